Background: an optimization exercise with open tools, aiming at small area, a short achievable clock period and few clock cycles. Do not read the settings as production practice.
Only simulation tests tie the RTL to the original design; equivalence was not proved.
The runs stand in the order in which they began. Some may have run side by side, so a run need not build on the results above it, and the first need not be the original design.
Some runs may be left out. An edit can pass the tests and still lose a function that they never use.

==> design.v <==
module flash_seq (
    input             clk,
    input             rst,
    input             start,
    input      [2:0]  op,
    input             family_b,    
    input      [3:0]  mask,        
    input      [21:0] addr,        
    input      [21:0] len,         
    input      [31:0] wdata,       
    input             verify,      
    output reg        done,
    output reg [31:0] rd,          
    output reg [31:0] id_mfr,
    output reg [31:0] id_dev,
    output reg        bus_req,
    output reg        bus_we,
    output reg [20:0] bus_addr,
    output reg [31:0] bus_wdata,
    input             bus_ack,
    input      [31:0] bus_rdata
);
    localparam OP_IDENT      = 3'd0;
    localparam OP_ERASE_ALL  = 3'd1;
    localparam OP_ERASE_SECT = 3'd2;
    localparam OP_PROG_BEGIN = 3'd3;
    localparam OP_PROG_WORD  = 3'd4;
    localparam OP_PROG_END   = 3'd5;
    localparam OP_READ       = 3'd6;
    localparam S_IDLE    = 5'd0;
    localparam S_UL1     = 5'd1;
    localparam S_UL2     = 5'd2;
    localparam S_CMD     = 5'd3;
    localparam S_SECT    = 5'd4;
    localparam S_BOOT    = 5'd5;
    localparam S_ID_MFR  = 5'd6;
    localparam S_ID_DEV  = 5'd7;
    localparam S_ID_EXIT = 5'd8;
    localparam S_BYP_A0  = 5'd9;
    localparam S_DATA    = 5'd10;
    localparam S_POLL0   = 5'd11;
    localparam S_POLL    = 5'd12;
    localparam S_VERIFY  = 5'd13;
    localparam S_BEXIT1  = 5'd14;
    localparam S_BEXIT2  = 5'd15;
    localparam S_READ    = 5'd16;
    localparam S_DONE    = 5'd17;
    reg [4:0]  state;
    reg [2:0]  cur_op;
    reg        second;       
    reg [3:0]  m;            
    reg [21:0] a;            
    reg [9:0]  sect_left;    
    reg [1:0]  boot_idx;     
    reg [31:0] word;         
    reg        do_verify;
    reg [31:0] prev;         
    wire [20:0] ua1 = family_b ? 21'h0AAAAA : 21'h155555;
    wire [20:0] ua2 = family_b ? 21'h155555 : 21'h0AAAAA;
    wire [31:0] lm = {{8{m[3]}}, {8{m[2]}}, {8{m[1]}}, {8{m[0]}}};
    function [31:0] rep;
        input [7:0] b;
        rep = {b, b, b, b};
    endfunction
    reg [7:0] cmd_byte;
    always @(*) begin
        case (cur_op)
            OP_IDENT:      cmd_byte = 8'h90;
            OP_ERASE_ALL:  cmd_byte = second ? 8'h10 : 8'h80;
            OP_ERASE_SECT: cmd_byte = 8'h80;
            OP_PROG_BEGIN: cmd_byte = 8'h20;
            default:       cmd_byte = 8'hA0;
        endcase
    end
    reg [20:0] boot_addr;
    always @(*) begin
        case (boot_idx)
            2'd0:    boot_addr = 21'h004000;
            2'd1:    boot_addr = 21'h006000;
            default: boot_addr = 21'h008000;
        endcase
    end
    always @(*) begin
        bus_req   = 1'b1;
        bus_we    = 1'b1;
        bus_addr  = 21'd0;
        bus_wdata = 32'd0;
        case (state)
            S_UL1:     begin bus_addr = ua1; bus_wdata = rep(8'hAA) & lm; end
            S_UL2:     begin bus_addr = ua2; bus_wdata = rep(8'h55) & lm; end
            S_CMD:     begin bus_addr = ua1; bus_wdata = rep(cmd_byte) & lm; end
            S_SECT:    begin bus_addr = a[20:0]; bus_wdata = rep(8'h30) & lm; end
            S_BOOT:    begin bus_addr = boot_addr; bus_wdata = rep(8'h30) & lm; end
            S_ID_MFR:  begin bus_we = 1'b0; bus_addr = 21'd0; end
            S_ID_DEV:  begin bus_we = 1'b0; bus_addr = family_b ? 21'd2 : 21'd1; end
            S_ID_EXIT: begin bus_addr = 21'd0; bus_wdata = rep(8'hF0); end
            S_BYP_A0:  begin bus_addr = 21'd0; bus_wdata = rep(8'hA0) & lm; end
            S_DATA:    begin bus_addr = a[20:0]; bus_wdata = word & lm; end
            S_POLL0,
            S_POLL:    begin bus_we = 1'b0; bus_addr = 21'd0; end
            S_VERIFY,
            S_READ:    begin bus_we = 1'b0; bus_addr = a[20:0]; end
            S_BEXIT1:  begin bus_addr = 21'd0; bus_wdata = rep(8'h90) & lm; end
            S_BEXIT2:  begin bus_addr = 21'd0; bus_wdata = 32'd0; end
            default:   begin bus_req = 1'b0; bus_we = 1'b0; end
        endcase
    end
    wire [21:0] ss = family_b ? 22'h010000 : 22'h001000;
    always @(posedge clk) begin
        done <= 1'b0;
        if (rst) begin
            state <= S_IDLE;
        end else begin
            case (state)
                S_IDLE: if (start) begin
                    cur_op    <= op;
                    second    <= 1'b0;
                    m         <= (op == OP_IDENT) ? 4'hF : mask;
                    a         <= addr;
                    word      <= wdata;
                    do_verify <= verify;
                    boot_idx  <= 2'd0;
                    sect_left <= family_b ? {4'd0, len[21:16]} : len[21:12];
                    case (op)
                        OP_IDENT, OP_ERASE_ALL: state <= S_UL1;
                        OP_ERASE_SECT:
                            if (!family_b && (len[21:12] == 10'd0)) state <= S_DONE;
                            else state <= S_UL1;
                        OP_PROG_BEGIN: state <= family_b ? S_UL1 : S_DONE;
                        OP_PROG_WORD:  state <= family_b ? S_BYP_A0 : S_UL1;
                        OP_PROG_END:   state <= family_b ? S_BEXIT1 : S_DONE;
                        default:       state <= S_READ;
                    endcase
                end
                S_UL1: if (bus_ack) state <= S_UL2;
                S_UL2: if (bus_ack) begin
                    if (cur_op == OP_ERASE_SECT && second)
                        state <= (sect_left == 10'd0) ? S_POLL0 : S_SECT;
                    else
                        state <= S_CMD;
                end
                S_CMD: if (bus_ack) begin
                    case (cur_op)
                        OP_IDENT: state <= S_ID_MFR;
                        OP_ERASE_ALL, OP_ERASE_SECT:
                            if (!second) begin
                                second <= 1'b1;
                                state  <= S_UL1;
                            end else begin
                                state <= S_POLL0;
                            end
                        OP_PROG_BEGIN: state <= S_DONE;
                        default:       state <= S_DATA;
                    endcase
                end
                S_SECT: if (bus_ack) begin
                    if (!family_b) begin
                        state <= S_POLL0;
                    end else if (a == 22'd0) begin
                        state <= S_BOOT;
                    end else begin
                        a         <= a + ss;
                        sect_left <= sect_left - 10'd1;
                        state     <= (sect_left == 10'd1) ? S_POLL0 : S_SECT;
                    end
                end
                S_BOOT: if (bus_ack) begin
                    boot_idx <= boot_idx + 2'd1;
                    if (boot_idx == 2'd2) begin
                        a         <= a + ss;
                        sect_left <= sect_left - 10'd1;
                        state     <= (sect_left == 10'd1) ? S_POLL0 : S_SECT;
                    end
                end
                S_ID_MFR: if (bus_ack) begin
                    id_mfr <= bus_rdata;
                    state  <= S_ID_DEV;
                end
                S_ID_DEV: if (bus_ack) begin
                    id_dev <= bus_rdata;
                    state  <= S_ID_EXIT;
                end
                S_ID_EXIT: if (bus_ack) state <= S_DONE;
                S_BYP_A0:  if (bus_ack) state <= S_DATA;
                S_DATA:    if (bus_ack) state <= S_POLL0;
                S_POLL0: if (bus_ack) begin
                    prev  <= bus_rdata;
                    state <= S_POLL;
                end
                S_POLL: if (bus_ack) begin
                    prev <= bus_rdata;
                    if (bus_rdata == prev) begin
                        case (cur_op)
                            OP_ERASE_SECT:
                                if (!family_b) begin
                                    a         <= a + ss;
                                    sect_left <= sect_left - 10'd1;
                                    second    <= 1'b0;
                                    state     <= (sect_left == 10'd1) ? S_DONE : S_UL1;
                                end else begin
                                    state <= S_DONE;
                                end
                            OP_PROG_WORD: state <= do_verify ? S_VERIFY : S_DONE;
                            default:      state <= S_DONE;
                        endcase
                    end
                end
                S_VERIFY, S_READ: if (bus_ack) begin
                    rd    <= bus_rdata;
                    state <= S_DONE;
                end
                S_BEXIT1: if (bus_ack) state <= S_BEXIT2;
                S_BEXIT2: if (bus_ack) state <= S_DONE;
                S_DONE: begin
                    done  <= 1'b1;
                    state <= S_IDLE;
                end
                default: state <= S_IDLE;
            endcase
        end
    end
endmodule
module flash_prog (
    input             clk,
    input             rst,
    input      [7:0]  rx_data,
    input             rx_valid,
    output            rx_ready,
    output reg [7:0]  tx_data,
    output reg        tx_valid,
    input             tx_ready,
    output            bus_req,
    output            bus_we,
    output     [20:0] bus_addr,
    output     [31:0] bus_wdata,
    input             bus_ack,
    input      [31:0] bus_rdata,
    output            handed_off
);
    localparam D_IDLE     = 5'd0;
    localparam D_SEND     = 5'd1;    
    localparam D_ID_WAIT  = 5'd2;
    localparam D_ID_SEND  = 5'd3;
    localparam D_RPOS     = 5'd4;
    localparam D_RLEN     = 5'd5;
    localparam D_RREAD    = 5'd6;
    localparam D_RWAIT    = 5'd7;
    localparam D_RSEND    = 5'd8;
    localparam D_RACK     = 5'd9;
    localparam D_WPOS     = 5'd10;
    localparam D_WCTRL    = 5'd11;
    localparam D_WBEGIN   = 5'd12;
    localparam D_WBODY    = 5'd13;
    localparam D_WPROG    = 5'd14;
    localparam D_WEND     = 5'd15;
    localparam D_EFIELD   = 5'd16;
    localparam D_EWAIT    = 5'd17;
    localparam D_CEWAIT   = 5'd18;
    localparam D_MASK     = 5'd19;
    localparam D_HANDOFF  = 5'd20;
    localparam D_SEND_W   = 5'd21;    
    localparam OP_IDENT      = 3'd0;
    localparam OP_ERASE_ALL  = 3'd1;
    localparam OP_ERASE_SECT = 3'd2;
    localparam OP_PROG_BEGIN = 3'd3;
    localparam OP_PROG_WORD  = 3'd4;
    localparam OP_PROG_END   = 3'd5;
    localparam OP_READ       = 3'd6;
    reg [4:0]  state;
    reg        family_b;
    reg [3:0]  chip_mask;
    reg        verify_en;
    reg [31:0] pos;
    reg [31:0] len;
    reg [2:0]  cnt;
    reg [21:0] cursor;
    reg [13:0] end_cursor;
    reg [7:0]  widx;         
    reg [1:0]  bidx;         
    reg [2:0]  id_idx;
    reg [31:0] word;
    reg [3:0]  fail_mask;
    reg [7:0]  pend_byte;
    reg        seq_start;
    reg [2:0]  seq_op;
    reg [21:0] seq_addr;
    reg [21:0] seq_len;
    wire       seq_done;
    wire [31:0] seq_rd, id_mfr, id_dev;
    flash_seq u_seq (
        .clk(clk), .rst(rst),
        .start(seq_start), .op(seq_op), .family_b(family_b), .mask(chip_mask),
        .addr(seq_addr), .len(seq_len), .wdata(word), .verify(verify_en),
        .done(seq_done), .rd(seq_rd), .id_mfr(id_mfr), .id_dev(id_dev),
        .bus_req(bus_req), .bus_we(bus_we), .bus_addr(bus_addr),
        .bus_wdata(bus_wdata), .bus_ack(bus_ack), .bus_rdata(bus_rdata)
    );
    wire tx_free = !tx_valid;
    assign rx_ready = tx_free &&
        (state == D_IDLE || state == D_RPOS || state == D_RLEN ||
         state == D_RACK || state == D_WPOS || state == D_WCTRL ||
         state == D_WBODY || state == D_EFIELD || state == D_MASK);
    wire rx_take = rx_valid && rx_ready;
    assign handed_off = (state == D_HANDOFF);
    wire [31:0] byte_sh  = {24'd0, rx_data} << {cnt[1:0], 3'b000};
    wire [31:0] pos_next = pos | byte_sh;
    wire [31:0] len_next = len | byte_sh;
    wire [32:0] rd_end    = {1'b0, pos} + {1'b0, len_next};
    wire        rd_refuse = (len_next == 32'd0) || (len_next[9:0] != 10'd0) ||
                            (pos[9:0] != 10'd0) || (rd_end > 33'h000800000);
    wire [32:0] er_limit  = family_b ? 33'h000800000 : 33'h000200000;
    wire        er_refuse = (pos[17:0] != 18'd0) || (len_next[17:0] != 18'd0) ||
                            (rd_end > er_limit);
    wire [1:0]  id_lane = 2'd3 - id_idx[2:1];
    wire [31:0] id_word = id_idx[0] ? id_dev : id_mfr;
    wire [7:0]  id_byte = id_word[{id_lane, 3'b000} +: 8];
    wire [1:0]  rd_lane = 2'd3 - bidx;
    wire [7:0]  rd_byte = seq_rd[{rd_lane, 3'b000} +: 8];
    wire [3:0] lane_diff;
    assign lane_diff[0] = seq_rd[7:0]   != word[7:0];
    assign lane_diff[1] = seq_rd[15:8]  != word[15:8];
    assign lane_diff[2] = seq_rd[23:16] != word[23:16];
    assign lane_diff[3] = seq_rd[31:24] != word[31:24];
    wire [3:0] fail_next = fail_mask | (lane_diff & chip_mask);
    always @(posedge clk) begin
        seq_start <= 1'b0;
        if (tx_valid && tx_ready) tx_valid <= 1'b0;
        if (rst) begin
            state     <= D_IDLE;
            family_b  <= 1'b0;
            chip_mask <= 4'hF;
            verify_en <= 1'b0;
            tx_valid  <= 1'b0;
        end else begin
            case (state)
                D_IDLE: if (rx_take) begin
                    tx_valid <= 1'b1;
                    tx_data  <= 8'h00;
                    case (rx_data)
                        8'h00, 8'h09: ;
                        8'h01: begin pend_byte <= 8'h01; state <= D_SEND; end
                        8'h02: begin
                            seq_op    <= OP_IDENT;
                            seq_start <= 1'b1;
                            state     <= D_ID_WAIT;
                        end
                        8'h04: begin
                            pos <= 32'd0; len <= 32'd0; cnt <= 3'd0;
                            state <= D_RLEN;
                        end
                        8'h05: begin
                            tx_valid  <= 1'b0;
                            seq_op    <= OP_ERASE_ALL;
                            seq_start <= 1'b1;
                            state     <= D_CEWAIT;
                        end
                        8'h06: begin cursor <= 22'd0; state <= D_WCTRL; end
                        8'h07: begin pend_byte <= 8'h01; state <= D_SEND; end
                        8'h08: state <= D_HANDOFF;
                        8'h0B: family_b <= 1'b0;
                        8'h0C: family_b <= 1'b1;
                        8'h0D: verify_en <= 1'b1;
                        8'h0E: verify_en <= 1'b0;
                        8'h0F: begin
                            pos <= 32'd0; len <= 32'd0; cnt <= 3'd0;
                            state <= D_EFIELD;
                        end
                        8'h10: begin
                            pos <= 32'd0; cnt <= 3'd0;
                            state <= D_WPOS;
                        end
                        8'h11: begin
                            pos <= 32'd0; len <= 32'd0; cnt <= 3'd0;
                            state <= D_RPOS;
                        end
                        8'h12: state <= D_MASK;
                        default: tx_data <= 8'h02;    
                    endcase
                end
                D_SEND: if (tx_free) begin
                    tx_valid <= 1'b1;
                    tx_data  <= pend_byte;
                    state    <= D_IDLE;
                end
                D_ID_WAIT: if (seq_done) begin
                    id_idx <= 3'd0;
                    state  <= D_ID_SEND;
                end
                D_ID_SEND: if (tx_free) begin
                    tx_valid <= 1'b1;
                    tx_data  <= id_byte;
                    id_idx   <= id_idx + 3'd1;
                    if (id_idx == 3'd7) begin
                        pend_byte <= 8'h00;
                        state     <= D_SEND;
                    end
                end
                D_CEWAIT: if (seq_done) begin
                    pend_byte <= 8'h00;
                    state     <= D_SEND;
                end
                D_RPOS: if (rx_take) begin
                    pos <= pos_next;
                    cnt <= cnt + 3'd1;
                    if (cnt == 3'd3) begin
                        cnt      <= 3'd0;
                        len      <= 32'd0;
                        tx_valid <= 1'b1;
                        tx_data  <= 8'h00;
                        state    <= D_RLEN;
                    end
                end
                D_RLEN: if (rx_take) begin
                    len <= len_next;
                    cnt <= cnt + 3'd1;
                    if (cnt == 3'd3) begin
                        tx_valid <= 1'b1;
                        if (rd_refuse) begin
                            tx_data <= 8'h01;
                            state   <= D_IDLE;
                        end else begin
                            tx_data    <= 8'h00;
                            cursor     <= {9'd0, pos[22:10]};
                            end_cursor <= rd_end[23:10];
                            widx       <= 8'd0;
                            state      <= D_RREAD;
                        end
                    end
                end
                D_RREAD: begin
                    seq_op    <= OP_READ;
                    seq_addr  <= {1'b0, cursor[12:0], widx};
                    seq_start <= 1'b1;
                    state     <= D_RWAIT;
                end
                D_RWAIT: if (seq_done) begin
                    bidx  <= 2'd0;
                    state <= D_RSEND;
                end
                D_RSEND: if (tx_free) begin
                    tx_valid <= 1'b1;
                    tx_data  <= rd_byte;
                    bidx     <= bidx + 2'd1;
                    if (bidx == 2'd3) begin
                        widx <= widx + 8'd1;
                        state <= (widx == 8'hFF) ? D_RACK : D_RREAD;
                    end
                end
                D_RACK: if (rx_take) begin
                    if (rx_data == 8'h00) begin
                        cursor   <= cursor + 22'd1;
                        tx_valid <= 1'b1;
                        if (cursor + 22'd1 >= {8'd0, end_cursor}) begin
                            tx_data <= 8'h03;
                            state   <= D_IDLE;
                        end else begin
                            tx_data <= 8'h02;
                            widx    <= 8'd0;
                            state   <= D_RREAD;
                        end
                    end else if (rx_data == 8'h01) begin
                        tx_valid <= 1'b1;
                        tx_data  <= 8'h04;
                        state    <= D_IDLE;
                    end
                end
                D_WPOS: if (rx_take) begin
                    pos <= pos_next;
                    cnt <= cnt + 3'd1;
                    if (cnt == 3'd3) begin
                        tx_valid <= 1'b1;
                        if (pos_next[9:0] != 10'd0) begin
                            tx_data <= 8'h01;
                            state   <= D_IDLE;
                        end else begin
                            tx_data <= 8'h00;
                            cursor  <= pos_next[31:10];
                            state   <= D_WCTRL;
                        end
                    end
                end
                D_WCTRL: if (rx_take) begin
                    case (rx_data)
                        8'h00: begin
                            tx_valid <= 1'b1;
                            if (cursor >= 22'h002000) begin
                                tx_data <= 8'h01;
                                state   <= D_IDLE;
                            end else begin
                                tx_data   <= 8'h00;
                                fail_mask <= 4'd0;
                                widx      <= 8'd0;
                                bidx      <= 2'd0;
                                seq_op    <= OP_PROG_BEGIN;
                                seq_start <= 1'b1;
                                state     <= D_WBEGIN;
                            end
                        end
                        8'h01: begin
                            tx_valid <= 1'b1;
                            tx_data  <= 8'h00;
                            state    <= D_IDLE;
                        end
                        8'h02: begin
                            tx_valid <= 1'b1;
                            tx_data  <= 8'h02;
                            state    <= D_IDLE;
                        end
                        default: ;
                    endcase
                end
                D_WBEGIN: if (seq_done) state <= D_WBODY;
                D_WBODY: if (rx_take) begin
                    word <= {word[23:0], rx_data};
                    bidx <= bidx + 2'd1;
                    if (bidx == 2'd3) begin
                        seq_op    <= OP_PROG_WORD;
                        seq_addr  <= {1'b0, cursor[12:0], widx};
                        seq_start <= 1'b1;
                        state     <= D_WPROG;
                    end
                end
                D_WPROG: if (seq_done) begin
                    if (verify_en) fail_mask <= fail_next;
                    widx <= widx + 8'd1;
                    if (widx == 8'hFF) begin
                        seq_op    <= OP_PROG_END;
                        seq_start <= 1'b1;
                        state     <= D_WEND;
                    end else begin
                        state <= D_WBODY;
                    end
                end
                D_WEND: if (seq_done) begin
                    if (fail_mask != 4'd0) begin
                        pend_byte <= {4'h8, fail_mask[0], fail_mask[1], fail_mask[2], fail_mask[3]};
                        state     <= D_SEND;
                    end else begin
                        cursor    <= cursor + 22'd1;
                        pend_byte <= 8'h00;
                        state     <= D_SEND_W;
                    end
                end
                D_EFIELD: if (rx_take) begin
                    if (cnt[2]) len <= len_next;
                    else        pos <= pos_next;
                    cnt <= cnt + 3'd1;
                    if (cnt == 3'd7) begin
                        tx_valid <= 1'b1;
                        if (er_refuse) begin
                            tx_data <= 8'h01;
                            state   <= D_IDLE;
                        end else begin
                            tx_data   <= 8'h00;
                            seq_op    <= OP_ERASE_SECT;
                            seq_addr  <= pos[23:2];
                            seq_len   <= len_next[23:2];
                            seq_start <= 1'b1;
                            state     <= D_EWAIT;
                        end
                    end
                end
                D_EWAIT: if (seq_done) begin
                    pend_byte <= 8'h02;
                    state     <= D_SEND;
                end
                D_MASK: if (rx_take) begin
                    tx_valid <= 1'b1;
                    if (rx_data[7:4] == 4'd0) begin
                        chip_mask <= rx_data[3:0];
                        tx_data   <= 8'h00;
                    end else begin
                        tx_data <= 8'h01;
                    end
                    state <= D_IDLE;
                end
                D_HANDOFF: ;
                D_SEND_W: if (tx_free) begin
                    tx_valid <= 1'b1;
                    tx_data  <= 8'h00;
                    state    <= D_WCTRL;
                end
                default: state <= D_IDLE;
            endcase
        end
    end
endmodule
==> run.sh <==
#!/bin/bash
# synth_recipe.tcl (not shown) runs the flow's synth.tcl, then flattens the netlist and writes it again
# the make line also repeats each setting of config.mk as NAME=value (left out here)
make -C /OpenROAD-flow-scripts/flow DESIGN_CONFIG=/design/flow/config.mk WORK_HOME=/design/flow/orfs CLKGATE_MAP_FILE= SYNTH_SCRIPT=/design/flow/synth_recipe.tcl finish
==> config.mk <==
export PLATFORM = sky130hd
export DESIGN_NAME = flash_prog
export DESIGN_NICKNAME = flash_prog
export VERILOG_FILES = /design/flow/design.v
export SDC_FILE = /design/flow/constraint.sdc
export NUM_CORES = 4
export LEC_CHECK = 0
export CAP_MARGIN = 20
export CORE_MARGIN = 2
export CORE_UTILIZATION = 40
export SLEW_MARGIN = 20
==> constraint.sdc <==
create_clock -name core_clock -period 8.0 [get_ports {clk}]
set_input_delay 1.6000 -clock core_clock [delete_from_list [all_inputs] [get_ports {clk}]]
set_output_delay 1.6000 -clock core_clock [all_outputs]
set_load 0.01 [all_outputs]
==> qor.csv, run 1 <==
metric,value,unit
status,"complete, no violations",
post-synthesis async set-or-reset flop share,0,
max-slew violation count,0,
Routed WL,78100,um
first-pass GRT wire length,117000,um
crit-path cells,clkdlybuf4s50_1 > and3b_1 > nor2_1 > inv_1 > ha_1 > a21oi_1 > o21ai_0 > o31ai_1 > a31oi_1 > a22o_1 > o22ai_1 > nor4b_2 > nand4b_1 > or3_4 > nor3_2,
Tmin final,6560,ps
CTS Root Cell,clkbuf_16,
Max Clk Rate,152,MHz
H-Tree Depth,2,
CTS Sinks,422,
pin count of the biggest net entering global routing,54,
Hold WC Path Type,register to register,
worst slew pin tran,1050,ps
Finish-stage setup viols,0,
Worst path max stage delay,700,ps
core area,0.0589,sq mm
Setup CP Type,input pin to register,
synth top area cells,"edfxtp_1 (51%), a21oi_1 (3.8%), xor2_1 (3.6%)",
Netlist cell types,93,
Synth Register Bits,422,
wire length per cell,24.8,um
Post-synth EDFFs,403,
"Reg clk slew, reported paths",70,ps
crit end category,register,
hold_buf cts,0,
synthesized area,0.0238,sq mm
Syn Inst Count,2259,
drt first pass iters,6,
via count,19200,
max layer used,met5,
vias in the first global route,17900,
Rows,89,
Worst setup SP type,input pin,
post-synth top area cell,edfxtp_1,
Fillers,5387,
I/O pin cnt,111,
YS warnings,2,
Setup Skew,24.4,ps
Post-synth top cells,"edfxtp_1 (403), nor2_1 (212), nand2_1 (207), a21oi_1 (180), o21ai_0 (127)",
crit-path max FO,10,
Max-cap violations,0,
CTS buffer count,46,
TritonCTS clock tree,done,
GRT Overall Usage,0.252,
setup TNS,0,ps
syn_area_per_cell,10.5,sq um
"Seq/Total Area, Yosys",0.525,
area grow syn2layout,14.6,%
final hold violations,0,
total global routing overflow,0,
fin nets,2448,
Synth Net Count,2371,
vias per cell,6.09,
Clock Path Buffers,3,
most common cell in the netlist,edfxtp_1,
clk latency of the worst-skew pair,600,ps
antenna violations before repair,3,
area fraction of the dominant cell type after synthesis,0.509,
CP max stage cell,clkdlybuf4s50_1,
DR WL met2,33800,um
Max-slew headroom,0.299,
chip width,248,um
Required @ worst endpoint,8220,ps
RSZ-0062 raised after global routing,false,
share of post-route cells with drive strength above 1,0.0809,
post-cts sizing count,0,
# port buffers,110,
Main synth FF type,edfxtp_1,
Met3 Wirelength,7390,um
Die ar.,0.0614,sq mm
final antenna-violating net count,0,
First DRT Iteration DRCs,2334,
Initial Util,0.403,
post-DP HPWL,57100,um
Final Wtd Congestion,0.952,
CP arrival,6790,ps
DRC,0,
Met1 Wirelength,35100,um
fin crit share,0.820,
Post-CTS Setup Bufs,0,
Die Ht,248,um
==> worst paths after layout <==
check                     startpoint                       end  slack (ps)  depth (start not counted)
setup / recovery          rx_data[7]     seq_len[12]$_DFFE_PP_        1440                         15
hold / removal    word[31]$_DFFE_PP_  u_seq.word[31]$_DFFE_PP_         480                          0
setup reg to reg    cnt[1]$_DFFE_PP_     seq_len[12]$_DFFE_PP_        2020                         13
hold reg to reg   word[31]$_DFFE_PP_  u_seq.word[31]$_DFFE_PP_         480                          0
==> logic make-up after synthesis <==
family	after synthesis	share of synthesized area
AO/OA/AOI/OAI	610	0.163
XOR/XNOR	130	0.0479
adder cells (fa/ha/maj)	67	0.0356
buffers and inverters	191	0.0308
flip-flops	422	0.525
multiplexers	44	0.0314
AND/OR/NAND/NOR	795	0.166
==> worst max-delay path, delay by kind of cell <==
| family | cells | cell delay, ps |
|---|---|---|
| buffers and inverters | 2 | 820 |
| and+or+nand+nor | 6 | 2350 |
| adders and majority gates | 1 | 480 |
| AOI/OAI and AO/OA | 6 | 1510 |
==> registers in the layout (all words and copies together), names as in the netlist, 4 cells and up <==
signal	flops
u_seq.word	32
state	5
word	32
fail_mask	4
tx_data	8
u_seq.prev	32
end_cursor	14
u_seq.id_dev	32
widx	8
seq_addr	22
u_seq.m	4
u_seq.a	22
seq_len	10
u_seq.sect_left	10
u_seq.id_mfr	32
chip_mask	4
len	32
pend_byte	5
u_seq.state	5
u_seq.rd	32
pos	32
cursor	22
==> metal layers <==
metal  vias up  track usage
met5         -            0
met4         4       0.0696
met3       114       0.0465
met2      1003        0.373
met1      9391        0.375
li1       8664            -
==> through the flow <==
step,instance area (sq um),worst slack [ps],std cells,util,hold slack (ps)
2_1_floorplan,23800,1110,2259,-,440
3_3_place_gp,25800,1120,3061,0.438,470
3_5_place_dp,25800,908,3061,0.438,473
5_1_grt,27200,1070,3147,0.462,504
4_1_cts,27200,1520,3146,0.462,488
6_report,27200,1440,3148,0.462,485
==> area by class of cell <==
cell class | count | area, sq um | area share
inverters | 57 | 214 | 0.00786
clock inverters | 27 | 236 | 0.00869
diodes | 2 | 5.00 | 0.000184
clock buffers | 58 | 1200 | 0.0439
multi-input cells | 1646 | 10600 | 0.390
flip-flops and latches | 422 | 12500 | 0.458
well taps | 773 | 967 | 0.0355
repair buffers | 163 | 1500 | 0.0551
==> cell usage in the layout, fill, tap and decap left out, types with 11 or more instances in the layout <==
master / count
clkinv_1: 12
xnor2_1: 33
or2_2: 11
nand2b_1: 18
a31oi_1: 28
a211oi_1: 20
o21ai_0: 126
nand3_1: 65
clkbuf_1: 12
and2_1: 29
nor2_1: 208
mux4_2: 24
a21oi_1: 180
clkdlybuf4s50_1: 110
o221ai_1: 11
inv_1: 56
nand2_1: 207
nand4_1: 35
xor2_1: 97
or3_1: 17
and3_1: 20
buf_4: 53
o22ai_1: 26
a21o_1: 65
nor4_1: 43
a22oi_1: 15
ha_1: 66
edfxtp_1: 403
o211ai_1: 12
o21a_1: 26
nor3_1: 41
nor2b_1: 30
dfxtp_1: 19
mux2i_1: 16
clkbuf_16: 46
Testbench counts, summed over its fixed seeds: cycles 119,998.
Power of run 1 is not shown: the default activity estimate is doubtful for this run.
==> inputs of run 2 (changes only) <==
==> design.v (replaced) <==
module flash_seq (
    input      [4:0]  state,
    input             op_id,       
    input             family_b,    
    input      [3:0]  mask,
    input      [7:0]  cmd_byte,    
    input      [1:0]  boot_idx,    
    input      [21:0] a,           
    input      [31:0] word,        
    input             hold,        
    output reg        bus_req,
    output reg        bus_we,
    output reg [20:0] bus_addr,
    output reg [31:0] bus_wdata
);
    localparam S_IDLE  = 5'd0,  S_MASK  = 5'd1,  S_FLD   = 5'd2,  S_PEV   = 5'd3,
               S_LEV   = 5'd4,  S_WCTRL = 5'd5,  S_RACK  = 5'd6,  S_RD    = 5'd7,
               S_UL1   = 5'd8,  S_UL2   = 5'd9,  S_CMD   = 5'd10, S_SECT  = 5'd11,
               S_BOOT  = 5'd12, S_IDM   = 5'd13, S_IDD   = 5'd14, S_IDX   = 5'd15,
               S_IDH2  = 5'd16, S_A0    = 5'd17, S_DATA  = 5'd18, S_POLL0 = 5'd19,
               S_POLL  = 5'd20, S_VER   = 5'd21, S_BEX1  = 5'd22, S_BEX2  = 5'd23,
               S_PWAIT = 5'd24, S_FIN   = 5'd25, S_HAND  = 5'd26;
    wire [20:0] ua1 = family_b ? 21'h0AAAAA : 21'h155555;
    wire [20:0] ua2 = family_b ? 21'h155555 : 21'h0AAAAA;
    wire [3:0]  m   = mask | {4{op_id}};
    wire [31:0] lm  = {{8{m[3]}}, {8{m[2]}}, {8{m[1]}}, {8{m[0]}}};
    reg [20:0] boot_addr;
    always @(*) begin
        case (boot_idx)
            2'd0:    boot_addr = 21'h004000;
            2'd1:    boot_addr = 21'h006000;
            default: boot_addr = 21'h008000;
        endcase
    end
    always @(*) begin
        bus_req = 1'b1;
        bus_we  = 1'b1;
        bus_addr = 21'd0;
        bus_wdata = 32'd0;
        case (state)
            S_UL1:   begin bus_addr = ua1; bus_wdata = {4{8'hAA}} & lm; end
            S_UL2:   begin bus_addr = ua2; bus_wdata = {4{8'h55}} & lm; end
            S_CMD:   begin bus_addr = ua1; bus_wdata = {4{cmd_byte}} & lm; end
            S_SECT:  begin bus_addr = a[20:0]; bus_wdata = {4{8'h30}} & lm; end
            S_BOOT:  begin bus_addr = boot_addr; bus_wdata = {4{8'h30}} & lm; end
            S_IDM:   begin bus_req = !hold; bus_we = 1'b0; end
            S_IDD:   begin bus_req = !hold; bus_we = 1'b0; bus_addr = family_b ? 21'd2 : 21'd1; end
            S_IDX:   begin bus_wdata = {4{8'hF0}}; end
            S_A0:    begin bus_wdata = {4{8'hA0}} & lm; end
            S_DATA:  begin bus_addr = a[20:0]; bus_wdata = word & lm; end
            S_POLL0: begin bus_req = !hold; bus_we = 1'b0; end
            S_POLL:  begin bus_we = 1'b0; end
            S_VER:   begin bus_we = 1'b0; bus_addr = a[20:0]; end
            S_RD:    begin bus_req = !hold; bus_we = 1'b0; bus_addr = a[20:0]; end
            S_BEX1:  begin bus_wdata = {4{8'h90}} & lm; end
            S_BEX2:  begin bus_wdata = 32'd0; end
            default: begin bus_req = 1'b0; bus_we = 1'b0; end
        endcase
    end
endmodule
module flash_prog (
    input             clk,
    input             rst,
    input      [7:0]  rx_data,
    input             rx_valid,
    output            rx_ready,
    output reg [7:0]  tx_data,
    output reg        tx_valid,
    input             tx_ready,
    output            bus_req,
    output            bus_we,
    output     [20:0] bus_addr,
    output     [31:0] bus_wdata,
    input             bus_ack,
    input      [31:0] bus_rdata,
    output            handed_off
);
    localparam S_IDLE  = 5'd0,  S_MASK  = 5'd1,  S_FLD   = 5'd2,  S_PEV   = 5'd3,
               S_LEV   = 5'd4,  S_WCTRL = 5'd5,  S_RACK  = 5'd6,  S_RD    = 5'd7,
               S_UL1   = 5'd8,  S_UL2   = 5'd9,  S_CMD   = 5'd10, S_SECT  = 5'd11,
               S_BOOT  = 5'd12, S_IDM   = 5'd13, S_IDD   = 5'd14, S_IDX   = 5'd15,
               S_IDH2  = 5'd16, S_A0    = 5'd17, S_DATA  = 5'd18, S_POLL0 = 5'd19,
               S_POLL  = 5'd20, S_VER   = 5'd21, S_BEX1  = 5'd22, S_BEX2  = 5'd23,
               S_PWAIT = 5'd24, S_FIN   = 5'd25, S_HAND  = 5'd26;
    localparam O_ID = 3'd0, O_CE = 3'd1, O_ER = 3'd2, O_WR = 3'd3, O_RD = 3'd4;
    reg [4:0]  state;
    reg [2:0]  op;
    reg        second;      
    reg        pb;          
    reg        fld_len;     
    reg        family_b;
    reg [3:0]  chip_mask;
    reg        verify_en;
    reg [21:0] a;
    reg        phi;         
    reg        plo;         
    reg [13:0] C;
    reg [31:0] N;
    reg [2:0]  nb;          
    reg [31:0] W;
    reg [31:0] P;
    reg [2:0]  bcnt;
    reg [3:0]  fail;
    wire hold = (bcnt != 3'd0);
    reg [7:0] cmd_byte;
    always @(*) begin
        case (op)
            O_ID:    cmd_byte = 8'h90;
            O_CE:    cmd_byte = second ? 8'h10 : 8'h80;
            O_ER:    cmd_byte = 8'h80;
            default: cmd_byte = pb ? 8'h20 : 8'hA0;
        endcase
    end
    flash_seq u_seq (
        .state(state), .op_id(op == O_ID), .family_b(family_b), .mask(chip_mask),
        .cmd_byte(cmd_byte), .boot_idx(nb[1:0]), .a(a), .word(W), .hold(hold),
        .bus_req(bus_req), .bus_we(bus_we), .bus_addr(bus_addr), .bus_wdata(bus_wdata)
    );
    wire bus_hs = bus_req && bus_ack;
    wire in_word = (state == S_UL1) || (state == S_UL2) || (state == S_CMD) ||
                   (state == S_A0) || (state == S_DATA) || (state == S_POLL0) ||
                   (state == S_POLL) || (state == S_VER);
    wire intake  = (nb != 3'd4) &&
                   ((state == S_PWAIT) || (op == O_WR && in_word && a[7:0] != 8'hFF));
    assign rx_ready = (!hold && (state == S_IDLE || state == S_MASK ||
                                 state == S_WCTRL || state == S_RACK)) ||
                      (state == S_FLD) || intake;
    wire rx_take = rx_valid && rx_ready;
    assign handed_off = (state == S_HAND);
    wire [7:0] f0 = N[31:24], f1 = N[23:16], f2 = N[15:8], f3 = N[7:0];
    wire [13:0] len_k = {f2, f1[7:2]};                  
    wire [14:0] S     = {1'b0, a[21:8]} + {1'b0, len_k};
    wire        len_hi = (f3 != 8'd0);
    wire        rd_refuse = ({f3, f2, f1, f0} == 32'd0) || (f1[1:0] != 2'd0) ||
                            (f0 != 8'd0) || plo || (a[7:0] != 8'd0) || phi ||
                            len_hi || (S > 15'h2000);
    wire        er_refuse = plo || (a[15:0] != 16'd0) || phi || len_hi ||
                            (f2[1:0] != 2'd0) || (f1 != 8'd0) || (f0 != 8'd0) ||
                            (S > (family_b ? 15'h2000 : 15'h0800));
    wire [9:0] sect = family_b ? {4'd0, C[13:8]} : C[13:4];
    wire [13:0] sect_dec = family_b ? 14'h0100 : 14'h0010;
    wire [3:0] lane_diff;
    assign lane_diff[0] = bus_rdata[7:0]   != W[7:0];
    assign lane_diff[1] = bus_rdata[15:8]  != W[15:8];
    assign lane_diff[2] = bus_rdata[23:16] != W[23:16];
    assign lane_diff[3] = bus_rdata[31:24] != W[31:24];
    reg        push;
    reg [2:0]  push_n;
    reg [31:0] push_w;
    wire slotfree = !tx_valid || tx_ready;
    wire last_word = (a[7:0] == 8'hFF);
    wire [4:0] word_first = family_b ? S_A0 : S_UL1;
    always @(*) begin
        push   = 1'b0;
        push_n = 3'd1;
        push_w = 32'd0;
        case (state)
            S_IDLE: if (rx_take) begin
                push = (rx_data != 8'h05);
                if (rx_data == 8'h01 || rx_data == 8'h07) begin
                    push_n = 3'd2; push_w = 32'h00010000;
                end else if (rx_data == 8'h03 || rx_data == 8'h0A || rx_data >= 8'h13)
                    push_w = 32'h02000000;
            end
            S_MASK: if (rx_take) begin
                push = 1'b1;
                push_w = (rx_data[7:4] == 4'd0) ? 32'h00000000 : 32'h01000000;
            end
            S_PEV: if (!hold && op != O_ER) begin
                push = 1'b1;
                push_w = (op == O_WR && (f1[1:0] != 2'd0 || f0 != 8'd0)) ? 32'h01000000 : 32'h00000000;
            end
            S_LEV: if (!hold) begin
                push = 1'b1;
                push_w = ((op == O_RD) ? rd_refuse : er_refuse) ? 32'h01000000 : 32'h00000000;
            end
            S_WCTRL: if (rx_take) begin
                case (rx_data)
                    8'h00: begin push = 1'b1; push_w = (a[21] || phi) ? 32'h01000000 : 32'h0; end
                    8'h01: push = 1'b1;
                    8'h02: begin push = 1'b1; push_w = 32'h02000000; end
                    default: ;
                endcase
            end
            S_RACK: if (rx_take) begin
                if (rx_data == 8'h00) begin
                    push = 1'b1; push_w = (C == 14'd1) ? 32'h03000000 : 32'h02000000;
                end else if (rx_data == 8'h01) begin
                    push = 1'b1; push_w = 32'h04000000;
                end
            end
            S_RD: if (bus_hs) begin
                push = 1'b1; push_n = 3'd4; push_w = bus_rdata;
            end
            S_IDD: if (bus_hs) begin
                push = 1'b1; push_n = 3'd4;
                push_w = {P[31:24], bus_rdata[31:24], P[23:16], bus_rdata[23:16]};
            end
            S_IDH2: if (!hold) begin
                push = 1'b1; push_n = 3'd4; push_w = W;
            end
            S_FIN: if (!hold) begin
                push = 1'b1;
                case (op)
                    O_ER:    push_w = 32'h02000000;
                    O_WR:    push_w = {(fail != 4'd0), 3'd0, fail[0], fail[1], fail[2], fail[3], 24'd0};
                    default: push_w = 32'h0;
                endcase
            end
            default: ;
        endcase
    end
    always @(posedge clk) begin
        if (slotfree) begin
            if (hold) begin
                tx_valid <= 1'b1;
                tx_data  <= P[31:24];
                P        <= {P[23:0], 8'h00};
                bcnt     <= bcnt - 3'd1;
            end else if (push) begin
                tx_valid <= 1'b1;
                tx_data  <= push_w[31:24];
                P        <= {push_w[23:0], 8'h00};
                bcnt     <= push_n - 3'd1;
            end else begin
                tx_valid <= 1'b0;
            end
        end else if (push) begin
            P    <= push_w;
            bcnt <= push_n;
        end
        if (rx_take && (state == S_FLD || intake)) begin
            N  <= {N[23:0], rx_data};
            nb <= nb + 3'd1;
        end
        case (state)
            S_IDLE: if (rx_take) begin
                nb      <= 3'd0;
                fld_len <= 1'b0;
                a       <= 22'd0;
                phi     <= 1'b0;
                plo     <= 1'b0;
                case (rx_data)
                    8'h02: begin op <= O_ID; state <= S_UL1; end
                    8'h04: begin op <= O_RD; fld_len <= 1'b1; state <= S_FLD; end
                    8'h05: begin op <= O_CE; second <= 1'b0; state <= S_UL1; end
                    8'h06: begin op <= O_WR; state <= S_WCTRL; end
                    8'h08: state <= S_HAND;
                    8'h0B: family_b <= 1'b0;
                    8'h0C: family_b <= 1'b1;
                    8'h0D: verify_en <= 1'b1;
                    8'h0E: verify_en <= 1'b0;
                    8'h0F: begin op <= O_ER; state <= S_FLD; end
                    8'h10: begin op <= O_WR; state <= S_FLD; end
                    8'h11: begin op <= O_RD; state <= S_FLD; end
                    8'h12: state <= S_MASK;
                    default: ;
                endcase
            end
            S_MASK: if (rx_take) begin
                if (rx_data[7:4] == 4'd0) chip_mask <= rx_data[3:0];
                state <= S_IDLE;
            end
            S_FLD: if (rx_take && nb == 3'd3)
                state <= fld_len ? S_LEV : S_PEV;
            S_PEV: if (!hold || op == O_ER) begin
                a       <= {f2, f1, f0[7:2]};
                phi     <= (f3 != 8'd0);
                plo     <= (f0[1:0] != 2'd0);
                nb      <= 3'd0;
                fld_len <= 1'b1;
                if (op == O_WR)
                    state <= (f1[1:0] != 2'd0 || f0 != 8'd0) ? S_IDLE : S_WCTRL;
                else
                    state <= S_FLD;
            end
            S_LEV: if (!hold) begin
                nb     <= 3'd0;
                C      <= len_k;
                second <= 1'b0;
                if (op == O_RD)
                    state <= rd_refuse ? S_IDLE : S_RD;
                else if (er_refuse)
                    state <= S_IDLE;
                else if (!family_b && f2[7:6] == 2'd0 && f1[7:6] == 2'd0 && f2[5:0] == 6'd0)
                    state <= S_FIN;                       
                else
                    state <= S_UL1;
            end
            S_RD: if (bus_hs) begin
                a <= a + 22'd1;
                if (last_word) state <= S_RACK;
            end
            S_RACK: if (rx_take) begin
                if (rx_data == 8'h00) begin
                    C <= C - 14'd1;
                    state <= (C == 14'd1) ? S_IDLE : S_RD;
                end else if (rx_data == 8'h01) begin
                    state <= S_IDLE;
                end
            end
            S_WCTRL: if (rx_take) begin
                case (rx_data)
                    8'h00: begin
                        nb   <= 3'd0;
                        fail <= 4'd0;
                        pb   <= 1'b1;
                        if (a[21] || phi) state <= S_IDLE;
                        else state <= family_b ? S_UL1 : S_PWAIT;
                    end
                    8'h01, 8'h02: state <= S_IDLE;
                    default: ;
                endcase
            end
            S_PWAIT: if (nb == 3'd4) begin
                W     <= N;
                nb    <= 3'd0;
                pb    <= 1'b0;
                state <= word_first;
            end
            S_A0:   if (bus_hs) state <= S_DATA;
            S_DATA: if (bus_hs) state <= S_POLL0;
            S_VER:  if (bus_hs) begin
                fail <= fail | (lane_diff & chip_mask);
                a    <= a + 22'd1;
                if (last_word) state <= family_b ? S_BEX1 : S_FIN;
                else if (nb == 3'd4) begin
                    W <= N; nb <= 3'd0; state <= word_first;
                end else state <= S_PWAIT;
            end
            S_BEX1: if (bus_hs) state <= S_BEX2;
            S_BEX2: if (bus_hs) state <= S_FIN;
            S_UL1: if (bus_hs) state <= S_UL2;
            S_UL2: if (bus_hs) begin
                if (op == O_ER && second)
                    state <= (sect == 10'd0) ? S_POLL0 : S_SECT;
                else
                    state <= S_CMD;
            end
            S_CMD: if (bus_hs) begin
                case (op)
                    O_ID: state <= S_IDM;
                    O_CE, O_ER: begin
                        second <= 1'b1;
                        state  <= second ? S_POLL0 : S_UL1;
                    end
                    default: begin
                        if (pb) state <= S_PWAIT;
                        else    state <= S_DATA;
                    end
                endcase
            end
            S_SECT: if (bus_hs) begin
                if (!family_b) begin
                    state <= S_POLL0;
                end else if (a == 22'd0) begin
                    nb    <= 3'd0;
                    state <= S_BOOT;
                end else begin
                    a     <= a + 22'h010000;
                    C     <= C - 14'h0100;
                    state <= (sect == 10'd1) ? S_POLL0 : S_SECT;
                end
            end
            S_BOOT: if (bus_hs) begin
                nb <= nb + 3'd1;
                if (nb[1:0] == 2'd2) begin
                    a     <= a + 22'h010000;
                    C     <= C - 14'h0100;
                    state <= (sect == 10'd1) ? S_POLL0 : S_SECT;
                end
            end
            S_IDM: if (bus_hs) begin
                P     <= bus_rdata;
                state <= S_IDD;
            end
            S_IDD: if (bus_hs) begin
                W     <= {P[15:8], bus_rdata[15:8], P[7:0], bus_rdata[7:0]};
                state <= S_IDX;
            end
            S_IDX:  if (bus_hs) state <= S_IDH2;
            S_IDH2: if (!hold) state <= S_FIN;
            S_POLL0: if (bus_hs) begin
                P     <= bus_rdata;
                state <= S_POLL;
            end
            S_POLL: if (bus_hs) begin
                P <= bus_rdata;
                if (bus_rdata == P) begin
                    case (op)
                        O_ER: if (!family_b) begin
                            a      <= a + 22'h001000;
                            C      <= C - 14'h0010;
                            second <= 1'b0;
                            state  <= (sect == 10'd1) ? S_FIN : S_UL1;
                        end else begin
                            state <= S_FIN;
                        end
                        O_WR: if (verify_en) state <= S_VER;
                        else begin
                            a <= a + 22'd1;
                            if (last_word) state <= family_b ? S_BEX1 : S_FIN;
                            else if (nb == 3'd4) begin
                                W <= N; nb <= 3'd0; state <= word_first;
                            end else state <= S_PWAIT;
                        end
                        default: state <= S_FIN;
                    endcase
                end
            end
            S_FIN: if (!hold) begin
                if (op == O_WR && fail == 4'd0) state <= S_WCTRL;
                else state <= S_IDLE;
            end
            S_HAND: ;
            default: state <= S_IDLE;
        endcase
        if (rst) begin
            state     <= S_IDLE;
            family_b  <= 1'b0;
            chip_mask <= 4'hF;
            verify_en <= 1'b0;
            tx_valid  <= 1'b0;
            bcnt      <= 3'd0;
        end
    end
endmodule
==> run 2 against run 1 <==
Effect of this change: first-iteration DRC count increased by 1.2%; clock-buffer cell count decreased by 38; routed wire length fell by 25%; non-clock buffer count is 20 lower; global-route usage increased by 8.5 points; clock skew fell by 5.1 ps; flip-flop and latch count is 252 lower; worst setup slack gained 1100 ps; via count down 25%; utilization is 1.0 points higher; largest cell class is now multi-input gates; register-to-register slack improved by 1500 ps; maximum frequency up 20%; critical endpoint is now bus_wdata[5].
==> qor.csv, run 2 <==
metric,value,unit,change
post-synth top area cell,edfxtp_1,,
Post-synth top cells,"nand2_1 (300), a21oi_1 (175), o21ai_0 (142), edfxtp_1 (120), nor2_1 (116)",,
core area,0.0325,sq mm,-45%
Routed WL,58500,um,-25%
post-placement setup slack,2500,ps,+1600 ps
crit-path max FO,45,,+35
CP arrival,3860,ps,-2930 ps
pin count of the biggest net entering global routing,46,,-15%
Main synth FF type,edfxtp_1,,
syn_area_per_cell,7.85,sq um,-25%
First DRT Iteration DRCs,2362,,+1.2%
synth top area cells,"edfxtp_1 (27%), nand2_1 (8.5%), dfxtp_1 (7.6%)",,
GRT Overall Usage,0.336,,+0.0850
vias per cell,6.53,,+7.3%
Die Ht,186,um,-25%
max-slew violation count,0,,unchanged
antenna violations before repair,0,,-3
Clock Path Buffers,2,,-1
Setup Skew,19.3,ps,-5.07 ps
most common cell in the netlist,nand2_1,,
Final Wtd Congestion,1.01,,+5.6%
Tmin final,5460,ps,-1100 ps
most frequent cells in the layout,"nand2_1 (300), a21oi_1 (174), o21ai_0 (141)",,
Die ar.,0.0345,sq mm,-44%
setup TNS,0,ps,unchanged
share of post-route cells with drive strength above 1,0.0585,,-0.0224
clk latency of the worst-skew pair,460,ps,-140 ps
"Seq/Total Area, Yosys",0.348,,-0.177
Initial Util,0.406,,+0.00292
hold_ws,475,ps,-9.64 ps
Worst path max stage delay,840,ps,+140 ps
Netlist cell types,87,,-6.5%
YS warnings,2,,unchanged
Rows,66,,-26%
final design utilization,0.472,,+0.0103
post-DP HPWL,43100,um,-25%
TritonCTS clock tree,done,,
RSZ-0062 raised after global routing,false,,
Setup CP Type,register to output port,,
vias in the first global route,13300,,-26%
area occupied by multi-input gates,0.00810,sq mm,-24%
Max-cap violations,0,,unchanged
final hold violations,0,,unchanged
worst slew pin tran,1010,ps,-41.7 ps
chip width,186,um,-25%
drt first pass iters,8,,+2
Post-synth EDFFs,120,,-70%
wire length per cell,26.6,um,+7.1%
area fraction of the dominant cell type after synthesis,0.273,,-0.237
post-synthesis async set-or-reset flop share,0,,unchanged
CTS buffer count,17,,-63%
via count,14400,,-25%
setup slack after layout,2540,ps,+1100 ps
Max-slew headroom,0.324,,+0.0254
# port buffers,110,,unchanged
antenna cells,0,,-2
total global routing overflow,0,,unchanged
final antenna-violating net count,0,,unchanged
Post-CTS Setup Bufs,0,,unchanged
Top Registers,"N x32, P x32, W x32",,
status,"complete, no violations",,
first-pass GRT wire length,86000,um,-26%
Finish-stage setup viols,0,,unchanged
"commonest non-fill, non-tap cell in the layout",nand2_1,,
area grow syn2layout,16.3,%,
I/O pin cnt,111,,unchanged
post-cts sizing count,0,,unchanged
CTS Root Cell,clkbuf_16,,
Hold WC Path Type,register to register,,
Synth Net Count,1762,,-26%
"Reg clk slew, reported paths",70,ps,about the same
register area,0.00460,sq mm,-63%
fin crit share,0.683,,-0.137
Synth Register Bits,170,,-60%
CP max stage cell,nor3_1,,
Worst setup SP type,register,,
H-Tree Depth,4,,+2
Syn Inst Count,1684,,-25%
fin nets,1826,,-25%
Required @ worst endpoint,6400,ps,-1820 ps
Fillers,3235,,-40%
synthesized area,0.0132,sq mm,-44%
DRC,0,,unchanged
CTS Sinks,170,,-60%
hold_buf cts,0,,unchanged
crit-path cells,buf_4 > inv_1 > nor3_1 > nor2_1 > buf_4 > o21ai_0 > a21oi_1 > o21ai_0 > clkdlybuf4s50_1,,
Max Clk Rate,183,MHz,+20%
crit end category,output port,,
[run 2: per-layer routing]
metal  GRT usage  vias to the layer above  routed length [um]
met2       0.468                     1002               23900
met4       0.151                        0                2860
li1            -                     6368                   -
met5           0                        -                   0
met1       0.492                     6857               24900
met3      0.0753                      167                6860
[run 2: logic make-up (layout without fill, tap and decap cells)]
kind of cell	after synthesis	in the layout	share of synthesized area
AOI/OAI and AO/OA	563	563	0.270
xor gates and xnor gates	91	91	0.0603
adders and majority gates	34	34	0.0326
buffers and inverters	144	221	0.0435
DFF	170	170	0.348
muxes	6	6	0.00464
and+or+nand+nor	676	676	0.241
[run 2: layout make-up]
type | instances | area share
clock buffers | 20 | 0.0312
clock inverters | 12 | 0.00619
inverters | 46 | 0.0112
multi-input cells | 1370 | 0.527
flip-flops and latches | 170 | 0.300
well taps | 442 | 0.0360
repair buffers | 143 | 0.0890
[run 2: metrics by stage]
| step | instance area [sq um] | std cells |
|---|---|---|
| detailed placement | 14800 | 2168 |
| floorplan | 13200 | 1684 |
| CTS | 15300 | 2200 |
| global placement | 14700 | 2168 |
| global route | 15400 | 2203 |
| finish | 15400 | 2203 |
[run 2: path summary, 6_finish.rpt]
check	slack (ps)	start	end	cells past startpoint
max	2540	state[2]$_SDFFE_PP0P_	bus_wdata[5]	9
min reg2reg	480	N[0]$_DFFE_PN_	N[8]$_DFFE_PN_	0
min	480	N[0]$_DFFE_PN_	N[8]$_DFFE_PN_	0
max reg2reg	3540	N[9]$_DFFE_PN_	tx_data[0]$_DFFE_PP_	15
[run 2: worst max-delay path: cells and delay by family, from the launching register on]
family / cells / cell delay [ps]
buffers and inverters: 4 / 1620
flip-flops: 1 / 310
AND/OR/NAND/NOR: 2 / 950
AO/OA/AOI/OAI: 3 / 510
Testbench counts for the RTL of run 2, summed over its fixed seeds: cycles 58,308.
Power of run 2 is not shown: the default activity estimate is doubtful for this run.
==> inputs of run 3 (changes only) <==
==> design.v (replaced) <==
module flash_seq (
    input      [4:0]  state,
    input             op_id,       
    input             family_b,    
    input      [3:0]  mask,
    input      [7:0]  cmd_byte,    
    input      [1:0]  boot_idx,    
    input      [21:0] a,           
    input      [31:0] word,        
    input             word_ok,     
    input             hold,        
    input             at_end,      
    output reg        bus_req,
    output reg        bus_we,
    output reg [20:0] bus_addr,
    output reg [31:0] bus_wdata
);
    localparam S_IDLE  = 5'd0,  S_MASK  = 5'd1,  S_FLD   = 5'd2,  S_PEV   = 5'd3,
               S_LEV   = 5'd4,  S_WCTRL = 5'd5,  S_RACK  = 5'd6,  S_RD    = 5'd7,
               S_UL1   = 5'd8,  S_UL2   = 5'd9,  S_CMD   = 5'd10, S_SECT  = 5'd11,
               S_BOOT  = 5'd12, S_IDM   = 5'd13, S_IDD   = 5'd14, S_IDX   = 5'd15,
               S_IDO   = 5'd16, S_A0    = 5'd17, S_DATA  = 5'd18, S_POLL0 = 5'd19,
               S_POLL  = 5'd20, S_VER   = 5'd21, S_BEX1  = 5'd22, S_BEX2  = 5'd23,
               S_FIN   = 5'd25, S_HAND  = 5'd26;
    wire [20:0] ua1 = family_b ? 21'h0AAAAA : 21'h155555;
    wire [20:0] ua2 = family_b ? 21'h155555 : 21'h0AAAAA;
    wire [3:0]  m   = mask | {4{op_id}};
    wire [31:0] lm  = {{8{m[3]}}, {8{m[2]}}, {8{m[1]}}, {8{m[0]}}};
    reg [20:0] boot_addr;
    always @(*) begin
        case (boot_idx)
            2'd0:    boot_addr = 21'h004000;
            2'd1:    boot_addr = 21'h006000;
            default: boot_addr = 21'h008000;
        endcase
    end
    always @(*) begin
        bus_req = 1'b1;
        bus_we  = 1'b1;
        bus_addr = 21'd0;
        bus_wdata = 32'd0;
        case (state)
            S_UL1:   begin bus_addr = ua1; bus_wdata = {4{8'hAA}} & lm; end
            S_UL2:   begin bus_addr = ua2; bus_wdata = {4{8'h55}} & lm; end
            S_CMD:   begin bus_addr = ua1; bus_wdata = {4{cmd_byte}} & lm; end
            S_SECT:  begin bus_req = !at_end; bus_addr = a[20:0]; bus_wdata = {4{8'h30}} & lm; end
            S_BOOT:  begin bus_addr = boot_addr; bus_wdata = {4{8'h30}} & lm; end
            S_IDM:   begin bus_we = 1'b0; end
            S_IDD:   begin bus_we = 1'b0; bus_addr = family_b ? 21'd2 : 21'd1; end
            S_IDX:   begin bus_wdata = {4{8'hF0}}; end
            S_A0:    begin bus_wdata = {4{8'hA0}} & lm; end
            S_DATA:  begin bus_req = word_ok; bus_addr = a[20:0]; bus_wdata = word & lm; end
            S_POLL0,
            S_POLL:  begin bus_we = 1'b0; end
            S_VER:   begin bus_we = 1'b0; bus_addr = a[20:0]; end
            S_RD:    begin bus_req = !hold; bus_we = 1'b0; bus_addr = a[20:0]; end
            S_BEX1:  begin bus_wdata = {4{8'h90}} & lm; end
            S_BEX2:  begin bus_wdata = 32'd0; end
            default: begin bus_req = 1'b0; bus_we = 1'b0; end
        endcase
    end
endmodule
module flash_prog (
    input             clk,
    input             rst,
    input      [7:0]  rx_data,
    input             rx_valid,
    output            rx_ready,
    output reg [7:0]  tx_data,
    output reg        tx_valid,
    input             tx_ready,
    output            bus_req,
    output            bus_we,
    output     [20:0] bus_addr,
    output     [31:0] bus_wdata,
    input             bus_ack,
    input      [31:0] bus_rdata,
    output            handed_off
);
    localparam S_IDLE  = 5'd0,  S_MASK  = 5'd1,  S_FLD   = 5'd2,  S_PEV   = 5'd3,
               S_LEV   = 5'd4,  S_WCTRL = 5'd5,  S_RACK  = 5'd6,  S_RD    = 5'd7,
               S_UL1   = 5'd8,  S_UL2   = 5'd9,  S_CMD   = 5'd10, S_SECT  = 5'd11,
               S_BOOT  = 5'd12, S_IDM   = 5'd13, S_IDD   = 5'd14, S_IDX   = 5'd15,
               S_IDO   = 5'd16, S_A0    = 5'd17, S_DATA  = 5'd18, S_POLL0 = 5'd19,
               S_POLL  = 5'd20, S_VER   = 5'd21, S_BEX1  = 5'd22, S_BEX2  = 5'd23,
               S_FIN   = 5'd25, S_HAND  = 5'd26;
    localparam O_ID = 3'd0, O_CE = 3'd1, O_ER = 3'd2, O_WR = 3'd3, O_RD = 3'd4,
               O_S1 = 3'd5;
    reg [4:0]  state;
    reg [2:0]  op;
    reg        second;      
    reg        pb;          
    reg        fld_len;     
    reg        family_b;
    reg [3:0]  chip_mask;
    reg        verify_en;
    reg [21:0] a;
    reg        phi;         
    reg        plo;         
    reg [23:0] N;
    wire [13:0] E = N[13:0];
    reg [1:0]  nb;          
    reg [31:0] W;
    reg        wv;          
    reg        lastin;      
    reg [31:0] P;
    reg [2:0]  rcnt;        
    reg        rid;         
    reg [3:0]  fail;
    wire hold = (rcnt != 3'd0);
    wire slotfree = !tx_valid || tx_ready;
    reg [7:0] cmd_byte;
    always @(*) begin
        case (op)
            O_ID:    cmd_byte = 8'h90;
            O_CE:    cmd_byte = second ? 8'h10 : 8'h80;
            O_ER:    cmd_byte = 8'h80;
            default: cmd_byte = pb ? 8'h20 : 8'hA0;
        endcase
    end
    flash_seq u_seq (
        .state(state), .op_id(op == O_ID), .family_b(family_b), .mask(chip_mask),
        .cmd_byte(cmd_byte), .boot_idx(nb), .a(a), .word(W), .word_ok(wv),
        .hold(hold), .at_end(aend),
        .bus_req(bus_req), .bus_we(bus_we), .bus_addr(bus_addr), .bus_wdata(bus_wdata)
    );
    wire bus_hs = bus_req && bus_ack;
    wire last_word = (a[7:0] == 8'hFF);
    wire in_word = (state == S_UL1) || (state == S_UL2) || (state == S_CMD) ||
                   (state == S_A0) || (state == S_DATA) || (state == S_POLL0) ||
                   (state == S_POLL) || (state == S_VER);
    wire intake  = (op == O_WR) && in_word && !lastin &&
                   (nb != 2'd3 || !wv);
    wire reply_st = (state == S_IDLE) || (state == S_MASK) ||
                    (state == S_WCTRL) || (state == S_RACK);
    assign rx_ready = (reply_st && !tx_valid && !hold) || (state == S_FLD) || intake;
    wire rx_take = rx_valid && rx_ready;
    assign handed_off = (state == S_HAND);
    wire [7:0] f0 = W[31:24], f1 = W[23:16], f2 = W[15:8], f3 = W[7:0];
    wire [13:0] len_k = {f2, f1[7:2]};                  
    wire [14:0] S     = {1'b0, a[21:8]} + {1'b0, len_k};
    wire        len_hi = (f3 != 8'd0);
    wire        rd_refuse = (W == 32'd0) || (f1[1:0] != 2'd0) ||
                            (f0 != 8'd0) || plo || (a[7:0] != 8'd0) || phi ||
                            len_hi || (S > 15'h2000);
    wire        er_refuse = plo || (a[15:0] != 16'd0) || phi || len_hi ||
                            (f2[1:0] != 2'd0) || (f1 != 8'd0) || (f0 != 8'd0) ||
                            (S > (family_b ? 15'h2000 : 15'h0800));
    wire        wp_refuse = (f1[1:0] != 2'd0) || (f0 != 8'd0);
    wire        st_er  = (op == O_ER);
    wire [21:0] a_inc  = a + {5'd0, st_er & family_b, 3'd0, st_er & !family_b, 11'd0, !st_er};
    wire        aend   = (a[21:8] == E);
    wire [3:0] lane_diff;
    assign lane_diff[0] = bus_rdata[7:0]   != W[7:0];
    assign lane_diff[1] = bus_rdata[15:8]  != W[15:8];
    assign lane_diff[2] = bus_rdata[23:16] != W[23:16];
    assign lane_diff[3] = bus_rdata[31:24] != W[31:24];
    wire [2:0]  rpos     = rcnt - 3'd1;
    wire [1:0]  lane     = rid ? rpos[2:1] : rpos[1:0];
    wire [31:0] src      = (rid && rcnt[0]) ? W : P;
    wire [7:0]  buf_byte = src[{lane, 3'b000} +: 8];
    wire        can_send = slotfree && !hold;
    reg       push;
    reg [7:0] push_byte;
    always @(*) begin
        push      = 1'b0;
        push_byte = 8'h00;
        case (state)
            S_IDLE: if (rx_take) begin
                push = (rx_data != 8'h05);
                if (rx_data == 8'h03 || rx_data == 8'h0A || rx_data >= 8'h13)
                    push_byte = 8'h02;
            end
            S_MASK: if (rx_take) begin
                push = 1'b1;
                push_byte = {7'd0, rx_data[7:4] != 4'd0};
            end
            S_PEV: if (can_send && op != O_ER) begin
                push = 1'b1;
                push_byte = {7'd0, op == O_WR && wp_refuse};
            end
            S_LEV: if (can_send) begin
                push = 1'b1;
                push_byte = {7'd0, (op == O_RD) ? rd_refuse : er_refuse};
            end
            S_WCTRL: if (rx_take) begin
                case (rx_data)
                    8'h00: begin push = 1'b1; push_byte = {7'd0, a[21] || phi}; end
                    8'h01: push = 1'b1;
                    8'h02: begin push = 1'b1; push_byte = 8'h02; end
                    default: ;
                endcase
            end
            S_RACK: if (rx_take) begin
                if (rx_data == 8'h00) begin
                    push = 1'b1; push_byte = aend ? 8'h03 : 8'h02;
                end else if (rx_data == 8'h01) begin
                    push = 1'b1; push_byte = 8'h04;
                end
            end
            S_RD: if (bus_hs) begin
                push = 1'b1; push_byte = bus_rdata[31:24];
            end
            S_IDO: if (can_send) begin
                push = 1'b1; push_byte = P[31:24];
            end
            S_FIN: if (can_send) begin
                push = 1'b1;
                case (op)
                    O_ER:    push_byte = 8'h02;
                    O_S1:    push_byte = 8'h01;
                    O_WR:    push_byte = {(fail != 4'd0), 3'd0, fail[0], fail[1], fail[2], fail[3]};
                    default: push_byte = 8'h00;
                endcase
            end
            default: ;
        endcase
    end
    always @(posedge clk) begin
        if (slotfree) begin
            if (hold) begin
                tx_valid <= 1'b1;
                tx_data  <= buf_byte;
                rcnt     <= rcnt - 3'd1;
            end else if (push) begin
                tx_valid <= 1'b1;
                tx_data  <= push_byte;
            end else begin
                tx_valid <= 1'b0;
            end
        end
        if (rx_take && (state == S_FLD || intake)) begin
            if (nb == 2'd3) begin
                W  <= {N, rx_data};
                wv <= 1'b1;
                if (last_word) lastin <= 1'b1;
            end else begin
                N  <= {N[15:0], rx_data};
            end
            nb <= nb + 2'd1;
        end
        case (state)
            S_IDLE: begin
                nb      <= 2'd0;
                a       <= 22'd0;
                phi     <= 1'b0;
                plo     <= 1'b0;
                second  <= 1'b0;
                fld_len <= (rx_data == 8'h04);
                case (rx_data)
                    8'h01, 8'h07: op <= O_S1;
                    8'h04, 8'h11: op <= O_RD;
                    8'h05:        op <= O_CE;
                    8'h06, 8'h10: op <= O_WR;
                    8'h0F:        op <= O_ER;
                    default:      op <= O_ID;
                endcase
                if (rx_take) begin
                    case (rx_data)
                        8'h01, 8'h07: state <= S_FIN;
                        8'h02: state <= S_UL1;
                        8'h04: state <= S_FLD;
                        8'h05: state <= S_UL1;
                        8'h06: state <= S_WCTRL;
                        8'h08: state <= S_HAND;
                        8'h0B: family_b <= 1'b0;
                        8'h0C: family_b <= 1'b1;
                        8'h0D: verify_en <= 1'b1;
                        8'h0E: verify_en <= 1'b0;
                        8'h0F, 8'h10, 8'h11: state <= S_FLD;
                        8'h12: state <= S_MASK;
                        default: ;
                    endcase
                end
            end
            S_MASK: if (rx_take) begin
                if (rx_data[7:4] == 4'd0) chip_mask <= rx_data[3:0];
                state <= S_IDLE;
            end
            S_FLD: if (rx_take && nb == 2'd3)
                state <= fld_len ? S_LEV : S_PEV;
            S_PEV: if (can_send || op == O_ER) begin
                a       <= {f2, f1, f0[7:2]};
                phi     <= (f3 != 8'd0);
                plo     <= (f0[1:0] != 2'd0);
                fld_len <= 1'b1;
                if (op == O_WR)
                    state <= wp_refuse ? S_IDLE : S_WCTRL;
                else
                    state <= S_FLD;
            end
            S_LEV: if (can_send) begin
                N[13:0] <= S[13:0];
                if (op == O_RD)
                    state <= rd_refuse ? S_IDLE : S_RD;
                else if (er_refuse)
                    state <= S_IDLE;
                else if (!family_b && len_k[13:4] == 10'd0)
                    state <= S_FIN;                       
                else
                    state <= S_UL1;
            end
            S_RD: if (bus_hs) begin
                P    <= bus_rdata;
                rcnt <= slotfree ? 3'd3 : 3'd4;
                rid  <= 1'b0;
                a    <= a_inc;
                if (last_word) state <= S_RACK;
            end
            S_RACK: if (rx_take) begin
                if (rx_data == 8'h00)
                    state <= aend ? S_IDLE : S_RD;
                else if (rx_data == 8'h01)
                    state <= S_IDLE;
            end
            S_WCTRL: if (rx_take) begin
                case (rx_data)
                    8'h00: begin
                        nb   <= 2'd0;
                        wv   <= 1'b0;
                        lastin <= 1'b0;
                        fail <= 4'd0;
                        pb   <= family_b;
                        state <= (a[21] || phi) ? S_IDLE : S_UL1;
                    end
                    8'h01, 8'h02: state <= S_IDLE;
                    default: ;
                endcase
            end
            S_A0:   if (bus_hs) state <= S_DATA;
            S_DATA: if (bus_hs) begin
                if (!verify_en) begin
                    a  <= a_inc;
                    wv <= 1'b0;
                end
                state <= S_POLL0;
            end
            S_VER:  if (bus_hs) begin
                fail  <= fail | (lane_diff & chip_mask);
                a     <= a_inc;
                wv    <= 1'b0;
                if (lastin) state <= family_b ? S_BEX1 : S_FIN;
                else           state <= family_b ? S_A0 : S_UL1;
            end
            S_BEX1: if (bus_hs) state <= S_BEX2;
            S_BEX2: if (bus_hs) state <= S_FIN;
            S_UL1: if (bus_hs) state <= S_UL2;
            S_UL2: if (bus_hs) begin
                if (op == O_ER && second)
                    state <= S_SECT;
                else
                    state <= S_CMD;
            end
            S_CMD: if (bus_hs) begin
                case (op)
                    O_ID: state <= S_IDM;
                    O_CE, O_ER: begin
                        second <= 1'b1;
                        state  <= second ? S_POLL0 : S_UL1;
                    end
                    default: begin
                        pb    <= 1'b0;
                        state <= pb ? S_A0 : S_DATA;
                    end
                endcase
            end
            S_SECT: if (aend) begin
                state <= S_POLL0;                        
            end else if (bus_hs) begin
                if (!family_b) begin
                    a     <= a_inc;
                    state <= S_POLL0;
                end else if (a == 22'd0) begin
                    nb    <= 2'd0;
                    state <= S_BOOT;
                end else begin
                    a     <= a_inc;
                end
            end
            S_BOOT: if (bus_hs) begin
                nb <= nb + 2'd1;
                if (nb == 2'd2) begin
                    a     <= a_inc;
                    state <= S_SECT;
                end
            end
            S_IDM: if (bus_hs) begin
                P     <= bus_rdata;
                state <= S_IDD;
            end
            S_IDD: if (bus_hs) begin
                W     <= bus_rdata;
                state <= S_IDX;
            end
            S_IDX: if (bus_hs) state <= S_IDO;
            S_IDO: if (can_send) begin
                rcnt  <= 3'd7;
                rid   <= 1'b1;
                state <= S_FIN;
            end
            S_POLL0: if (bus_hs) begin
                P     <= bus_rdata;
                state <= S_POLL;
            end
            S_POLL: if (bus_hs) begin
                P <= bus_rdata;
                if (bus_rdata == P) begin
                    case (op)
                        O_ER: if (!family_b && !aend) begin
                            second <= 1'b0;
                            state  <= S_UL1;
                        end else begin
                            state <= S_FIN;
                        end
                        O_WR: if (verify_en) state <= S_VER;
                        else if (lastin && !wv) state <= family_b ? S_BEX1 : S_FIN;
                        else state <= family_b ? S_A0 : S_UL1;
                        default: state <= S_FIN;
                    endcase
                end
            end
            S_FIN: if (can_send) begin
                if (op == O_WR && fail == 4'd0) state <= S_WCTRL;
                else state <= S_IDLE;
            end
            S_HAND: ;
            default: state <= S_IDLE;
        endcase
        if (rst) begin
            state     <= S_IDLE;
            family_b  <= 1'b0;
            chip_mask <= 4'hF;
            verify_en <= 1'b0;
            tx_valid  <= 1'b0;
            rcnt      <= 3'd0;
        end
    end
endmodule
==> run 3 against run 2 <==
Effect of this change: utilization grew 1.1 points; non-clock buffer count decreased by 1; worst setup slack improved by 100 ps; largest cell class unchanged; die area is 14% lower; synthesized cell count decreased by 18%; critical endpoint is now bus_wdata[18]; still clean.
==> qor.csv, run 3 <==
metric,value,unit,change
Tmin final,5360,ps,-101 ps
post-synthesis async set-or-reset flop share,0,,unchanged
pin count of the biggest net entering global routing,65,,+41%
Max Clk Rate,186,MHz,+1.9%
Setup CP Type,register to output port,,
final antenna-violating net count,0,,unchanged
antenna cells,0,,unchanged
area fraction of the dominant cell type after synthesis,0.224,,-0.0485
most frequent cells in the layout,"nand2_1 (148), nor2_1 (122), o21ai_0 (122)",,
Post-synth EDFFs,85,,-29%
Setup Skew,16.0,ps,-3.33 ps
# port buffers,110,,unchanged
Main synth FF type,edfxtp_1,,
First DRT Iteration DRCs,1654,,-30%
hold_buf cts,0,,unchanged
DRC,0,,unchanged
H-Tree Depth,4,,unchanged
antenna violations before repair,1,,+1
Post-synth top cells,"nand2_1 (148), nor2_1 (124), o21ai_0 (122), a21oi_1 (109), edfxtp_1 (85)",,
share of post-route cells with drive strength above 1,0.0704,,+0.0119
CTS Root Cell,clkbuf_16,,
total global routing overflow,0,,unchanged
Post-CTS Setup Bufs,0,,unchanged
Top Registers,"P x32, W x32, N x24",,
YS warnings,2,,unchanged
gr busiest metal,met2,,
Worst setup SP type,register,,
Rows,61,,-7.6%
area grow syn2layout,18.5,%,
Required @ worst endpoint,6400,ps,about the same
Die ar.,0.0298,sq mm,-14%
via count,11800,,-18%
chip width,173,um,-7.0%
GRT Overall Usage,0.330,,-0.00671
Syn Inst Count,1373,,-18%
Max-cap violations,0,,unchanged
core area,0.0279,sq mm,-14%
vias per cell,6.39,,-2.2%
status,"complete, no violations",,
Fillers,2747,,-15%
final hold violations,0,,unchanged
worst slew pin tran,1200,ps,+189 ps
wire length per cell,27.3,um,+2.9%
first-pass GRT wire length,73500,um,-15%
Max-slew headroom,0.195,,-0.129
fin crit share,0.670,,-0.0127
grt met2 use,0.506,,+0.0379
Die Ht,173,um,-7.0%
"Seq/Total Area, Yosys",0.338,,-0.00992
most common cell in the netlist,nand2_1,,
met3 Use GR,0.0594,,-0.0160
Netlist cell types,78,,-10%
Hold WC Path Type,register to register,,
Finish-stage setup viols,0,,unchanged
crit-path max FO,37,,-18%
crit end category,output port,,
drt first pass iters,6,,-2
"Reg clk slew, reported paths",80,ps,about the same
I/O pin cnt,111,,unchanged
"commonest non-fill, non-tap cell in the layout",nand2_1,,
clk latency of the worst-skew pair,460,ps,about the same
Final Wtd Congestion,0.987,,-1.8%
synthesized area,0.0114,sq mm,-14%
fin nets,1532,,-16%
CTS Sinks,150,,-12%
max-slew violation count,0,,unchanged
setup TNS,0,ps,unchanged
CP arrival,3760,ps,-100 ps
synth top area cells,"edfxtp_1 (22%), dfxtp_1 (11%), o21ai_0 (5.4%)",,
syn_area_per_cell,8.29,sq um,+5.7%
post-cts sizing count,0,,unchanged
Synth Net Count,1455,,-17%
TritonCTS clock tree,done,,
post-synth top area cell,edfxtp_1,,
RSZ-0062 raised after global routing,false,,
post-DP HPWL,37800,um,-12%
Routed WL,50400,um,-14%
Synth Register Bits,150,,-12%
Initial Util,0.408,,+0.00139
Clock Path Buffers,2,,unchanged
M1 GR Usage,0.458,,-0.0343
vias in the first global route,10900,,-18%
CTS buffer count,17,,unchanged
==> run 3: changes by cell type after synthesis, moves of 13 or more <==
| cell | change |
|---|---|
| xnor2_1 | +32 |
| nand2_1 | -152 |
| edfxtp_1 | -35 |
| inv_1 | -13 |
| a22o_1 | -17 |
| dfxtp_1 | +15 |
| mux2_2 | +13 |
| nand3_1 | -13 |
| o21ai_0 | -20 |
| a21oi_1 | -66 |
| a22oi_1 | -23 |
| o21ai_1 | -13 |
| mux2i_1 | +47 |
==> run 3: logic make-up after synthesis <==
group,share of synthesized area
xor gates and xnor gates,0.0885
buffers and inverters,0.0401
DFF,0.338
and+or+nand+nor,0.201
AOI/OAI and AO/OA,0.228
adders and majority gates,0.0422
muxes,0.0615
==> run 3: routing by layer <==
metal	part of all wire	vias up
li1	-	5235
met4	0.040	0
met2	0.44	740
met5	0	-
met3	0.093	110
met1	0.42	5685
==> run 3: area by class of cell <==
type | instances | area (sq um) | share of cell area
Clock buffer | 18 | 450 | 0.0334
Inverter | 34 | 128 | 0.00946
Tap cell | 378 | 473 | 0.0351
Sequential cell | 150 | 3850 | 0.286
Timing Repair Buffer | 142 | 1340 | 0.0994
Clock inverter | 14 | 145 | 0.0108
Multi-Input combinational cell | 1105 | 7100 | 0.526
==> run 3: path summary, 6_finish.rpt <==
kind	slack, ps	from	end	cells after the start
max	2640	state[0]$_SDFFE_PP0P_	bus_wdata[18]	8
min	460	N[15]$_DFFE_PP_	N[23]$_DFFE_PP_	0
max reg2reg	3700	W[22]$_DFF_P_	state[4]$_SDFFE_PP0P_	12
min reg2reg	460	N[15]$_DFFE_PP_	N[23]$_DFFE_PP_	0
==> run 3: worst max-delay path: stages, from the launching register on <==
cell	delay, ps
dfxtp_1	310
buf_4	360
nor2b_1	880
o21ai_0	420
a22oi_1	350
buf_4	260
or2_2	160
a21oi_1	40
clkdlybuf4s50_1	510
==> run 3: metrics by stage <==
| step | cells | cell area, sq um | hold slack (ps) | util | setup WS, ps |
|---|---|---|---|---|---|
| after global placement | 1809 | 12900 | 428 | 0.462 | 3080 |
| after CTS | 1841 | 13500 | 459 | 0.483 | 2790 |
| after floorplan | 1373 | 11400 | 426 | - | 4020 |
| after global routing | 1841 | 13500 | 475 | 0.483 | 2570 |
| after detailed placement | 1809 | 12900 | 439 | 0.462 | 3040 |
| final | 1841 | 13500 | 457 | 0.483 | 2640 |
Testbench counts for the RTL of run 3, summed over its fixed seeds: cycles 58,371.
Power of run 3 is not shown: the default activity estimate is doubtful for this run.
==> inputs of run 4 (changes only) <==
--- a/config.mk
+++ b/config.mk
@@ -8,4 +8,5 @@
 export CAP_MARGIN = 20
 export CORE_MARGIN = 2
 export CORE_UTILIZATION = 40
+export SETUP_SLACK_MARGIN = 4.5
 export SLEW_MARGIN = 20
==> run 4 against run 3 <==
Effect of this change: flip-flop and latch count is the same; routed wire length grew 11%; worst setup slack gained 1500 ps; sequential share of layout area shrank 4.7 points; first-iteration DRC count grew 22%; synthesized cell count is the same; via count grew 12%; clock skew grew 2.6 ps; hold slack lost 4.9 ps; cell area grew 21%; cell count grew 9.7%; largest cell class unchanged; highest routed layer unchanged.
==> qor.csv, run 4 <==
metric,value,unit,change
crit end category,output port,,
GRT Overall Usage,0.354,,+0.0242
post-DP HPWL,37100,um,-1.7%
Hold Crit Depth,0,,unchanged
Setup Skew,18.6,ps,+2.63 ps
Die Ht,173,um,unchanged
Final Wtd Congestion,1.01,,+2.7%
final antenna-violating net count,0,,unchanged
most frequent cells in the layout,"buf_4 (140), nand2_1 (131), nor2_1 (102)",,
design area,0.0163,sq mm,+21%
Finish-stage setup viols,0,,unchanged
Max-cap violations,0,,unchanged
Clock Path Buffers,2,,unchanged
Post-synth EDFFs,85,,unchanged
H-Tree Depth,4,,unchanged
Die ar.,0.0298,sq mm,unchanged
drt first pass iters,8,,+2
via count,13100,,+12%
antenna cells,0,,unchanged
Synth Net Count,1455,,unchanged
setup TNS,0,ps,unchanged
antenna violations before repair,2,,+1
synthesized area,0.0114,sq mm,unchanged
Post-DP Area,0.0129,sq mm,about the same
hold_buf cts,0,,unchanged
area grow syn2layout,43.4,%,
I/O pin cnt,111,,unchanged
First DRT Iteration DRCs,2019,,+22%
Setup CP Type,register to output port,,
Syn Inst Count,1373,,unchanged
worst slew pin tran,942,ps,-254 ps
Placed Cells,1807,,-0.11%
post-synthesis async set-or-reset flop share,0,,unchanged
# port buffers,110,,unchanged
CTS buffer count,17,,unchanged
fin crit share,0.487,,-0.183
CTS Sinks,150,,unchanged
chip width,173,um,unchanged
most common cell in the netlist,nand2_1,,
max-slew violation count,0,,unchanged
HP Start,N[15]$_DFFE_PP_,,
CP arrival,2300,ps,-1460 ps
crit-path cells,buf_12 > nand2b_4 > buf_6 > nor3_4 > buf_12 > buf_8 > buf_6 > nand2_2 > a21oi_2 > nor2_1 > o21ai_1 > buf_2,,
syn_area_per_cell,8.29,sq um,unchanged
Synth Register Bits,150,,unchanged
reg-to-reg critical path endpoint,tx_data[0]$_DFFE_PP_,,
Worst Reg-to-Reg Cells,13,,+1
Post-synth top cells,"nand2_1 (148), nor2_1 (124), o21ai_0 (122), a21oi_1 (109), edfxtp_1 (85)",,
DRC,0,,unchanged
Worst path max stage delay,370,ps,-510 ps
pin count of the biggest net entering global routing,65,,unchanged
clk latency of the worst-skew pair,440,ps,-20 ps
Main synth FF type,edfxtp_1,,
wire length per cell,27.7,um,+1.3%
first-pass GRT wire length,79700,um,+8.4%
Worst setup SP type,register,,
Hold WC Path Type,register to register,,
YS warnings,2,,unchanged
vias per cell,6.50,,+1.6%
post-synth top area cell,edfxtp_1,,
Hold Path End,N[23]$_DFFE_PP_,,
area fraction of the dominant cell type after synthesis,0.224,,unchanged
Top Registers,"P x32, W x32, N x24",,
Routed WL,56000,um,+11%
Required @ worst endpoint,6400,ps,about the same
synth top area cells,"edfxtp_1 (22%), dfxtp_1 (11%), o21ai_0 (5.4%)",,
Initial Util,0.408,,unchanged
total global routing overflow,0,,unchanged
CTS Root Cell,clkbuf_16,,
"Seq/Total Area, Yosys",0.338,,unchanged
CP max stage cell,dfxtp_4,,
Worst R2R Setup Slack,4500,ps,+800 ps
Tmin final,3900,ps,-1470 ps
RSZ-0062 raised after global routing,true,,
fin nets,1711,,+12%
"commonest non-fill, non-tap cell in the layout",buf_4,,
post-route non-filler standard cell count,2020,,+9.7%
Rows,61,,unchanged
Max-slew headroom,0.366,,+0.171
vias in the first global route,12200,,+12%
status,"complete, no violations",,
Netlist cell types,78,,unchanged
TritonCTS clock tree,done,,
share of post-route cells with drive strength above 1,0.333,,+0.263
crit-path max FO,7,,-81%
R2R Path Start,a[11]$_DFFE_PP_,,
core area,0.0279,sq mm,unchanged
final hold violations,0,,unchanged
"Reg clk slew, reported paths",80,ps,about the same
Max Clk Rate,257,MHz,+38%
[run 4: layout make-up]
cell class	count	area, sq um
clock buffer	17	425
sequential	150	3890
inverter	34	149
timing repair buffer	320	2920
multi-input combinational	1106	8300
fill	2489	11600
clock inverter	15	164
tap	378	473
[run 4: kinds of logic (layout without fill, tap and decap cells)]
family	after synthesis	after routing	synth area share
DFF	150	150	0.338
and+or+nand+nor	475	475	0.201
xor gates and xnor gates	115	115	0.0885
adders and majority gates	38	38	0.0422
buffers and inverters	118	386	0.0401
AOI/OAI and AO/OA	410	411	0.228
muxes	67	67	0.0615
[run 4: metal layers]
layer / share of wire / vias up / track usage
li1: - / 5620 / -
met1: 0.38 / 6272 / 0.467
met2: 0.44 / 1019 / 0.557
met3: 0.12 / 216 / 0.0829
met4: 0.055 / 0 / 0.151
met5: 0 / - / 0
[run 4: how the worst max path moves through the flow]
stage | slack, ps | endpoint | start
after floorplan | 4390 | state[1]$_SDFFE_PP0P_ | rx_data[5]
after global placement | 3050 | bus_wdata[29] | state[1]$_SDFFE_PP0P_
after detailed placement | 3050 | bus_wdata[29] | state[1]$_SDFFE_PP0P_
after CTS | 4130 | bus_wdata[3] | state[2]$_SDFFE_PP0P_
after global routing | 4020 | bus_wdata[4] | state[2]$_SDFFE_PP0P_
final | 4100 | bus_wdata[7] | state[2]$_SDFFE_PP0P_
[run 4: worst max-delay path, delay by kind of cell, from the launching register on]
family,cells,cell delay (ps)
AOI/OAI and AO/OA,2,230
buffers and inverters,6,840
DFF,1,370
and+or+nand+nor,4,420
[run 4: timing repair]
action | in CTS | in global routing
endpoints found under the hold margin | 0 | 0
setup buffers | 120 | 46
setup endpoints to repair | 126 | 99
cloned | 13 | 2
pin swaps | 72 | 65
resized for setup | 555 | 154
[run 4: through the flow]
stage	util	setup WS, ps	hold slack, ps
floorplan	-	4390	426
global placement	0.462	3050	435
detailed placement	0.462	3050	439
CTS	0.552	4130	454
global route	0.585	4020	471
finish	0.585	4100	453
Power of run 4 is not shown: the default activity estimate is doubtful for this run.
==> inputs of run 5 (changes only) <==
==> design.v (replaced) <==
module flash_seq (
    input             req,         
    input             we,
    input             sel_a,       
    input             even,        
    input             odd,         
    input      [4:0]  fix,         
    input      [7:0]  cbyte,       
    input             sel_w,       
    input      [3:0]  lm,          
    input             gate_rd,     
    input             gate_wd,     
    input      [20:0] a,
    input      [31:0] word,
    output            bus_req,
    output            bus_we,
    output     [20:0] bus_addr,
    output     [31:0] bus_wdata
);
    assign bus_req = req && !gate_rd && !gate_wd;
    assign bus_we  = we;
    genvar i;
    generate
        for (i = 0; i < 21; i = i + 1) begin : g_addr
            wire f = (i == 0)  ? fix[0] :
                     (i == 1)  ? fix[1] :
                     (i == 13) ? fix[2] :
                     (i == 14) ? fix[3] :
                     (i == 15) ? fix[4] : 1'b0;
            assign bus_addr[i] = (sel_a && a[i]) || ((i % 2 == 0) ? even : odd) || f;
        end
        for (i = 0; i < 32; i = i + 1) begin : g_data
            assign bus_wdata[i] = lm[i / 8] && (cbyte[i % 8] || (sel_w && word[i]));
        end
    endgenerate
endmodule
module flash_prog (
    input             clk,
    input             rst,
    input      [7:0]  rx_data,
    input             rx_valid,
    output            rx_ready,
    output reg [7:0]  tx_data,
    output reg        tx_valid,
    input             tx_ready,
    output            bus_req,
    output            bus_we,
    output     [20:0] bus_addr,
    output     [31:0] bus_wdata,
    input             bus_ack,
    input      [31:0] bus_rdata,
    output            handed_off
);
    localparam S_IDLE  = 0,  S_MASK  = 1,  S_FLD   = 2,  S_PEV   = 3,
               S_LEV   = 4,  S_WCTRL = 5,  S_RACK  = 6,  S_RD    = 7,
               S_UL1   = 8,  S_UL2   = 9,  S_CMD   = 10, S_SECT  = 11,
               S_BOOT  = 12, S_IDM   = 13, S_IDD   = 14, S_IDX   = 15,
               S_IDO   = 16, S_A0    = 17, S_DATA  = 18, S_POLL0 = 19,
               S_POLL  = 20, S_VER   = 21, S_BEX1  = 22, S_BEX2  = 23,
               S_FIN   = 24, S_HAND  = 25;
    localparam NS = 26;
    localparam O_ID = 0, O_CE = 1, O_ER = 2, O_WR = 3, O_RD = 4, O_S1 = 5;
    reg [NS-1:0] st;
    reg [5:0]  op;
    reg        second;      
    reg        pb;          
    reg        fld_len;     
    reg        family_b;
    reg [3:0]  chip_mask;
    reg        verify_en;
    reg [21:0] a;
    reg        phi;         
    reg        plo;         
    reg [23:0] N;
    wire [13:0] E = N[13:0];
    reg [1:0]  nb;          
    reg [31:0] W;
    reg        wv;          
    reg        lastin;      
    reg [31:0] P;
    reg [2:0]  rcnt;        
    reg        rid;         
    reg [3:0]  fail;
    reg        q_req, q_we, q_sela, q_even, q_odd;
    reg [7:0]  q_byte;
    reg        q_reply;     
    reg        q_inw;       
    wire hold     = (rcnt != 3'd0);
    wire slotfree = !tx_valid || tx_ready;
    wire can_send = slotfree && !hold;
    wire [4:0] fix = {st[S_BOOT] && nb == 2'd2,
                      st[S_BOOT] && nb != 2'd2,
                      st[S_BOOT] && nb == 2'd1,
                      st[S_IDD] && family_b,
                      st[S_IDD] && !family_b};
    wire [3:0] lm = chip_mask | {4{op[O_ID] | st[S_IDX]}};
    flash_seq u_seq (
        .req(q_req), .we(q_we), .sel_a(q_sela), .even(q_even), .odd(q_odd),
        .fix(fix), .cbyte(q_byte), .sel_w(st[S_DATA]), .lm(lm),
        .gate_rd(st[S_RD] && hold), .gate_wd(st[S_DATA] && !wv),
        .a(a[20:0]), .word(W),
        .bus_req(bus_req), .bus_we(bus_we), .bus_addr(bus_addr), .bus_wdata(bus_wdata)
    );
    wire hs = bus_req && bus_ack;
    wire last_word = (a[7:0] == 8'hFF);
    wire intake    = op[O_WR] && q_inw && !lastin && (nb != 2'd3 || !wv);
    assign rx_ready = (q_reply && !tx_valid && !hold) || st[S_FLD] || intake;
    wire take = rx_valid && rx_ready;
    assign handed_off = st[S_HAND];
    wire rx00 = (rx_data == 8'h00);
    wire rx01 = (rx_data == 8'h01);
    wire rx02 = (rx_data == 8'h02);
    wire [7:0] f0 = W[31:24], f1 = W[23:16], f2 = W[15:8], f3 = W[7:0];
    wire [13:0] len_k = {f2, f1[7:2]};                  
    wire [14:0] S     = {1'b0, a[21:8]} + {1'b0, len_k};
    wire        len_hi = (f3 != 8'd0);
    wire        s_gt   = S[14] || (S[13] && S[12:0] != 13'd0);      
    wire        rd_refuse = (len_k == 14'd0) || (f1[1:0] != 2'd0) ||
                            (f0 != 8'd0) || plo || (a[7:0] != 8'd0) || phi ||
                            len_hi || s_gt;
    wire        er_refuse = plo || (a[15:0] != 16'd0) || phi || len_hi ||
                            (f2[1:0] != 2'd0) || (f1 != 8'd0) || (f0 != 8'd0) ||
                            (family_b ? s_gt : (S > 15'h0800));
    wire        wp_refuse = (f1[1:0] != 2'd0) || (f0 != 8'd0);
    wire        er_none   = !family_b && len_k[13:4] == 10'd0;   
    wire        ovf       = a[21] || phi;
    wire [21:0] a_inc  = a + {5'd0, op[O_ER] & family_b, 3'd0, op[O_ER] & !family_b, 11'd0, !op[O_ER]};
    wire        aend   = (a[21:8] == E);
    wire        aend_i = (a_inc[21:8] == E);
    wire eq = (bus_rdata == P);
    wire [3:0] lane_diff;
    assign lane_diff[0] = bus_rdata[7:0]   != W[7:0];
    assign lane_diff[1] = bus_rdata[15:8]  != W[15:8];
    assign lane_diff[2] = bus_rdata[23:16] != W[23:16];
    assign lane_diff[3] = bus_rdata[31:24] != W[31:24];
    reg [NS-1:0] sn;
    always @(*) begin
        sn = {NS{1'b0}};
        if (st[S_IDLE]) begin
            if (take) begin
                case (rx_data)
                    8'h01, 8'h07:               sn[S_FIN]   = 1'b1;
                    8'h02, 8'h05:               sn[S_UL1]   = 1'b1;
                    8'h04, 8'h0F, 8'h10, 8'h11: sn[S_FLD]   = 1'b1;
                    8'h06:                      sn[S_WCTRL] = 1'b1;
                    8'h08:                      sn[S_HAND]  = 1'b1;
                    8'h12:                      sn[S_MASK]  = 1'b1;
                    default:                    sn[S_IDLE]  = 1'b1;
                endcase
            end else sn[S_IDLE] = 1'b1;
        end
        if (st[S_MASK]) begin
            if (take) sn[S_IDLE] = 1'b1; else sn[S_MASK] = 1'b1;
        end
        if (st[S_FLD]) begin
            if (take && nb == 2'd3) begin
                if (fld_len) sn[S_LEV] = 1'b1; else sn[S_PEV] = 1'b1;
            end else sn[S_FLD] = 1'b1;
        end
        if (st[S_PEV]) begin
            if (can_send || op[O_ER]) begin
                if (!op[O_WR])      sn[S_FLD]   = 1'b1;
                else if (wp_refuse) sn[S_IDLE]  = 1'b1;
                else                sn[S_WCTRL] = 1'b1;
            end else sn[S_PEV] = 1'b1;
        end
        if (st[S_LEV]) begin
            if (can_send) begin
                if (op[O_RD]) begin
                    if (rd_refuse) sn[S_IDLE] = 1'b1; else sn[S_RD] = 1'b1;
                end else begin
                    if (er_refuse)    sn[S_IDLE] = 1'b1;
                    else if (er_none) sn[S_FIN]  = 1'b1;
                    else              sn[S_UL1]  = 1'b1;
                end
            end else sn[S_LEV] = 1'b1;
        end
        if (st[S_WCTRL]) begin
            if (take && rx00 && !ovf)             sn[S_UL1]   = 1'b1;
            else if (take && (rx00 || rx01 || rx02)) sn[S_IDLE] = 1'b1;
            else                                  sn[S_WCTRL] = 1'b1;
        end
        if (st[S_RACK]) begin
            if (take && rx00 && !aend)            sn[S_RD]   = 1'b1;
            else if (take && (rx00 || rx01))      sn[S_IDLE] = 1'b1;
            else                                  sn[S_RACK] = 1'b1;
        end
        if (st[S_RD]) begin
            if (hs && last_word) sn[S_RACK] = 1'b1; else sn[S_RD] = 1'b1;
        end
        if (st[S_UL1]) begin
            if (hs) sn[S_UL2] = 1'b1; else sn[S_UL1] = 1'b1;
        end
        if (st[S_UL2]) begin
            if (hs) begin
                if (!(op[O_ER] && second)) sn[S_CMD]   = 1'b1;
                else if (aend)             sn[S_POLL0] = 1'b1;    
                else                       sn[S_SECT]  = 1'b1;
            end else sn[S_UL2] = 1'b1;
        end
        if (st[S_CMD]) begin
            if (hs) begin
                if (op[O_ID])       sn[S_IDM]   = 1'b1;
                else if (op[O_WR])  sn[pb ? S_A0 : S_DATA] = 1'b1;
                else if (second)    sn[S_POLL0] = 1'b1;
                else                sn[S_UL1]   = 1'b1;
            end else sn[S_CMD] = 1'b1;
        end
        if (st[S_SECT]) begin
            if (hs) begin
                if (!family_b)        sn[S_POLL0] = 1'b1;
                else if (a == 22'd0)  sn[S_BOOT]  = 1'b1;
                else if (aend_i)      sn[S_POLL0] = 1'b1;
                else                  sn[S_SECT]  = 1'b1;
            end else sn[S_SECT] = 1'b1;
        end
        if (st[S_BOOT]) begin
            if (hs && nb == 2'd2) begin
                if (aend_i) sn[S_POLL0] = 1'b1; else sn[S_SECT] = 1'b1;
            end else sn[S_BOOT] = 1'b1;
        end
        if (st[S_IDM]) begin
            if (hs) sn[S_IDD] = 1'b1; else sn[S_IDM] = 1'b1;
        end
        if (st[S_IDD]) begin
            if (hs) sn[S_IDX] = 1'b1; else sn[S_IDD] = 1'b1;
        end
        if (st[S_IDX]) begin
            if (hs) sn[S_IDO] = 1'b1; else sn[S_IDX] = 1'b1;
        end
        if (st[S_IDO]) begin
            if (can_send) sn[S_FIN] = 1'b1; else sn[S_IDO] = 1'b1;
        end
        if (st[S_A0]) begin
            if (hs) sn[S_DATA] = 1'b1; else sn[S_A0] = 1'b1;
        end
        if (st[S_DATA]) begin
            if (hs) sn[S_POLL0] = 1'b1; else sn[S_DATA] = 1'b1;
        end
        if (st[S_POLL0]) begin
            if (hs) sn[S_POLL] = 1'b1; else sn[S_POLL0] = 1'b1;
        end
        if (st[S_POLL]) begin
            if (hs && eq) begin
                if (op[O_ER]) begin
                    if (!family_b && !aend) sn[S_UL1] = 1'b1; else sn[S_FIN] = 1'b1;
                end else if (op[O_WR]) begin
                    if (verify_en)           sn[S_VER] = 1'b1;
                    else if (lastin && !wv)  sn[family_b ? S_BEX1 : S_FIN] = 1'b1;
                    else                     sn[family_b ? S_A0 : S_UL1] = 1'b1;
                end else sn[S_FIN] = 1'b1;
            end else sn[S_POLL] = 1'b1;
        end
        if (st[S_VER]) begin
            if (hs) begin
                if (lastin) sn[family_b ? S_BEX1 : S_FIN] = 1'b1;
                else        sn[family_b ? S_A0 : S_UL1] = 1'b1;
            end else sn[S_VER] = 1'b1;
        end
        if (st[S_BEX1]) begin
            if (hs) sn[S_BEX2] = 1'b1; else sn[S_BEX1] = 1'b1;
        end
        if (st[S_BEX2]) begin
            if (hs) sn[S_FIN] = 1'b1; else sn[S_BEX2] = 1'b1;
        end
        if (st[S_FIN]) begin
            if (can_send) begin
                if (op[O_WR] && fail == 4'd0) sn[S_WCTRL] = 1'b1; else sn[S_IDLE] = 1'b1;
            end else sn[S_FIN] = 1'b1;
        end
        if (st[S_HAND]) sn[S_HAND] = 1'b1;
    end
    wire [7:0] cmd_byte = op[O_ID] ? 8'h90 :
                          op[O_WR] ? (pb ? 8'h20 : 8'hA0) :
                          (op[O_CE] && second) ? 8'h10 : 8'h80;
    wire [2:0]  rpos     = rcnt - 3'd1;
    wire [1:0]  lane     = rid ? rpos[2:1] : rpos[1:0];
    wire [31:0] src      = (rid && rcnt[0]) ? W : P;
    wire [7:0]  buf_byte = src[{lane, 3'b000} +: 8];
    reg       push;
    reg [7:0] push_byte;
    always @(*) begin
        push      = 1'b0;
        push_byte = 8'h00;
        if (st[S_IDLE] && take) begin
            push = (rx_data != 8'h05);
            if (rx_data == 8'h03 || rx_data == 8'h0A || rx_data >= 8'h13)
                push_byte = 8'h02;
        end
        if (st[S_MASK] && take) begin
            push = 1'b1;
            push_byte = {7'd0, rx_data[7:4] != 4'd0};
        end
        if (st[S_PEV] && can_send && !op[O_ER]) begin
            push = 1'b1;
            push_byte = {7'd0, op[O_WR] && wp_refuse};
        end
        if (st[S_LEV] && can_send) begin
            push = 1'b1;
            push_byte = {7'd0, op[O_RD] ? rd_refuse : er_refuse};
        end
        if (st[S_WCTRL] && take && (rx00 || rx01 || rx02)) begin
            push = 1'b1;
            push_byte = rx02 ? 8'h02 : {7'd0, rx00 && ovf};
        end
        if (st[S_RACK] && take && (rx00 || rx01)) begin
            push = 1'b1;
            push_byte = rx01 ? 8'h04 : aend ? 8'h03 : 8'h02;
        end
        if (st[S_RD] && hs) begin
            push = 1'b1;
            push_byte = bus_rdata[31:24];
        end
        if (st[S_IDO] && can_send) begin
            push = 1'b1;
            push_byte = P[31:24];
        end
        if (st[S_FIN] && can_send) begin
            push = 1'b1;
            push_byte = op[O_ER] ? 8'h02 :
                        op[O_S1] ? 8'h01 :
                        op[O_WR] ? {(fail != 4'd0), 3'd0, fail[0], fail[1], fail[2], fail[3]} :
                        8'h00;
        end
    end
    always @(posedge clk) begin
        st <= sn;
        q_req  <= sn[S_UL1] | sn[S_UL2] | sn[S_CMD] | sn[S_SECT] | sn[S_BOOT] |
                  sn[S_IDM] | sn[S_IDD] | sn[S_IDX] | sn[S_A0] | sn[S_DATA] |
                  sn[S_POLL0] | sn[S_POLL] | sn[S_VER] | sn[S_RD] | sn[S_BEX1] |
                  sn[S_BEX2];
        q_we   <= sn[S_UL1] | sn[S_UL2] | sn[S_CMD] | sn[S_SECT] | sn[S_BOOT] |
                  sn[S_IDX] | sn[S_A0] | sn[S_DATA] | sn[S_BEX1] | sn[S_BEX2];
        q_sela <= sn[S_SECT] | sn[S_DATA] | sn[S_VER] | sn[S_RD];
        q_even <= ((sn[S_UL1] | sn[S_CMD]) & !family_b) | (sn[S_UL2] & family_b);
        q_odd  <= ((sn[S_UL1] | sn[S_CMD]) & family_b) | (sn[S_UL2] & !family_b);
        q_byte <= ({8{sn[S_UL1]}} & 8'hAA) | ({8{sn[S_UL2]}} & 8'h55) |
                  ({8{sn[S_CMD]}} & cmd_byte) | ({8{sn[S_SECT] | sn[S_BOOT]}} & 8'h30) |
                  ({8{sn[S_IDX]}} & 8'hF0) | ({8{sn[S_A0]}} & 8'hA0) |
                  ({8{sn[S_BEX1]}} & 8'h90);
        q_reply <= sn[S_IDLE] | sn[S_MASK] | sn[S_WCTRL] | sn[S_RACK];
        q_inw   <= sn[S_UL1] | sn[S_UL2] | sn[S_CMD] | sn[S_A0] | sn[S_DATA] |
                   sn[S_POLL0] | sn[S_POLL] | sn[S_VER];
        if (slotfree) begin
            if (hold) begin
                tx_valid <= 1'b1;
                tx_data  <= buf_byte;
                rcnt     <= rcnt - 3'd1;
            end else if (push) begin
                tx_valid <= 1'b1;
                tx_data  <= push_byte;
            end else begin
                tx_valid <= 1'b0;
            end
        end
        if (take && (st[S_FLD] || intake)) begin
            if (nb == 2'd3) begin
                W  <= {N, rx_data};
                wv <= 1'b1;
                if (last_word) lastin <= 1'b1;
            end else begin
                N  <= {N[15:0], rx_data};
            end
            nb <= nb + 2'd1;
        end
        if (st[S_IDLE]) begin
            nb      <= 2'd0;
            a       <= 22'd0;
            phi     <= 1'b0;
            plo     <= 1'b0;
            second  <= 1'b0;
            fld_len <= (rx_data == 8'h04);
            op      <= {rx_data == 8'h01 || rx_data == 8'h07,
                        rx_data == 8'h04 || rx_data == 8'h11,
                        rx_data == 8'h06 || rx_data == 8'h10,
                        rx_data == 8'h0F,
                        rx_data == 8'h05,
                        rx_data == 8'h02};
            if (take) begin
                if (rx_data == 8'h0B) family_b  <= 1'b0;
                if (rx_data == 8'h0C) family_b  <= 1'b1;
                if (rx_data == 8'h0D) verify_en <= 1'b1;
                if (rx_data == 8'h0E) verify_en <= 1'b0;
            end
        end
        if (st[S_MASK] && take && rx_data[7:4] == 4'd0) chip_mask <= rx_data[3:0];
        if (st[S_PEV] && (can_send || op[O_ER])) begin
            a       <= {f2, f1, f0[7:2]};
            phi     <= (f3 != 8'd0);
            plo     <= (f0[1:0] != 2'd0);
            fld_len <= 1'b1;
        end
        if (st[S_LEV] && can_send) N[13:0] <= S[13:0];
        if (st[S_RD] && hs) begin
            P    <= bus_rdata;
            rcnt <= slotfree ? 3'd3 : 3'd4;
            rid  <= 1'b0;
            a    <= a_inc;
        end
        if (st[S_WCTRL] && take && rx00) begin
            nb     <= 2'd0;
            wv     <= 1'b0;
            lastin <= 1'b0;
            fail   <= 4'd0;
            pb     <= family_b;
        end
        if (st[S_CMD] && hs) begin
            pb <= 1'b0;
            if (op[O_CE] || op[O_ER]) second <= 1'b1;
        end
        if (st[S_DATA] && hs && !verify_en) begin
            a  <= a_inc;
            wv <= 1'b0;
        end
        if (st[S_VER] && hs) begin
            fail <= fail | (lane_diff & chip_mask);
            a    <= a_inc;
            wv   <= 1'b0;
        end
        if (st[S_SECT] && hs) begin
            if (family_b && a == 22'd0) nb <= 2'd0;
            else                        a  <= a_inc;
        end
        if (st[S_BOOT] && hs) begin
            nb <= nb + 2'd1;
            if (nb == 2'd2) a <= a_inc;
        end
        if (st[S_IDM] && hs) P <= bus_rdata;
        if (st[S_IDD] && hs) W <= bus_rdata;
        if (st[S_IDO] && can_send) begin
            rcnt <= 3'd7;
            rid  <= 1'b1;
        end
        if ((st[S_POLL0] || st[S_POLL]) && hs) P <= bus_rdata;
        if (st[S_POLL] && hs && eq && op[O_ER]) second <= 1'b0;
        if (rst) begin
            st        <= {{(NS-1){1'b0}}, 1'b1};
            q_req     <= 1'b0;
            q_reply   <= 1'b1;
            q_inw     <= 1'b0;
            family_b  <= 1'b0;
            chip_mask <= 4'hF;
            verify_en <= 1'b0;
            tx_valid  <= 1'b0;
            rcnt      <= 3'd0;
        end
    end
endmodule
==> run 5 against run 4 <==
Effect of this change: clock-buffer cell count stayed put; hold slack better by 2.2 ps; synthesized area is 5.7% higher; utilization is 6.6 points lower; die area is 5.5% higher; non-clock buffer count is 105 lower; largest cell class unchanged; still clean; sequential share of layout area is 7.8 points higher; via count is 9.4% lower.
==> qor.csv, run 5 <==
metric,value,unit,change
M1 GR Usage,0.440,,-0.0271
Placed Cells,1734,,-4.0%
post-placement setup slack,3200,ps,+147 ps
post-synth top area cell,edfxtp_1,,
DRC,0,,unchanged
most frequent cells in the layout,"a21oi_1 (112), edfxtp_1 (108), nor2_1 (103)",,
hold_ws,455,ps,+2.22 ps
XOR/XNOR Fraction of Synth Area,0.0697,,-0.0188
complex-gate fraction of the synthesized area,0.197,,-0.0310
chip width,177,um,+2.7%
CTS Sinks,187,,+25%
wire length per cell,27.9,um,+0.71%
Syn Inst Count,1293,,-5.8%
Simple-Gate Fraction of Synth Area,0.195,,-0.00561
pin count of the biggest net entering global routing,47,,-28%
# port buffers,110,,unchanged
H-Tree Depth,4,,unchanged
fin crit share,0.451,,-0.0365
share of post-route cells with drive strength above 1,0.252,,-0.0812
CP arrival,3920,ps,+1620 ps
grt met2 use,0.494,,-0.0627
Routed WL,51700,um,-7.7%
TritonCTS clock tree,done,,
gr busiest metal,met2,,
crit end category,register,,
RSZ-0062 raised after global routing,true,,
vias per cell,6.42,,-1.1%
setup slack after layout,4390,ps,+292 ps
Clock Path Buffers,2,,unchanged
area grow syn2layout,27.6,%,
vias in the first global route,11000,,-10%
via count,11900,,-9.4%
fin nets,1522,,-11%
Post-synth EDFFs,108,,+27%
CTS buffer count,17,,unchanged
max-slew violation count,0,,unchanged
Synth Net Count,1367,,-6.0%
Die ar.,0.0315,sq mm,+5.5%
Max Clk Rate,277,MHz,+8.1%
status,"complete, no violations",,
area fraction of the dominant cell type after synthesis,0.270,,+0.0453
setup TNS,0,ps,unchanged
synthesized area,0.0120,sq mm,+5.7%
Synth Register Bits,187,,+25%
final antenna-violating net count,0,,unchanged
Finish-stage setup viols,0,,unchanged
post-DP HPWL,35600,um,-4.1%
Top Registers,"P x32, W x32, st x26",,
Main synth FF type,edfxtp_1,,
Setup CP Type,register to register,,
met3 Use GR,0.0679,,-0.0150
antenna violations before repair,0,,-2
post-synthesis mux area share,0.0616,,about the same
clk latency of the worst-skew pair,460,ps,+20 ps
hold_buf cts,0,,unchanged
crit-path max FO,5,,-2
"Reg clk slew, reported paths",90,ps,about the same
I/O pin cnt,111,,unchanged
first-pass GRT wire length,74200,um,-7.0%
"Seq/Total Area, Yosys",0.401,,+0.0625
Required @ worst endpoint,8320,ps,+1920 ps
drt first pass iters,6,,-2
"commonest non-fill, non-tap cell in the layout",a21oi_1,,
largest family of logic cells by synthesized area,compound AO/OA/AOI/OAI gates,,
Worst setup SP type,register,,
Die Ht,177,um,+2.7%
syn_area_per_cell,9.31,sq um,+12%
worst slew pin tran,1010,ps,+70.1 ps
most common cell in the netlist,a21oi_1,,
synth top area cells,"edfxtp_1 (27%), dfxtp_1 (13%), a21oi_1 (5.0%)",,
Hold WC Path Type,register to register,,
total global routing overflow,0,,unchanged
GRT Overall Usage,0.324,,-0.0301
Post-synth top cells,"a21oi_1 (121), nor2_1 (117), edfxtp_1 (108), nand2_1 (92), dfxtp_1 (79)",,
core area,0.0296,sq mm,+6.1%
Initial Util,0.406,,-0.00161
Max-cap violations,0,,unchanged
Rows,63,,+3.3%
Max-slew headroom,0.320,,-0.0461
Netlist cell types,95,,+22%
post-synthesis async set-or-reset flop share,0,,unchanged
Setup Skew,29.9,ps,+11.3 ps
First DRT Iteration DRCs,1593,,-21%
final hold violations,0,,unchanged
Tmin final,3610,ps,-292 ps
post-synthesis adder-cell area fraction,0.0308,,-0.0114
YS warnings,1,,-1
post-route non-filler standard cell count,1852,,-8.3%
CTS Root Cell,clkbuf_16,,
Final Wtd Congestion,0.969,,-4.4%
run 5: changes by cell type after synthesis, sizes merged, moves of 10 or more:
cell    before  now
a21oi      109  121
mux2i       52   20
nand2      148   92
xnor2       51   24
dfxtp       65   79
o21ai      124   52
nand3       26   41
nor2b       18    8
edfxtp      85  108
mux2        14   44
nor4        28   46
a221o        8   23
and3         9   24
run 5: path summary, 6_finish.rpt:
kind / end / cells after the start / start / slack (ps)
min reg2reg: N[23]$_DFFE_PP_ / 0 / N[15]$_DFFE_PP_ / 450
max reg2reg: q_we$_DFF_P_ / 12 / W[19]$_DFFE_PP_ / 4390
max: q_we$_DFF_P_ / 12 / W[19]$_DFFE_PP_ / 4390
min: N[23]$_DFFE_PP_ / 0 / N[15]$_DFFE_PP_ / 450
run 5: stage by stage:
step            util  instance area [sq um]
4_1_cts        0.509                  15100
6_report       0.518                  15400
3_5_place_dp   0.453                  13400
3_3_place_gp   0.453                  13400
5_1_grt        0.518                  15400
2_1_floorplan      -                  12100
run 5: kinds of logic after synthesis:
kind of cell	Yosys count
buffers and inverters	113
and+or+nand+nor	452
adders and majority gates	29
AOI/OAI and AO/OA	352
muxes	66
DFF	187
xor gates and xnor gates	94
run 5: timing repair:
action                                  in CTS  in global routing
setup buffers                               66                 17
pin swaps                                   42                 27
cloned                                       1                  1
gates resized for setup                    260                 77
endpoints found under the setup margin     163                 56
run 5: metal layers:
| metal | wire [um] | part of all wire | vias up |
|---|---|---|---|
| li1 | - | - | 5222 |
| met1 | 20900 | 0.40 | 5759 |
| met2 | 22500 | 0.43 | 779 |
| met3 | 5710 | 0.11 | 138 |
| met4 | 2630 | 0.051 | 0 |
| met5 | 0 | 0 | - |
run 5: worst max-delay path, cell delays in order (launching register included):
cell and delay (ps):
edfxtp_1 560, buf_6 190, ha_1 310, a21o_1 150, and4_1 230, o21ai_0 180, a2111o_1 500, nand4_1 160
o41ai_4 100, buf_4 160, o311ai_4 360, o21bai_4 120, or4_4 440
run 5: final cells by class:
type / instances / area (sq um)
diodes: 1 / 2.50
clock buffers: 17 / 425
clock inverters: 15 / 204
fillers: 2774 / 14300
inverters: 34 / 144
multi-input cells: 993 / 7350
flip-flops and latches: 187 / 4860
well taps: 390 / 488
repair buffers: 215 / 1890
Testbench counts for the RTL of run 5, summed over its fixed seeds: cycles 58,368.
Power of run 5 is not shown: the default activity estimate is doubtful for this run.
==> inputs of run 6 (changes only) <==
--- a/config.mk
+++ b/config.mk
@@ -8,5 +8,5 @@
 export CAP_MARGIN = 20
 export CORE_MARGIN = 2
 export CORE_UTILIZATION = 40
-export SETUP_SLACK_MARGIN = 4.5
+export SETUP_SLACK_MARGIN = 5.0
 export SLEW_MARGIN = 20
==> run 6 against run 5 <==
Effect of this change: routed wire length is 7.5% higher; synthesized cell count stayed put; register-to-register slack about the same; via count grew 5.2%; non-clock buffer count up 62; utilization increased by 4.7 points; clock-buffer cell count did not move; synthesized area did not move; critical path depth rose by 1; maximum frequency rose by 0.27%; critical path type unchanged; largest cell class unchanged.
==> qor.csv, run 6 <==
metric,value,unit,change
status,"complete, no violations",,
via count,12500,,+5.2%
Setup CP Type,register to register,,
Die ar.,0.0315,sq mm,unchanged
Clock Path Buffers,2,,unchanged
setup slack after layout,4400,ps,+9.60 ps
"Seq/Total Area, Yosys",0.401,,unchanged
Max-slew headroom,0.388,,+0.0682
fin nets,1587,,+4.3%
CP top delay family,simple AND/OR/NAND/NOR gates,,
Post-synth top cells,"a21oi_1 (121), nor2_1 (117), edfxtp_1 (108), nand2_1 (92), dfxtp_1 (79)",,
Worst R2R Setup Slack,4400,ps,about the same
crit end category,register,,
Synth Register Bits,187,,unchanged
CP arrival,3990,ps,+70 ps
DRC,0,,unchanged
core area,0.0296,sq mm,unchanged
TritonCTS clock tree,done,,
final hold violations,0,,unchanged
Met3 Wirelength,6230,um,+9.0%
Netlist cell types,95,,unchanged
Max-cap violations,0,,unchanged
share of post-route cells with drive strength above 1,0.364,,+0.112
clk latency of the worst-skew pair,450,ps,about the same
chip width,177,um,unchanged
final antenna-violating net count,0,,unchanged
Required @ worst endpoint,8390,ps,+70 ps
syn_area_per_cell,9.31,sq um,unchanged
Hold WC Path Type,register to register,,
area grow syn2layout,39.3,%,
fin crit share,0.450,,-0.00120
worst slew pin tran,911,ps,-101 ps
Setup Skew,15.1,ps,-14.8 ps
post-synthesis async set-or-reset flop share,0,,unchanged
CP max stage cell,or4b_4,,
Worst path depth,13,,+1
wire length per cell,29.0,um,+3.9%
CTS Sinks,187,,unchanged
Worst Reg-to-Reg Cells,13,,+1
Met1 Wirelength,21800,um,+4.6%
first-pass GRT wire length,78800,um,+6.3%
Finish-stage setup viols,0,,unchanged
max-slew violation count,0,,unchanged
Top Registers,"P x32, W x32, st x26",,
HP Start,N[14]$_DFFE_PP_,,
Syn Inst Count,1293,,unchanged
Routed WL,55500,um,+7.5%
R2R Path Start,W[18]$_DFFE_PP_,,
post-placement setup slack,3250,ps,+53.7 ps
CP Launch Point,W[18]$_DFFE_PP_,,
vias in the first global route,11700,,+6.4%
post-route non-filler standard cell count,1916,,+3.5%
total global routing overflow,0,,unchanged
post-DP HPWL,35500,um,-0.29%
I/O pin cnt,111,,unchanged
RSZ-0062 raised after global routing,true,,
Main synth FF type,edfxtp_1,,
CP endpoint,q_req$_SDFF_PP0_,,
Worst path max stage delay,600,ps,+40 ps
crit-path max FO,3,,-2
Final Wtd Congestion,0.959,,-1.0%
"commonest non-fill, non-tap cell in the layout",a21oi_1,,
"Reg clk slew, reported paths",90,ps,about the same
Rows,63,,unchanged
crit-path cells,buf_6 > ha_4 > fa_2 > nand3_2 > a21oi_2 > or3_1 > o311a_1 > or4b_4 > o41ai_4 > buf_4 > o311ai_4 > nor2_2 > o41a_1,,
Fillers,2623,,-5.4%
worst path bufs/invs,2,,unchanged
First DRT Iteration DRCs,1778,,+12%
max layer used,met4,,
# port buffers,110,,unchanged
Post-synth EDFFs,108,,unchanged
Synth Net Count,1367,,unchanged
final design utilization,0.565,,+0.0473
synth top area cells,"edfxtp_1 (27%), dfxtp_1 (13%), a21oi_1 (5.0%)",,
Worst setup SP type,register,,
DR WL met2,23700,um,+5.3%
Tmin final,3600,ps,-9.60 ps
Initial Util,0.406,,unchanged
drt first pass iters,6,,unchanged
most frequent cells in the layout,"a21oi_1 (109), edfxtp_1 (108), buf_4 (108)",,
YS warnings,1,,unchanged
post-synth top area cell,edfxtp_1,,
vias per cell,6.53,,+1.7%
antenna cells,0,,-1
Die Ht,177,um,unchanged
area fraction of the dominant cell type after synthesis,0.270,,unchanged
Placed Cells,1727,,-0.40%
pin count of the biggest net entering global routing,49,,+4.3%
most common cell in the netlist,a21oi_1,,
synthesized area,0.0120,sq mm,unchanged
H-Tree Depth,4,,unchanged
CTS Root Cell,clkbuf_16,,
GRT Overall Usage,0.346,,+0.0219
reg-to-reg critical path endpoint,q_req$_SDFF_PP0_,,
Max Clk Rate,278,MHz,+0.27%
CTS buffer count,17,,unchanged
antenna violations before repair,0,,unchanged
setup TNS,0,ps,unchanged
-- run 6: cell counts after synthesis --
No cell type changed its count.
-- run 6: layout make-up --
| cell class | instances | area, sq um | share of cell area |
|---|---|---|---|
| clock buffer | 17 | 425 | 0.0254 |
| multi-input combinational | 996 | 7940 | 0.473 |
| timing repair buffer | 277 | 2670 | 0.159 |
| clock inverter | 15 | 186 | 0.0111 |
| inverter | 34 | 158 | 0.00941 |
| sequential | 187 | 4900 | 0.292 |
| tap | 390 | 488 | 0.0291 |
-- run 6: worst min path at each step --
stage | depth (start not counted) | endpoint | slack (ps)
after floorplan | 0 | N[22]$_DFFE_PP_ | 420
after global placement | 2 | st[4]$_SDFF_PP0_ | 460
after detailed placement | 2 | st[4]$_SDFF_PP0_ | 460
after CTS | 0 | N[23]$_DFFE_PP_ | 480
after global routing | 0 | N[23]$_DFFE_PP_ | 500
final | 0 | N[22]$_DFFE_PP_ | 480
-- run 6: metrics by stage --
stage | hold slack, ps | instance area, sq um
after global placement | 455 | 13500
final | 475 | 16800
after CTS | 479 | 16100
after floorplan | 420 | 12300
after global routing | 500 | 16800
after detailed placement | 460 | 13500
-- run 6: worst reg2reg max path, stage by stage (launching register included) --
cell and delay [ps]:
edfxtp_1 410, buf_6 150, ha_4 170, fa_2 390, nand3_2 100, a21oi_2 70, or3_1 310, o311a_1 360
or4b_4 600, o41ai_4 290, buf_4 190, o311ai_4 120, nor2_2 220, o41a_1 170
-- run 6: repair_timing --
item | 4_1_cts | 5_1_grt
pin swaps | 71 | 59
hold buffers | 0 | 0
setup buffers | 121 | 28
setup endpoints to repair | 273 | 159
gates resized for setup | 544 | 189
gates cloned | 7 | 1
-- run 6: cells by family after synthesis --
family	synth area share
simple gates	0.195
compound gates	0.197
flops	0.401
buf+inv	0.0444
xor+xnor	0.0697
mux	0.0616
fa+ha+maj	0.0308
-- run 6: per-layer routing --
layer  vias to the layer above  GRT usage
met3                       217     0.0968
met1                      6066      0.453
met5                         -          0
met2                       890      0.508
li1                       5344          -
met4                         0      0.201
Power of run 6 is not shown: the default activity estimate is doubtful for this run.
==> inputs of run 7 (changes only) <==
--- a/design.v
+++ b/design.v
@@ -57,8 +57,8 @@
                S_BOOT  = 12, S_IDM   = 13, S_IDD   = 14, S_IDX   = 15,
                S_IDO   = 16, S_A0    = 17, S_DATA  = 18, S_POLL0 = 19,
                S_POLL  = 20, S_VER   = 21, S_BEX1  = 22, S_BEX2  = 23,
-               S_FIN   = 24, S_HAND  = 25;
-    localparam NS = 26;
+               S_FIN   = 24, S_HAND  = 25, S_LEV0  = 26;
+    localparam NS = 27;
     localparam O_ID = 0, O_CE = 1, O_ER = 2, O_WR = 3, O_RD = 4, O_S1 = 5;
     reg [NS-1:0] st;
     reg [5:0]  op;
@@ -85,6 +85,8 @@
     reg [7:0]  q_byte;
     reg        q_reply;     
     reg        q_inw;       
+    reg        r_rd_ref, r_er_ref, r_er_none;
+    reg [13:0] r_S;
     wire hold     = (rcnt != 3'd0);
     wire slotfree = !tx_valid || tx_ready;
     wire can_send = slotfree && !hold;
@@ -154,7 +156,7 @@
         end
         if (st[S_FLD]) begin
             if (take && nb == 2'd3) begin
-                if (fld_len) sn[S_LEV] = 1'b1; else sn[S_PEV] = 1'b1;
+                if (fld_len) sn[S_LEV0] = 1'b1; else sn[S_PEV] = 1'b1;
             end else sn[S_FLD] = 1'b1;
         end
         if (st[S_PEV]) begin
@@ -164,14 +166,15 @@
                 else                sn[S_WCTRL] = 1'b1;
             end else sn[S_PEV] = 1'b1;
         end
+        if (st[S_LEV0]) sn[S_LEV] = 1'b1;
         if (st[S_LEV]) begin
             if (can_send) begin
                 if (op[O_RD]) begin
-                    if (rd_refuse) sn[S_IDLE] = 1'b1; else sn[S_RD] = 1'b1;
+                    if (r_rd_ref) sn[S_IDLE] = 1'b1; else sn[S_RD] = 1'b1;
                 end else begin
-                    if (er_refuse)    sn[S_IDLE] = 1'b1;
-                    else if (er_none) sn[S_FIN]  = 1'b1;
-                    else              sn[S_UL1]  = 1'b1;
+                    if (r_er_ref)       sn[S_IDLE] = 1'b1;
+                    else if (r_er_none) sn[S_FIN]  = 1'b1;
+                    else                sn[S_UL1]  = 1'b1;
                 end
             end else sn[S_LEV] = 1'b1;
         end
@@ -297,7 +300,7 @@
         end
         if (st[S_LEV] && can_send) begin
             push = 1'b1;
-            push_byte = {7'd0, op[O_RD] ? rd_refuse : er_refuse};
+            push_byte = {7'd0, op[O_RD] ? r_rd_ref : r_er_ref};
         end
         if (st[S_WCTRL] && take && (rx00 || rx01 || rx02)) begin
             push = 1'b1;
@@ -390,7 +393,11 @@
             plo     <= (f0[1:0] != 2'd0);
             fld_len <= 1'b1;
         end
-        if (st[S_LEV] && can_send) N[13:0] <= S[13:0];
+        r_rd_ref  <= rd_refuse;
+        r_er_ref  <= er_refuse;
+        r_er_none <= er_none;
+        r_S       <= S[13:0];
+        if (st[S_LEV] && can_send) N[13:0] <= r_S;
         if (st[S_RD] && hs) begin
             P    <= bus_rdata;
             rcnt <= slotfree ? 3'd3 : 3'd4;
==> flow/run.sh (new file) <==
#!/bin/bash
# The standard layout (standard.sh: the standard flow's own ORFS make flow, unchanged synthesis), with the
# ports buffered by plain buffers instead of the delay buffers buffer_ports picks by default.
set -euo pipefail
bash standard.sh "BUFFER_PORTS_ARGS=-buffer_cell sky130_fd_sc_hd__buf_2" finish > standard.log 2>&1
==> standard.sh (new file) <==
#!/bin/bash
# synth_recipe.tcl (not shown) runs the flow's synth.tcl, then flattens the netlist and writes it again
# the make line also repeats each setting of config.mk as NAME=value (left out here)
make -C /OpenROAD-flow-scripts/flow DESIGN_CONFIG=/design/flow/config.mk WORK_HOME=/design/flow/orfs CLKGATE_MAP_FILE= SYNTH_SCRIPT=/design/flow/synth_recipe.tcl "${@:-finish}"
--- a/config.mk
+++ b/config.mk
@@ -8,5 +8,5 @@
 export CAP_MARGIN = 20
 export CORE_MARGIN = 2
 export CORE_UTILIZATION = 40
-export SETUP_SLACK_MARGIN = 5.0
+export SETUP_SLACK_MARGIN = 4.5
 export SLEW_MARGIN = 20
removed: run.sh
==> run 7 against run 6 <==
Effect of this change: global-route usage shrank 5.7 points; clock-buffer cell count grew 16; via count shrank 6.7%; non-clock buffer count shrank 129; critical path type is now input pin to register; largest cell class unchanged.
==> qor.csv, run 7 <==
metric,value,unit,change
Synth Register Bits,205,,+9.6%
Final Wtd Congestion,1.00,,+4.3%
"Reg clk slew, reported paths",70,ps,-20 ps
CP top delay family,compound AO/OA/AOI/OAI gates,,
Placed Cells,1764,,+2.1%
Max-slew headroom,0.311,,-0.0777
TritonCTS clock tree,done,,
area grow syn2layout,18.9,%,
Netlist cell types,85,,-11%
Post-synth EDFFs,108,,unchanged
worst path bufs/invs,2,,unchanged
Initial Util,0.409,,+0.00261
total global routing overflow,0,,unchanged
synth top area cells,"edfxtp_1 (27%), dfxtp_1 (16%), xor2_1 (5.7%)",,
via count,11700,,-6.7%
hold_buf cts,0,,unchanged
Setup CP Type,input pin to register,,
Top Registers,"P x32, W x32, st x27",,
Rows,63,,unchanged
synthesized area,0.0122,sq mm,+1.4%
"Seq/Total Area, Yosys",0.425,,+0.0238
Worst setup SP type,input pin,,
Die ar.,0.0319,sq mm,+1.4%
Max-cap violations,0,,unchanged
Worst path max stage delay,410,ps,-190 ps
max-slew violation count,0,,unchanged
Tmin final,3610,ps,+9.94 ps
CTS Sinks,205,,+9.6%
Finish-stage setup viols,0,,unchanged
post-route non-filler standard cell count,1831,,-4.4%
Worst R2R Setup Slack,4560,ps,+160 ps
Clock Path Buffers,3,,+1
worst slew pin tran,1030,ps,+120 ps
post-synth top area cell,edfxtp_1,,
H-Tree Depth,1,,-3
fin crit share,0.451,,+0.00124
crit-path cells,buf_2 > clkinvlp_4 > ha_2 > nor2b_2 > nand3_2 > o41ai_4 > a21oi_1 > o2111ai_2 > a2111oi_4 > a2111oi_1 > o31ai_1,,
"commonest non-fill, non-tap cell in the layout",nor2_1,,
RSZ-0062 raised after global routing,true,,
reg-to-reg critical path endpoint,r_er_ref$_DFF_P_,,
vias in the first global route,10600,,-9.3%
Routed WL,47300,um,-15%
YS warnings,1,,unchanged
# port buffers,110,,unchanged
R2R Path Start,W[18]$_DFFE_PP_,,
Worst Reg-to-Reg Cells,10,,-3
CP endpoint,tx_data[1]$_DFFE_PP_,,
post-DP HPWL,34700,um,-2.2%
First DRT Iteration DRCs,1472,,-17%
setup TNS,0,ps,unchanged
GRT Overall Usage,0.288,,-0.0574
CP arrival,3900,ps,-90 ps
wire length per cell,25.8,um,-11%
antenna cells,0,,unchanged
fin nets,1497,,-5.7%
crit-path max FO,5,,+2
Synth Net Count,1390,,+1.7%
Max Clk Rate,277,MHz,-0.28%
syn_area_per_cell,9.28,sq um,-0.33%
final design utilization,0.486,,-0.0799
most frequent cells in the layout,"nor2_1 (135), nand2_1 (117), buf_2 (109)",,
CP Launch Point,rx_data[0],,
final antenna-violating net count,0,,unchanged
Hold WC Path Type,register to register,,
share of post-route cells with drive strength above 1,0.206,,-0.158
Required @ worst endpoint,8290,ps,-100 ps
final hold violations,0,,unchanged
antenna violations before repair,0,,unchanged
first-pass GRT wire length,68000,um,-14%
Main synth FF type,edfxtp_1,,
I/O pin cnt,111,,unchanged
most common cell in the netlist,nor2_1,,
clk latency of the worst-skew pair,530,ps,+80 ps
Post-synth top cells,"nor2_1 (139), nand2_1 (118), a21oi_1 (110), edfxtp_1 (108), dfxtp_1 (97)",,
drt first pass iters,6,,unchanged
vias per cell,6.38,,-2.4%
pin count of the biggest net entering global routing,42,,-14%
post-synthesis async set-or-reset flop share,0,,unchanged
chip width,179,um,+0.70%
area fraction of the dominant cell type after synthesis,0.266,,-0.00384
Syn Inst Count,1316,,+1.8%
crit end category,register,,
Die Ht,179,um,+0.70%
status,"complete, no violations",,
CTS Root Cell,clkbuf_16,,
core area,0.0299,sq mm,+0.80%
CTS buffer count,24,,+7
Setup Skew,13.7,ps,-1.45 ps
Worst path depth,11,,-2
CP max stage cell,o31ai_1,,
DRC,0,,unchanged
-- run 7: layout make-up --
| type | instances | area [sq um] |
|---|---|---|
| multi-input combinational | 1014 | 7040 |
| sequential | 205 | 5190 |
| clock inverter | 11 | 96.3 |
| clock buffer | 33 | 686 |
| inverter | 30 | 129 |
| fill | 2875 | 15400 |
| timing repair buffer | 148 | 878 |
| tap | 390 | 488 |
-- run 7: logic make-up after synthesis --
| logic type | Yosys count | share of synthesized area |
|---|---|---|
| fa+ha+maj | 29 | 0.0303 |
| mux | 59 | 0.0543 |
| compound gates | 349 | 0.194 |
| buf+inv | 98 | 0.0322 |
| flops | 205 | 0.425 |
| xor+xnor | 100 | 0.0729 |
| simple gates | 476 | 0.192 |
-- run 7: routing by layer --
layer	up-vias	global-route usage	routed length (um)	part of all wire
li1	5161	-	-	-
met1	5711	0.402	19800	0.42
met2	691	0.449	21200	0.45
met3	113	0.0426	4150	0.088
met4	0	0.117	2130	0.045
met5	-	0	0	0
-- run 7: worst register-to-register path: stages (launching register included) --
cell	delay, ps
edfxtp_1	470
ha_1	270
fa_2	400
a21oi_4	160
o2111ai_1	170
xor2_1	210
or4_1	520
or3_1	300
or4_1	440
o21bai_1	200
a21o_1	190
-- run 7: worst min path at each step --
stage	start	to	slack, ps	depth (start not counted)
floorplan	st[26]$_SDFF_PP0_	st[4]$_SDFF_PP0_	410	2
CTS	st[26]$_SDFF_PP0_	st[4]$_SDFF_PP0_	440	2
global route	N[14]$_DFFE_PP_	N[22]$_DFFE_PP_	490	0
finish	st[26]$_SDFF_PP0_	st[4]$_SDFF_PP0_	440	2
global placement	st[26]$_SDFF_PP0_	st[4]$_SDFF_PP0_	420	2
detailed placement	st[26]$_SDFF_PP0_	st[4]$_SDFF_PP0_	440	2
-- run 7: timing repair --
| item | 4_1_cts | 5_1_grt |
|---|---|---|
| setup buffers | 12 | 10 |
| cloned | 0 | 1 |
| gates resized for setup | 48 | 34 |
| pin swaps | 8 | 17 |
| endpoints found under the setup margin | 63 | 66 |
-- run 7: per-stage QoR --
| stage | hold slack [ps] | setup slack [ps] | area [sq um] |
|---|---|---|---|
| floorplan | 413 | 4340 | 12200 |
| global placement | 420 | 3560 | 13100 |
| detailed placement | 437 | 3570 | 13100 |
| CTS | 439 | 4410 | 14200 |
| global route | 486 | 4400 | 14500 |
| finish | 443 | 4390 | 14500 |
Testbench counts for the RTL of run 7, summed over its fixed seeds: cycles 58,384.
Power of run 7 is not shown: the default activity estimate is doubtful for this run.
==> inputs of run 8 (changes only) <==
==> run.sh (new file) <==
#!/bin/bash
# synth_recipe.tcl (not shown) runs the flow's synth.tcl, then flattens the netlist and writes it again
# the make line also repeats each setting of config.mk as NAME=value (left out here)
make -C /OpenROAD-flow-scripts/flow DESIGN_CONFIG=/design/flow/config.mk WORK_HOME=/design/flow/orfs CLKGATE_MAP_FILE= SYNTH_SCRIPT=/design/flow/synth_recipe.tcl finish
removed: flow/run.sh
removed: standard.sh
==> run 8 against run 7 <==
Effect of this change: largest cell class unchanged; sequential share of layout area fell by 1.8 points; still clean on timing, DRC and antenna; clock-buffer cell count is 1 lower; clock skew is 3.7 ps lower; maximum frequency grew 3.8%; cell count rose by 2.0%; flip-flop and latch count stayed put; register-to-register slack lost 30 ps; utilization increased by 2.8 points; non-clock buffer count is 35 higher.
==> qor.csv, run 8 <==
metric,value,unit,change
status,"complete, no violations",,
Tmin final,3470,ps,-133 ps
Placed Cells,1763,,-0.057%
Syn Inst Count,1316,,unchanged
Routed WL,49100,um,+3.9%
Met1 Wirelength,20200,um,+1.7%
vias per cell,6.30,,-1.2%
CP arrival,3890,ps,about the same
Top Registers,"P x32, W x32, st x27",,
Clock Path Buffers,3,,unchanged
share of post-route cells with drive strength above 1,0.196,,-0.00963
Met3 Wirelength,5110,um,+23%
Setup Skew,9.98,ps,-3.69 ps
post-synth top area cell,edfxtp_1,,
Final Wtd Congestion,0.947,,-5.2%
antenna violations before repair,1,,+1
TritonCTS clock tree,done,,
CTS buffer count,24,,unchanged
post-route non-filler standard cell count,1867,,+2.0%
fin nets,1534,,+2.5%
R2R Path Start,W[20]$_DFFE_PP_,,
chip width,179,um,unchanged
most frequent cells in the layout,"nor2_1 (133), nand2_1 (115), edfxtp_1 (108)",,
wire length per cell,26.3,um,+1.9%
Max-cap violations,0,,unchanged
clk latency of the worst-skew pair,530,ps,about the same
Finish-stage setup viols,0,,unchanged
# port buffers,110,,unchanged
Die ar.,0.0319,sq mm,unchanged
max-slew violation count,0,,unchanged
Fillers,2825,,-1.7%
drt first pass iters,6,,unchanged
YS warnings,1,,unchanged
crit-path max FO,6,,+1
register area,0.00521,sq mm,+0.34%
"commonest non-fill, non-tap cell in the layout",nor2_1,,
fin crit share,0.434,,-0.0166
worst path bufs/invs,0,,-2
crit end category,register,,
CP top delay family,simple AND/OR/NAND/NOR gates,,
setup TNS,0,ps,unchanged
area occupied by multi-input gates,0.00717,sq mm,+1.8%
"Reg clk slew, reported paths",60,ps,about the same
Synth Register Bits,205,,unchanged
GRT Overall Usage,0.305,,+0.0169
RSZ-0062 raised after global routing,true,,
Initial Util,0.409,,unchanged
Worst path max stage delay,620,ps,+210 ps
area grow syn2layout,25.7,%,
synth top area cells,"edfxtp_1 (27%), dfxtp_1 (16%), xor2_1 (5.7%)",,
area fraction of the dominant cell type after synthesis,0.266,,unchanged
CTS Sinks,205,,unchanged
most common cell in the netlist,nor2_1,,
max layer used,met4,,
Die Ht,179,um,unchanged
pin count of the biggest net entering global routing,41,,-2.4%
hold_ws,440,ps,-3.69 ps
synthesized area,0.0122,sq mm,unchanged
crit-path cells,ha_1 > a21oi_4 > o2111ai_1 > xor2_1 > or4_1 > or3_1 > or4_1 > o21bai_1 > a21o_1,,
Max-slew headroom,0.433,,+0.122
syn_area_per_cell,9.28,sq um,unchanged
total global routing overflow,0,,unchanged
HP Start,st[26]$_SDFF_PP0_,,
Setup CP Type,register to register,,
H-Tree Depth,1,,unchanged
via count,11800,,+0.79%
CP max stage cell,edfxtp_1,,
Max Clk Rate,288,MHz,+3.8%
First DRT Iteration DRCs,1534,,+4.2%
Crit path top cell by count,or4_1,,
CTS Root Cell,clkbuf_16,,
final antenna-violating net count,0,,unchanged
DRC,0,,unchanged
CP Launch Point,W[20]$_DFFE_PP_,,
first-pass GRT wire length,72200,um,+6.1%
final hold violations,0,,unchanged
"Seq/Total Area, Yosys",0.425,,unchanged
DR WL met2,22000,um,+3.7%
I/O pin cnt,111,,unchanged
Required @ worst endpoint,8410,ps,+120 ps
Main synth FF type,edfxtp_1,,
Post-synth top cells,"nor2_1 (139), nand2_1 (118), a21oi_1 (110), edfxtp_1 (108), dfxtp_1 (97)",,
post-synthesis async set-or-reset flop share,0,,unchanged
vias in the first global route,10900,,+2.6%
Rows,63,,unchanged
Worst setup SP type,register,,
post-DP HPWL,34700,um,about the same
worst slew pin tran,851,ps,-180 ps
core area,0.0299,sq mm,unchanged
Hold WC Path Type,register to register,,
Post-synth EDFFs,108,,unchanged
Netlist cell types,85,,unchanged
Synth Net Count,1390,,unchanged
-- run 8: path summary, 6_finish.rpt --
kind | endpoint | slack, ps | depth (start not counted)
min reg2reg | st[4]$_SDFF_PP0_ | 440 | 2
min | st[4]$_SDFF_PP0_ | 440 | 2
max reg2reg | r_er_ref$_DFF_P_ | 4530 | 9
max | r_er_ref$_DFF_P_ | 4530 | 9
-- run 8: through the flow --
| stage | instance area (sq um) | utilization | worst slack [ps] |
|---|---|---|---|
| after global routing | 15300 | 0.513 | 4500 |
| after global placement | 13700 | 0.458 | 3180 |
| final | 15300 | 0.513 | 4530 |
| after detailed placement | 13700 | 0.458 | 3150 |
| after floorplan | 12200 | - | 4340 |
| after CTS | 15100 | 0.506 | 4290 |
-- run 8: tightest hold or removal path, cell delays in order (launching register included) --
cell,delay [ps]
dfxtp_1,310
a21oi_1,40
nor2_1,70
-- run 8: routing by layer --
layer	GRT usage	vias up
met2	0.481	720
met3	0.0598	120
li1	-	5232
met5	0	-
met4	0.0969	0
met1	0.422	5696
-- run 8: kinds of logic after synthesis --
group,after synthesis,share of synthesized area
AOI/OAI and AO/OA,349,0.194
xor gates and xnor gates,100,0.0729
adders and majority gates,29,0.0303
buffers and inverters,98,0.0322
DFF,205,0.425
muxes,59,0.0543
and+or+nand+nor,476,0.192
-- run 8: layout make-up --
type	instances	area share
multi-input combinational	1016	0.467
timing repair buffer	183	0.104
antenna	1	0.000163
tap	390	0.0318
sequential	205	0.340
clock inverter	10	0.00620
clock buffer	32	0.0432
inverter	30	0.00791
-- run 8: what timing repair did --
| action | CTS | global route |
|---|---|---|
| setup buffers | 36 | 19 |
| gates resized for setup | 213 | 82 |
| cloned | 4 | 1 |
| pin swaps | 26 | 32 |
| endpoints found under the setup margin | 158 | 77 |
| hold buffers | 0 | 0 |
Power of run 8 is not shown: the default activity estimate is doubtful for this run.
==> inputs of run 9 (changes only) <==
--- a/design.v
+++ b/design.v
@@ -86,7 +86,6 @@
     reg        q_reply;     
     reg        q_inw;       
     reg        r_rd_ref, r_er_ref, r_er_none;
-    reg [13:0] r_S;
     wire hold     = (rcnt != 3'd0);
     wire slotfree = !tx_valid || tx_ready;
     wire can_send = slotfree && !hold;
@@ -396,8 +395,7 @@
         r_rd_ref  <= rd_refuse;
         r_er_ref  <= er_refuse;
         r_er_none <= er_none;
-        r_S       <= S[13:0];
-        if (st[S_LEV] && can_send) N[13:0] <= r_S;
+        if (st[S_LEV0]) N[13:0] <= S[13:0];
         if (st[S_RD] && hs) begin
             P    <= bus_rdata;
             rcnt <= slotfree ? 3'd3 : 3'd4;
==> flow/run.sh (new file) <==
#!/bin/bash
# The standard layout (standard.sh: the standard flow's own ORFS make flow, unchanged synthesis), with the
# ports buffered by plain buffers instead of the delay buffers buffer_ports picks by default.
set -euo pipefail
bash standard.sh "BUFFER_PORTS_ARGS=-buffer_cell sky130_fd_sc_hd__buf_2" finish > standard.log 2>&1
==> standard.sh (new file) <==
#!/bin/bash
# synth_recipe.tcl (not shown) runs the flow's synth.tcl, then flattens the netlist and writes it again
# the make line also repeats each setting of config.mk as NAME=value (left out here)
make -C /OpenROAD-flow-scripts/flow DESIGN_CONFIG=/design/flow/config.mk WORK_HOME=/design/flow/orfs CLKGATE_MAP_FILE= SYNTH_SCRIPT=/design/flow/synth_recipe.tcl "${@:-finish}"
removed: run.sh
==> run 9 against run 8 <==
Effect of this change: sequential share of layout area is 1.5 points higher; register-to-register slack worse by 280 ps; utilization is 4.4 points lower; via count is 3.1% lower; cell count is 3.4% lower; worst setup slack worse by 280 ps; routed wire length is 2.9% lower; critical endpoint is now q_byte[4]$_DFF_P_.
==> qor.csv, run 9 <==
metric,value,unit,change
post-route non-filler standard cell count,1804,,-3.4%
Max-cap violations,0,,unchanged
drt first pass iters,5,,-1
worst slew pin tran,895,ps,+44.5 ps
Die Ht,177,um,-1.1%
RSZ-0062 raised after global routing,true,,
Finish-stage setup viols,0,,unchanged
Main synth FF type,edfxtp_1,,
Setup Skew,14.9,ps,+4.92 ps
pin count of the biggest net entering global routing,47,,+15%
Hold WC Path Type,register to register,,
reg-to-reg critical path endpoint,q_byte[4]$_DFF_P_,,
area fraction of the dominant cell type after synthesis,0.271,,+0.00582
vias per cell,6.32,,+0.32%
CP endpoint,q_byte[4]$_DFF_P_,,
Post-synth EDFFs,108,,unchanged
hold_buf cts,0,,unchanged
Setup CP Type,register to register,,
Clock Path Buffers,2,,-1
vias in the first global route,10500,,-3.2%
"Reg clk slew, reported paths",90,ps,+30 ps
R2R Path Start,op[2]$_DFFE_PP_,,
total global routing overflow,0,,unchanged
share of post-route cells with drive strength above 1,0.212,,+0.0151
crit end category,register,,
H-Tree Depth,4,,+3
via count,11400,,-3.1%
Worst Reg-to-Reg Cells,11,,+2
final antenna-violating net count,0,,unchanged
post-synth top area cell,edfxtp_1,,
# port buffers,110,,unchanged
CTS buffer count,17,,-29%
status,"complete, no violations",,
post-placement setup slack,3640,ps,+488 ps
"commonest non-fill, non-tap cell in the layout",nor2_1,,
chip width,177,um,-1.1%
Max Clk Rate,267,MHz,-7.4%
Max-slew headroom,0.403,,-0.0297
post-DP HPWL,35200,um,+1.3%
antenna violations before repair,1,,unchanged
Rows,63,,unchanged
area grow syn2layout,16.1,%,
max-slew violation count,0,,unchanged
fin nets,1474,,-3.9%
fin crit share,0.469,,+0.0348
Synth Register Bits,191,,-6.8%
CP Launch Point,op[2]$_DFFE_PP_,,
"Seq/Total Area, Yosys",0.411,,-0.0142
syn_area_per_cell,9.20,sq um,-0.86%
Initial Util,0.404,,-0.00449
core area,0.0296,sq mm,-1.1%
I/O pin cnt,111,,unchanged
Tmin final,3750,ps,+279 ps
Syn Inst Count,1299,,-1.3%
DRC,0,,unchanged
Synth Net Count,1373,,-1.2%
First DRT Iteration DRCs,1314,,-14%
Routed WL,47700,um,-2.9%
Fillers,2884,,+2.1%
Worst setup SP type,register,,
Final Wtd Congestion,0.948,,about the same
hold_ws,461,ps,+21.3 ps
Worst R2R Setup Slack,4250,ps,-280 ps
final hold violations,0,,unchanged
YS warnings,1,,unchanged
most common cell in the netlist,nor2_1,,
crit-path max FO,6,,unchanged
post-synthesis async set-or-reset flop share,0,,unchanged
wire length per cell,26.4,um,+0.44%
synth top area cells,"edfxtp_1 (27%), dfxtp_1 (14%), xor2_1 (5.4%)",,
most frequent cells in the layout,"nor2_1 (128), nand2_1 (120), a21oi_1 (111)",,
CP arrival,4070,ps,+180 ps
Post-synth top cells,"nor2_1 (134), nand2_1 (121), a21oi_1 (112), edfxtp_1 (108), dfxtp_1 (83)",,
GRT Overall Usage,0.301,,-0.00470
Required @ worst endpoint,8320,ps,-90 ps
Top Registers,"P x32, W x32, st x27",,
Die ar.,0.0313,sq mm,-2.1%
TritonCTS clock tree,done,,
setup TNS,0,ps,unchanged
Netlist cell types,88,,+3.5%
synthesized area,0.0119,sq mm,-2.1%
Placed Cells,1741,,-1.2%
CTS Root Cell,clkbuf_16,,
first-pass GRT wire length,68600,um,-5.0%
CTS Sinks,191,,-6.8%
clk latency of the worst-skew pair,450,ps,-80 ps
setup slack after layout,4250,ps,-279 ps
-- run 9: cell count changes in the layout (fill, tap and decap cells not counted), moves of 8 or more --
cell | before | now
o22ai_1 | 10 | 20
o21ai_0 | 57 | 43
clkdlybuf4s15_2 | 10 | 0
clkbuf_16 | 25 | 17
buf_2 | 9 | 110
a221o_1 | 23 | 15
clkdlybuf4s50_1 | 31 | 0
clkbuf_2 | 17 | 0
dlygate4sd2_1 | 39 | 0
buf_4 | 65 | 44
-- run 9: kinds of logic (layout without fill, tap and decap cells) --
| logic type | count (synthesis) | after routing | synth area share |
|---|---|---|---|
| simple gates | 475 | 475 | 0.199 |
| flops | 191 | 191 | 0.411 |
| mux | 64 | 64 | 0.0609 |
| xor+xnor | 97 | 97 | 0.0718 |
| compound gates | 337 | 337 | 0.189 |
| buf+inv | 106 | 220 | 0.0378 |
| fa+ha+maj | 29 | 29 | 0.0310 |
| other cells | 0 | 1 | 0 |
-- run 9: how the worst min path moves through the flow --
stage / from / end / slack, ps / cells past startpoint
6_report: N[15]$_DFFE_PP_ / N[23]$_DFFE_PP_ / 460 / 0
4_1_cts: N[15]$_DFFE_PP_ / N[23]$_DFFE_PP_ / 460 / 0
5_1_grt: N[15]$_DFFE_PP_ / N[23]$_DFFE_PP_ / 480 / 0
2_1_floorplan: N[14]$_DFFE_PP_ / N[22]$_DFFE_PP_ / 420 / 0
3_5_place_dp: N[15]$_DFFE_PP_ / N[23]$_DFFE_PP_ / 430 / 0
3_3_place_gp: N[15]$_DFFE_PP_ / N[23]$_DFFE_PP_ / 430 / 0
-- run 9: cell type report --
cell class,count,area (sq um),share of cell area
multi-input combinational,1002,6870,0.495
inverter,33,135,0.00974
tap,390,488,0.0352
clock inverter,14,140,0.0101
antenna,1,2.50,0.000180
timing repair buffer,155,892,0.0643
clock buffer,18,429,0.0309
sequential,191,4920,0.354
-- run 9: repair_timing --
action                                  4_1_cts  5_1_grt
endpoints found under the setup margin      101       49
pin swaps                                     9       10
setup buffers                                10       20
resized for setup                            28       25
cloned                                        0        0
-- run 9: metrics by stage --
| step | cell area [sq um] | utilization |
|---|---|---|
| 3_5_place_dp | 12900 | 0.435 |
| 3_3_place_gp | 12900 | 0.435 |
| 5_1_grt | 13900 | 0.469 |
| 4_1_cts | 13600 | 0.461 |
| 2_1_floorplan | 12000 | - |
| 6_report | 13900 | 0.469 |
-- run 9: metal layers --
| layer | vias to the layer above | part of all wire | global-route usage |
|---|---|---|---|
| met5 | - | 0 | 0 |
| met4 | 0 | 0.047 | 0.139 |
| met3 | 119 | 0.086 | 0.0509 |
| met2 | 620 | 0.44 | 0.458 |
| met1 | 5595 | 0.43 | 0.417 |
| li1 | 5073 | - | - |
-- run 9: critical path, cell delays in order, from the launching register on --
cell and delay, ps:
edfxtp_1 500, clkinv_4 140, nor2_4 200, ha_4 230
and4_4 200, and2_4 170, a32oi_4 260, mux2i_1 120
or4_1 480, or4_4 540, o31ai_4 290, or4b_4 480
Testbench counts for the RTL of run 9, summed over its fixed seeds: cycles 58,384.
Power of run 9 is not shown: the default activity estimate is doubtful for this run.
==> inputs of run 10 (changes only) <==
--- a/config.mk
+++ b/config.mk
@@ -7,6 +7,6 @@
 export LEC_CHECK = 0
 export CAP_MARGIN = 20
 export CORE_MARGIN = 2
-export CORE_UTILIZATION = 40
+export CORE_UTILIZATION = 60
 export SETUP_SLACK_MARGIN = 4.5
 export SLEW_MARGIN = 20
==> run 10 against run 9 <==
Effect of this change: first-iteration DRC count is 37% higher; hold slack got worse by 1.7 ps; still clean; sequential share of layout area barely moved.
==> qor.csv, run 10 <==
metric,value,unit,change
Synth Register Bits,191,,unchanged
Post-DP Area,0.0127,sq mm,-1.3%
Clock Path Buffers,2,,unchanged
clk latency of the worst-skew pair,440,ps,about the same
most common cell in the netlist,nor2_1,,
Max-slew headroom,0.424,,+0.0205
Worst R2R Setup Slack,4330,ps,+90 ps
pin count of the biggest net entering global routing,47,,unchanged
Hold Path End,N[23]$_DFFE_PP_,,
antenna cells,0,,-1
# port buffers,110,,unchanged
First DRT Iteration DRCs,1801,,+37%
Setup Skew,11.8,ps,-3.06 ps
final antenna-violating net count,0,,unchanged
RSZ-0062 raised after global routing,true,,
Synth Net Count,1373,,unchanged
design area,0.0139,sq mm,about the same
Die Ht,145,um,-18%
Worst setup SP type,register,,
GRT Overall Usage,0.416,,+0.116
Syn Inst Count,1299,,unchanged
Max Clk Rate,273,MHz,+2.3%
wire length per cell,27.0,um,+2.3%
worst slew pin tran,864,ps,-30.7 ps
chip width,145,um,-18%
CP arrival,3980,ps,-90 ps
Tmin final,3670,ps,-86.1 ps
fin nets,1476,,+0.14%
Worst path max stage delay,540,ps,about the same
I/O pin cnt,111,,unchanged
post-DP HPWL,32600,um,-7.4%
post-synth top area cell,edfxtp_1,,
Main synth FF type,edfxtp_1,,
crit end category,register,,
via count,11800,,+3.6%
setup TNS,0,ps,unchanged
crit-path max FO,6,,unchanged
Netlist cell types,88,,unchanged
Post-synth top cells,"nor2_1 (134), nand2_1 (121), a21oi_1 (112), edfxtp_1 (108), dfxtp_1 (83)",,
Hold Crit Depth,0,,unchanged
Setup CP Type,register to register,,
hold_buf cts,0,,unchanged
YS warnings,1,,unchanged
"Seq/Total Area, Yosys",0.411,,unchanged
first-pass GRT wire length,66400,um,-3.2%
area fraction of the dominant cell type after synthesis,0.271,,unchanged
max-slew violation count,0,,unchanged
Finish-stage setup viols,0,,unchanged
crit-path cells,clkinv_4 > nor2_4 > ha_4 > and4_4 > buf_6 > a311oi_2 > a21oi_1 > or4_1 > or4_4 > o31ai_4 > or4b_1,,
total global routing overflow,0,,unchanged
CTS buffer count,17,,unchanged
reg-to-reg critical path endpoint,q_byte[4]$_DFF_P_,,
Initial Util,0.612,,+0.208
hold_ws,459,ps,-1.65 ps
R2R Path Start,op[2]$_DFFE_PP_,,
HP Start,N[15]$_DFFE_PP_,,
Final Wtd Congestion,1.02,,+7.3%
antenna violations before repair,0,,-1
"commonest non-fill, non-tap cell in the layout",nor2_1,,
post-synthesis async set-or-reset flop share,0,,unchanged
H-Tree Depth,4,,unchanged
Hold WC Path Type,register to register,,
Routed WL,45400,um,-4.8%
synth top area cells,"edfxtp_1 (27%), dfxtp_1 (14%), xor2_1 (5.4%)",,
area grow syn2layout,16.1,%,about the same
Required @ worst endpoint,8320,ps,about the same
TritonCTS clock tree,done,,
drt first pass iters,8,,+3
syn_area_per_cell,9.20,sq um,unchanged
CTS Root Cell,clkbuf_16,,
core area,0.0195,sq mm,-34%
status,"complete, no violations",,
vias per cell,7.04,,+11%
Worst Reg-to-Reg Cells,11,,unchanged
CTS Sinks,191,,unchanged
DRC,0,,unchanged
Max-cap violations,0,,unchanged
vias in the first global route,10600,,+0.80%
Rows,51,,-19%
synthesized area,0.0119,sq mm,unchanged
most frequent cells in the layout,"nor2_1 (130), nand2_1 (120), a21oi_1 (111)",,
share of post-route cells with drive strength above 1,0.209,,-0.00242
"Reg clk slew, reported paths",80,ps,about the same
final hold violations,0,,unchanged
Top Registers,"P x32, W x32, st x27",,
CP max stage cell,or4_4,,
fin crit share,0.458,,-0.0108
Die ar.,0.0211,sq mm,-33%
Post-synth EDFFs,108,,unchanged
-- run 10: cells by family after synthesis --
family | after synthesis | synth area share
xor gates and xnor gates | 97 | 0.0718
DFF | 191 | 0.411
adders and majority gates | 29 | 0.0310
and+or+nand+nor | 475 | 0.199
muxes | 64 | 0.0609
AOI/OAI and AO/OA | 337 | 0.189
buffers and inverters | 106 | 0.0378
-- run 10: worst max-delay path, delay by kind of cell, from the launching register on --
| family | cells | cell delay [ps] |
|---|---|---|
| and+or+nand+nor | 5 | 1920 |
| adders and majority gates | 1 | 230 |
| buffers and inverters | 2 | 290 |
| DFF | 1 | 530 |
| AOI/OAI and AO/OA | 3 | 570 |
-- run 10: how the worst max path moves through the flow --
stage	startpoint	endpoint	cells past startpoint
2_1_floorplan	op[2]$_DFFE_PP_	q_byte[4]$_DFF_P_	13
6_report	op[2]$_DFFE_PP_	q_byte[4]$_DFF_P_	11
4_1_cts	op[2]$_DFFE_PP_	q_byte[4]$_DFF_P_	11
5_1_grt	op[2]$_DFFE_PP_	q_byte[4]$_DFF_P_	11
3_5_place_dp	bus_ack	q_req$_SDFF_PP0_	8
3_3_place_gp	bus_ack	q_req$_SDFF_PP0_	8
-- run 10: layout make-up --
| cell class | instances | area (sq um) |
|---|---|---|
| Multi-Input combinational cell | 1003 | 6890 |
| Fill cell | 1546 | 5660 |
| Sequential cell | 191 | 4910 |
| Timing Repair Buffer | 156 | 928 |
| Clock buffer | 17 | 425 |
| Tap cell | 265 | 332 |
| Clock inverter | 15 | 238 |
| Inverter | 33 | 135 |
-- run 10: metal layers --
metal	global-route usage	wire (um)
met5	0	0
met4	0.193	2480
met3	0.0814	5900
met2	0.644	20300
met1	0.567	16700
-- run 10: per-stage QoR --
stage	setup WS [ps]	utilization	std cells
2_1_floorplan	4490	-	1299
3_3_place_gp	3520	0.649	1615
3_5_place_dp	3480	0.649	1615
4_1_cts	4350	0.693	1657
5_1_grt	4300	0.710	1680
6_report	4330	0.710	1680
-- run 10: what timing repair did --
item                                   4_1_cts  5_1_grt
endpoints found under the hold margin        0        0
pin swaps                                    8       18
setup buffers                               10       22
gates resized for setup                     24       33
gates cloned                                 0        1
setup endpoints to repair                  106       59
Power of run 10 is not shown: the default activity estimate is doubtful for this run.
==> inputs of run 11 (changes only) <==
--- a/design.v
+++ b/design.v
@@ -57,8 +57,9 @@
                S_BOOT  = 12, S_IDM   = 13, S_IDD   = 14, S_IDX   = 15,
                S_IDO   = 16, S_A0    = 17, S_DATA  = 18, S_POLL0 = 19,
                S_POLL  = 20, S_VER   = 21, S_BEX1  = 22, S_BEX2  = 23,
-               S_FIN   = 24, S_HAND  = 25, S_LEV0  = 26;
-    localparam NS = 27;
+               S_FIN   = 24, S_HAND  = 25, S_LEV0  = 26, S_LEV1  = 27,
+               S_GO    = 28, S_GORD  = 29;
+    localparam NS = 30;
     localparam O_ID = 0, O_CE = 1, O_ER = 2, O_WR = 3, O_RD = 4, O_S1 = 5;
     reg [NS-1:0] st;
     reg [5:0]  op;
@@ -85,6 +86,7 @@
     reg [7:0]  q_byte;
     reg        q_reply;     
     reg        q_inw;       
+    reg        r_sgt, r_sgt8;
     reg        r_rd_ref, r_er_ref, r_er_none;
     wire hold     = (rcnt != 3'd0);
     wire slotfree = !tx_valid || tx_ready;
@@ -118,16 +120,17 @@
     wire        s_gt   = S[14] || (S[13] && S[12:0] != 13'd0);      
     wire        rd_refuse = (len_k == 14'd0) || (f1[1:0] != 2'd0) ||
                             (f0 != 8'd0) || plo || (a[7:0] != 8'd0) || phi ||
-                            len_hi || s_gt;
+                            len_hi || r_sgt;
     wire        er_refuse = plo || (a[15:0] != 16'd0) || phi || len_hi ||
                             (f2[1:0] != 2'd0) || (f1 != 8'd0) || (f0 != 8'd0) ||
-                            (family_b ? s_gt : (S > 15'h0800));
+                            (family_b ? r_sgt : r_sgt8);
     wire        wp_refuse = (f1[1:0] != 2'd0) || (f0 != 8'd0);
     wire        er_none   = !family_b && len_k[13:4] == 10'd0;   
     wire        ovf       = a[21] || phi;
     wire [21:0] a_inc  = a + {5'd0, op[O_ER] & family_b, 3'd0, op[O_ER] & !family_b, 11'd0, !op[O_ER]};
     wire        aend   = (a[21:8] == E);
-    wire        aend_i = (a_inc[21:8] == E);
+    wire [5:0]  a_hi_inc = a[21:16] + 6'd1;
+    wire        aend_i = (a_hi_inc == E[13:8]);               
     wire eq = (bus_rdata == P);
     wire [3:0] lane_diff;
     assign lane_diff[0] = bus_rdata[7:0]   != W[7:0];
@@ -141,7 +144,7 @@
             if (take) begin
                 case (rx_data)
                     8'h01, 8'h07:               sn[S_FIN]   = 1'b1;
-                    8'h02, 8'h05:               sn[S_UL1]   = 1'b1;
+                    8'h02, 8'h05:               sn[S_GO]    = 1'b1;
                     8'h04, 8'h0F, 8'h10, 8'h11: sn[S_FLD]   = 1'b1;
                     8'h06:                      sn[S_WCTRL] = 1'b1;
                     8'h08:                      sn[S_HAND]  = 1'b1;
@@ -165,7 +168,10 @@
                 else                sn[S_WCTRL] = 1'b1;
             end else sn[S_PEV] = 1'b1;
         end
-        if (st[S_LEV0]) sn[S_LEV] = 1'b1;
+        if (st[S_LEV0]) sn[S_LEV1] = 1'b1;
+        if (st[S_LEV1]) sn[S_LEV]  = 1'b1;
+        if (st[S_GO])   sn[S_UL1]  = 1'b1;
+        if (st[S_GORD]) sn[S_RD]   = 1'b1;
         if (st[S_LEV]) begin
             if (can_send) begin
                 if (op[O_RD]) begin
@@ -178,12 +184,12 @@
             end else sn[S_LEV] = 1'b1;
         end
         if (st[S_WCTRL]) begin
-            if (take && rx00 && !ovf)             sn[S_UL1]   = 1'b1;
+            if (take && rx00 && !ovf)             sn[S_GO]    = 1'b1;
             else if (take && (rx00 || rx01 || rx02)) sn[S_IDLE] = 1'b1;
             else                                  sn[S_WCTRL] = 1'b1;
         end
         if (st[S_RACK]) begin
-            if (take && rx00 && !aend)            sn[S_RD]   = 1'b1;
+            if (take && rx00 && !aend)            sn[S_GORD] = 1'b1;
             else if (take && (rx00 || rx01))      sn[S_IDLE] = 1'b1;
             else                                  sn[S_RACK] = 1'b1;
         end
@@ -279,52 +285,30 @@
     wire [1:0]  lane     = rid ? rpos[2:1] : rpos[1:0];
     wire [31:0] src      = (rid && rcnt[0]) ? W : P;
     wire [7:0]  buf_byte = src[{lane, 3'b000} +: 8];
-    reg       push;
-    reg [7:0] push_byte;
-    always @(*) begin
-        push      = 1'b0;
-        push_byte = 8'h00;
-        if (st[S_IDLE] && take) begin
-            push = (rx_data != 8'h05);
-            if (rx_data == 8'h03 || rx_data == 8'h0A || rx_data >= 8'h13)
-                push_byte = 8'h02;
-        end
-        if (st[S_MASK] && take) begin
-            push = 1'b1;
-            push_byte = {7'd0, rx_data[7:4] != 4'd0};
-        end
-        if (st[S_PEV] && can_send && !op[O_ER]) begin
-            push = 1'b1;
-            push_byte = {7'd0, op[O_WR] && wp_refuse};
-        end
-        if (st[S_LEV] && can_send) begin
-            push = 1'b1;
-            push_byte = {7'd0, op[O_RD] ? r_rd_ref : r_er_ref};
-        end
-        if (st[S_WCTRL] && take && (rx00 || rx01 || rx02)) begin
-            push = 1'b1;
-            push_byte = rx02 ? 8'h02 : {7'd0, rx00 && ovf};
-        end
-        if (st[S_RACK] && take && (rx00 || rx01)) begin
-            push = 1'b1;
-            push_byte = rx01 ? 8'h04 : aend ? 8'h03 : 8'h02;
-        end
-        if (st[S_RD] && hs) begin
-            push = 1'b1;
-            push_byte = bus_rdata[31:24];
-        end
-        if (st[S_IDO] && can_send) begin
-            push = 1'b1;
-            push_byte = P[31:24];
-        end
-        if (st[S_FIN] && can_send) begin
-            push = 1'b1;
-            push_byte = op[O_ER] ? 8'h02 :
-                        op[O_S1] ? 8'h01 :
-                        op[O_WR] ? {(fail != 4'd0), 3'd0, fail[0], fail[1], fail[2], fail[3]} :
-                        8'h00;
-        end
-    end
+    wire idle_bad = (rx_data == 8'h03) || (rx_data == 8'h0A) || (rx_data >= 8'h13);
+    wire [7:0] fin_byte = op[O_ER] ? 8'h02 :
+                          op[O_S1] ? 8'h01 :
+                          op[O_WR] ? {(fail != 4'd0), 3'd0, fail[0], fail[1], fail[2], fail[3]} :
+                          8'h00;
+    wire [7:0] push_byte =
+        ({8{st[S_IDLE]}}  & {6'd0, idle_bad, 1'b0}) |
+        ({8{st[S_MASK]}}  & {7'd0, rx_data[7:4] != 4'd0}) |
+        ({8{st[S_PEV]}}   & {7'd0, op[O_WR] && wp_refuse}) |
+        ({8{st[S_LEV]}}   & {7'd0, op[O_RD] ? r_rd_ref : r_er_ref}) |
+        ({8{st[S_WCTRL]}} & (rx02 ? 8'h02 : {7'd0, rx00 && ovf})) |
+        ({8{st[S_RACK]}}  & (rx01 ? 8'h04 : aend ? 8'h03 : 8'h02)) |
+        ({8{st[S_RD]}}    & bus_rdata[31:24]) |
+        ({8{st[S_IDO]}}   & P[31:24]) |
+        ({8{st[S_FIN]}}   & fin_byte);
+    wire push = (st[S_IDLE]  && take && rx_data != 8'h05) ||
+                (st[S_MASK]  && take) ||
+                (st[S_PEV]   && can_send && !op[O_ER]) ||
+                (st[S_LEV]   && can_send) ||
+                (st[S_WCTRL] && take && (rx00 || rx01 || rx02)) ||
+                (st[S_RACK]  && take && (rx00 || rx01)) ||
+                (st[S_RD]    && hs) ||
+                (st[S_IDO]   && can_send) ||
+                (st[S_FIN]   && can_send);
     always @(posedge clk) begin
         st <= sn;
         q_req  <= sn[S_UL1] | sn[S_UL2] | sn[S_CMD] | sn[S_SECT] | sn[S_BOOT] |
@@ -344,16 +328,9 @@
         q_inw   <= sn[S_UL1] | sn[S_UL2] | sn[S_CMD] | sn[S_A0] | sn[S_DATA] |
                    sn[S_POLL0] | sn[S_POLL] | sn[S_VER];
         if (slotfree) begin
-            if (hold) begin
-                tx_valid <= 1'b1;
-                tx_data  <= buf_byte;
-                rcnt     <= rcnt - 3'd1;
-            end else if (push) begin
-                tx_valid <= 1'b1;
-                tx_data  <= push_byte;
-            end else begin
-                tx_valid <= 1'b0;
-            end
+            tx_valid <= hold || push;
+            tx_data  <= hold ? buf_byte : push_byte;
+            if (hold) rcnt <= rcnt - 3'd1;
         end
         if (take && (st[S_FLD] || intake)) begin
             if (nb == 2'd3) begin
@@ -392,12 +369,14 @@
             plo     <= (f0[1:0] != 2'd0);
             fld_len <= 1'b1;
         end
+        r_sgt     <= s_gt;
+        r_sgt8    <= (S > 15'h0800);
         r_rd_ref  <= rd_refuse;
         r_er_ref  <= er_refuse;
         r_er_none <= er_none;
         if (st[S_LEV0]) N[13:0] <= S[13:0];
+        if (st[S_RD] && !hold) P <= bus_rdata;
         if (st[S_RD] && hs) begin
-            P    <= bus_rdata;
             rcnt <= slotfree ? 3'd3 : 3'd4;
             rid  <= 1'b0;
             a    <= a_inc;
@@ -430,13 +409,13 @@
             nb <= nb + 2'd1;
             if (nb == 2'd2) a <= a_inc;
         end
-        if (st[S_IDM] && hs) P <= bus_rdata;
-        if (st[S_IDD] && hs) W <= bus_rdata;
+        if (st[S_IDM]) P <= bus_rdata;
+        if (st[S_IDD]) W <= bus_rdata;
         if (st[S_IDO] && can_send) begin
             rcnt <= 3'd7;
             rid  <= 1'b1;
         end
-        if ((st[S_POLL0] || st[S_POLL]) && hs) P <= bus_rdata;
+        if (st[S_POLL0] || (st[S_POLL] && hs)) P <= bus_rdata;
         if (st[S_POLL] && hs && eq && op[O_ER]) second <= 1'b0;
         if (rst) begin
             st        <= {{(NS-1){1'b0}}, 1'b1};
--- a/config.mk
+++ b/config.mk
@@ -7,6 +7,6 @@
 export LEC_CHECK = 0
 export CAP_MARGIN = 20
 export CORE_MARGIN = 2
-export CORE_UTILIZATION = 60
+export CORE_UTILIZATION = 40
 export SETUP_SLACK_MARGIN = 4.5
 export SLEW_MARGIN = 20
==> run 11 against run 10 <==
Effect of this change: critical path type is now input pin to register; largest cell class unchanged; critical path depth fell by 4; cell area is 3.6% lower; still clean on timing, DRC and antenna; register-to-register slack gained 340 ps; flip-flop and latch count is 5 higher; hold slack got worse by 3.4 ps; clock skew rose by 6.5 ps.
==> qor.csv, run 11 <==
metric,value,unit,change
clk latency of the worst-skew pair,460,ps,+20 ps
Top Registers,"P x32, W x32, st x30",,
Synth Net Count,1309,,-4.7%
share of post-route cells with drive strength above 1,0.189,,-0.0199
Synth Register Bits,196,,+2.6%
Finish-stage setup viols,0,,unchanged
R2R Path Start,a[19]$_DFF_P_,,
CP max stage cell,or4_1,,
# port buffers,110,,unchanged
H-Tree Depth,4,,unchanged
Worst setup SP type,input pin,,
Hold WC Path Type,register to register,,
Post-synth EDFFs,108,,unchanged
wire length per cell,25.4,um,-6.0%
Initial Util,0.407,,-0.205
setup TNS,0,ps,unchanged
Worst R2R Setup Slack,4670,ps,+340 ps
CP top delay family,simple AND/OR/NAND/NOR gates,,
area occupied by multi-input gates,0.00639,sq mm,-7.3%
Worst Reg-to-Reg Cells,7,,-4
most common cell in the netlist,nor2_1,,
CP endpoint,q_reply$_SDFF_PP1_,,
first-pass GRT wire length,64400,um,-3.0%
crit end category,register,,
vias in the first global route,10000,,-5.7%
Worst path max stage delay,740,ps,+200 ps
Max-cap violations,0,,unchanged
Syn Inst Count,1233,,-5.1%
Tmin final,3440,ps,-222 ps
Fillers,2796,,+81%
area fraction of the dominant cell type after synthesis,0.277,,+0.00542
status,"complete, no violations",,
vias per cell,6.27,,-11%
via count,10700,,-9.3%
CTS buffer count,17,,unchanged
Routed WL,43400,um,-4.3%
antenna cells,0,,unchanged
Required @ worst endpoint,8340,ps,+20 ps
CTS Sinks,196,,+2.6%
Final Wtd Congestion,0.950,,-6.6%
Max Clk Rate,290,MHz,+6.4%
antenna violations before repair,3,,+3
worst path bufs/invs,1,,-1
Setup CP Type,input pin to register,,
"commonest non-fill, non-tap cell in the layout",nor2_1,,
max-slew violation count,0,,unchanged
"Seq/Total Area, Yosys",0.427,,+0.0168
Rows,62,,+22%
"Reg clk slew, reported paths",70,ps,about the same
Clock Path Buffers,2,,unchanged
RSZ-0062 raised after global routing,true,,
CP arrival,3780,ps,-200 ps
final hold violations,0,,unchanged
crit-path cells,buf_2 > or4_1 > nor3_4 > nand3_1 > o31a_1 > a211o_1 > or2_1,,
chip width,175,um,+21%
pin count of the biggest net entering global routing,43,,-8.5%
Setup Skew,18.3,ps,+6.50 ps
Netlist cell types,82,,-6.8%
syn_area_per_cell,9.50,sq um,+3.3%
GRT Overall Usage,0.282,,-0.134
Post-synth top cells,"nor2_1 (115), edfxtp_1 (108), a21oi_1 (101), nand2_1 (101), dfxtp_1 (88)",,
TritonCTS clock tree,done,,
drt first pass iters,8,,unchanged
crit-path max FO,7,,+1
Worst path depth,7,,-4
area grow syn2layout,14.2,%,
CTS Root Cell,clkbuf_16,,
post-DP HPWL,31900,um,-2.3%
DRC,0,,unchanged
synthesized area,0.0117,sq mm,-2.0%
total global routing overflow,0,,unchanged
post-placement setup slack,3510,ps,+34.9 ps
setup slack after layout,4560,ps,+222 ps
I/O pin cnt,111,,unchanged
reg-to-reg critical path endpoint,q_req$_SDFF_PP0_,,
worst slew pin tran,1200,ps,+339 ps
post-synth top area cell,edfxtp_1,,
Main synth FF type,edfxtp_1,,
Max-slew headroom,0.191,,-0.233
fin nets,1389,,-5.9%
CP Launch Point,rx_data[4],,
final antenna-violating net count,0,,unchanged
First DRT Iteration DRCs,1338,,-26%
Die ar.,0.0307,sq mm,+46%
hold_buf cts,0,,unchanged
Die Ht,175,um,+21%
register area,0.00501,sq mm,+1.9%
core area,0.0288,sq mm,+47%
most frequent cells in the layout,"nor2_1 (115), buf_2 (110), edfxtp_1 (108)",,
YS warnings,1,,unchanged
post-synthesis async set-or-reset flop share,0,,unchanged
fin crit share,0.430,,-0.0277
synth top area cells,"edfxtp_1 (28%), dfxtp_1 (15%), xor2_1 (5.6%)",,
run 11: changes by cell type after synthesis, moves of 6 or more:
cell | previous run | this run
nand2_1 | 121 | 101
nor2_1 | 134 | 115
and3_1 | 22 | 7
nor4_1 | 44 | 30
a21oi_1 | 112 | 101
o22ai_1 | 20 | 10
o21ai_1 | 0 | 8
a221oi_1 | 1 | 8
o21a_1 | 7 | 0
buf_1 | 4 | 10
o221ai_1 | 3 | 9
run 11: stage by stage:
step	hold slack [ps]	std cells	area, sq um	util
after floorplan	413	1233	11700	-
after global placement	429	1665	12500	0.436
after detailed placement	439	1665	12500	0.436
after CTS	455	1703	13300	0.461
after global routing	484	1710	13400	0.465
final	456	1710	13400	0.465
run 11: final cells by class:
| type | instances | share of cell area |
|---|---|---|
| Timing Repair Buffer | 135 | 0.0558 |
| Sequential cell | 196 | 0.375 |
| Inverter | 38 | 0.0112 |
| Clock buffer | 21 | 0.0369 |
| Clock inverter | 11 | 0.00758 |
| Tap cell | 384 | 0.0359 |
| Multi-Input combinational cell | 925 | 0.478 |
run 11: how the worst min path moves through the flow:
stage	start	end	slack, ps	cells after the start
floorplan	st[27]$_SDFF_PP0_	st[4]$_SDFF_PP0_	410	2
global placement	st[27]$_SDFF_PP0_	st[4]$_SDFF_PP0_	430	2
detailed placement	st[27]$_SDFF_PP0_	st[4]$_SDFF_PP0_	440	2
CTS	st[27]$_SDFF_PP0_	st[4]$_SDFF_PP0_	460	2
global route	N[15]$_DFFE_PP_	N[23]$_DFFE_PP_	480	0
finish	st[27]$_SDFF_PP0_	st[4]$_SDFF_PP0_	460	2
run 11: what timing repair did:
action	in CTS	in global routing
gates resized for setup	17	12
setup endpoints to repair	69	50
setup buffers	6	7
pin swaps	2	2
gates cloned	0	0
run 11: layer usage:
metal | part of all wire | vias up | GRT usage | wire [um]
li1 | - | 4789 | - | -
met1 | 0.43 | 5233 | 0.395 | 18500
met2 | 0.44 | 608 | 0.429 | 19100
met3 | 0.10 | 90 | 0.0640 | 4480
met4 | 0.030 | 6 | 0.0962 | 1290
met5 | 0.00092 | - | 0 | 40
run 11: kinds of logic after synthesis:
group / after synthesis / synth area share
flip-flops: 196 / 0.427
XOR/XNOR: 94 / 0.0703
AND/OR/NAND/NOR: 403 / 0.172
multiplexers: 64 / 0.0654
adder cells (fa/ha/maj): 31 / 0.0338
AO/OA/AOI/OAI: 333 / 0.193
buffers and inverters: 112 / 0.0386
run 11: worst reg2reg max path, stage by stage, from the launching register on:
cell	delay [ps]
dfxtp_1	660
xor2_1	170
or4_1	570
nor4_2	920
o31ai_1	190
a21oi_2	290
and4b_1	250
a41oi_1	100
Testbench counts for the RTL of run 11, summed over its fixed seeds: cycles 58,432.
Power of run 11 is not shown: the default activity estimate is doubtful for this run.
==> inputs of run 12 (changes only) <==
--- a/config.mk
+++ b/config.mk
@@ -8,5 +8,5 @@
 export CAP_MARGIN = 20
 export CORE_MARGIN = 2
 export CORE_UTILIZATION = 40
-export SETUP_SLACK_MARGIN = 4.5
+export SETUP_SLACK_MARGIN = 5.0
 export SLEW_MARGIN = 20
==> run 12 against run 11 <==
Effect of this change: critical endpoint is now rx_ready; clock-buffer cell count down 4; flip-flop and latch count unchanged; synthesized area unchanged; still clean on timing, DRC and antenna; maximum frequency increased by 4.2%; routed wire length increased by 10%; worst setup slack gained 140 ps; via count is 7.3% higher; synthesized cell count stayed put; utilization is 6.9 points higher; largest cell class unchanged; global-route usage rose by 2.3 points; non-clock buffer count increased by 102; critical path depth is 2 lower.
==> qor.csv, run 12 <==
metric,value,unit,change
most common cell in the netlist,nor2_1,,
post-synth top area cell,edfxtp_1,,
Max-slew headroom,0.297,,+0.106
GRT Overall Usage,0.305,,+0.0229
fin nets,1494,,+7.6%
synth top area cells,"edfxtp_1 (28%), dfxtp_1 (15%), xor2_1 (5.6%)",,
synthesized area,0.0117,sq mm,unchanged
core area,0.0288,sq mm,unchanged
CTS buffer count,17,,unchanged
Netlist cell types,82,,unchanged
share of post-route cells with drive strength above 1,0.335,,+0.146
worst slew pin tran,1050,ps,-149 ps
Top Registers,"P x32, W x32, st x30",,
pin count of the biggest net entering global routing,43,,unchanged
"commonest non-fill, non-tap cell in the layout",edfxtp_1,,
vias in the first global route,10500,,+4.8%
final hold violations,0,,unchanged
Tmin final,3310,ps,-138 ps
drt first pass iters,6,,-2
via count,11500,,+7.3%
vias per cell,6.34,,+1.1%
crit end category,output port,,
CP arrival,1710,ps,-2070 ps
wire length per cell,26.4,um,+3.9%
hold_buf cts,0,,unchanged
Worst setup SP type,register,,
Max-cap violations,0,,unchanged
Fillers,2529,,-9.5%
crit-path max FO,4,,-3
area grow syn2layout,31.2,%,
Clock Path Buffers,2,,unchanged
Post-synth top cells,"nor2_1 (115), edfxtp_1 (108), a21oi_1 (101), nand2_1 (101), dfxtp_1 (88)",,
"Reg clk slew, reported paths",80,ps,about the same
setup TNS,0,ps,unchanged
I/O pin cnt,111,,unchanged
Routed WL,47900,um,+10%
first-pass GRT wire length,69200,um,+7.5%
RSZ-0062 raised after global routing,true,,
post-synthesis async set-or-reset flop share,0,,unchanged
CTS Sinks,196,,unchanged
Post-synth EDFFs,108,,unchanged
Synth Net Count,1309,,unchanged
Final Wtd Congestion,0.982,,+3.3%
Setup CP Type,register to output port,,
Syn Inst Count,1233,,unchanged
antenna violations before repair,0,,-3
Rows,62,,unchanged
# port buffers,110,,unchanged
most frequent cells in the layout,"edfxtp_1 (108), buf_4 (98), nand2_1 (96)",,
final antenna-violating net count,0,,unchanged
Die ar.,0.0307,sq mm,unchanged
antenna cells,0,,unchanged
H-Tree Depth,4,,unchanged
TritonCTS clock tree,done,,
setup slack after layout,4690,ps,+138 ps
Main synth FF type,edfxtp_1,,
post-DP HPWL,32100,um,+0.65%
clk latency of the worst-skew pair,460,ps,about the same
First DRT Iteration DRCs,1490,,+11%
Required @ worst endpoint,6400,ps,-1940 ps
total global routing overflow,0,,unchanged
Initial Util,0.407,,unchanged
Setup Skew,17.6,ps,-0.750 ps
syn_area_per_cell,9.50,sq um,unchanged
Synth Register Bits,196,,unchanged
CTS Root Cell,clkbuf_16,,
Finish-stage setup viols,0,,unchanged
area fraction of the dominant cell type after synthesis,0.277,,unchanged
max-slew violation count,0,,unchanged
post-placement setup slack,3630,ps,+114 ps
status,"complete, no violations",,
fin crit share,0.413,,-0.0172
YS warnings,1,,unchanged
Max Clk Rate,302,MHz,+4.2%
chip width,175,um,unchanged
DRC,0,,unchanged
Die Ht,175,um,unchanged
"Seq/Total Area, Yosys",0.427,,unchanged
Hold WC Path Type,register to register,,
run 12: path summary, 6_finish.rpt:
path / start / to / slack, ps / cells after the start
setup / recovery: rcnt[0]$_SDFFE_PP0P_ / rx_ready / 4690 / 5
hold reg to reg: N[15]$_DFFE_PP_ / N[23]$_DFFE_PP_ / 450 / 0
setup reg to reg: W[19]$_DFFE_PP_ / r_sgt$_DFF_P_ / 5070 / 10
hold / removal: N[15]$_DFFE_PP_ / N[23]$_DFFE_PP_ / 450 / 0
run 12: per-layer routing:
metal | vias to the layer above | global-route usage | routed length [um]
met2 | 712 | 0.477 | 21700
met5 | - | 0 | 0
li1 | 5004 | - | -
met3 | 147 | 0.0642 | 4640
met1 | 5643 | 0.403 | 19000
met4 | 0 | 0.144 | 2580
run 12: cell families after synthesis:
family          count (synthesis)  synth area share
simple gates                  403             0.172
compound gates                333             0.193
flops                         196             0.427
buf+inv                       112            0.0386
xor+xnor                       94            0.0703
mux                            64            0.0654
fa+ha+maj                      31            0.0338
run 12: worst max-delay path, stage by stage, from the launching register on:
cell	delay, ps
dfxtp_4	360
clkinvlp_4	110
ha_4	200
nor4bb_4	150
a211o_1	280
buf_2	150
run 12: timing repair:
action	4_1_cts	5_1_grt
pin swaps	60	27
endpoints found under the setup margin	218	90
setup buffers	73	41
cloned	4	2
endpoints found under the hold margin	0	0
gates resized for setup	162	115
run 12: area by class of cell:
type | instances | area (sq um) | area share
multi-input cells | 928 | 7130 | 0.464
flip-flops and latches | 196 | 5040 | 0.328
repair buffers | 237 | 1950 | 0.127
well taps | 384 | 480 | 0.0313
clock buffers | 17 | 425 | 0.0277
clock inverters | 15 | 175 | 0.0114
inverters | 38 | 161 | 0.0105
run 12: per-stage QoR:
| stage | std cells | util | cell area (sq um) | hold slack [ps] |
|---|---|---|---|---|
| after floorplan | 1233 | - | 11800 | 413 |
| after global placement | 1663 | 0.437 | 12600 | 432 |
| after detailed placement | 1663 | 0.437 | 12600 | 435 |
| after CTS | 1772 | 0.504 | 14500 | 457 |
| after global routing | 1815 | 0.534 | 15400 | 473 |
| final | 1815 | 0.534 | 15400 | 455 |
Power of run 12 is not shown: the default activity estimate is doubtful for this run.
==> inputs of run 13 (changes only) <==
--- a/config.mk
+++ b/config.mk
@@ -8,5 +8,5 @@
 export CAP_MARGIN = 20
 export CORE_MARGIN = 2
 export CORE_UTILIZATION = 40
-export SETUP_SLACK_MARGIN = 5.0
+export SETUP_SLACK_MARGIN = 4.0
 export SLEW_MARGIN = 20
==> run 13 against run 12 <==
Effect of this change: clock-buffer cell count is the same; register-to-register slack lost 900 ps; routed wire length shrank 8.0%; hold slack lost 4.8 ps; clock skew shrank 5.1 ps; cell area shrank 15%; flip-flop and latch count is the same; still clean.
==> qor.csv, run 13 <==
metric,value,unit,change
Required @ worst endpoint,8360,ps,+1960 ps
DRC,0,,unchanged
antenna violations before repair,1,,+1
area occupied by multi-input gates,0.00630,sq mm,-12%
total global routing overflow,0,,unchanged
chip width,175,um,unchanged
CTS Root Cell,clkbuf_16,,
synthesized area,0.0117,sq mm,unchanged
Final Wtd Congestion,0.937,,-4.6%
post-DP HPWL,32400,um,+0.97%
Post-CTS Setup Bufs,0,,-100%
CP top delay family,simple AND/OR/NAND/NOR gates,,
fin nets,1376,,-7.9%
setup TNS,0,ps,unchanged
Max-cap violations,0,,unchanged
"Reg clk slew, reported paths",70,ps,about the same
core area,0.0288,sq mm,unchanged
final antenna-violating net count,0,,unchanged
H-Tree Depth,4,,unchanged
worst slew pin tran,969,ps,-85.8 ps
status,"complete, no violations",,
post-synth top area cell,edfxtp_1,,
pin count of the biggest net entering global routing,43,,unchanged
most common cell in the netlist,nor2_1,,
Post-synth EDFFs,108,,unchanged
Worst setup SP type,input pin,,
share of post-route cells with drive strength above 1,0.171,,-0.165
Netlist cell types,82,,unchanged
Die ar.,0.0307,sq mm,unchanged
Worst Reg-to-Reg Cells,9,,-1
RSZ-0062 raised after global routing,true,,
via count,10700,,-6.8%
max-slew violation count,0,,unchanged
CTS buffer count,17,,unchanged
Routed WL,44100,um,-8.0%
wire length per cell,26.0,um,-1.6%
Top Registers,"P x32, W x32, st x30",,
CP arrival,4290,ps,+2580 ps
Hold WC Path Type,register to register,,
Finish-stage setup viols,0,,unchanged
Clock Path Buffers,2,,unchanged
crit-path cells,buf_2 > xor2_1 > nor4_1 > nand3_1 > nor4_2 > a21oi_1 > and4b_1 > a41oi_1,,
First DRT Iteration DRCs,1377,,-7.6%
area fraction of the dominant cell type after synthesis,0.277,,unchanged
Hold Path End,N[23]$_DFFE_PP_,,
Die Ht,175,um,unchanged
Setup Skew,12.5,ps,-5.06 ps
first-pass GRT wire length,64600,um,-6.7%
post-synthesis async set-or-reset flop share,0,,unchanged
hold_buf cts,0,,unchanged
synth top area cells,"edfxtp_1 (28%), dfxtp_1 (15%), xor2_1 (5.6%)",,
grt met2 use,0.433,,-0.0448
Worst path max stage delay,780,ps,+420 ps
Post-synth top cells,"nor2_1 (115), edfxtp_1 (108), a21oi_1 (101), nand2_1 (101), dfxtp_1 (88)",,
R2R Path Start,rcnt[0]$_SDFFE_PP0P_,,
I/O pin cnt,111,,unchanged
M1 GR Usage,0.391,,-0.0127
Synth Net Count,1309,,unchanged
Fillers,2794,,+10%
Synth Register Bits,196,,unchanged
most frequent cells in the layout,"nor2_1 (115), buf_2 (110), edfxtp_1 (108)",,
area grow syn2layout,12.1,%,
Tmin final,3920,ps,+618 ps
antenna cells,0,,unchanged
Max Clk Rate,255,MHz,-16%
HP Start,N[15]$_DFFE_PP_,,
TritonCTS clock tree,done,,
"Seq/Total Area, Yosys",0.427,,unchanged
fin crit share,0.491,,+0.0773
crit-path max FO,8,,+4
reg-to-reg critical path endpoint,q_req$_SDFF_PP0_,,
Hold Crit Depth,0,,unchanged
CP max stage cell,nor4_1,,
vias per cell,6.32,,-0.31%
GRT Overall Usage,0.285,,-0.0205
Initial Util,0.407,,unchanged
final hold violations,0,,unchanged
register area,0.00501,sq mm,-0.69%
YS warnings,1,,unchanged
crit end category,register,,
Main synth FF type,edfxtp_1,,
worst path bufs/invs,1,,-1
syn_area_per_cell,9.50,sq um,unchanged
CTS Sinks,196,,unchanged
clk latency of the worst-skew pair,450,ps,about the same
Setup CP Type,input pin to register,,
# port buffers,110,,unchanged
gr busiest metal,met2,,
drt first pass iters,7,,+1
met3 Use GR,0.0748,,+0.0107
"commonest non-fill, non-tap cell in the layout",nor2_1,,
post-cts sizing count,4,,-98%
Rows,62,,unchanged
vias in the first global route,9991,,-4.8%
Syn Inst Count,1233,,unchanged
Worst R2R Setup Slack,4170,ps,-900 ps
Max-slew headroom,0.354,,+0.0573
==> run 13: per-layer routing <==
layer  routed length, um  part of all wire
met1               18700              0.42
met2               19400              0.44
met5                   7           0.00016
met3                4550              0.10
met4                1450             0.033
==> run 13: cell families after synthesis <==
kind of cell	share of synthesized area
compound gates	0.193
xor+xnor	0.0703
fa+ha+maj	0.0338
buf+inv	0.0386
flops	0.427
mux	0.0654
simple gates	0.172
==> run 13: through the flow <==
| stage | hold WS [ps] | util | cells | area, sq um | setup WS [ps] |
|---|---|---|---|---|---|
| 3_3_place_gp | 433 | 0.435 | 1665 | 12500 | 3630 |
| 3_5_place_dp | 435 | 0.436 | 1665 | 12500 | 3610 |
| 5_1_grt | 479 | 0.456 | 1697 | 13100 | 4000 |
| 6_report | 450 | 0.456 | 1697 | 13100 | 4080 |
| 2_1_floorplan | 413 | - | 1233 | 11700 | 4430 |
| 4_1_cts | 451 | 0.455 | 1697 | 13100 | 4040 |
==> run 13: worst max path at each step <==
stage	from	to	slack (ps)	cells after the start
after floorplan	rx_data[4]	q_reply$_SDFF_PP1_	4430	7
after global placement	tx_ready	a[2]$_DFF_P_	3630	8
after detailed placement	tx_ready	a[2]$_DFF_P_	3610	8
after CTS	rcnt[0]$_SDFFE_PP0P_	rx_ready	4040	5
after global routing	rcnt[0]$_SDFFE_PP0P_	q_req$_SDFF_PP0_	4000	9
final	bus_rdata[28]	q_req$_SDFF_PP0_	4080	8
==> run 13: layout make-up <==
| cell class | count | share of cell area |
|---|---|---|
| multi-input cells | 925 | 0.480 |
| flip-flops and latches | 196 | 0.381 |
| repair buffers | 122 | 0.0488 |
| well taps | 384 | 0.0366 |
| clock buffers | 17 | 0.0324 |
| inverters | 38 | 0.0109 |
| clock inverters | 15 | 0.0101 |
Power of run 13 is not shown: the default activity estimate is doubtful for this run.
==> inputs of run 14 (changes only) <==
--- a/design.v
+++ b/design.v
@@ -58,8 +58,8 @@
                S_IDO   = 16, S_A0    = 17, S_DATA  = 18, S_POLL0 = 19,
                S_POLL  = 20, S_VER   = 21, S_BEX1  = 22, S_BEX2  = 23,
                S_FIN   = 24, S_HAND  = 25, S_LEV0  = 26, S_LEV1  = 27,
-               S_GO    = 28, S_GORD  = 29;
-    localparam NS = 30;
+               S_IDLD  = 28, S_MASKD = 29, S_WCD   = 30, S_RAD   = 31;
+    localparam NS = 32;
     localparam O_ID = 0, O_CE = 1, O_ER = 2, O_WR = 3, O_RD = 4, O_S1 = 5;
     reg [NS-1:0] st;
     reg [5:0]  op;
@@ -82,6 +82,7 @@
     reg [2:0]  rcnt;        
     reg        rid;         
     reg [3:0]  fail;
+    reg [7:0]  rxq;         
     reg        q_req, q_we, q_sela, q_even, q_odd;
     reg [7:0]  q_byte;
     reg        q_reply;     
@@ -90,7 +91,7 @@
     reg        r_rd_ref, r_er_ref, r_er_none;
     wire hold     = (rcnt != 3'd0);
     wire slotfree = !tx_valid || tx_ready;
-    wire can_send = slotfree && !hold;
+    wire can_send = !tx_valid && !hold;     
     wire [4:0] fix = {st[S_BOOT] && nb == 2'd2,
                       st[S_BOOT] && nb != 2'd2,
                       st[S_BOOT] && nb == 2'd1,
@@ -107,12 +108,12 @@
     wire hs = bus_req && bus_ack;
     wire last_word = (a[7:0] == 8'hFF);
     wire intake    = op[O_WR] && q_inw && !lastin && (nb != 2'd3 || !wv);
-    assign rx_ready = (q_reply && !tx_valid && !hold) || st[S_FLD] || intake;
+    assign rx_ready = q_reply || st[S_FLD] || intake;
     wire take = rx_valid && rx_ready;
     assign handed_off = st[S_HAND];
-    wire rx00 = (rx_data == 8'h00);
-    wire rx01 = (rx_data == 8'h01);
-    wire rx02 = (rx_data == 8'h02);
+    wire rx00 = (rxq == 8'h00);
+    wire rx01 = (rxq == 8'h01);
+    wire rx02 = (rxq == 8'h02);
     wire [7:0] f0 = W[31:24], f1 = W[23:16], f2 = W[15:8], f3 = W[7:0];
     wire [13:0] len_k = {f2, f1[7:2]};                  
     wire [14:0] S     = {1'b0, a[21:8]} + {1'b0, len_k};
@@ -141,20 +142,26 @@
     always @(*) begin
         sn = {NS{1'b0}};
         if (st[S_IDLE]) begin
-            if (take) begin
-                case (rx_data)
+            if (take) sn[S_IDLD] = 1'b1; else sn[S_IDLE] = 1'b1;
+        end
+        if (st[S_IDLD]) begin
+            if (can_send) begin
+                case (rxq)
                     8'h01, 8'h07:               sn[S_FIN]   = 1'b1;
-                    8'h02, 8'h05:               sn[S_GO]    = 1'b1;
+                    8'h02, 8'h05:               sn[S_UL1]   = 1'b1;
                     8'h04, 8'h0F, 8'h10, 8'h11: sn[S_FLD]   = 1'b1;
                     8'h06:                      sn[S_WCTRL] = 1'b1;
                     8'h08:                      sn[S_HAND]  = 1'b1;
                     8'h12:                      sn[S_MASK]  = 1'b1;
                     default:                    sn[S_IDLE]  = 1'b1;
                 endcase
-            end else sn[S_IDLE] = 1'b1;
+            end else sn[S_IDLD] = 1'b1;
         end
         if (st[S_MASK]) begin
-            if (take) sn[S_IDLE] = 1'b1; else sn[S_MASK] = 1'b1;
+            if (take) sn[S_MASKD] = 1'b1; else sn[S_MASK] = 1'b1;
+        end
+        if (st[S_MASKD]) begin
+            if (can_send) sn[S_IDLE] = 1'b1; else sn[S_MASKD] = 1'b1;
         end
         if (st[S_FLD]) begin
             if (take && nb == 2'd3) begin
@@ -170,8 +177,6 @@
         end
         if (st[S_LEV0]) sn[S_LEV1] = 1'b1;
         if (st[S_LEV1]) sn[S_LEV]  = 1'b1;
-        if (st[S_GO])   sn[S_UL1]  = 1'b1;
-        if (st[S_GORD]) sn[S_RD]   = 1'b1;
         if (st[S_LEV]) begin
             if (can_send) begin
                 if (op[O_RD]) begin
@@ -184,14 +189,22 @@
             end else sn[S_LEV] = 1'b1;
         end
         if (st[S_WCTRL]) begin
-            if (take && rx00 && !ovf)             sn[S_GO]    = 1'b1;
-            else if (take && (rx00 || rx01 || rx02)) sn[S_IDLE] = 1'b1;
-            else                                  sn[S_WCTRL] = 1'b1;
+            if (take) sn[S_WCD] = 1'b1; else sn[S_WCTRL] = 1'b1;
+        end
+        if (st[S_WCD]) begin
+            if (!(rx00 || rx01 || rx02)) sn[S_WCTRL] = 1'b1;      
+            else if (!can_send)          sn[S_WCD]   = 1'b1;
+            else if (rx00 && !ovf)       sn[S_UL1]   = 1'b1;
+            else                         sn[S_IDLE]  = 1'b1;
         end
         if (st[S_RACK]) begin
-            if (take && rx00 && !aend)            sn[S_GORD] = 1'b1;
-            else if (take && (rx00 || rx01))      sn[S_IDLE] = 1'b1;
-            else                                  sn[S_RACK] = 1'b1;
+            if (take) sn[S_RAD] = 1'b1; else sn[S_RACK] = 1'b1;
+        end
+        if (st[S_RAD]) begin
+            if (!(rx00 || rx01))         sn[S_RACK]  = 1'b1;      
+            else if (!can_send)          sn[S_RAD]   = 1'b1;
+            else if (rx00 && !aend)      sn[S_RD]    = 1'b1;
+            else                         sn[S_IDLE]  = 1'b1;
         end
         if (st[S_RD]) begin
             if (hs && last_word) sn[S_RACK] = 1'b1; else sn[S_RD] = 1'b1;
@@ -285,27 +298,27 @@
     wire [1:0]  lane     = rid ? rpos[2:1] : rpos[1:0];
     wire [31:0] src      = (rid && rcnt[0]) ? W : P;
     wire [7:0]  buf_byte = src[{lane, 3'b000} +: 8];
-    wire idle_bad = (rx_data == 8'h03) || (rx_data == 8'h0A) || (rx_data >= 8'h13);
+    wire idle_bad = (rxq == 8'h03) || (rxq == 8'h0A) || (rxq >= 8'h13);
     wire [7:0] fin_byte = op[O_ER] ? 8'h02 :
                           op[O_S1] ? 8'h01 :
                           op[O_WR] ? {(fail != 4'd0), 3'd0, fail[0], fail[1], fail[2], fail[3]} :
                           8'h00;
     wire [7:0] push_byte =
-        ({8{st[S_IDLE]}}  & {6'd0, idle_bad, 1'b0}) |
-        ({8{st[S_MASK]}}  & {7'd0, rx_data[7:4] != 4'd0}) |
+        ({8{st[S_IDLD]}}  & {6'd0, idle_bad, 1'b0}) |
+        ({8{st[S_MASKD]}} & {7'd0, rxq[7:4] != 4'd0}) |
         ({8{st[S_PEV]}}   & {7'd0, op[O_WR] && wp_refuse}) |
         ({8{st[S_LEV]}}   & {7'd0, op[O_RD] ? r_rd_ref : r_er_ref}) |
-        ({8{st[S_WCTRL]}} & (rx02 ? 8'h02 : {7'd0, rx00 && ovf})) |
-        ({8{st[S_RACK]}}  & (rx01 ? 8'h04 : aend ? 8'h03 : 8'h02)) |
+        ({8{st[S_WCD]}}   & (rx02 ? 8'h02 : {7'd0, rx00 && ovf})) |
+        ({8{st[S_RAD]}}   & (rx01 ? 8'h04 : aend ? 8'h03 : 8'h02)) |
         ({8{st[S_RD]}}    & bus_rdata[31:24]) |
         ({8{st[S_IDO]}}   & P[31:24]) |
         ({8{st[S_FIN]}}   & fin_byte);
-    wire push = (st[S_IDLE]  && take && rx_data != 8'h05) ||
-                (st[S_MASK]  && take) ||
+    wire push = (st[S_IDLD]  && can_send && rxq != 8'h05) ||
+                (st[S_MASKD] && can_send) ||
                 (st[S_PEV]   && can_send && !op[O_ER]) ||
                 (st[S_LEV]   && can_send) ||
-                (st[S_WCTRL] && take && (rx00 || rx01 || rx02)) ||
-                (st[S_RACK]  && take && (rx00 || rx01)) ||
+                (st[S_WCD]   && can_send && (rx00 || rx01 || rx02)) ||
+                (st[S_RAD]   && can_send && (rx00 || rx01)) ||
                 (st[S_RD]    && hs) ||
                 (st[S_IDO]   && can_send) ||
                 (st[S_FIN]   && can_send);
@@ -342,27 +355,26 @@
             end
             nb <= nb + 2'd1;
         end
-        if (st[S_IDLE]) begin
+        if (q_reply) rxq <= rx_data;
+        if (st[S_IDLD]) begin
             nb      <= 2'd0;
             a       <= 22'd0;
             phi     <= 1'b0;
             plo     <= 1'b0;
             second  <= 1'b0;
-            fld_len <= (rx_data == 8'h04);
-            op      <= {rx_data == 8'h01 || rx_data == 8'h07,
-                        rx_data == 8'h04 || rx_data == 8'h11,
-                        rx_data == 8'h06 || rx_data == 8'h10,
-                        rx_data == 8'h0F,
-                        rx_data == 8'h05,
-                        rx_data == 8'h02};
-            if (take) begin
-                if (rx_data == 8'h0B) family_b  <= 1'b0;
-                if (rx_data == 8'h0C) family_b  <= 1'b1;
-                if (rx_data == 8'h0D) verify_en <= 1'b1;
-                if (rx_data == 8'h0E) verify_en <= 1'b0;
-            end
+            fld_len <= (rxq == 8'h04);
+            op      <= {rxq == 8'h01 || rxq == 8'h07,
+                        rxq == 8'h04 || rxq == 8'h11,
+                        rxq == 8'h06 || rxq == 8'h10,
+                        rxq == 8'h0F,
+                        rxq == 8'h05,
+                        rxq == 8'h02};
+            if (rxq == 8'h0B) family_b  <= 1'b0;
+            if (rxq == 8'h0C) family_b  <= 1'b1;
+            if (rxq == 8'h0D) verify_en <= 1'b1;
+            if (rxq == 8'h0E) verify_en <= 1'b0;
         end
-        if (st[S_MASK] && take && rx_data[7:4] == 4'd0) chip_mask <= rx_data[3:0];
+        if (st[S_MASKD] && rxq[7:4] == 4'd0) chip_mask <= rxq[3:0];
         if (st[S_PEV] && (can_send || op[O_ER])) begin
             a       <= {f2, f1, f0[7:2]};
             phi     <= (f3 != 8'd0);
@@ -377,11 +389,11 @@
         if (st[S_LEV0]) N[13:0] <= S[13:0];
         if (st[S_RD] && !hold) P <= bus_rdata;
         if (st[S_RD] && hs) begin
-            rcnt <= slotfree ? 3'd3 : 3'd4;
+            rcnt <= (!tx_valid || tx_ready) ? 3'd3 : 3'd4;
             rid  <= 1'b0;
             a    <= a_inc;
         end
-        if (st[S_WCTRL] && take && rx00) begin
+        if (st[S_WCD] && rx00) begin
             nb     <= 2'd0;
             wv     <= 1'b0;
             lastin <= 1'b0;
--- a/config.mk
+++ b/config.mk
@@ -8,5 +8,5 @@
 export CAP_MARGIN = 20
 export CORE_MARGIN = 2
 export CORE_UTILIZATION = 40
-export SETUP_SLACK_MARGIN = 4.0
+export SETUP_SLACK_MARGIN = 4.5
 export SLEW_MARGIN = 20
==> run 14 against run 13 <==
Effect of this change: non-clock buffer count grew 16; cell area grew 4.6%; critical endpoint is now bus_req; critical path depth shrank 3; largest cell class unchanged; clock-buffer cell count grew 13; still clean; highest routed layer is now met4.
==> qor.csv, run 14 <==
metric,value,unit,change
drt first pass iters,6,,-1
Max Clk Rate,290,MHz,+14%
Hold Crit Depth,0,,unchanged
worst path bufs/invs,2,,+1
CP arrival,1850,ps,-2440 ps
Clock Path Buffers,3,,+1
wire length per cell,25.5,um,-1.9%
Final Wtd Congestion,0.975,,+4.0%
crit-path cells,inv_2 > ha_2 > nand2b_4 > a211oi_2 > buf_2,,
Worst path depth,5,,-3
YS warnings,1,,unchanged
antenna violations before repair,0,,-1
first-pass GRT wire length,65700,um,+1.7%
most frequent cells in the layout,"nor2_1 (128), edfxtp_1 (116), a21oi_1 (114)",,
max-slew violation count,0,,unchanged
worst slew pin tran,966,ps,-2.46 ps
most common cell in the netlist,nor2_1,,
core area,0.0295,sq mm,+2.4%
vias per cell,6.17,,-2.3%
clk latency of the worst-skew pair,530,ps,+80 ps
Setup Skew,13.9,ps,+1.42 ps
Synth Net Count,1324,,+1.1%
CP Launch Point,rcnt[0]$_SDFFE_PP0P_,,
Met1 Wirelength,18600,um,-0.40%
post-synth top area cell,edfxtp_1,,
share of post-route cells with drive strength above 1,0.193,,+0.0222
area grow syn2layout,15.1,%,
register area,0.00529,sq mm,+5.6%
Max-slew headroom,0.354,,about the same
synth top area cells,"edfxtp_1 (29%), dfxtp_1 (15%), a21oi_1 (4.8%)",,
Post-synth top cells,"nor2_1 (128), edfxtp_1 (116), a21oi_1 (114), dfxtp_1 (90), nand2_1 (86)",,
fin crit share,0.431,,-0.0597
Tmin final,3450,ps,-478 ps
HP Start,N[14]$_DFFE_PP_,,
vias in the first global route,10000,,+0.37%
DRC,0,,unchanged
total global routing overflow,0,,unchanged
Worst path max stage delay,380,ps,-400 ps
First DRT Iteration DRCs,1463,,+6.2%
area occupied by multi-input gates,0.00632,sq mm,+0.32%
Setup CP Type,register to output port,,
crit end category,output port,,
CTS Sinks,206,,+5.1%
via count,10800,,+0.67%
GRT Overall Usage,0.282,,-0.00291
area fraction of the dominant cell type after synthesis,0.292,,+0.0151
Rows,63,,+1.6%
Max-cap violations,0,,unchanged
final hold violations,0,,unchanged
I/O pin cnt,111,,unchanged
design area,0.0137,sq mm,+4.6%
"Reg clk slew, reported paths",60,ps,about the same
R2R Path Start,W[18]$_DFFE_PP_,,
Required @ worst endpoint,6400,ps,-1960 ps
max layer used,met4,,
TritonCTS clock tree,done,,
Netlist cell types,80,,-2.4%
Post-synth EDFFs,116,,+7.4%
CP max stage cell,dfxtp_1,,
CP top delay family,flip-flops,,
H-Tree Depth,1,,-3
Main synth FF type,edfxtp_1,,
Met3 Wirelength,4210,um,-7.3%
Routed WL,44600,um,+1.1%
post-synthesis async set-or-reset flop share,0,,unchanged
final antenna-violating net count,0,,unchanged
status,"complete, no violations",,
Syn Inst Count,1253,,+1.6%
fin nets,1413,,+2.7%
chip width,177,um,+0.91%
Die ar.,0.0312,sq mm,+1.8%
pin count of the biggest net entering global routing,45,,+4.7%
synthesized area,0.0119,sq mm,+1.9%
DR WL met2,20300,um,+4.4%
Fillers,2870,,+2.7%
post-DP HPWL,32600,um,+0.84%
CTS buffer count,24,,+7
"Seq/Total Area, Yosys",0.443,,+0.0156
CTS Root Cell,clkbuf_16,,
syn_area_per_cell,9.52,sq um,+0.24%
hold_ws,462,ps,+11.5 ps
Die Ht,177,um,+0.91%
Hold WC Path Type,register to register,,
Worst setup SP type,register,,
antenna cells,0,,unchanged
RSZ-0062 raised after global routing,true,,
Top Registers,"P x32, W x32, st x32",,
crit-path max FO,7,,-1
Finish-stage setup viols,0,,unchanged
"commonest non-fill, non-tap cell in the layout",nor2_1,,
Synth Register Bits,206,,+5.1%
setup TNS,0,ps,unchanged
# port buffers,110,,unchanged
Initial Util,0.405,,-0.00224
Post-DP Area,0.0128,sq mm,+1.9%
Worst Reg-to-Reg Cells,9,,unchanged
-- run 14: logic make-up after synthesis --
group / synth area share
and+or+nand+nor: 0.179
AOI/OAI and AO/OA: 0.186
DFF: 0.443
buffers and inverters: 0.0349
xor gates and xnor gates: 0.0717
muxes: 0.0578
adders and majority gates: 0.0279
-- run 14: metal layers --
layer | GRT usage | vias to the layer above
met5 | 0 | -
met4 | 0.0864 | 0
met3 | 0.0464 | 98
met2 | 0.449 | 601
met1 | 0.392 | 5237
li1 | - | 4861
-- run 14: final cells by class --
type	instances	share of cell area
clock inverters	13	0.00556
clock buffers	30	0.0468
inverters	28	0.00784
multi-input cells	944	0.460
flip-flops and latches	206	0.385
well taps	390	0.0355
repair buffers	138	0.0587
-- run 14: timing repair --
action	CTS	global route
pin swaps	4	1
gates resized for setup	14	6
setup buffers	6	8
hold buffers	0	0
endpoints found under the setup margin	79	22
-- run 14: metrics by stage --
step                      instances  utilization  setup WS, ps
after floorplan                1253            -          4680
after global placement         1691        0.433          4160
after detailed placement       1691        0.433          4120
after CTS                      1740        0.463          4470
after global routing           1749        0.466          4420
final                          1749        0.466          4550
-- run 14: final timing paths --
| path | end | slack [ps] |
|---|---|---|
| max reg2reg | r_sgt$_DFF_P_ | 4650 |
| min reg2reg | N[22]$_DFFE_PP_ | 460 |
| min | N[22]$_DFFE_PP_ | 460 |
| max | bus_req | 4550 |
Testbench counts for the RTL of run 14, summed over its fixed seeds: cycles 58,416.
Power of run 14 is not shown: the default activity estimate is doubtful for this run.
==> inputs of run 15 (changes only) <==
--- a/config.mk
+++ b/config.mk
@@ -8,5 +8,6 @@
 export CAP_MARGIN = 20
 export CORE_MARGIN = 2
 export CORE_UTILIZATION = 40
+export CTS_BUF_LIST = sky130_fd_sc_hd__clkbuf_4 sky130_fd_sc_hd__clkbuf_8
 export SETUP_SLACK_MARGIN = 4.5
 export SLEW_MARGIN = 20
==> run 15 against run 14 <==
Effect of this change: first-iteration DRC count shrank 2.9%; worst setup slack worse by 16 ps; die area unchanged; register-to-register slack improved by 30 ps; clock skew increased by 8.9 ps; maximum frequency decreased by 0.45%; still clean; non-clock buffer count is 1 lower; routed wire length increased by 0.54%; utilization rose by 0.093 points; highest routed layer unchanged; global-route usage grew 0.24 points.
==> qor.csv, run 15 <==
metric,value,unit,change
status,"complete, no violations",,
antenna violations before repair,1,,+1
setup TNS,0,ps,unchanged
Setup CP Type,register to output port,,
vias per cell,6.16,,-0.16%
area grow syn2layout,15.3,%,
chip width,177,um,unchanged
Post-synth EDFFs,116,,unchanged
Die ar.,0.0312,sq mm,unchanged
final hold violations,0,,unchanged
I/O pin cnt,111,,unchanged
R2R Path Start,W[18]$_DFFE_PP_,,
pin count of the biggest net entering global routing,45,,unchanged
RSZ-0062 raised after global routing,true,,
CTS Root Cell,clkbuf_8,,
clk latency of the worst-skew pair,550,ps,+20 ps
Finish-stage setup viols,0,,unchanged
first-pass GRT wire length,66000,um,+0.45%
Clock Path Buffers,3,,unchanged
post-synthesis async set-or-reset flop share,0,,unchanged
First DRT Iteration DRCs,1420,,-2.9%
post-DP HPWL,32600,um,unchanged
Synth Net Count,1324,,unchanged
final antenna-violating net count,0,,unchanged
fin nets,1426,,+0.92%
Rows,63,,unchanged
CTS Sinks,206,,unchanged
fin crit share,0.433,,+0.00197
CP arrival,1860,ps,about the same
HP Start,st[27]$_SDFF_PP0_,,
Hold WC Path Type,register to register,,
Routed WL,44800,um,+0.54%
Netlist cell types,80,,unchanged
wire length per cell,25.3,um,-0.82%
area occupied by multi-input gates,0.00633,sq mm,+0.16%
max-slew violation count,0,,unchanged
worst slew pin tran,959,ps,-7.78 ps
via count,10900,,+1.2%
share of post-route cells with drive strength above 1,0.208,,+0.0147
Setup Skew,22.8,ps,+8.87 ps
Syn Inst Count,1253,,unchanged
Final Wtd Congestion,0.975,,unchanged
GRT Overall Usage,0.284,,+0.00241
Tmin final,3460,ps,+15.7 ps
TritonCTS clock tree,done,,
Initial Util,0.405,,unchanged
"Reg clk slew, reported paths",60,ps,about the same
most common cell in the netlist,nor2_1,,
"Seq/Total Area, Yosys",0.443,,unchanged
drt first pass iters,6,,unchanged
Synth Register Bits,206,,unchanged
Die Ht,177,um,unchanged
most frequent cells in the layout,"nor2_1 (128), edfxtp_1 (116), a21oi_1 (114)",,
area fraction of the dominant cell type after synthesis,0.292,,unchanged
CP Launch Point,st[18]$_SDFF_PP0_,,
DRC,0,,unchanged
total global routing overflow,0,,unchanged
Fillers,2894,,+0.84%
Required @ worst endpoint,6400,ps,about the same
CTS buffer count,38,,+58%
Post-synth top cells,"nor2_1 (128), edfxtp_1 (116), a21oi_1 (114), dfxtp_1 (90), nand2_1 (86)",,
Top Registers,"P x32, W x32, st x32",,
synthesized area,0.0119,sq mm,unchanged
Max-slew headroom,0.360,,+0.00520
core area,0.0295,sq mm,unchanged
syn_area_per_cell,9.52,sq um,unchanged
Max Clk Rate,289,MHz,-0.45%
antenna cells,0,,unchanged
YS warnings,1,,unchanged
Worst setup SP type,register,,
"commonest non-fill, non-tap cell in the layout",nor2_1,,
crit end category,output port,,
register area,0.00529,sq mm,unchanged
Max-cap violations,0,,unchanged
vias in the first global route,10200,,+1.5%
# port buffers,110,,unchanged
crit-path max FO,36,,+29
Main synth FF type,edfxtp_1,,
synth top area cells,"edfxtp_1 (29%), dfxtp_1 (15%), a21oi_1 (4.8%)",,
H-Tree Depth,2,,+1
post-synth top area cell,edfxtp_1,,
## run 15: changes by cell type in the layout (fill, tap and decap cells not counted), sizes merged
cell,delta
clkbuf,+25
clkinvlp,+2
buf,-1
clkinv,-1
inv,-1
## run 15: layer usage
layer	track usage	share of wire	up-vias	routed length, um
met2	0.449	0.45	642	20300
met5	0	0	-	0
met1	0.390	0.41	5307	18300
li1	-	-	4886	-
met3	0.0541	0.10	93	4610
met4	0.0999	0.037	0	1640
## run 15: cell type report
class,instances,share of cell area
multi-input cells,944,0.460
flip-flops and latches,206,0.385
repair buffers,137,0.0580
clock buffers,55,0.0491
well taps,390,0.0355
inverters,28,0.00800
clock inverters,13,0.00482
## run 15: worst max-delay path: stages (launching register included)
cell	delay (ps)
dfxtp_1	300
buf_4	360
nor2b_1	360
a211oi_2	90
buf_2	200
## run 15: kinds of logic (layout without fill, tap and decap cells)
group / Yosys count / count (layout) / share of synthesized area
compound gates: 339 / 339 / 0.186
xor+xnor: 96 / 96 / 0.0717
fa+ha+maj: 26 / 26 / 0.0279
buf+inv: 103 / 233 / 0.0349
flops: 206 / 206 / 0.443
mux: 62 / 62 / 0.0578
simple gates: 421 / 421 / 0.179
## run 15: final timing paths
kind	to	slack, ps	depth (start not counted)
worst max register to register	r_sgt$_DFF_P_	4680	9
worst max-delay path	bus_req	4540	4
worst min register to register	st[4]$_SDFF_PP0_	450	2
worst min-delay path	st[4]$_SDFF_PP0_	450	2
## run 15: metrics by stage
| step | instance area (sq um) | utilization | setup WS (ps) | hold slack [ps] | std cells |
|---|---|---|---|---|---|
| after detailed placement | 12800 | 0.433 | 4120 | 442 | 1691 |
| after CTS | 13700 | 0.463 | 4460 | 440 | 1765 |
| after global placement | 12800 | 0.433 | 4160 | 427 | 1691 |
| final | 13800 | 0.467 | 4540 | 452 | 1773 |
| after floorplan | 11900 | - | 4680 | 413 | 1253 |
| after global routing | 13800 | 0.467 | 4420 | 489 | 1773 |
## run 15: what timing repair did
action / 4_1_cts / 5_1_grt
gates cloned: 0 / 0
pin swaps: 5 / 0
gates resized for setup: 15 / 6
hold buffers: 0 / 0
setup buffers: 6 / 7
endpoints found under the setup margin: 75 / 22
Power of run 15 is not shown: the default activity estimate is doubtful for this run.
==> inputs of run 16 (changes only) <==
--- a/design.v
+++ b/design.v
@@ -54,12 +54,13 @@
     localparam S_IDLE  = 0,  S_MASK  = 1,  S_FLD   = 2,  S_PEV   = 3,
                S_LEV   = 4,  S_WCTRL = 5,  S_RACK  = 6,  S_RD    = 7,
                S_UL1   = 8,  S_UL2   = 9,  S_CMD   = 10, S_SECT  = 11,
-               S_BOOT  = 12, S_IDM   = 13, S_IDD   = 14, S_IDX   = 15,
+               S_BOOT0 = 12, S_IDM   = 13, S_IDD   = 14, S_IDX   = 15,
                S_IDO   = 16, S_A0    = 17, S_DATA  = 18, S_POLL0 = 19,
                S_POLL  = 20, S_VER   = 21, S_BEX1  = 22, S_BEX2  = 23,
                S_FIN   = 24, S_HAND  = 25, S_LEV0  = 26, S_LEV1  = 27,
-               S_IDLD  = 28, S_MASKD = 29, S_WCD   = 30, S_RAD   = 31;
-    localparam NS = 32;
+               S_IDLD  = 28, S_MASKD = 29, S_WCD   = 30, S_RAD   = 31,
+               S_BOOT1 = 32, S_BOOT2 = 33;
+    localparam NS = 34;
     localparam O_ID = 0, O_CE = 1, O_ER = 2, O_WR = 3, O_RD = 4, O_S1 = 5;
     reg [NS-1:0] st;
     reg [5:0]  op;
@@ -87,27 +88,27 @@
     reg [7:0]  q_byte;
     reg        q_reply;     
     reg        q_inw;       
+    reg [3:0]  q_lm;        
     reg        r_sgt, r_sgt8;
     reg        r_rd_ref, r_er_ref, r_er_none;
     wire hold     = (rcnt != 3'd0);
     wire slotfree = !tx_valid || tx_ready;
     wire can_send = !tx_valid && !hold;     
-    wire [4:0] fix = {st[S_BOOT] && nb == 2'd2,
-                      st[S_BOOT] && nb != 2'd2,
-                      st[S_BOOT] && nb == 2'd1,
+    wire [4:0] fix = {st[S_BOOT2],
+                      st[S_BOOT0] || st[S_BOOT1],
+                      st[S_BOOT1],
                       st[S_IDD] && family_b,
                       st[S_IDD] && !family_b};
-    wire [3:0] lm = chip_mask | {4{op[O_ID] | st[S_IDX]}};
     flash_seq u_seq (
         .req(q_req), .we(q_we), .sel_a(q_sela), .even(q_even), .odd(q_odd),
-        .fix(fix), .cbyte(q_byte), .sel_w(st[S_DATA]), .lm(lm),
+        .fix(fix), .cbyte(q_byte), .sel_w(st[S_DATA]), .lm(q_lm),
         .gate_rd(st[S_RD] && hold), .gate_wd(st[S_DATA] && !wv),
         .a(a[20:0]), .word(W),
         .bus_req(bus_req), .bus_we(bus_we), .bus_addr(bus_addr), .bus_wdata(bus_wdata)
     );
     wire hs = bus_req && bus_ack;
     wire last_word = (a[7:0] == 8'hFF);
-    wire intake    = op[O_WR] && q_inw && !lastin && (nb != 2'd3 || !wv);
+    wire intake    = q_inw && !lastin && !(nb[1] && nb[0] && wv);
     assign rx_ready = q_reply || st[S_FLD] || intake;
     wire take = rx_valid && rx_ready;
     assign handed_off = st[S_HAND];
@@ -230,15 +231,21 @@
         if (st[S_SECT]) begin
             if (hs) begin
                 if (!family_b)        sn[S_POLL0] = 1'b1;
-                else if (a == 22'd0)  sn[S_BOOT]  = 1'b1;
+                else if (a == 22'd0)  sn[S_BOOT0] = 1'b1;
                 else if (aend_i)      sn[S_POLL0] = 1'b1;
                 else                  sn[S_SECT]  = 1'b1;
             end else sn[S_SECT] = 1'b1;
         end
-        if (st[S_BOOT]) begin
-            if (hs && nb == 2'd2) begin
+        if (st[S_BOOT0]) begin
+            if (hs) sn[S_BOOT1] = 1'b1; else sn[S_BOOT0] = 1'b1;
+        end
+        if (st[S_BOOT1]) begin
+            if (hs) sn[S_BOOT2] = 1'b1; else sn[S_BOOT1] = 1'b1;
+        end
+        if (st[S_BOOT2]) begin
+            if (hs) begin
                 if (aend_i) sn[S_POLL0] = 1'b1; else sn[S_SECT] = 1'b1;
-            end else sn[S_BOOT] = 1'b1;
+            end else sn[S_BOOT2] = 1'b1;
         end
         if (st[S_IDM]) begin
             if (hs) sn[S_IDD] = 1'b1; else sn[S_IDM] = 1'b1;
@@ -322,24 +329,27 @@
                 (st[S_RD]    && hs) ||
                 (st[S_IDO]   && can_send) ||
                 (st[S_FIN]   && can_send);
+    wire sn_boot = sn[S_BOOT0] | sn[S_BOOT1] | sn[S_BOOT2];
     always @(posedge clk) begin
         st <= sn;
-        q_req  <= sn[S_UL1] | sn[S_UL2] | sn[S_CMD] | sn[S_SECT] | sn[S_BOOT] |
+        q_req  <= sn[S_UL1] | sn[S_UL2] | sn[S_CMD] | sn[S_SECT] | sn_boot |
                   sn[S_IDM] | sn[S_IDD] | sn[S_IDX] | sn[S_A0] | sn[S_DATA] |
                   sn[S_POLL0] | sn[S_POLL] | sn[S_VER] | sn[S_RD] | sn[S_BEX1] |
                   sn[S_BEX2];
-        q_we   <= sn[S_UL1] | sn[S_UL2] | sn[S_CMD] | sn[S_SECT] | sn[S_BOOT] |
+        q_we   <= sn[S_UL1] | sn[S_UL2] | sn[S_CMD] | sn[S_SECT] | sn_boot |
                   sn[S_IDX] | sn[S_A0] | sn[S_DATA] | sn[S_BEX1] | sn[S_BEX2];
         q_sela <= sn[S_SECT] | sn[S_DATA] | sn[S_VER] | sn[S_RD];
         q_even <= ((sn[S_UL1] | sn[S_CMD]) & !family_b) | (sn[S_UL2] & family_b);
         q_odd  <= ((sn[S_UL1] | sn[S_CMD]) & family_b) | (sn[S_UL2] & !family_b);
         q_byte <= ({8{sn[S_UL1]}} & 8'hAA) | ({8{sn[S_UL2]}} & 8'h55) |
-                  ({8{sn[S_CMD]}} & cmd_byte) | ({8{sn[S_SECT] | sn[S_BOOT]}} & 8'h30) |
+                  ({8{sn[S_CMD]}} & cmd_byte) | ({8{sn[S_SECT] | sn_boot}} & 8'h30) |
                   ({8{sn[S_IDX]}} & 8'hF0) | ({8{sn[S_A0]}} & 8'hA0) |
                   ({8{sn[S_BEX1]}} & 8'h90);
         q_reply <= sn[S_IDLE] | sn[S_MASK] | sn[S_WCTRL] | sn[S_RACK];
-        q_inw   <= sn[S_UL1] | sn[S_UL2] | sn[S_CMD] | sn[S_A0] | sn[S_DATA] |
-                   sn[S_POLL0] | sn[S_POLL] | sn[S_VER];
+        q_inw   <= (sn[S_UL1] | sn[S_UL2] | sn[S_CMD] | sn[S_A0] | sn[S_DATA] |
+                    sn[S_POLL0] | sn[S_POLL] | sn[S_VER]) & op[O_WR] & !st[S_IDLD];
+        q_lm    <= ((st[S_MASKD] && rxq[7:4] == 4'd0) ? rxq[3:0] : chip_mask) |
+                   {4{(st[S_IDLD] ? (rxq == 8'h02) : op[O_ID]) | sn[S_IDX]}};
         if (slotfree) begin
             tx_valid <= hold || push;
             tx_data  <= hold ? buf_byte : push_byte;
@@ -413,14 +423,8 @@
             a    <= a_inc;
             wv   <= 1'b0;
         end
-        if (st[S_SECT] && hs) begin
-            if (family_b && a == 22'd0) nb <= 2'd0;
-            else                        a  <= a_inc;
-        end
-        if (st[S_BOOT] && hs) begin
-            nb <= nb + 2'd1;
-            if (nb == 2'd2) a <= a_inc;
-        end
+        if (st[S_SECT] && hs && !(family_b && a == 22'd0)) a <= a_inc;
+        if (st[S_BOOT2] && hs) a <= a_inc;
         if (st[S_IDM]) P <= bus_rdata;
         if (st[S_IDD]) W <= bus_rdata;
         if (st[S_IDO] && can_send) begin
--- a/config.mk
+++ b/config.mk
@@ -8,6 +8,5 @@
 export CAP_MARGIN = 20
 export CORE_MARGIN = 2
 export CORE_UTILIZATION = 40
-export CTS_BUF_LIST = sky130_fd_sc_hd__clkbuf_4 sky130_fd_sc_hd__clkbuf_8
 export SETUP_SLACK_MARGIN = 4.5
 export SLEW_MARGIN = 20
==> run 16 against run 15 <==
Effect of this change: still clean on timing, DRC and antenna; first-iteration DRC count fell by 7.0%; synthesized area rose by 2.2%; sequential share of layout area is 1.8 points higher; clock-buffer cell count shrank 25; worst setup slack got worse by 60 ps; maximum frequency shrank 1.7%; synthesized cell count is 0.96% lower; critical path type unchanged; largest cell class unchanged.
==> qor.csv, run 16 <==
metric,value,unit,change
antenna cells,0,,unchanged
synthesized area,0.0122,sq mm,+2.2%
Clock Path Buffers,3,,unchanged
RSZ-0062 raised after global routing,true,,
core area,0.0298,sq mm,+1.1%
drt first pass iters,5,,-1
Post-DP Area,0.0131,sq mm,+2.4%
HP Start,N[15]$_DFFE_PP_,,
CP Launch Point,W[11]$_DFFE_PP_,,
First DRT Iteration DRCs,1320,,-7.0%
Main synth FF type,edfxtp_1,,
status,"complete, no violations",,
H-Tree Depth,1,,-1
TritonCTS clock tree,done,,
Hold WC Path Type,register to register,,
Routed WL,44900,um,+0.23%
CTS Root Cell,clkbuf_16,,
vias per cell,6.15,,-0.24%
Rows,63,,unchanged
Post-synth EDFFs,138,,+19%
CP arrival,1920,ps,+60 ps
"Reg clk slew, reported paths",60,ps,about the same
Finish-stage setup viols,0,,unchanged
post-synth top area cell,edfxtp_1,,
hold_ws,453,ps,+0.900 ps
chip width,179,um,+1.1%
I/O pin cnt,111,,unchanged
clk latency of the worst-skew pair,540,ps,about the same
post-DP HPWL,32800,um,+0.42%
design area,0.0140,sq mm,+1.7%
most common cell in the netlist,edfxtp_1,,
area grow syn2layout,14.8,%,
Top Registers,"st x34, P x32, W x32",,
pin count of the biggest net entering global routing,47,,+4.4%
# port buffers,110,,unchanged
Initial Util,0.409,,+0.00458
Fillers,2838,,-1.9%
Max-cap violations,0,,unchanged
YS warnings,1,,unchanged
Reg with most FFs,st,,
Hold Crit Depth,0,,-2
post-synthesis async set-or-reset flop share,0,,unchanged
CTS buffer count,25,,-34%
via count,10700,,-2.4%
"commonest non-fill, non-tap cell in the layout",edfxtp_1,,
most frequent cells in the layout,"edfxtp_1 (138), buf_2 (110), a21oi_1 (103)",,
fin crit share,0.440,,+0.00754
R2R Path Start,W[18]$_DFFE_PP_,,
Max-slew headroom,0.355,,-0.00477
DRC,0,,unchanged
Setup CP Type,register to output port,,
Synth Net Count,1310,,-1.1%
Setup Skew,16.5,ps,-6.35 ps
"Seq/Total Area, Yosys",0.461,,+0.0183
max-slew violation count,0,,unchanged
max reg flops,34,,
Syn Inst Count,1241,,-0.96%
crit-path max FO,6,,-83%
Worst setup SP type,register,,
CTS Sinks,212,,+2.9%
Die Ht,179,um,+1.1%
final antenna-violating net count,0,,unchanged
final hold violations,0,,unchanged
GRT Overall Usage,0.280,,-0.00440
synth top area cells,"edfxtp_1 (34%), dfxtp_1 (12%), xor2_1 (4.4%)",,
setup TNS,0,ps,unchanged
Final Wtd Congestion,0.947,,-2.8%
crit end category,output port,,
worst slew pin tran,968,ps,+9.13 ps
share of post-route cells with drive strength above 1,0.184,,-0.0239
antenna violations before repair,1,,unchanged
Synth Register Bits,212,,+2.9%
syn_area_per_cell,9.83,sq um,+3.2%
Required @ worst endpoint,6400,ps,about the same
Post-synth top cells,"edfxtp_1 (138), a21oi_1 (104), nor2_1 (85), nand2_1 (77), dfxtp_1 (74)",,
Die ar.,0.0319,sq mm,+2.2%
vias in the first global route,10100,,-0.39%
Tmin final,3520,ps,+60.4 ps
total global routing overflow,0,,unchanged
fin nets,1396,,-2.1%
first-pass GRT wire length,65500,um,-0.71%
Max Clk Rate,284,MHz,-1.7%
wire length per cell,25.9,um,+2.4%
Netlist cell types,71,,-11%
hold_buf cts,0,,unchanged
Worst Reg-to-Reg Cells,9,,unchanged
area fraction of the dominant cell type after synthesis,0.340,,+0.0479
[run 16: path summary, 6_finish.rpt]
check | endpoint | slack [ps]
worst max-delay path | bus_wdata[11] | 4480
worst min-delay path | N[23]$_DFFE_PP_ | 450
worst max register to register | r_sgt8$_DFF_P_ | 4570
worst min register to register | N[23]$_DFFE_PP_ | 450
[run 16: kinds of logic (layout without fill, tap and decap cells)]
group | after synthesis | after routing | synth area share
XOR/XNOR | 110 | 110 | 0.0790
AND/OR/NAND/NOR | 404 | 404 | 0.173
multiplexers | 66 | 66 | 0.0594
buffers and inverters | 101 | 205 | 0.0316
flip-flops | 212 | 212 | 0.461
adder cells (fa/ha/maj) | 24 | 24 | 0.0252
AO/OA/AOI/OAI | 324 | 324 | 0.171
[run 16: metrics by stage]
stage	cells	utilization	setup slack (ps)
after floorplan	1241	-	4570
after global placement	1685	0.439	3850
after detailed placement	1685	0.439	3870
after CTS	1731	0.467	4390
after global routing	1735	0.470	4420
final	1735	0.470	4480
[run 16: timing repair]
item | 4_1_cts | 5_1_grt
endpoints found under the setup margin | 33 | 25
resized for setup | 10 | 12
pin swaps | 0 | 0
hold endpoints to repair | 0 | 0
setup buffers | 1 | 4
[run 16: metal layers]
layer	routed length (um)	track usage	up-vias
li1	-	-	4798
met1	18400	0.375	5207
met2	20400	0.444	567
met3	4310	0.0580	96
met4	1800	0.108	0
met5	0	0	-
[run 16: critical path: stages (launching register included)]
cell	delay, ps
edfxtp_1	730
a21oi_1	140
nor2b_1	300
buf_2	200
[run 16: final cells by class]
type,instances,area [sq um],area share
clock buffers,30,654,0.0468
clock inverters,15,136,0.00975
inverters,31,120,0.00858
multi-input cells,928,6270,0.448
flip-flops and latches,212,5630,0.402
well taps,390,488,0.0349
repair buffers,129,697,0.0498
Testbench counts for the RTL of run 16, summed over its fixed seeds: cycles 58,416.
Power of run 16 is not shown: the default activity estimate is doubtful for this run.
==> inputs of run 17 (changes only) <==
==> design.v: back to that of run 11 <==
--- a/config.mk
+++ b/config.mk
@@ -8,5 +8,5 @@
 export CAP_MARGIN = 20
 export CORE_MARGIN = 2
 export CORE_UTILIZATION = 40
-export SETUP_SLACK_MARGIN = 4.5
+export SETUP_SLACK_MARGIN = 4.6
 export SLEW_MARGIN = 20
==> run 17 against run 16 <==
Effect of this change: global-route usage about the same; non-clock buffer count increased by 7; clock-buffer cell count down 13; critical path type is now input pin to register; largest cell class unchanged.
==> qor.csv, run 17 <==
metric,value,unit,change
status,"complete, no violations",,
clk latency of the worst-skew pair,440,ps,-100 ps
Worst path max stage delay,480,ps,-250 ps
Post-synth EDFFs,108,,-22%
# port buffers,110,,unchanged
post-DP HPWL,31800,um,-3.0%
max-slew violation count,0,,unchanged
First DRT Iteration DRCs,1698,,+29%
setup TNS,0,ps,unchanged
Hold Path End,st[4]$_SDFF_PP0_,,
HP Start,st[27]$_SDFF_PP0_,,
Netlist cell types,82,,+15%
wire length per cell,25.3,um,-2.3%
vias in the first global route,10100,,-0.56%
R2R Path Start,op[2]$_DFFE_PP_,,
crit-path cells,buf_2 > and2_1 > o211a_4 > mux2_2 > or4b_1 > a21oi_2 > and4b_1 > a41oi_1,,
final antenna-violating net count,0,,unchanged
Final Wtd Congestion,0.977,,+3.1%
Synth Register Bits,196,,-7.5%
Required @ worst endpoint,8270,ps,+1870 ps
synth top area cells,"edfxtp_1 (28%), dfxtp_1 (15%), xor2_1 (5.6%)",,
Max-slew headroom,0.274,,-0.0808
share of post-route cells with drive strength above 1,0.197,,+0.0129
Hold Crit Depth,2,,+2
Finish-stage setup viols,0,,unchanged
synthesized area,0.0117,sq mm,-4.0%
crit-path max FO,12,,+6
TritonCTS clock tree,done,,
post-synth top area cell,edfxtp_1,,
reg-to-reg critical path endpoint,a[21]$_DFF_P_,,
worst path bufs/invs,1,,unchanged
total global routing overflow,0,,unchanged
fin crit share,0.426,,-0.0146
Synth Net Count,1309,,-0.076%
Rows,62,,-1.6%
CTS Root Cell,clkbuf_16,,
antenna violations before repair,1,,unchanged
core area,0.0288,sq mm,-3.4%
CTS buffer count,17,,-32%
CP top delay family,simple AND/OR/NAND/NOR gates,,
Hold WC Path Type,register to register,,
Die Ht,175,um,-2.0%
antenna cells,0,,unchanged
design area,0.0135,sq mm,-3.8%
Main synth FF type,edfxtp_1,,
CP arrival,3680,ps,+1760 ps
Post-DP Area,0.0125,sq mm,-4.1%
Clock Path Buffers,2,,-1
most common cell in the netlist,nor2_1,,
"Reg clk slew, reported paths",70,ps,about the same
most frequent cells in the layout,"nor2_1 (113), buf_2 (110), edfxtp_1 (108)",,
CTS Sinks,196,,-7.5%
final hold violations,0,,unchanged
syn_area_per_cell,9.50,sq um,-3.3%
Max-cap violations,0,,unchanged
Initial Util,0.407,,-0.00233
"Seq/Total Area, Yosys",0.427,,-0.0340
CP max stage cell,or4b_1,,
Top Registers,"P x32, W x32, st x30",,
H-Tree Depth,4,,+3
drt first pass iters,6,,+1
chip width,175,um,-2.0%
Die ar.,0.0307,sq mm,-3.9%
I/O pin cnt,111,,unchanged
Post-synth top cells,"nor2_1 (115), edfxtp_1 (108), a21oi_1 (101), nand2_1 (101), dfxtp_1 (88)",,
hold_buf cts,0,,unchanged
Setup CP Type,input pin to register,,
Worst R2R Setup Slack,4790,ps,+220 ps
fin nets,1391,,-0.36%
via count,10800,,+0.98%
Setup Skew,12.7,ps,-3.81 ps
area fraction of the dominant cell type after synthesis,0.277,,-0.0629
area grow syn2layout,14.9,%,
post-synthesis async set-or-reset flop share,0,,unchanged
Fillers,2753,,-3.0%
worst slew pin tran,1080,ps,+112 ps
RSZ-0062 raised after global routing,true,,
YS warnings,1,,unchanged
"commonest non-fill, non-tap cell in the layout",nor2_1,,
Worst Reg-to-Reg Cells,9,,unchanged
Tmin final,3410,ps,-116 ps
GRT Overall Usage,0.279,,-0.000329
first-pass GRT wire length,63900,um,-2.4%
pin count of the biggest net entering global routing,43,,-8.5%
vias per cell,6.29,,+2.3%
Routed WL,43300,um,-3.6%
Max Clk Rate,294,MHz,+3.4%
Syn Inst Count,1233,,-0.64%
Worst setup SP type,input pin,,
DRC,0,,unchanged
crit end category,register,,
## run 17: cell types whose count changed after synthesis, sizes merged, moves of 12 or more
cell / previous run / this run
edfxtp: 138 / 108
o21ai: 62 / 50
xor2: 61 / 75
nand2: 77 / 101
dfxtp: 74 / 88
nand3: 55 / 35
xnor2: 49 / 19
nor2b: 45 / 8
nor2: 85 / 116
## run 17: kinds of logic (layout without fill, tap and decap cells)
logic type | after synthesis | in the layout | synth area share
buffers and inverters | 112 | 206 | 0.0386
AO/OA/AOI/OAI | 333 | 334 | 0.193
adder cells (fa/ha/maj) | 31 | 31 | 0.0338
multiplexers | 64 | 64 | 0.0654
XOR/XNOR | 94 | 94 | 0.0703
flip-flops | 196 | 196 | 0.427
AND/OR/NAND/NOR | 403 | 403 | 0.172
## run 17: worst max path at each step
stage               startpoint                  to  slack (ps)  cells past startpoint
floorplan           rx_data[4]  q_reply$_SDFF_PP1_        4500                      7
global placement       bus_ack    q_req$_SDFF_PP0_        3560                      8
detailed placement     bus_ack    q_req$_SDFF_PP0_        3540                      8
CTS                    bus_ack    q_req$_SDFF_PP0_        4610                      8
global route           bus_ack    q_req$_SDFF_PP0_        4550                      8
finish                 bus_ack    q_req$_SDFF_PP0_        4590                      8
## run 17: final cells by class
class                      instances  area [sq um]  area share
clock inverter                    15           154      0.0114
clock buffer                      17           425      0.0316
inverter                          38           150      0.0112
multi-input combinational        926          6450       0.479
tap                              384           480      0.0357
sequential                       196          5010       0.372
timing repair buffer             136           786      0.0584
## run 17: worst reg2reg max path: stages (launching register included)
cell and delay (ps):
edfxtp_1 640, clkinv_1 350, ha_1 240, nand3_1 170, nor4_2 520, a31oi_1 330
o31ai_2 430, a31oi_1 130, o21ai_1 140, o211ai_1 100
## run 17: metal layers
layer	wire [um]	track usage	vias to the layer above
met5	0	0	-
met4	1890	0.124	0
met3	4340	0.0524	115
met2	19100	0.425	649
met1	17900	0.387	5216
li1	-	-	4793
## run 17: what timing repair did
action	CTS	global route
gates resized for setup	27	15
setup buffers	14	0
endpoints found under the setup margin	79	21
gates cloned	0	1
pin swaps	6	0
## run 17: per-stage QoR
step	utilization	instances	setup WS (ps)	hold WS, ps
3_3_place_gp	0.436	1664	3560	436
6_report	0.468	1712	4590	449
3_5_place_dp	0.436	1664	3540	437
5_1_grt	0.468	1712	4550	473
2_1_floorplan	-	1233	4500	413
4_1_cts	0.464	1710	4610	453
Testbench counts for the RTL of run 17, summed over its fixed seeds: cycles 58,432.
Power of run 17 is not shown: the default activity estimate is doubtful for this run.
==> inputs of run 18 (changes only) <==
==> flow/run.sh (replaced) <==
#!/bin/bash
# The standard layout (standard.sh: the standard flow's own ORFS make flow, unchanged synthesis), with the
# ports buffered by plain buffers instead of the delay buffers buffer_ports picks by default.
set -euo pipefail
bash standard.sh "BUFFER_PORTS_ARGS=-buffer_cell sky130_fd_sc_hd__buf_1" finish > standard.log 2>&1
--- a/config.mk
+++ b/config.mk
@@ -8,5 +8,7 @@
 export CAP_MARGIN = 20
 export CORE_MARGIN = 2
 export CORE_UTILIZATION = 40
-export SETUP_SLACK_MARGIN = 4.6
+export CTS_CLUSTER_DIAMETER = 300
+export CTS_CLUSTER_SIZE = 60
+export SETUP_SLACK_MARGIN = 4.5
 export SLEW_MARGIN = 20
==> run 18 against run 17 <==
Effect of this change: utilization fell by 0.73 points; worst setup slack got worse by 49 ps; cell area is 1.6% lower; first-iteration DRC count is 14% lower; highest routed layer is now met5.
==> qor.csv, run 18 <==
metric,value,unit,change
GRT Overall Usage,0.280,,+0.000306
status,"complete, no violations",,
largest family of logic cells by synthesized area,compound AO/OA/AOI/OAI gates,,
most frequent cells in the layout,"nor2_1 (115), edfxtp_1 (108), buf_1 (108)",,
CP endpoint,rx_ready,,
hold_buf cts,0,,unchanged
crit end category,output port,,
# port buffers,110,,unchanged
post-synth top area cell,edfxtp_1,,
Post-synth EDFFs,108,,unchanged
max-slew violation count,0,,unchanged
Worst R2R Setup Slack,4630,ps,-160 ps
core area,0.0288,sq mm,unchanged
syn_area_per_cell,9.50,sq um,unchanged
Setup CP Type,register to output port,,
Setup Skew,19.7,ps,+7.08 ps
reg-to-reg critical path endpoint,a[20]$_DFF_P_,,
Hold WC Path Type,register to register,,
worst slew pin tran,1180,ps,+98.2 ps
via count,10800,,+0.39%
Post-synth top cells,"nor2_1 (115), edfxtp_1 (108), a21oi_1 (101), nand2_1 (101), dfxtp_1 (88)",,
CP top delay family,flip-flops,,
Main synth FF type,edfxtp_1,,
Finish-stage setup viols,0,,unchanged
YS warnings,1,,unchanged
Initial Util,0.407,,unchanged
post-synthesis mux area share,0.0654,,unchanged
Tmin final,3460,ps,+49.4 ps
hold_ws,449,ps,+0.0210 ps
First DRT Iteration DRCs,1457,,-14%
Placed Cells,1664,,unchanged
TritonCTS clock tree,done,,
vias per cell,6.31,,+0.33%
CTS Sinks,196,,unchanged
synthesized area,0.0117,sq mm,unchanged
area fraction of the dominant cell type after synthesis,0.277,,unchanged
Syn Inst Count,1233,,unchanged
area grow syn2layout,13.1,%,
Fillers,2820,,+2.4%
CP arrival,1860,ps,-1820 ps
Max Clk Rate,289,MHz,-1.4%
post-synthesis adder-cell area fraction,0.0338,,unchanged
CP max stage cell,edfxtp_1,,
Simple-Gate Fraction of Synth Area,0.172,,unchanged
pin count of the biggest net entering global routing,43,,unchanged
XOR/XNOR Fraction of Synth Area,0.0703,,unchanged
setup TNS,0,ps,unchanged
post-route non-filler standard cell count,1713,,+0.058%
"Seq/Total Area, Yosys",0.427,,unchanged
worst path bufs/invs,1,,unchanged
clk latency of the worst-skew pair,450,ps,about the same
CP Launch Point,op[3]$_DFFE_PP_,,
fin nets,1390,,-0.072%
Top Registers,"P x32, W x32, st x30",,
Die Ht,175,um,unchanged
post-synthesis async set-or-reset flop share,0,,unchanged
crit-path max FO,14,,+2
Worst path max stage delay,650,ps,+170 ps
I/O pin cnt,111,,unchanged
crit-path cells,and3b_1 > a211o_1 > buf_1,,
first-pass GRT wire length,63800,um,-0.26%
Worst setup SP type,register,,
antenna violations before repair,3,,+2
most common cell in the netlist,nor2_1,,
Max-slew headroom,0.208,,-0.0660
final hold violations,0,,unchanged
synth top area cells,"edfxtp_1 (28%), dfxtp_1 (15%), xor2_1 (5.6%)",,
share of post-route cells with drive strength above 1,0.111,,-0.0858
wire length per cell,25.5,um,+0.99%
complex-gate fraction of the synthesized area,0.193,,unchanged
DRC,0,,unchanged
Worst path depth,3,,-5
CTS buffer count,17,,unchanged
Required @ worst endpoint,6400,ps,-1870 ps
R2R Path Start,op[2]$_DFFE_PP_,,
vias in the first global route,9921,,-1.6%
total global routing overflow,0,,unchanged
H-Tree Depth,4,,unchanged
drt first pass iters,6,,unchanged
Clock Path Buffers,2,,unchanged
Die ar.,0.0307,sq mm,unchanged
Rows,62,,unchanged
RSZ-0062 raised after global routing,true,,
chip width,175,um,unchanged
"commonest non-fill, non-tap cell in the layout",nor2_1,,
Final Wtd Congestion,0.948,,-3.0%
fin crit share,0.432,,+0.00618
Synth Net Count,1309,,unchanged
CTS Root Cell,clkbuf_16,,
post-DP HPWL,32000,um,+0.67%
Netlist cell types,82,,unchanged
Synth Register Bits,196,,unchanged
Max-cap violations,0,,unchanged
"Reg clk slew, reported paths",90,ps,+20 ps
final antenna-violating net count,0,,unchanged
Worst Reg-to-Reg Cells,10,,+1
Routed WL,43700,um,+1.0%
[run 18: cell counts after synthesis]
No cell type changed its count.
[run 18: stage by stage]
stage | setup WS, ps | util | area [sq um]
after global routing | 4450 | 0.460 | 13200
after global placement | 3650 | 0.431 | 12400
after floorplan | 4500 | - | 11700
after CTS | 4440 | 0.455 | 13100
final | 4540 | 0.460 | 13200
after detailed placement | 3510 | 0.431 | 12400
[run 18: cell type report]
| cell class | instances | area (sq um) | area share |
|---|---|---|---|
| clock inverter | 14 | 134 | 0.0101 |
| inverter | 38 | 153 | 0.0115 |
| clock buffer | 18 | 429 | 0.0324 |
| multi-input combinational | 926 | 6410 | 0.484 |
| timing repair buffer | 135 | 623 | 0.0470 |
| antenna | 2 | 5.00 | 0.000378 |
| tap | 384 | 480 | 0.0363 |
| sequential | 196 | 5010 | 0.378 |
[run 18: timing repair]
item | CTS | global route
cloned | 1 | 0
setup endpoints to repair | 73 | 29
setup buffers | 4 | 9
pin swaps | 5 | 1
resized for setup | 23 | 13
[run 18: kinds of logic (layout without fill, tap and decap cells)]
group | after synthesis | in the layout
compound gates | 333 | 334
simple gates | 403 | 403
other cells | 0 | 2
buf+inv | 112 | 205
xor+xnor | 94 | 94
fa+ha+maj | 31 | 31
mux | 64 | 64
flops | 196 | 196
[run 18: worst min-delay path by stage]
stage          cells past startpoint               from               end
2_1_floorplan                      2  st[27]$_SDFF_PP0_  st[4]$_SDFF_PP0_
3_3_place_gp                       2  st[27]$_SDFF_PP0_  st[4]$_SDFF_PP0_
3_5_place_dp                       0    N[14]$_DFFE_PP_   N[22]$_DFFE_PP_
4_1_cts                            0    N[14]$_DFFE_PP_   N[22]$_DFFE_PP_
5_1_grt                            0    N[14]$_DFFE_PP_   N[22]$_DFFE_PP_
6_report                           0    N[14]$_DFFE_PP_   N[22]$_DFFE_PP_
[run 18: per-layer routing]
layer	GRT usage	part of all wire
met1	0.393	0.42
met2	0.418	0.44
met3	0.0611	0.11
met4	0.109	0.036
met5	0.00160	0.00023
Power of run 18 is not shown: the default activity estimate is doubtful for this run.
==> inputs of run 19 (changes only) <==
--- a/config.mk
+++ b/config.mk
@@ -8,7 +8,6 @@
 export CAP_MARGIN = 20
 export CORE_MARGIN = 2
 export CORE_UTILIZATION = 40
-export CTS_CLUSTER_DIAMETER = 300
-export CTS_CLUSTER_SIZE = 60
+export GPL_TIMING_DRIVEN = 0
 export SETUP_SLACK_MARGIN = 4.5
 export SLEW_MARGIN = 20
==> run 19 against run 18 <==
Effect of this change: still clean on timing, DRC and antenna; via count grew 2.4%; global-route usage rose by 1.5 points; non-clock buffer count grew 59; register-to-register slack about the same; clock-buffer cell count shrank 1; sequential share of layout area shrank 0.86 points; die area did not move; cell area up 2.2%; first-iteration DRC count increased by 17%; synthesized area unchanged; cell count grew 3.3%; routed wire length up 3.6%; critical path type unchanged; critical endpoint is now bus_wdata[13].
==> qor.csv, run 19 <==
metric,value,unit,change
Die Ht,175,um,unchanged
DRC,0,,unchanged
chip width,175,um,unchanged
CP top delay family,buffers and inverters,,
R2R Path Start,op[2]$_DFFE_PP_,,
grt met2 use,0.439,,+0.0210
area fraction of the dominant cell type after synthesis,0.277,,unchanged
post-DP HPWL,34300,um,+7.1%
antenna violations before repair,0,,-3
final hold violations,0,,unchanged
# port buffers,108,,-1.8%
vias per cell,6.26,,-0.86%
Max Clk Rate,286,MHz,-1.3%
"commonest non-fill, non-tap cell in the layout",nor2_1,,
Netlist cell types,82,,unchanged
Setup Skew,16.6,ps,-3.16 ps
Worst setup SP type,register,,
pin count of the biggest net entering global routing,33,,-23%
syn_area_per_cell,9.50,sq um,unchanged
RSZ-0062 raised after global routing,true,,
Max-cap violations,0,,unchanged
post-synthesis async set-or-reset flop share,0,,unchanged
fin nets,1449,,+4.2%
Fillers,2779,,-1.5%
drt first pass iters,6,,unchanged
crit end category,output port,,
Required @ worst endpoint,6400,ps,about the same
Hold WC Path Type,register to register,,
Max-slew headroom,0.254,,+0.0459
synth top area cells,"edfxtp_1 (28%), dfxtp_1 (15%), xor2_1 (5.6%)",,
fin crit share,0.438,,+0.00573
Main synth FF type,edfxtp_1,,
via count,11100,,+2.4%
gr busiest metal,met2,,
CTS Root Cell,clkbuf_16,,
Worst path max stage delay,360,ps,-290 ps
Hold Path End,st[4]$_SDFF_PP0_,,
GRT Overall Usage,0.295,,+0.0148
Finish-stage setup viols,0,,unchanged
Die ar.,0.0307,sq mm,unchanged
crit-path max FO,9,,-5
Final Wtd Congestion,0.985,,+3.9%
max-slew violation count,0,,unchanged
synthesized area,0.0117,sq mm,unchanged
vias in the first global route,10200,,+2.8%
share of post-route cells with drive strength above 1,0.114,,+0.00330
clk latency of the worst-skew pair,450,ps,about the same
hold_buf cts,0,,unchanged
worst slew pin tran,1110,ps,-65.7 ps
most frequent cells in the layout,"nor2_1 (114), edfxtp_1 (108), buf_1 (106)",,
Initial Util,0.407,,unchanged
Routed WL,45300,um,+3.6%
Worst R2R Setup Slack,4620,ps,about the same
Syn Inst Count,1233,,unchanged
Clock Path Buffers,2,,unchanged
Post-synth EDFFs,108,,unchanged
Tmin final,3500,ps,+45.9 ps
HP Start,st[27]$_SDFF_PP0_,,
"Seq/Total Area, Yosys",0.427,,unchanged
Top Registers,"P x32, W x32, st x30",,
CTS buffer count,17,,unchanged
post-synth top area cell,edfxtp_1,,
Synth Register Bits,196,,unchanged
TritonCTS clock tree,done,,
crit-path cells,buf_2 > nor3_4 > buf_12 > nor2_1 > buf_1,,
Post-synth top cells,"nor2_1 (115), edfxtp_1 (108), a21oi_1 (101), nand2_1 (101), dfxtp_1 (88)",,
CTS Sinks,196,,unchanged
reg-to-reg critical path endpoint,a[20]$_DFF_P_,,
M1 GR Usage,0.417,,+0.0237
met3 Use GR,0.0564,,-0.00479
worst path bufs/invs,3,,+2
area grow syn2layout,15.6,%,
total global routing overflow,0,,unchanged
antenna cells,0,,-2
"Reg clk slew, reported paths",80,ps,about the same
CP arrival,1900,ps,+40 ps
final antenna-violating net count,0,,unchanged
status,"complete, no violations",,
YS warnings,1,,unchanged
first-pass GRT wire length,66600,um,+4.5%
Hold Crit Depth,2,,+2
Setup CP Type,register to output port,,
Worst Reg-to-Reg Cells,11,,+1
wire length per cell,25.6,um,+0.34%
most common cell in the netlist,nor2_1,,
First DRT Iteration DRCs,1707,,+17%
I/O pin cnt,111,,unchanged
setup TNS,0,ps,unchanged
Synth Net Count,1309,,unchanged
H-Tree Depth,4,,unchanged
Rows,62,,unchanged
core area,0.0288,sq mm,unchanged
CP max stage cell,buf_2,,
## run 19: changes by cell type in the layout (fill, tap and decap cells not counted), moves of 4 or more
cell,delta
inv_8,-4
buf_6,+5
clkbuf_2,+7
buf_4,-10
clkbuf_4,+4
clkbuf_1,+42
buf_2,+10
## run 19: worst max-delay path by stage
| stage | start | endpoint | slack (ps) | cells after the start |
|---|---|---|---|---|
| 2_1_floorplan | rx_data[4] | q_reply$_SDFF_PP1_ | 4500 | 7 |
| 3_3_place_gp | tx_ready | a[8]$_DFF_P_ | 3430 | 10 |
| 3_5_place_dp | tx_ready | a[2]$_DFF_P_ | 3430 | 10 |
| 4_1_cts | rcnt[0]$_SDFFE_PP0P_ | bus_req | 4360 | 8 |
| 5_1_grt | op[2]$_DFFE_PP_ | a[20]$_DFF_P_ | 4470 | 11 |
| 6_report | op[0]$_DFFE_PP_ | bus_wdata[13] | 4500 | 5 |
## run 19: timing repair
action,4_1_cts,5_1_grt
pin swaps,8,3
setup buffers,8,4
endpoints found under the setup margin,119,46
cloned,1,0
resized for setup,42,38
## run 19: layout make-up
cell class | instances | area (sq um) | area share
buffer | 74 | 368 | 0.0272
clock buffer | 17 | 425 | 0.0314
clock inverter | 14 | 141 | 0.0104
inverter | 38 | 155 | 0.0115
multi-input combinational | 926 | 6430 | 0.475
sequential | 196 | 5000 | 0.370
tap | 384 | 480 | 0.0355
timing repair buffer | 120 | 533 | 0.0394
## run 19: through the flow
| stage | cell area [sq um] | util | instances | hold slack (ps) | setup WS [ps] |
|---|---|---|---|---|---|
| 3_3_place_gp | 12600 | 0.438 | 1725 | 429 | 3430 |
| 2_1_floorplan | 11700 | - | 1233 | 413 | 4500 |
| 6_report | 13500 | 0.470 | 1769 | 463 | 4500 |
| 5_1_grt | 13500 | 0.470 | 1769 | 477 | 4470 |
| 3_5_place_dp | 12600 | 0.439 | 1725 | 442 | 3430 |
| 4_1_cts | 13400 | 0.466 | 1765 | 459 | 4360 |
## run 19: metal layers
layer,share of wire,vias up,wire [um]
li1,-,4910,-
met1,0.42,5338,19000
met2,0.43,722,19700
met3,0.11,103,4840
met4,0.041,0,1860
met5,0,-,0
## run 19: cell families (layout without fill, tap and decap cells)
family,Yosys count,count (layout),share of synthesized area
buffers and inverters,112,263,0.0386
AOI/OAI and AO/OA,333,334,0.193
muxes,64,64,0.0654
and+or+nand+nor,403,403,0.172
DFF,196,196,0.427
xor gates and xnor gates,94,94,0.0703
adders and majority gates,31,31,0.0338
## run 19: tightest hold or removal path, cell delays in order (launching register included)
cell and delay, ps:
dfxtp_1 320, a21oi_1 40, nor2_1 70
Power of run 19 is not shown: the default activity estimate is doubtful for this run.
==> inputs of run 20 (changes only) <==
--- a/config.mk
+++ b/config.mk
@@ -8,6 +8,5 @@
 export CAP_MARGIN = 20
 export CORE_MARGIN = 2
 export CORE_UTILIZATION = 40
-export GPL_TIMING_DRIVEN = 0
 export SETUP_SLACK_MARGIN = 4.5
 export SLEW_MARGIN = 20
==> run 20 against run 19 <==
Effect of this change: first-iteration DRC count down 15%; non-clock buffer count down 59; sequential share of layout area up 0.86 points; worst setup slack better by 46 ps; maximum frequency up 1.3%; routed wire length down 3.5%; synthesized cell count unchanged; cell area down 2.2%; via count down 2.3%; clock-buffer cell count up 1; utilization down 1.0 points; global-route usage down 1.5 points; critical endpoint is now rx_ready.
==> qor.csv, run 20 <==
metric,value,unit,change
status,"complete, no violations",,
setup TNS,0,ps,unchanged
worst path bufs/invs,1,,-2
wire length per cell,25.5,um,-0.34%
worst slew pin tran,1180,ps,+65.7 ps
Main synth FF type,edfxtp_1,,
synth top area cells,"edfxtp_1 (28%), dfxtp_1 (15%), xor2_1 (5.6%)",,
Post-synth EDFFs,108,,unchanged
Worst setup SP type,register,,
clk latency of the worst-skew pair,450,ps,about the same
crit-path cells,and3b_1 > a211o_1 > buf_1,,
Worst path depth,3,,-2
Max-cap violations,0,,unchanged
fin crit share,0.432,,-0.00573
GRT Overall Usage,0.280,,-0.0148
CP endpoint,rx_ready,,
total global routing overflow,0,,unchanged
Rows,62,,unchanged
Top Registers,"P x32, W x32, st x30",,
Synth Net Count,1309,,unchanged
Worst R2R Setup Slack,4630,ps,about the same
crit end category,output port,,
antenna violations before repair,3,,+3
R2R Path Start,op[2]$_DFFE_PP_,,
H-Tree Depth,4,,unchanged
Worst Reg-to-Reg Cells,10,,-1
area fraction of the dominant cell type after synthesis,0.277,,unchanged
pin count of the biggest net entering global routing,43,,+30%
CP Launch Point,op[3]$_DFFE_PP_,,
Synth Register Bits,196,,unchanged
synthesized area,0.0117,sq mm,unchanged
Clock Path Buffers,2,,unchanged
Finish-stage setup viols,0,,unchanged
most frequent cells in the layout,"nor2_1 (115), edfxtp_1 (108), buf_1 (108)",,
CP top delay family,flip-flops,,
CP arrival,1860,ps,-40 ps
Max-slew headroom,0.208,,-0.0459
fin nets,1390,,-4.1%
CTS Root Cell,clkbuf_16,,
reg-to-reg critical path endpoint,a[20]$_DFF_P_,,
First DRT Iteration DRCs,1457,,-15%
Required @ worst endpoint,6400,ps,about the same
Syn Inst Count,1233,,unchanged
hold_ws,449,ps,-14.3 ps
post-synth top area cell,edfxtp_1,,
Die ar.,0.0307,sq mm,unchanged
Post-synth top cells,"nor2_1 (115), edfxtp_1 (108), a21oi_1 (101), nand2_1 (101), dfxtp_1 (88)",,
Routed WL,43700,um,-3.5%
crit-path max FO,14,,+5
Tmin final,3460,ps,-45.9 ps
TritonCTS clock tree,done,,
most common cell in the netlist,nor2_1,,
core area,0.0288,sq mm,unchanged
Setup CP Type,register to output port,,
# port buffers,110,,+1.9%
post-synthesis async set-or-reset flop share,0,,unchanged
Hold WC Path Type,register to register,,
area grow syn2layout,13.1,%,
"commonest non-fill, non-tap cell in the layout",nor2_1,,
Die Ht,175,um,unchanged
Initial Util,0.407,,unchanged
CP max stage cell,edfxtp_1,,
Worst path max stage delay,650,ps,+290 ps
first-pass GRT wire length,63800,um,-4.3%
via count,10800,,-2.3%
Netlist cell types,82,,unchanged
design area,0.0132,sq mm,-2.2%
max-slew violation count,0,,unchanged
vias in the first global route,9921,,-2.7%
Post-DP Area,0.0124,sq mm,-1.8%
post-DP HPWL,32000,um,-6.7%
YS warnings,1,,unchanged
I/O pin cnt,111,,unchanged
CTS buffer count,17,,unchanged
final antenna-violating net count,0,,unchanged
drt first pass iters,6,,unchanged
share of post-route cells with drive strength above 1,0.111,,-0.00330
"Seq/Total Area, Yosys",0.427,,unchanged
DRC,0,,unchanged
"Reg clk slew, reported paths",90,ps,about the same
Final Wtd Congestion,0.948,,-3.8%
Max Clk Rate,289,MHz,+1.3%
final hold violations,0,,unchanged
Setup Skew,19.7,ps,+3.16 ps
CTS Sinks,196,,unchanged
hold_buf cts,0,,unchanged
vias per cell,6.31,,+0.86%
RSZ-0062 raised after global routing,true,,
Fillers,2820,,+1.5%
final design utilization,0.460,,-0.0103
chip width,175,um,unchanged
syn_area_per_cell,9.50,sq um,unchanged
## run 20: final cells by class
class	instances	area (sq um)	area share
clock inverter	14	134	0.0101
sequential	196	5010	0.378
clock buffer	18	429	0.0324
timing repair buffer	135	623	0.0470
inverter	38	153	0.0115
tap	384	480	0.0363
antenna	2	5.00	0.000378
multi-input combinational	926	6410	0.484
## run 20: how the worst min path moves through the flow
| stage | start | to | slack (ps) | cells past startpoint |
|---|---|---|---|---|
| 2_1_floorplan | st[27]$_SDFF_PP0_ | st[4]$_SDFF_PP0_ | 410 | 2 |
| 3_3_place_gp | st[27]$_SDFF_PP0_ | st[4]$_SDFF_PP0_ | 420 | 2 |
| 3_5_place_dp | N[14]$_DFFE_PP_ | N[22]$_DFFE_PP_ | 430 | 0 |
| 4_1_cts | N[14]$_DFFE_PP_ | N[22]$_DFFE_PP_ | 450 | 0 |
| 5_1_grt | N[14]$_DFFE_PP_ | N[22]$_DFFE_PP_ | 480 | 0 |
| 6_report | N[14]$_DFFE_PP_ | N[22]$_DFFE_PP_ | 450 | 0 |
## run 20: metal layers
layer / wire length (um) / vias up / part of all wire / global-route usage
li1: - / 4793 / - / -
met1: 18400 / 5269 / 0.42 / 0.393
met2: 19000 / 651 / 0.44 / 0.418
met3: 4730 / 100 / 0.11 / 0.0611
met4: 1580 / 2 / 0.036 / 0.109
met5: 10 / - / 0.00023 / 0.00160
## run 20: kinds of logic (layout without fill, tap and decap cells)
family,after synthesis,in the layout,synth area share
AND/OR/NAND/NOR,403,403,0.172
AO/OA/AOI/OAI,333,334,0.193
flip-flops,196,196,0.427
adder cells (fa/ha/maj),31,31,0.0338
other,0,2,0
buffers and inverters,112,205,0.0386
multiplexers,64,64,0.0654
XOR/XNOR,94,94,0.0703
## run 20: per-stage QoR
stage               worst slack (ps)  cells
floorplan                       4500   1233
global placement                3650   1664
detailed placement              3510   1664
CTS                             4440   1701
global route                    4450   1712
finish                          4540   1713
## run 20: repair_timing
| action | CTS | global route |
|---|---|---|
| setup buffers | 4 | 9 |
| pin swaps | 5 | 1 |
| gates resized for setup | 23 | 13 |
| gates cloned | 1 | 0 |
| setup endpoints to repair | 73 | 29 |
Power of run 20 is not shown: the default activity estimate is doubtful for this run.
==> inputs of run 21 (changes only) <==
--- a/config.mk
+++ b/config.mk
@@ -8,5 +8,5 @@
 export CAP_MARGIN = 20
 export CORE_MARGIN = 2
 export CORE_UTILIZATION = 40
-export SETUP_SLACK_MARGIN = 4.5
+export SETUP_SLACK_MARGIN = 4.4
 export SLEW_MARGIN = 20
==> run 21 against run 20 <==
Effect of this change: die area did not move; first-iteration DRC count rose by 3.8%; cell area fell by 0.46%; largest cell class unchanged; highest routed layer unchanged.
==> qor.csv, run 21 <==
metric,value,unit,change
Required @ worst endpoint,8330,ps,+1930 ps
core area,0.0288,sq mm,unchanged
share of post-route cells with drive strength above 1,0.101,,-0.00980
first-pass GRT wire length,63600,um,-0.30%
DR WL met2,19400,um,+1.7%
Syn Inst Count,1233,,unchanged
antenna violations before repair,2,,-1
status,"complete, no violations",,
Netlist cell types,82,,unchanged
RSZ-0062 raised after global routing,true,,
synth top area cells,"edfxtp_1 (28%), dfxtp_1 (15%), xor2_1 (5.6%)",,
Die Ht,175,um,unchanged
YS warnings,1,,unchanged
worst slew pin tran,1060,ps,-119 ps
wire length per cell,25.5,um,-0.11%
H-Tree Depth,4,,unchanged
Synth Register Bits,196,,unchanged
syn_area_per_cell,9.50,sq um,unchanged
CTS buffer count,17,,unchanged
Tmin final,3560,ps,+109 ps
CP max stage cell,or4_1,,
area grow syn2layout,12.6,%,
post-synthesis async set-or-reset flop share,0,,unchanged
GRT Overall Usage,0.281,,+0.00119
Hold WC Path Type,register to register,,
crit-path max FO,8,,-6
I/O pin cnt,111,,unchanged
pin count of the biggest net entering global routing,43,,unchanged
final antenna-violating net count,0,,unchanged
most common cell in the netlist,nor2_1,,
CP arrival,3900,ps,+2040 ps
Setup Skew,14.3,ps,-5.43 ps
Worst setup SP type,input pin,,
Initial Util,0.407,,unchanged
hold_buf cts,0,,unchanged
drt first pass iters,5,,-1
synthesized area,0.0117,sq mm,unchanged
crit end category,register,,
Die ar.,0.0307,sq mm,unchanged
fin crit share,0.446,,+0.0137
most frequent cells in the layout,"nor2_1 (115), buf_1 (109), edfxtp_1 (108)",,
"commonest non-fill, non-tap cell in the layout",nor2_1,,
Met1 Wirelength,18700,um,+1.8%
Fillers,2800,,-0.71%
antenna cells,0,,-2
area occupied by multi-input gates,0.00635,sq mm,-0.96%
Main synth FF type,edfxtp_1,,
HP Start,N[15]$_DFFE_PP_,,
"Reg clk slew, reported paths",80,ps,about the same
chip width,175,um,unchanged
vias in the first global route,9861,,-0.60%
clk latency of the worst-skew pair,440,ps,about the same
First DRT Iteration DRCs,1513,,+3.8%
vias per cell,6.29,,-0.44%
Setup CP Type,input pin to register,,
Rows,62,,unchanged
Finish-stage setup viols,0,,unchanged
CTS Root Cell,clkbuf_16,,
Max Clk Rate,281,MHz,-3.1%
R2R Path Start,W[18]$_DFFE_PP_,,
Synth Net Count,1309,,unchanged
register area,0.00501,sq mm,unchanged
post-DP HPWL,32100,um,+0.41%
setup slack after layout,4440,ps,-109 ps
crit-path cells,buf_1 > buf_4 > or4_1 > nor3_4 > nand3_1 > o31a_1 > a211o_1 > or2_1,,
TritonCTS clock tree,done,,
Post-synth top cells,"nor2_1 (115), edfxtp_1 (108), a21oi_1 (101), nand2_1 (101), dfxtp_1 (88)",,
via count,10800,,-0.55%
Max-slew headroom,0.294,,+0.0859
post-synth top area cell,edfxtp_1,,
Max-cap violations,0,,unchanged
CTS Sinks,196,,unchanged
"Seq/Total Area, Yosys",0.427,,unchanged
max layer used,met5,,
final design utilization,0.458,,-0.00213
Routed WL,43600,um,-0.23%
area fraction of the dominant cell type after synthesis,0.277,,unchanged
# port buffers,110,,unchanged
CP Launch Point,rx_data[4],,
final hold violations,0,,unchanged
Top Registers,"P x32, W x32, st x30",,
DRC,0,,unchanged
setup TNS,0,ps,unchanged
Clock Path Buffers,2,,unchanged
Met3 Wirelength,4190,um,-11%
Worst path max stage delay,720,ps,+70 ps
post-placement setup slack,3580,ps,+68.1 ps
max-slew violation count,0,,unchanged
Final Wtd Congestion,0.967,,+2.0%
total global routing overflow,0,,unchanged
fin nets,1391,,+0.072%
Post-synth EDFFs,108,,unchanged
run 21: final timing paths:
path                            cells past startpoint                 end  slack [ps]
worst max-delay path                                8  q_reply$_SDFF_PP1_        4440
worst min-delay path                                0     N[23]$_DFFE_PP_         450
worst max register to register                      9       r_sgt$_DFF_P_        4720
worst min register to register                      0     N[23]$_DFFE_PP_         450
run 21: cell families after synthesis:
group,Yosys count,synth area share
compound gates,333,0.193
xor+xnor,94,0.0703
fa+ha+maj,31,0.0338
buf+inv,112,0.0386
flops,196,0.427
mux,64,0.0654
simple gates,403,0.172
run 21: area by class of cell:
class,count,area share
multi-input cells,925,0.482
clock buffers,18,0.0326
clock inverters,13,0.0109
flip-flops and latches,196,0.380
well taps,384,0.0364
inverters,38,0.0111
repair buffers,137,0.0474
run 21: timing repair:
item,CTS,global route
pin swaps,1,2
endpoints found under the setup margin,56,21
setup buffers,3,7
hold endpoints to repair,0,0
resized for setup,13,8
run 21: routing by layer:
metal	track usage	vias to the layer above
met2	0.426	640
li1	-	4789
met5	0	-
met3	0.0605	87
met4	0.0990	2
met1	0.395	5237
run 21: worst max-delay path: cells and delay by family:
family / cells / cell delay [ps]
AND/OR/NAND/NOR: 4 / 1510
AO/OA/AOI/OAI: 2 / 550
buffers and inverters: 2 / 240
run 21: per-stage QoR:
step	area (sq um)	hold slack (ps)	cells
6_report	13200	453	1711
2_1_floorplan	11700	413	1233
4_1_cts	13100	458	1704
3_5_place_dp	12400	439	1670
3_3_place_gp	12400	425	1670
5_1_grt	13200	470	1711
Power of run 21 is not shown: the default activity estimate is doubtful for this run.

==> separate check: timing with driven ports <==
Ports are ideal in the flow. The routed layouts listed here were re-timed in OpenROAD. Step 1 sets driving cells, clkbuf_16 on the clock port and buf_2 on the other inputs (assumed; they add their load-dependent delay and slew). Step 2 times the ports against the registers' clock, not the clock port: input delays grow and output delays shrink by t, the midpoint of the rising clock arrivals with the driver on. a / b / c = ideal ports / drivers / drivers and shift; a / b = the first two.
| run | shift t [ns] | setup slack, ns | latest minus earliest clock arrival (ns) | worst data-port slew with drivers (ns) | cell pins on the clock port's net |
|---|---|---|---|---|---|
| run 1 | 0.643 | 1.436 / 1.437 / 0.794 | 0.024 / 0.025 | 0.09 | 1 |
| run 2 | 0.498 | 2.536 / 2.488 / 2.444 | 0.019 / 0.019 | 0.04 | 1 |
| run 3 | 0.503 | 2.637 / 2.587 / 2.909 | 0.016 / 0.016 | 0.06 | 1 |
| run 4 | 0.479 | 4.102 / 4.052 / 4.001 | 0.018 / 0.018 | 0.09 | 1 |
| run 5 | 0.498 | 4.394 / 4.394 / 3.928 | 0.030 / 0.030 | 0.04 | 1 |
| run 6 | 0.501 | 4.404 / 4.404 / 4.024 | 0.016 / 0.016 | 0.07 | 1 |
| run 7 | 0.581 | 4.394 / 4.423 / 3.842 | 0.014 / 0.014 | 0.04 | 1 |
| run 8 | 0.579 | 4.527 / 4.487 / 3.987 | 0.010 / 0.011 | 0.04 | 1 |
| run 9 | 0.498 | 4.248 / 4.248 / 4.017 | 0.015 / 0.016 | 0.04 | 1 |
| run 10 | 0.488 | 4.334 / 4.334 / 3.950 | 0.012 / 0.012 | 0.03 | 1 |
| run 11 | 0.499 | 4.556 / 4.511 / 4.083 | 0.019 / 0.019 | 0.03 | 1 |
| run 12 | 0.506 | 4.694 / 4.642 / 4.423 | 0.020 / 0.019 | 0.06 | 1 |
| run 13 | 0.499 | 4.076 / 4.024 / 3.603 | 0.014 / 0.013 | 0.04 | 1 |
| run 14 | 0.571 | 4.553 / 4.505 / 4.124 | 0.014 / 0.014 | 0.04 | 1 |
| run 15 | 0.585 | 4.538 / 4.494 / 4.158 | 0.023 / 0.023 | 0.04 | 1 |
| run 16 | 0.589 | 4.477 / 4.421 / 4.046 | 0.017 / 0.017 | 0.03 | 1 |
| run 17 | 0.492 | 4.594 / 4.549 / 4.135 | 0.012 / 0.013 | 0.05 | 1 |
| run 18 | 0.490 | 4.544 / 4.493 / 4.083 | 0.020 / 0.019 | 0.05 | 1 |
| run 19 | 0.494 | 4.498 / 4.447 / 4.078 | 0.016 / 0.017 | 0.04 | 1 |
| run 20 | 0.490 | 4.544 / 4.493 / 4.083 | 0.020 / 0.019 | 0.05 | 1 |
| run 21 | 0.491 | 4.435 / 4.384 / 3.979 | 0.015 / 0.015 | 0.05 | 1 |
After both steps every run listed still meets setup and hold. The setup slack of run 1, which loses most, moves by +0.001 ns with the drivers and by -0.642 ns with both steps.
